From an optimization exercise on the open Yosys and OpenROAD flow, aimed at small area and a short achievable clock period; shortcuts taken in it are not production practice. Where RTL was checked, it was by simulation tests only, not by an equivalence proof against the original. Runs are listed by start time; runs that overlapped did not see each other's results, and the first one shown may already differ from the original design. Some runs may be left out. An edit can pass the tests and still lose a function that they never use. The RTL of runs 2 to 4 was laid out without a check of its function. Power figures rest on the tool's default switching activity, not on a simulated workload.

--- flow/design.v ---
module ess_rx_codec (
    input  wire        clk,
    input  wire        rst,           
    input  wire        rx_valid,
    input  wire [31:0] rx_word,
    output reg         rx_rsp_valid,
    output reg  [31:0] rx_rsp,
    input  wire        cmd_valid,
    input  wire [31:0] cmd_word,
    output reg         cmd_rsp_valid,
    output reg  [31:0] cmd_rsp
);
    localparam integer P_CAP = 500;
    localparam integer NFR   = 125;      
    localparam integer NPR   = 64;       
    localparam [7:0] SM  = 8'h24;
    localparam [7:0] EM1 = 8'h40;
    localparam [7:0] EM2 = 8'h23;
    localparam [7:0] AK1 = 8'h2A;
    localparam [7:0] AK2 = 8'h25;
    localparam [3:0] RC_OK        = 4'h0;
    localparam [3:0] RC_FRAME     = 4'h1;
    localparam [3:0] RC_ACK       = 4'h2;
    localparam [3:0] RC_OVERFLOW  = 4'h3;
    localparam [3:0] RC_UNDERFLOW = 4'h4;
    localparam [3:0] RC_RANGE     = 4'h9;
    localparam [3:0] RC_ILLEGAL   = 4'hA;
    localparam [1:0] P_AWAIT_START = 2'd0;
    localparam [1:0] P_COLLECTING  = 2'd1;
    localparam [1:0] P_AWAIT_END1  = 2'd2;
    localparam [1:0] P_AWAIT_END2  = 2'd3;
    localparam [1:0] A_START   = 2'd0;
    localparam [1:0] A_GOT_SM  = 2'd1;
    localparam [1:0] A_GOT_AK1 = 2'd2;
    reg [1:0] cnt;            
    reg [8:0] rdidx;
    reg [8:0] wridx;
    reg [8:0] fill;
    reg [8:0] ap;             
    reg [2:0] pq_n;           
    reg [7:0] hq [0:3];       
    reg       armed;
    reg       dpend;
    reg       inb;
    reg [7:0] len;
    reg [7:0] flen;
    reg [7:0] pcount;
    reg [1:0] pst;
    reg       fv;
    reg [1:0] ast;
    reg [7:0] pay0;           
    reg [3:0] fw_v;
    reg [7:0] fw_d [0:3];
    reg [6:0] fw_r [0:3];
    reg [3:0] pw_v;
    reg [7:0] pw_d [0:3];
    reg [5:0] pw_r [0:3];
    wire [3:0]  c_op  = cmd_word[31:28];
    wire        c_s   = cmd_word[27];
    wire [10:0] c_rsv = cmd_word[26:16];
    wire [7:0]  c_a   = cmd_word[15:8];
    wire [7:0]  c_d   = cmd_word[7:0];
    wire c_hi_zero = (c_rsv == 11'd0);
    wire c_nop    = cmd_word == 32'h0000_0000;
    wire c_pop    = cmd_word == 32'h3000_0000;
    wire c_rearm  = cmd_word == 32'h4000_0000;
    wire c_setlen = (c_op == 4'h5) && !c_s && c_hi_zero && (c_a == 8'd0);
    wire c_parse  = (c_op == 4'h6) && !c_s && c_hi_zero && (c_a == 8'd0);
    wire c_parsef = cmd_word == 32'h6800_0000;
    wire c_pack   = (c_op == 4'h7) && !c_s && c_hi_zero && (c_a == 8'd0);
    wire c_packf  = cmd_word == 32'h7800_0000;
    wire c_rdpay  = (c_op == 4'h9) && !c_s && c_hi_zero && (c_d == 8'd0);
    wire c_rdreg  = (c_op == 4'hD) && !c_s && c_hi_zero && (c_d == 8'd0);
    wire c_legal = c_nop | c_pop | c_rearm | c_setlen | c_parse | c_parsef |
                   c_pack | c_packf | c_rdpay | c_rdreg;
    wire r_nop    = rx_word == 32'h0000_0000;
    wire r_push   = rx_word[31:8] == 24'h100000;
    wire r_detach = rx_word == 32'h2000_0000;
    wire [7:0] r_d = rx_word[7:0];
    wire [8*4*NFR-1:0] fq;        
    wire [8*4*NPR-1:0] pq;        
    wire       fw_we = fw_v[cnt];
    wire [7:0] fw_wd = fw_d[cnt];
    wire [6:0] fw_wr = fw_r[cnt];
    wire       pw_we = pw_v[cnt];
    wire [7:0] pw_wd = pw_d[cnt];
    wire [5:0] pw_wr = pw_r[cnt];
    genvar gr;
    generate
        for (gr = 0; gr < NFR; gr = gr + 1) begin : fring
            reg [7:0] p0, p1, p2, p3;
            always @(posedge clk) begin
                p0 <= p1;
                p1 <= p2;
                p2 <= p3;
                p3 <= (fw_we && fw_wr == gr) ? fw_wd : p0;
            end
            assign fq[gr*32 +: 32] = {p3, p2, p1, p0};
        end
        for (gr = 0; gr < NPR; gr = gr + 1) begin : pring
            reg [7:0] p0, p1, p2, p3;
            always @(posedge clk) begin
                p0 <= p1;
                p1 <= p2;
                p2 <= p3;
                p3 <= (pw_we && pw_wr == gr) ? pw_wd : p0;
            end
            assign pq[gr*32 +: 32] = {p3, p2, p1, p0};
        end
    endgenerate
    wire [6:0] ap_r    = ap[8:2];
    wire [7:0] tap_b   = fq[ap_r*32 +: 8];
    wire       ap_hit  = fw_v[cnt] && (fw_r[cnt] == ap_r);
    wire [7:0] feed_b  = ap_hit ? fw_wd : tap_b;
    wire [1:0] pa_j   = c_a[1:0];
    wire [5:0] pa_r   = c_a[7:2];
    wire [31:0] pa_w  = pq[pa_r*32 +: 32];
    wire [1:0] pa_pos = pa_j - cnt;
    wire [7:0] pa_ring = pa_w[pa_pos*8 +: 8];
    wire       pa_hit  = pw_v[pa_j] && (pw_r[pa_j] == pa_r);
    wire [7:0] pa_byte = (c_a == 8'd0) ? pay0 : pa_hit ? pw_d[pa_j] : pa_ring;
    wire fifo_empty = (fill == 9'd0);
    wire fifo_full  = (fill == P_CAP);
    wire c_takes   = cmd_valid && (c_pop || c_parsef || c_packf);
    wire c_take_ok = c_takes && !fifo_empty;
    wire [7:0] hd = hq[0];
    wire [7:0] c_byte = (c_parsef || c_packf) ? hd : c_d;
    wire do_dstep = cmd_valid && (c_parse  || (c_parsef && !fifo_empty));
    wire do_astep = cmd_valid && (c_pack   || (c_packf  && !fifo_empty));
    wire frame_done = (pst == P_AWAIT_END2) && (c_byte == EM2);
    wire ack_done   = (ast == A_GOT_AK1)    && (c_byte == AK2);
    wire [8:0] fill_c  = c_take_ok ? fill - 9'd1 : fill;
    wire       armed_c = (cmd_valid && c_rearm) ? 1'b1 : armed;
    wire       dpend_c = (cmd_valid && c_rearm) ? 1'b0 : dpend;
    reg  [15:0] reg_val;
    reg         reg_ok;
    always @(*) begin
        reg_ok  = 1'b1;
        reg_val = 16'd0;
        case (c_a)
            8'h00: reg_val = {11'd0, inb, 1'b0, fv, dpend, armed};
            8'h01: reg_val = {12'd0, ast, pst};
            8'h02: reg_val = {7'd0, fill};
            8'h03: reg_val = {7'd0, rdidx};
            8'h04: reg_val = {7'd0, wridx};
            8'h05: reg_val = {8'd0, len};
            8'h06: reg_val = {8'd0, flen};
            8'h07: reg_val = {8'd0, pcount};
            8'h08: reg_val = 16'd0;
            8'h09: reg_val = 16'd0;
            8'h0A: reg_val = P_CAP;
            default: reg_ok = 1'b0;
        endcase
    end
    reg [3:0]  c_rc;
    reg [15:0] c_data;
    always @(*) begin
        c_rc   = RC_OK;
        c_data = 16'd0;
        if (!c_legal) begin
            c_rc = RC_ILLEGAL;
        end else if (c_pop) begin
            if (fifo_empty) c_rc = RC_UNDERFLOW;
            else            c_data = {8'd0, hd};
        end else if (c_parse || c_parsef) begin
            if (c_parsef && fifo_empty) begin
                c_rc = RC_UNDERFLOW;
            end else if (frame_done) begin
                c_rc   = RC_FRAME;
                c_data = {flen, c_byte};
            end else begin
                c_data = {8'd0, c_byte};
            end
        end else if (c_pack || c_packf) begin
            if (c_packf && fifo_empty) begin
                c_rc = RC_UNDERFLOW;
            end else begin
                if (ack_done) c_rc = RC_ACK;
                c_data = {8'd0, c_byte};
            end
        end else if (c_rdpay) begin
            if (c_a == 8'hFF) c_rc = RC_RANGE;
            else              c_data = {8'd0, pa_byte};
        end else if (c_rdreg) begin
            if (reg_ok) c_data = reg_val;
            else        c_rc   = RC_RANGE;
        end
    end
    wire r_push_v   = rx_valid && r_push;
    wire r_detach_v = rx_valid && r_detach;
    wire r_full     = fifo_full && !c_take_ok;
    wire r_push_ok  = r_push_v && !r_full;
    wire [8:0] wridx_inc = (wridx == P_CAP-1) ? 9'd0 : wridx + 9'd1;
    wire [8:0] rdidx_inc = (rdidx == P_CAP-1) ? 9'd0 : rdidx + 9'd1;
    wire [8:0] ap_inc    = (ap == P_CAP-1) ? 9'd0 : ap + 9'd1;
    wire arr_empty = (ap == wridx);
    wire pq_room   = (pq_n != 3'd4) || c_take_ok;
    wire ins_feed  = (ap[1:0] == cnt) && !arr_empty && pq_room;
    wire ins_push  = r_push_ok && arr_empty && pq_room;
    wire ins       = ins_feed || ins_push;
    wire [7:0] ins_b = arr_empty ? r_d : feed_b;
    wire [2:0] pq_n_c = c_take_ok ? pq_n - 3'd1 : pq_n;
    wire arr_push  = r_push_ok && !ins_push;
    reg [3:0] r_rc;
    always @(*) begin
        r_rc = RC_OK;
        if (!(r_nop || r_push || r_detach)) r_rc = RC_ILLEGAL;
        else if (r_push && r_full)          r_rc = RC_OVERFLOW;
    end
    wire pay_we = do_dstep && (pst == P_COLLECTING);
    integer j;
    always @(posedge clk) begin
        rx_rsp  <= {r_rc, 28'd0};
        cmd_rsp <= {c_rc, 12'd0, c_data};
        for (j = 0; j < 4; j = j + 1) begin
            if (ins && pq_n_c == j)
                hq[j] <= ins_b;
            else if (c_take_ok)
                hq[j] <= (j == 3) ? hq[3] : hq[j+1];
        end
        if (pay_we && pcount == 8'd0) pay0 <= c_byte;
        for (j = 0; j < 4; j = j + 1) begin
            if (arr_push && wridx[1:0] == j) begin
                fw_d[j] <= r_d;
                fw_r[j] <= wridx[8:2];
            end
            if (pay_we && pcount[1:0] == j && pcount != 8'd0) begin
                pw_d[j] <= c_byte;
                pw_r[j] <= pcount[7:2];
            end
        end
        if (rst) begin
            cnt           <= 2'd0;
            fw_v          <= 4'd0;
            pw_v          <= 4'd0;
            rdidx         <= 9'd0;
            wridx         <= 9'd0;
            ap            <= 9'd0;
            pq_n          <= 3'd0;
            fill          <= 9'd0;
            armed         <= 1'b0;
            dpend         <= 1'b0;
            inb           <= 1'b0;
            len           <= 8'd0;
            flen          <= 8'd0;
            pcount        <= 8'd0;
            pst           <= P_AWAIT_START;
            fv            <= 1'b0;
            ast           <= A_START;
            rx_rsp_valid  <= 1'b0;
            cmd_rsp_valid <= 1'b0;
        end else begin
            cnt <= cnt + 2'd1;
            for (j = 0; j < 4; j = j + 1) begin
                if (arr_push && wridx[1:0] == j)
                    fw_v[j] <= 1'b1;
                else if (cnt == j)
                    fw_v[j] <= 1'b0;
                if (pay_we && pcount[1:0] == j && pcount != 8'd0)
                    pw_v[j] <= 1'b1;
                else if (cnt == j)
                    pw_v[j] <= 1'b0;
            end
            rx_rsp_valid  <= rx_valid;
            cmd_rsp_valid <= cmd_valid;
            if (c_take_ok) rdidx <= rdidx_inc;
            if (r_push_ok) wridx <= wridx_inc;
            fill <= r_push_ok ? fill_c + 9'd1 : fill_c;
            if (ins) ap <= ap_inc;
            pq_n <= ins ? pq_n_c + 3'd1 : pq_n_c;
            if (r_detach_v) begin
                armed <= 1'b0;
                dpend <= 1'b1;
                inb   <= 1'b0;
            end else begin
                armed <= armed_c;
                dpend <= dpend_c;
                if (r_push_v && armed_c) inb <= 1'b1;
            end
            if (cmd_valid && c_setlen) len <= c_d;
            if (do_dstep) begin
                case (pst)
                    P_AWAIT_START: begin
                        if (c_byte == SM) begin
                            flen   <= len;
                            pcount <= 8'd0;
                            fv     <= 1'b0;
                            pst    <= (len == 8'd0) ? P_AWAIT_END1 : P_COLLECTING;
                        end
                    end
                    P_COLLECTING: begin
                        pcount <= pcount + 8'd1;
                        if (pcount + 8'd1 == flen) pst <= P_AWAIT_END1;
                    end
                    P_AWAIT_END1: begin
                        pst <= (c_byte == EM1) ? P_AWAIT_END2 : P_AWAIT_START;
                    end
                    P_AWAIT_END2: begin
                        pst <= P_AWAIT_START;
                        if (c_byte == EM2) fv <= 1'b1;
                    end
                endcase
            end
            if (do_astep) begin
                case (ast)
                    A_START:   if (c_byte == SM) ast <= A_GOT_SM;
                    A_GOT_SM:  ast <= (c_byte == AK1) ? A_GOT_AK1 : A_START;
                    default:   ast <= A_START;
                endcase
            end
        end
    end
endmodule
--- flow/run.sh ---
#!/bin/bash
# synth_recipe.tcl (not shown) runs the flow's synth.tcl, then flattens the netlist and writes it again
# the make line also repeats each setting of config.mk as NAME=value (left out here)
make -C /OpenROAD-flow-scripts/flow DESIGN_CONFIG=/design/flow/config.mk WORK_HOME=/design/flow/orfs CLKGATE_MAP_FILE= SYNTH_SCRIPT=/design/flow/synth_recipe.tcl finish
--- flow/config.mk ---
export PLATFORM = sky130hd
export DESIGN_NAME = ess_rx_codec
export DESIGN_NICKNAME = ess_rx_codec
export VERILOG_FILES = /design/flow/design.v
export SDC_FILE = /design/flow/constraint.sdc
export NUM_CORES = 4
export LEC_CHECK = 0
export CAP_MARGIN = 20
export CORE_MARGIN = 2
export CORE_UTILIZATION = 40
export SLEW_MARGIN = 20
--- flow/constraint.sdc ---
create_clock -name core_clock -period 10.0 [get_ports {clk}]
set_input_delay 2.0000 -clock core_clock [delete_from_list [all_inputs] [get_ports {clk}]]
set_output_delay 2.0000 -clock core_clock [all_outputs]
set_load 0.01 [all_outputs]
==> impl_metrics.toml, run 1 <==
[worst_setup_path]
crit_arrival_ns = 6.63
start_kind = "input port"
cp.required_ns = 10.64
end_kind = "register"
cp_cell_sequence = "buf_8 -> nor4_4 -> nand2_1 -> or4_1 -> nor2_1 -> xnor2_1 -> inv_1 -> ha_1 -> nand3_2 -> nand2_1"
reg2reg_to = "fring[56].p3[6]$_DFF_P_"
timing.rr.start = "cnt[0]$_SDFF_PP0_"
rrSetupSlack_ns = 4.19
crit_buf_inv = 2
worst-path-stages = 10
startpoint = "cmd_word[12]"
cp_top_family = "simple AND/OR/NAND/NOR gates"
crit_type = "in2reg"
reg2reg_depth = 10
crit_fanout = 43
max_stage_delay_ns = 0.92
crit_path_frequent_cell = "nand2_1"
crit_slowest_cell = "nor4_4"

[synth]
ys_ff_latch = 6310
synth_edf_count = 156
synth.distinct_cells = 88
synth_cells = 11429
async_flop_share_pct = 0
synthTopCellsByArea = "dfxtp_1 69%, mux4_2 11%, mux2_2 7.7%"
yosysTopAreaCellShare_pct = 69.5
yosysSeqAreaShare_pct = 72.1
synth_top_area_cell = "dfxtp_1"
yosysMostFrequentCell = "dfxtp_1"
synthFlopType = "dfxtp_1"
syn_area_per_cell_sq_um = 15.5
synth_common_cells = "6,154 x dfxtp_1, 1,212 x mux2_2, 852 x mux4_2"
yosys_warnings = 6
synth_area_sq_um = 177000

[die]
start_util_pct = 40.2
chipWidth_um = 670
die_area_sq_um = 449000
rows = 244
die_height_um = 670
fp.coreArea_sq_um = 441000
pin_count = 134

[placed_design]
place_ws_ns = 3.13
dpl_cell_area_sq_um = 185000
dp_hpwl_mm = 291
io_buffers = 92
routabilityCongestion = 0.916
dp.cells = 17010

[sta]
fin_crit_ns = 5.99
hold_ws_ns = 0.231
hold_viol_final = 0
worst_pin_slew_ns = 1.29
clock_skew_ns = 0.105
setup_tns_ns = 0
max_freq_mhz = 167
finalSetupViolations = 0
drv_slew = 0
max-slew-margin-rel_pct = 14.0
final.setup.worst_slack_ns = 4.01
fin_crit_sh_pct = 59.9
rsz0062_at_grt = "no"

[cells_and_area]
fin_util_pct = 46.4
multi_input_area_sq_um = 47300
design_area_sq_um = 205000
nets = 11800
syn_to_final_growth_pct = 15.5
final.fill_count = 37887
fin_cells = 18090
regArea_sq_um = 128000
drive_above_1_share_pct = 26.7

[detailed_routing]
postRouteAntennaNets = 0
vias_per_cell = 5.02
drt_iter0_drc = 6852
drc_errors = 0
first_pass_iters = 5
wl_mm = 450
num_vias = 90724
wire_per_inst_um = 24.9

[clock_tree]
cts-hold-fix-buffers = 0
cts_sinks = 6310
cts_buffers = 598
clk_latency_ns = 1.05
cts_root_buf = "clkbuf_16"
ctsHtreeMaxLevel = 6
ctsResizeCount = 0
cts_tree = "done"
postCtsSetupBuffers = 0
cts.path.max_buffers = 4
clkTransAtPathRegs_ns = 0.06

[global_route]
grt_start_max_net_pins = 125
grt_overflow_total = 0
grt_pass1_wl_mm = 657
grt_use_total_pct = 19.6
antenna_found_initial = 45
grt_pass1_vias = 95463

[min_path]
hold_start = "fring[56].p2[6]$_DFF_P_"
hold_end = "fring[56].p1[6]$_DFF_P_"
hold_class = "reg2reg"
holdPathStages = 0

[pwr]
power_density_nw_per_um2 = 239
peakVddDrop_uv = 180
leakage_nw = 78.3
power.total_mw = 48.9

[status]
run_status = "no timing/DRC/antenna violations"

[flow_run]
max-cap-violations = 0
-- layout by cell type, fill, tap and decap left out, types with 21 or more instances in the layout --
cell / n
clkbuf_8: 134
nand2_1: 635
mux2_2: 1203
bufinv_16: 30
clkbuf_16: 612
a21oi_1: 88
nor2_1: 278
nor3_1: 36
and2_1: 32
o211ai_1: 29
inv_1: 35
clkbuf_1: 131
buf_4: 125
nor2b_1: 35
conb_1: 41
o22ai_1: 46
edfxtp_1: 156
a211oi_1: 25
mux4_2: 852
a22oi_1: 62
mux2i_1: 182
xor2_1: 33
ha_1: 25
o21ai_0: 398
diode_2: 21
nor2_2: 41
nand3_1: 55
clkdlybuf4s50_1: 83
and3_1: 23
xnor2_1: 39
a221oi_1: 23
dfxtp_1: 6150
clkinv_2: 81
nand4_1: 27
-- cells by family (layout without fill, tap and decap cells) --
family          after synthesis  in the layout  share of synthesized area, %
compound gates              840            840                          2.98
simple gates               1286           1286                          3.18
buf+inv                     630           1326                          1.51
flops                      6310           6310                          72.1
fa+ha+maj                    25             25                         0.176
xor+xnor                     74             74                         0.366
mux                        2263           2263                          19.6
other cells                   1             62                       0.00212
-- worst max-delay path by stage --
stage | endpoint | slack, ns
6_report | hq[1][1]$_DFFE_PP_ | 4.01
5_1_grt | hq[1][7]$_DFFE_PP_ | 3.74
4_1_cts | hq[1][1]$_DFFE_PP_ | 4.20
2_1_floorplan | hq[1][6]$_DFFE_PP_ | 4.75
3_5_place_dp | hq[1][7]$_DFFE_PP_ | 3.13
3_3_place_gp | hq[1][7]$_DFFE_PP_ | 2.64
-- per-layer routing --
metal	global-route usage, %	wire [um]	vias to the layer above
li1	-	-	40870
met1	25.3	192000	46142
met2	32.4	214000	2787
met3	3.48	24900	909
met4	8.19	19500	16
met5	0	106	-
-- power by group --
group / internal, mW / leakage (nW) / switching (mW)
registers: 25.2 / 51.0 / 0.00417
clock network: 13.1 / 9.79 / 9.51
logic: 0.252 / 17.5 / 0.783
total: 38.6 / 78.3 / 10.3
-- flip-flops by register name, summed over array words and instances (netlist names), 9 cells and up --
| signal | flops |
|---|---|
| fring.p0 | 1000 |
| fring.p1 | 1000 |
| fring.p2 | 1000 |
| fring.p3 | 1000 |
| pring.p0 | 512 |
| pring.p1 | 512 |
| pring.p2 | 512 |
| pring.p3 | 512 |
| fw_d | 32 |
| hq | 32 |
| pw_d | 32 |
| fw_r | 28 |
| pw_r | 24 |
| cmd_rsp | 20 |
| ap | 9 |
| fill | 9 |
| rdidx | 9 |
| wridx | 9 |
-- final cells by class --
| type | instances | share of cell area [%] |
|---|---|---|
| Sequential cell | 6310 | 62.5 |
| Tap cell | 5904 | 3.61 |
| Clock inverter | 178 | 1.10 |
| Inverter | 42 | 0.0788 |
| Timing Repair Buffer | 226 | 0.989 |
| Clock buffer | 880 | 8.63 |
| Multi-Input combinational cell | 4529 | 23.1 |
| Antenna cell | 21 | 0.0257 |
-- worst reg2reg max path, delay by kind of cell, from the launching register on --
| kind | cells | cell delay [ns] |
|---|---|---|
| AO/OA/AOI/OAI | 1 | 0.55 |
| multiplexers | 1 | 0.44 |
| buffers and inverters | 4 | 1.52 |
| AND/OR/NAND/NOR | 3 | 2.19 |
| adder cells (fa/ha/maj) | 1 | 0.22 |
| flip-flops | 1 | 0.70 |
==> run 2, diff against run 1 <==
--- a/flow/design.v
+++ b/flow/design.v
@@ -110,12 +110,24 @@
     endgenerate
     wire [6:0] ap_r    = ap[8:2];
-    wire [7:0] tap_b   = fq[ap_r*32 +: 8];
+    reg  [7:0] tap_b;
+    integer k;
+    always @(*) begin
+        tap_b = 8'd0;
+        for (k = 0; k < NFR; k = k + 1)
+            tap_b = tap_b | ({8{ap_r == k}} & fq[k*32 +: 8]);
+    end
     wire       ap_hit  = fw_v[cnt] && (fw_r[cnt] == ap_r);
     wire [7:0] feed_b  = ap_hit ? fw_wd : tap_b;
     wire [1:0] pa_j   = c_a[1:0];
     wire [5:0] pa_r   = c_a[7:2];
-    wire [31:0] pa_w  = pq[pa_r*32 +: 32];
     wire [1:0] pa_pos = pa_j - cnt;
-    wire [7:0] pa_ring = pa_w[pa_pos*8 +: 8];
+    wire [7:0] pa_phys = {pa_r, pa_pos};
+    reg  [7:0] pa_ring;
+    integer m;
+    always @(*) begin
+        pa_ring = 8'd0;
+        for (m = 0; m < 4*NPR; m = m + 1)
+            pa_ring = pa_ring | ({8{pa_phys == m}} & pq[m*8 +: 8]);
+    end
     wire       pa_hit  = pw_v[pa_j] && (pw_r[pa_j] == pa_r);
     wire [7:0] pa_byte = (c_a == 8'd0) ? pay0 : pa_hit ? pw_d[pa_j] : pa_ring;
--- a/flow/config.mk
+++ b/flow/config.mk
@@ -8,4 +8,4 @@
 export CAP_MARGIN = 20
 export CORE_MARGIN = 2
-export CORE_UTILIZATION = 40
+export CORE_UTILIZATION = 60
 export SLEW_MARGIN = 20
==> run 2 against run 1 <==
  * The flow now stops in 5_1_grt
  * Area after synthesis fell by 0.37%
  * Synthesized cell count increased by 27%
==> impl_metrics.toml, run 2 <==
[status]
run_status = "aborted with a tool error"
haltStage = "5_1_grt"
tool.error = "[ERROR GRT-0232] Routing congestion too high. Check the congestion heatmap in the GUI."

[die]
start_util_pct = 60.2
pin_count = 134
rows = 199
chipWidth_um = 547
die_height_um = 547

[synth]
synth_comb_area_leader = "compound AO/OA/AOI/OAI gates"
synthTopCellsByArea = "dfxtp_1 70%, o21ai_0 3.4%, mux2_2 3.4%"
synth_top_area_cell = "dfxtp_1"
synth_common_cells = "6,154 x dfxtp_1, 1,526 x nand2_1, 1,211 x o21ai_0"
synth_area_sq_um = 177000
synth.distinct_cells = 91
async_flop_share_pct = 0
synthXorXnorAreaFrac_pct = 0.380
yosysMostFrequentCell = "dfxtp_1"
synth_cells = 14478
synthFlopType = "dfxtp_1"
ys_ff_latch = 6310
yosys_warnings = 6
synth_edf_count = 156
yosysSeqAreaShare_pct = 72.4
synth_compound_area_share_pct = 10.7
synth_adder_area_share_pct = 0.177
synthMuxAreaShare_pct = 4.53
yosysTopAreaCellShare_pct = 69.7
syn_area_per_cell_sq_um = 12.2
synth_simple_gate_area_share_pct = 9.48

[clock_tree]
cts_root_buf = "clkbuf_16"
cts_buffers = 576
ctsHtreeMaxLevel = 6
cts-hold-fix-buffers = 0
cts_sinks = 6310
ctsResizeCount = 0
postCtsSetupBuffers = 0
cts.path.max_buffers = 4

[global_route]
grt_overflow_total = 699
grt_use_total_pct = 82.1
grt_start_max_net_pins = 117

[placed_design]
io_buffers = 92
routabilityCongestion = 1.19
dpl_cell_area_sq_um = 184000
dp_hpwl_mm = 610
## run 2: stage by stage
step	std cells	utilization [%]	setup WS (ns)	hold WS, ns
2_1_floorplan	14518	-	4.76	0.310
3_3_place_gp	18075	62.7	2.73	0.310
3_5_place_dp	18085	62.8	2.97	0.312
4_1_cts	19134	69.8	3.32	0.302
## run 2: cells by family after synthesis
group | after synthesis
xor gates and xnor gates | 73
DFF | 6310
other | 1
muxes | 707
and+or+nand+nor | 3468
buffers and inverters | 1004
adders and majority gates | 25
AOI/OAI and AO/OA | 2890
## run 2: power by group through the flow
stage          registers [mW]  logic [mW]  clock network [mW]
2_1_floorplan            25.8       0.576                   0
3_3_place_gp             25.8        1.44                   0
3_5_place_dp             25.8        1.46                   0
4_1_cts                  25.2        1.48                23.9
## run 2: worst max path at each step
stage	slack, ns	end	cells past startpoint	start
floorplan	4.76	cmd_rsp[4]$_SDFF_PP0_	17	cmd_word[8]
detailed placement	2.97	cmd_rsp[5]$_SDFF_PP0_	12	cmd_word[8]
CTS	3.32	hq[2][3]$_DFFE_PP_	10	ap[3]$_SDFFE_PP0N_
global placement	2.73	cmd_rsp[4]$_SDFF_PP0_	14	cmd_word[8]
## run 2: layer usage
| metal | GRT overflow | global-route usage, % |
|---|---|---|
| met1 | 55 | 83.4 |
| met2 | 265 | 92.5 |
| met3 | 80 | 72.7 |
| met4 | 290 | 77.6 |
| met5 | 9 | 54.6 |
==> run 3, diff against run 2 <==
--- a/flow/design.v
+++ b/flow/design.v
@@ -40,4 +40,5 @@
     reg [2:0] pq_n;           
     reg [7:0] hq [0:3];       
+    reg [7:0] pf;             
     reg       armed;
     reg       dpend;
@@ -110,23 +111,36 @@
     endgenerate
     wire [6:0] ap_r    = ap[8:2];
-    reg  [7:0] tap_b;
+    wire       ap_at   = (ap[1:0] == cnt);
+    wire       ps_next = ap_at && (cnt == 2'd3);     
+    reg  [NFR-1:0] ap_dec;
+    reg  [NFR-1:0] ps_sel;
+    reg  [7:0] pf_d;
     integer k;
     always @(*) begin
-        tap_b = 8'd0;
         for (k = 0; k < NFR; k = k + 1)
-            tap_b = tap_b | ({8{ap_r == k}} & fq[k*32 +: 8]);
+            ap_dec[k] = (ap_r == k);
+        for (k = 0; k < NFR; k = k + 1)
+            ps_sel[k] = ps_next ? ap_dec[(k + NFR - 1) % NFR] : ap_dec[k];
+        pf_d = 8'd0;
+        for (k = 0; k < NFR; k = k + 1)
+            pf_d = pf_d | ({8{ps_sel[k]}} & fq[k*32 + 8 +: 8]);
     end
     wire       ap_hit  = fw_v[cnt] && (fw_r[cnt] == ap_r);
-    wire [7:0] feed_b  = ap_hit ? fw_wd : tap_b;
+    wire [7:0] feed_b  = ap_hit ? fw_wd : pf;
     wire [1:0] pa_j   = c_a[1:0];
     wire [5:0] pa_r   = c_a[7:2];
-    wire [1:0] pa_pos = pa_j - cnt;
-    wire [7:0] pa_phys = {pa_r, pa_pos};
+    reg  [3:0] pa_jdec;
+    reg  [3:0] pa_psel;
     reg  [7:0] pa_ring;
-    integer m;
+    integer m, q;
     always @(*) begin
+        for (q = 0; q < 4; q = q + 1)
+            pa_jdec[q] = (pa_j == q);
+        for (q = 0; q < 4; q = q + 1)
+            pa_psel[q] = pa_jdec[(q + cnt) & 3];
         pa_ring = 8'd0;
-        for (m = 0; m < 4*NPR; m = m + 1)
-            pa_ring = pa_ring | ({8{pa_phys == m}} & pq[m*8 +: 8]);
+        for (m = 0; m < NPR; m = m + 1)
+            for (q = 0; q < 4; q = q + 1)
+                pa_ring = pa_ring | ({8{(pa_r == m) && pa_psel[q]}} & pq[m*32 + q*8 +: 8]);
     end
     wire       pa_hit  = pw_v[pa_j] && (pw_r[pa_j] == pa_r);
@@ -225,4 +239,5 @@
         rx_rsp  <= {r_rc, 28'd0};
         cmd_rsp <= {c_rc, 12'd0, c_data};
+        pf <= pf_d;
         for (j = 0; j < 4; j = j + 1) begin
             if (ins && pq_n_c == j)
--- a/flow/config.mk
+++ b/flow/config.mk
@@ -8,4 +8,5 @@
 export CAP_MARGIN = 20
 export CORE_MARGIN = 2
-export CORE_UTILIZATION = 60
+export CORE_UTILIZATION = 45
+export SETUP_SLACK_MARGIN = 5
 export SLEW_MARGIN = 20
==> run 3 against run 2 <==
  * Now clean on timing, DRC and antenna
  * Synthesized cell count shrank 3.4%
  * Area after synthesis shrank 1.1%
==> impl_metrics.toml, run 3 <==
[status]
run_status = "no timing/DRC/antenna violations"

[worst_setup_path]
cp.required_ns = 10.97
crit_slowest_cell = "a32oi_1"
timing.rr.start = "ap[7]$_SDFFE_PP0N_"
crit_fanout = 38
reg2reg_depth = 11
reg2reg_to = "pf[0]$_DFF_P_"
start_kind = "input port"
crit_buf_inv = 3
crit_arrival_ns = 6.34
max_stage_delay_ns = 1.10
cp_cell_sequence = "buf_12 -> buf_6 -> nand4bb_1 -> buf_4 -> nor2_2 -> a32oi_1 -> a31oi_1 -> a311oi_1 -> nand3_1 -> nor4_1 -> o211ai_1"
crit_type = "in2reg"
rrSetupSlack_ns = 4.75
cp_top_family = "compound AO/OA/AOI/OAI gates"
startpoint = "cmd_word[15]"
end_kind = "register"

[cells_and_area]
final_cell_mix = "6,157 x dfxtp_1, 1,410 x nand2_1, 1,073 x o21ai_0"
multi_input_area_sq_um = 45500
final.fill_count = 32831
nets = 14602
regArea_sq_um = 128000
final_common_cell = "dfxtp_1"
syn_to_final_growth_pct = 18.5
drive_above_1_share_pct = 17.4
design_area_sq_um = 207000

[min_path]
hold_start = "fring[27].p2[1]$_DFF_P_"
hold_end = "fring[27].p1[1]$_DFF_P_"
holdPathStages = 0
hold_class = "reg2reg"

[die]
fp.coreArea_sq_um = 386000
die_height_um = 627
start_util_pct = 45.2
chipWidth_um = 627
pin_count = 134
rows = 228
die_area_sq_um = 393000

[clock_tree]
clk_latency_ns = 1.13
cts-hold-fix-buffers = 0
cts_sinks = 6318
cts_tree = "done"
cts_root_buf = "clkbuf_16"
clkTransAtPathRegs_ns = 0.06
cts.path.max_buffers = 4
ctsHtreeMaxLevel = 6
cts_buffers = 610

[sta]
final.setup.worst_slack_ns = 4.63
drv_slew = 0
finalSetupViolations = 0
hold_viol_final = 0
hold_ws_ns = 0.286
max-slew-margin-rel_pct = 7.48
max_freq_mhz = 186
worst_pin_slew_ns = 1.39
fin_crit_sh_pct = 53.7
rsz0062_at_grt = "yes"
setup_tns_ns = 0
fin_crit_ns = 5.37
clock_skew_ns = 0.0566

[global_route]
grt_start_max_net_pins = 101
grt_pass1_wl_mm = 1130
grt_overflow_total = 0
grt_use_total_pct = 43.2
antenna_found_initial = 120
grt_pass1_vias = 116007

[pwr]
power_density_nw_per_um2 = 245
leakage_nw = 77.4
peakVddDrop_uv = 233

[placed_design]
place_ws_ns = 2.74
io_buffers = 92
dp_hpwl_mm = 584
routabilityCongestion = 1.10
dpl_cell_area_sq_um = 185000

[detailed_routing]
vias_per_cell = 6.25
wire_per_inst_um = 42.6
wl_mm = 864
drt_iter0_drc = 19662
drc_errors = 0
postRouteAntennaNets = 0
num_vias = 126892
first_pass_iters = 8

[synth]
yosys_warnings = 6
synthFlopType = "dfxtp_1"
syn_area_per_cell_sq_um = 12.5
synth_common_cells = "6,162 x dfxtp_1, 1,449 x nand2_1, 1,078 x o21ai_0"
synth_top_area_cell = "dfxtp_1"
synth_cells = 13981
yosysMostFrequentCell = "dfxtp_1"
yosysSeqAreaShare_pct = 73.3
synthTopCellsByArea = "dfxtp_1 71%, mux2_2 4.1%, nand2_1 3.1%"
synth_edf_count = 156
synth.distinct_cells = 99
synth_area_sq_um = 175000
ys_ff_latch = 6318
async_flop_share_pct = 0
yosysTopAreaCellShare_pct = 70.6

[flow_run]
max-cap-violations = 0
-- run 3: changes by cell type after synthesis, moves of 40 or more --
cell	delta
nor2_1	+142
buf_2	-41
nand3_1	-233
nand2_1	-77
a221oi_1	+108
clkbuf_1	-94
a22o_1	+84
mux2_2	+101
a22oi_1	+106
nand4_1	-111
o21ai_0	-133
mux2i_1	-40
-- run 3: where the power goes --
group / total, mW / leakage [nW] / internal (mW) / switching, mW
sequential: 25.5 / 51.1 / 25.4 / 0.0865
combinational: 1.55 / 16.2 / 0.239 / 1.31
clock: 23.7 / 10.1 / 13.6 / 10.1
-- run 3: layout make-up --
cell class	count	area share [%]
Multi-Input combinational cell	6862	22.0
Clock inverter	210	1.29
Antenna cell	120	0.145
Inverter	34	0.0671
Sequential cell	6318	61.9
Timing Repair Buffer	684	2.90
Clock buffer	891	8.63
Tap cell	5175	3.13
-- run 3: per-stage QoR --
step / util (%) / instances / power (mW)
6_report: 53.6 / 20294 / 50.7
5_1_grt: 53.5 / 20200 / 51.6
4_1_cts: 53.3 / 20152 / 50.6
3_5_place_dp: 47.9 / 19034 / 27.4
3_3_place_gp: 47.8 / 19021 / 27.4
2_1_floorplan: - / 14021 / 26.5
-- run 3: cell families after synthesis --
group,after synthesis,synth area share (%)
AOI/OAI and AO/OA,2961,11.4
DFF,6318,73.3
adders and majority gates,24,0.172
and+or+nand+nor,2993,7.86
muxes,764,4.96
buffers and inverters,843,1.96
other,1,0.00215
xor gates and xnor gates,77,0.386
-- run 3: worst max-delay path by stage --
stage                     depth (start not counted)  slack (ns)                     to
after floorplan                                  11        5.01     hq[1][0]$_DFFE_PP_
after global placement                           13        2.59  cmd_rsp[4]$_SDFF_PP0_
after detailed placement                         13        2.74  cmd_rsp[4]$_SDFF_PP0_
after CTS                                        15        4.77  cmd_rsp[4]$_SDFF_PP0_
after global routing                             15        4.91  cmd_rsp[4]$_SDFF_PP0_
final                                            11        4.63  cmd_rsp[7]$_SDFF_PP0_
-- run 3: repair_timing --
item,CTS,global route
setup buffers,15,7
gates cloned,2,2
setup endpoints to repair,769,454
gates resized for setup,102,81
endpoints found under the hold margin,0,0
pin swaps,18,7
-- run 3: per-layer routing --
layer / routed length, um / vias up / track usage, %
met3: 97700 / 3502 / 15.3
met4: 94100 / 20 / 38.6
met2: 357000 / 10258 / 61.5
met1: 316000 / 62325 / 51.1
li1: - / 50787 / -
met5: 157 / - / 0.0617
==> run 4, diff against run 3 <==
--- a/flow/design.v
+++ b/flow/design.v
@@ -9,5 +9,5 @@
     input  wire [31:0] cmd_word,
     output reg         cmd_rsp_valid,
-    output reg  [31:0] cmd_rsp
+    output wire [31:0] cmd_rsp
 );
     localparam integer P_CAP = 500;
@@ -34,4 +34,8 @@
     localparam [1:0] A_GOT_AK1 = 2'd2;
     reg [1:0] cnt;            
+    reg [3:0] coh;            
+    reg [31:0] rsp_q;         
+    reg [7:0]  rsp_b;         
+    assign cmd_rsp = {rsp_q[31:8], rsp_q[7:0] | rsp_b};
     reg [8:0] rdidx;
     reg [8:0] wridx;
@@ -132,18 +136,27 @@
     reg  [3:0] pa_jdec;
     reg  [3:0] pa_psel;
-    reg  [7:0] pa_ring;
-    integer m, q;
+    reg  [7:0] pa_ring_lo;    
+    reg  [7:0] pa_ring_hi;    
+    integer m, q, e;
     always @(*) begin
         for (q = 0; q < 4; q = q + 1)
             pa_jdec[q] = (pa_j == q);
-        for (q = 0; q < 4; q = q + 1)
-            pa_psel[q] = pa_jdec[(q + cnt) & 3];
-        pa_ring = 8'd0;
+        for (q = 0; q < 4; q = q + 1) begin
+            pa_psel[q] = 1'b0;
+            for (e = 0; e < 4; e = e + 1)
+                pa_psel[q] = pa_psel[q] | (pa_jdec[e] & coh[(e - q) & 3]);
+        end
+        pa_ring_lo = 8'd0;
+        pa_ring_hi = 8'd0;
         for (m = 0; m < NPR; m = m + 1)
             for (q = 0; q < 4; q = q + 1)
-                pa_ring = pa_ring | ({8{(pa_r == m) && pa_psel[q]}} & pq[m*32 + q*8 +: 8]);
+                if (m < NPR/2)
+                    pa_ring_lo = pa_ring_lo | ({8{(pa_r == m) && pa_psel[q]}} & pq[m*32 + q*8 +: 8]);
+                else
+                    pa_ring_hi = pa_ring_hi | ({8{(pa_r == m) && pa_psel[q]}} & pq[m*32 + q*8 +: 8]);
     end
     wire       pa_hit  = pw_v[pa_j] && (pw_r[pa_j] == pa_r);
-    wire [7:0] pa_byte = (c_a == 8'd0) ? pay0 : pa_hit ? pw_d[pa_j] : pa_ring;
+    wire [7:0] pa_byte = (c_a == 8'd0) ? pay0 : pa_hit ? pw_d[pa_j] : pa_ring_lo;
+    wire       pa_hi_ok = c_rdpay && (c_a != 8'd0) && (c_a != 8'hFF) && !pa_hit;
     wire fifo_empty = (fill == 9'd0);
     wire fifo_full  = (fill == P_CAP);
@@ -222,5 +235,5 @@
     wire arr_empty = (ap == wridx);
     wire pq_room   = (pq_n != 3'd4) || c_take_ok;
-    wire ins_feed  = (ap[1:0] == cnt) && !arr_empty && pq_room;
+    wire ins_feed  = ap_at && !arr_empty && pq_room;
     wire ins_push  = r_push_ok && arr_empty && pq_room;
     wire ins       = ins_feed || ins_push;
@@ -228,4 +241,16 @@
     wire [2:0] pq_n_c = c_take_ok ? pq_n - 3'd1 : pq_n;
     wire arr_push  = r_push_ok && !ins_push;
+    wire ins_t  = (ap_at && !arr_empty) || (r_push_v && arr_empty);
+    wire ins_k  = ((ap_at && !arr_empty) || (r_push_v && !fifo_full && arr_empty)) &&
+                  (pq_n != 3'd4);
+    reg [7:0] hq_t [0:3];
+    reg [7:0] hq_k [0:3];
+    integer i;
+    always @(*) begin
+        for (i = 0; i < 4; i = i + 1) begin
+            hq_t[i] = (ins_t && pq_n == i + 1) ? ins_b : ((i == 3) ? hq[3] : hq[i+1]);
+            hq_k[i] = (ins_k && pq_n == i)     ? ins_b : hq[i];
+        end
+    end
     reg [3:0] r_rc;
     always @(*) begin
@@ -238,12 +263,9 @@
     always @(posedge clk) begin
         rx_rsp  <= {r_rc, 28'd0};
-        cmd_rsp <= {c_rc, 12'd0, c_data};
+        rsp_q   <= {c_rc, 12'd0, c_data};
+        rsp_b   <= pa_hi_ok ? pa_ring_hi : 8'd0;
         pf <= pf_d;
-        for (j = 0; j < 4; j = j + 1) begin
-            if (ins && pq_n_c == j)
-                hq[j] <= ins_b;
-            else if (c_take_ok)
-                hq[j] <= (j == 3) ? hq[3] : hq[j+1];
-        end
+        for (j = 0; j < 4; j = j + 1)
+            hq[j] <= c_take_ok ? hq_t[j] : hq_k[j];
         if (pay_we && pcount == 8'd0) pay0 <= c_byte;
         for (j = 0; j < 4; j = j + 1) begin
@@ -259,4 +281,5 @@
         if (rst) begin
             cnt           <= 2'd0;
+            coh           <= 4'b0001;
             fw_v          <= 4'd0;
             pw_v          <= 4'd0;
@@ -279,4 +302,5 @@
         end else begin
             cnt <= cnt + 2'd1;
+            coh <= {coh[2:0], coh[3]};
             for (j = 0; j < 4; j = j + 1) begin
                 if (arr_push && wridx[1:0] == j)
==> flow/flow/run.sh (new file) <==
#!/bin/bash
# Standard ORFS layout, with repair_timing aiming past the clock period's
# slack, buf_6 port buffers, and a CTS without dummy loads and with larger
# sink clusters.
set -euo pipefail
bash standard.sh \
  SETUP_SLACK_MARGIN=6.5 \
  "BUFFER_PORTS_ARGS=-buffer_cell sky130_fd_sc_hd__buf_6" \
  "CTS_ARGS=-sink_clustering_enable -repair_clock_nets -dont_use_dummy_load -sink_clustering_size 20 -sink_clustering_max_diameter 60" \
  finish > standard_make.log 2>&1
==> flow/standard.sh (new file) <==
#!/bin/bash
# synth_recipe.tcl (not shown) runs the flow's synth.tcl, then flattens the netlist and writes it again
# the make line also repeats each setting of config.mk as NAME=value (left out here)
make -C /OpenROAD-flow-scripts/flow DESIGN_CONFIG=/design/flow/config.mk WORK_HOME=/design/flow/orfs CLKGATE_MAP_FILE= SYNTH_SCRIPT=/design/flow/synth_recipe.tcl "${@:-finish}"
--- a/flow/config.mk
+++ b/flow/config.mk
@@ -9,4 +9,4 @@
 export CORE_MARGIN = 2
 export CORE_UTILIZATION = 45
-export SETUP_SLACK_MARGIN = 5
 export SLEW_MARGIN = 20
+export TNS_END_PERCENT = 10
removed: flow/run.sh
==> run 4 against run 3 <==
  * Still clean on timing, DRC and antenna
  * Sequential cell count grew 12
  * Maximum frequency grew 21%
  * Sequential power is essentially flat
  * Global-route usage shrank 6.9 points
  * Clock power shrank 35%
  * Critical path depth grew 1
  * Critical endpoint is now pf[2]$_DFF_P_
  * Largest power group unchanged
==> impl_metrics.toml, run 4 <==
[status]
run_status = "no timing/DRC/antenna violations"

[clock_tree]
cts-hold-fix-buffers = 0
cts.path.max_buffers = 4
clkTransAtPathRegs_ns = 0.08
cts_tree = "done"
cts_buffers = 409
clk_latency_ns = 1.07
cts_root_buf = "clkbuf_16"
ctsHtreeMaxLevel = 5
cts_sinks = 6330

[synth]
synth_area_sq_um = 175000
synthTopCellsByArea = "dfxtp_1 71%, mux2_2 3.7%, nand2_1 3.2%"
synthMuxAreaShare_pct = 4.50
synth_cells = 13867
synth.distinct_cells = 107
synth_compound_area_share_pct = 11.9
yosys_warnings = 8
synth_top_area_cell = "dfxtp_1"
yosysMostFrequentCell = "dfxtp_1"
synth_edf_count = 156
ys_ff_latch = 6330
synth_common_cells = "6,174 x dfxtp_1, 1,477 x nand2_1, 1,088 x o21ai_0"
synth_adder_area_share_pct = 0.164
synth_simple_gate_area_share_pct = 7.90
synthXorXnorAreaFrac_pct = 0.353
yosysSeqAreaShare_pct = 73.3
synthFlopType = "dfxtp_1"
async_flop_share_pct = 0
yosysTopAreaCellShare_pct = 70.6
synth_comb_area_leader = "compound AO/OA/AOI/OAI gates"
syn_area_per_cell_sq_um = 12.6

[placed_design]
routabilityCongestion = 1.10
dp_hpwl_mm = 485
dpl_cell_area_sq_um = 184000
dp.cells = 18919
place_ws_ns = 3.74
io_buffers = 92

[pwr]
peakVddDrop_uv = 179
power_density_nw_per_um2 = 207
leakage_nw = 77.0
power.total_mw = 42.5

[sta]
hold_ws_ns = 0.266
fin_crit_ns = 4.44
hold_viol_final = 0
fin_crit_sh_pct = 44.4
drv_slew = 0
max_freq_mhz = 225
setup_tns_ns = 0
clock_skew_ns = 0.111
rsz0062_at_grt = "yes"
max-slew-margin-rel_pct = 15.2
finalSetupViolations = 0
final.setup.worst_slack_ns = 5.56
worst_pin_slew_ns = 1.27

[worst_setup_path]
end_kind = "register"
crit_fanout = 8
start_kind = "register"
cp.required_ns = 10.89
crit_type = "reg2reg"
crit_arrival_ns = 5.34

[detailed_routing]
vias_per_cell = 6.15
wire_per_inst_um = 37.5
num_vias = 122644
wl_mm = 748
first_pass_iters = 11
postRouteAntennaNets = 0
drc_errors = 0
drt_iter0_drc = 18887

[cells_and_area]
final_cell_mix = "6,163 x dfxtp_1, 1,381 x nand2_1, 1,072 x o21ai_0"
final_common_cell = "dfxtp_1"
nets = 14805
fin_cells = 19942
design_area_sq_um = 205000
syn_to_final_growth_pct = 17.2
fin_util_pct = 53.1
drive_above_1_share_pct = 19.7

[global_route]
grt_overflow_total = 0
grt_use_total_pct = 36.2
grt_pass1_vias = 111129
antenna_found_initial = 79
grt_start_max_net_pins = 96
grt_pass1_wl_mm = 972

[min_path]
hold_class = "reg2reg"

[die]
chipWidth_um = 628
rows = 228
die_height_um = 628
pin_count = 134
fp.coreArea_sq_um = 386000
die_area_sq_um = 394000
start_util_pct = 45.3

[flow_run]
max-cap-violations = 0
[run 4: changes by cell type in the layout (fill, tap and decap cells not counted), moves of 92 or more]
cell	before	now
a221oi_1	127	219
a22o_1	185	294
a32oi_1	169	58
buf_4	518	721
buf_6	34	197
clkbuf_1	142	0
clkbuf_16	626	431
clkbuf_8	126	1
clkinv_2	104	1
nand3_1	365	228
[run 4: repair_timing]
| action | 4_1_cts | 5_1_grt |
|---|---|---|
| pin swaps | 76 | 188 |
| setup endpoints to repair | 1777 | 1483 |
| cloned | 16 | 29 |
| resized for setup | 470 | 591 |
| setup buffers | 172 | 337 |
[run 4: worst paths after layout]
| check | start | endpoint | slack [ns] | cells after the start |
|---|---|---|---|---|
| hold reg to reg | fring[60].p2[7]$_DFF_P_ | fring[60].p1[7]$_DFF_P_ | 0.27 | 0 |
| setup / recovery | ap[7]$_SDFFE_PP0N_ | pf[2]$_DFF_P_ | 5.56 | 12 |
| setup reg to reg | ap[7]$_SDFFE_PP0N_ | pf[2]$_DFF_P_ | 5.56 | 12 |
| hold / removal | fring[60].p2[7]$_DFF_P_ | fring[60].p1[7]$_DFF_P_ | 0.27 | 0 |
[run 4: cells by family after synthesis]
group / after synthesis
AO/OA/AOI/OAI: 3034
XOR/XNOR: 68
adder cells (fa/ha/maj): 23
buffers and inverters: 754
flip-flops: 6330
multiplexers: 683
other: 1
AND/OR/NAND/NOR: 2974
[run 4: final cells by class]
type                       count  area [sq um]
sequential                  6330        128000
inverter                      42           178
clock buffer                 409         10200
antenna                       55           138
fill                       32767        181000
multi-input combinational   6828         48100
timing repair buffer        1103         11600
tap                         5175          6470
[run 4: power breakdown]
part,internal (mW),total (mW),leakage [nW],switching [mW]
clock,7.20,15.4,5.04,8.17
sequential,25.6,25.7,51.3,0.158
combinational,0.364,1.35,20.6,0.984
total,33.1,42.5,77.0,9.32
[run 4: worst max-delay path: stages, from the launching register on]
cell and delay, ns:
dfxtp_4 0.43, buf_16 0.19, buf_12 0.16, buf_4 0.15
nand4b_1 0.17, nor2_1 0.06, buf_4 0.23, a22oi_1 0.75
nand2_1 0.41, o21ai_0 0.82, nand3_1 0.41, nor3_1 0.34
nand4b_1 0.13
[run 4: layer usage]
layer,vias to the layer above,routed length (um),GRT usage (%)
met2,9208,304000,52.1
met4,40,73800,27.0
met3,2910,88000,10.6
li1,50629,-,-
met1,59857,281000,46.0
met5,-,494,0.679
==> run 5, diff against run 4 <==
--- a/flow/design.v
+++ b/flow/design.v
@@ -12,5 +12,6 @@
 );
     localparam integer P_CAP = 500;
-    localparam integer NFR   = 125;      
+    localparam integer NFR   = 63;       
+    localparam integer F_PHY = 504;
     localparam integer NPR   = 64;       
     localparam [7:0] SM  = 8'h24;
@@ -33,5 +34,6 @@
     localparam [1:0] A_GOT_SM  = 2'd1;
     localparam [1:0] A_GOT_AK1 = 2'd2;
-    reg [1:0] cnt;            
+    reg [2:0] c8;             
+    wire [1:0] cnt = c8[1:0];
     reg [3:0] coh;            
     reg [31:0] rsp_q;         
@@ -41,8 +43,10 @@
     reg [8:0] wridx;
     reg [8:0] fill;
+    reg [8:0] wp;             
     reg [8:0] ap;             
-    reg [2:0] pq_n;           
-    reg [7:0] hq [0:3];       
+    reg [3:0] pq_n;           
+    reg [7:0] hq [0:7];       
     reg [7:0] pf;             
+    reg [7:0] pg [0:7];       
     reg       armed;
     reg       dpend;
@@ -55,7 +59,6 @@
     reg [1:0] ast;
     reg [7:0] pay0;           
-    reg [3:0] fw_v;
-    reg [7:0] fw_d [0:3];
-    reg [6:0] fw_r [0:3];
+    reg [7:0] fw_v;
+    reg [7:0] fw_d [0:7];
     reg [3:0] pw_v;
     reg [7:0] pw_d [0:3];
@@ -83,9 +86,19 @@
     wire r_detach = rx_word == 32'h2000_0000;
     wire [7:0] r_d = rx_word[7:0];
-    wire [8*4*NFR-1:0] fq;        
+    wire [8*8*NFR-1:0] fq;        
     wire [8*4*NPR-1:0] pq;        
-    wire       fw_we = fw_v[cnt];
-    wire [7:0] fw_wd = fw_d[cnt];
-    wire [6:0] fw_wr = fw_r[cnt];
+    wire       fw_we = fw_v[c8];
+    wire [7:0] fw_wd = fw_d[c8];
+    wire [5:0] wp_r  = wp[8:3];
+    wire       fw_in_wp = (c8 < wp[2:0]);
+    reg  [NFR-1:0] wp_dec;
+    reg  [NFR-1:0] fw_sel;
+    integer n;
+    always @(*) begin
+        for (n = 0; n < NFR; n = n + 1)
+            wp_dec[n] = (wp_r == n);
+        for (n = 0; n < NFR; n = n + 1)
+            fw_sel[n] = fw_we && (fw_in_wp ? wp_dec[n] : wp_dec[(n + 1) % NFR]);
+    end
     wire       pw_we = pw_v[cnt];
     wire [7:0] pw_wd = pw_d[cnt];
@@ -94,12 +107,16 @@
     generate
         for (gr = 0; gr < NFR; gr = gr + 1) begin : fring
-            reg [7:0] p0, p1, p2, p3;
+            reg [7:0] p0, p1, p2, p3, p4, p5, p6, p7;
             always @(posedge clk) begin
                 p0 <= p1;
                 p1 <= p2;
                 p2 <= p3;
-                p3 <= (fw_we && fw_wr == gr) ? fw_wd : p0;
+                p3 <= p4;
+                p4 <= p5;
+                p5 <= p6;
+                p6 <= p7;
+                p7 <= fw_sel[gr] ? fw_wd : p0;
             end
-            assign fq[gr*32 +: 32] = {p3, p2, p1, p0};
+            assign fq[gr*64 +: 64] = {p7, p6, p5, p4, p3, p2, p1, p0};
         end
         for (gr = 0; gr < NPR; gr = gr + 1) begin : pring
@@ -114,11 +131,14 @@
         end
     endgenerate
-    wire [6:0] ap_r    = ap[8:2];
-    wire       ap_at   = (ap[1:0] == cnt);
-    wire       ps_next = ap_at && (cnt == 2'd3);     
+    localparam integer NG = 8;                
+    wire [5:0] ap_r    = ap[8:3];
+    wire       ap_at   = (ap[2:0] == c8);
+    wire [2:0] ph2     = c8 + 3'd2;           
+    wire       ps_next = (ph2 < ap[2:0]);     
     reg  [NFR-1:0] ap_dec;
     reg  [NFR-1:0] ps_sel;
+    reg  [7:0] pg_d [0:NG-1];
     reg  [7:0] pf_d;
-    integer k;
+    integer k, g;
     always @(*) begin
         for (k = 0; k < NFR; k = k + 1)
@@ -126,9 +146,14 @@
         for (k = 0; k < NFR; k = k + 1)
             ps_sel[k] = ps_next ? ap_dec[(k + NFR - 1) % NFR] : ap_dec[k];
-        pf_d = 8'd0;
+        for (g = 0; g < NG; g = g + 1)
+            pg_d[g] = 8'd0;
         for (k = 0; k < NFR; k = k + 1)
-            pf_d = pf_d | ({8{ps_sel[k]}} & fq[k*32 + 8 +: 8]);
+            pg_d[k / 8] = pg_d[k / 8] | ({8{ps_sel[k]}} & fq[k*64 + 16 +: 8]);
+        pf_d = 8'd0;
+        for (g = 0; g < NG; g = g + 1)
+            pf_d = pf_d | pg[g];
     end
-    wire       ap_hit  = fw_v[cnt] && (fw_r[cnt] == ap_r);
+    wire [5:0] ap_r1   = (ap_r == NFR-1) ? 6'd0 : ap_r + 6'd1;
+    wire       ap_hit  = fw_v[c8] && (fw_in_wp ? (wp_r == ap_r) : (wp_r == ap_r1));
     wire [7:0] feed_b  = ap_hit ? fw_wd : pf;
     wire [1:0] pa_j   = c_a[1:0];
@@ -232,22 +257,23 @@
     wire [8:0] wridx_inc = (wridx == P_CAP-1) ? 9'd0 : wridx + 9'd1;
     wire [8:0] rdidx_inc = (rdidx == P_CAP-1) ? 9'd0 : rdidx + 9'd1;
-    wire [8:0] ap_inc    = (ap == P_CAP-1) ? 9'd0 : ap + 9'd1;
-    wire arr_empty = (ap == wridx);
-    wire pq_room   = (pq_n != 3'd4) || c_take_ok;
+    wire [8:0] ap_inc    = (ap == F_PHY-1) ? 9'd0 : ap + 9'd1;
+    wire [8:0] wp_inc    = (wp == F_PHY-1) ? 9'd0 : wp + 9'd1;
+    wire arr_empty = (ap == wp);
+    wire pq_room   = (pq_n != 4'd8) || c_take_ok;
     wire ins_feed  = ap_at && !arr_empty && pq_room;
     wire ins_push  = r_push_ok && arr_empty && pq_room;
     wire ins       = ins_feed || ins_push;
     wire [7:0] ins_b = arr_empty ? r_d : feed_b;
-    wire [2:0] pq_n_c = c_take_ok ? pq_n - 3'd1 : pq_n;
+    wire [3:0] pq_n_c = c_take_ok ? pq_n - 4'd1 : pq_n;
     wire arr_push  = r_push_ok && !ins_push;
     wire ins_t  = (ap_at && !arr_empty) || (r_push_v && arr_empty);
     wire ins_k  = ((ap_at && !arr_empty) || (r_push_v && !fifo_full && arr_empty)) &&
-                  (pq_n != 3'd4);
-    reg [7:0] hq_t [0:3];
-    reg [7:0] hq_k [0:3];
+                  (pq_n != 4'd8);
+    reg [7:0] hq_t [0:7];
+    reg [7:0] hq_k [0:7];
     integer i;
     always @(*) begin
-        for (i = 0; i < 4; i = i + 1) begin
-            hq_t[i] = (ins_t && pq_n == i + 1) ? ins_b : ((i == 3) ? hq[3] : hq[i+1]);
+        for (i = 0; i < 8; i = i + 1) begin
+            hq_t[i] = (ins_t && pq_n == i + 1) ? ins_b : ((i == 7) ? hq[7] : hq[i+1]);
             hq_k[i] = (ins_k && pq_n == i)     ? ins_b : hq[i];
         end
@@ -266,12 +292,15 @@
         rsp_b   <= pa_hi_ok ? pa_ring_hi : 8'd0;
         pf <= pf_d;
-        for (j = 0; j < 4; j = j + 1)
+        for (j = 0; j < 8; j = j + 1)
+            pg[j] <= pg_d[j];
+        for (j = 0; j < 8; j = j + 1)
             hq[j] <= c_take_ok ? hq_t[j] : hq_k[j];
         if (pay_we && pcount == 8'd0) pay0 <= c_byte;
-        for (j = 0; j < 4; j = j + 1) begin
-            if (arr_push && wridx[1:0] == j) begin
+        for (j = 0; j < 8; j = j + 1) begin
+            if (arr_push && wp[2:0] == j) begin
                 fw_d[j] <= r_d;
-                fw_r[j] <= wridx[8:2];
             end
+        end
+        for (j = 0; j < 4; j = j + 1) begin
             if (pay_we && pcount[1:0] == j && pcount != 8'd0) begin
                 pw_d[j] <= c_byte;
@@ -280,12 +309,13 @@
         end
         if (rst) begin
-            cnt           <= 2'd0;
+            c8            <= 3'd0;
             coh           <= 4'b0001;
-            fw_v          <= 4'd0;
+            fw_v          <= 8'd0;
             pw_v          <= 4'd0;
             rdidx         <= 9'd0;
             wridx         <= 9'd0;
             ap            <= 9'd0;
-            pq_n          <= 3'd0;
+            wp            <= 9'd0;
+            pq_n          <= 4'd0;
             fill          <= 9'd0;
             armed         <= 1'b0;
@@ -301,11 +331,13 @@
             cmd_rsp_valid <= 1'b0;
         end else begin
-            cnt <= cnt + 2'd1;
+            c8  <= c8 + 3'd1;
             coh <= {coh[2:0], coh[3]};
-            for (j = 0; j < 4; j = j + 1) begin
-                if (arr_push && wridx[1:0] == j)
+            for (j = 0; j < 8; j = j + 1) begin
+                if (arr_push && wp[2:0] == j)
                     fw_v[j] <= 1'b1;
-                else if (cnt == j)
+                else if (c8 == j)
                     fw_v[j] <= 1'b0;
+            end
+            for (j = 0; j < 4; j = j + 1) begin
                 if (pay_we && pcount[1:0] == j && pcount != 8'd0)
                     pw_v[j] <= 1'b1;
@@ -317,7 +349,8 @@
             if (c_take_ok) rdidx <= rdidx_inc;
             if (r_push_ok) wridx <= wridx_inc;
+            if (r_push_ok) wp    <= wp_inc;
             fill <= r_push_ok ? fill_c + 9'd1 : fill_c;
             if (ins) ap <= ap_inc;
-            pq_n <= ins ? pq_n_c + 3'd1 : pq_n_c;
+            pq_n <= ins ? pq_n_c + 4'd1 : pq_n_c;
             if (r_detach_v) begin
                 armed <= 1'b0;
==> run 5 against run 4 <==
  * Still clean
  * Sequential power hardly changed
  * Synthesized cell count is 13% lower
  * Clock-buffer cell count decreased by 5
  * Via count shrank 18%
  * Utilization fell by 1.1 points
  * Clock skew is 0.029 ns lower
  * Combinational power barely moved
  * Maximum frequency increased by 11%
  * Critical path depth rose by 3
  * Register-to-register slack better by 0.59 ns
  * Sequential share of layout area is 5.4 points higher
  * Critical endpoint is now fill[4]$_SDFF_PP0_
  * Highest routed layer unchanged
==> impl_metrics.toml, run 5 <==
[die]
die_area_sq_um = 378000
pin_count = 134
fp.coreArea_sq_um = 372000
rows = 224
chipWidth_um = 615
start_util_pct = 45.1
die_height_um = 615

[placed_design]
routabilityCongestion = 0.960
dpl_cell_area_sq_um = 176000
io_buffers = 92
dp_hpwl_mm = 349

[detailed_routing]
wl_mm = 560
num_vias = 100299
wire_per_inst_um = 31.7
vias_per_cell = 5.67
drt_iter0_drc = 12431
postRouteAntennaNets = 0
drc_errors = 0
first_pass_iters = 7

[synth]
yosys_warnings = 9
synth_area_sq_um = 168000
async_flop_share_pct = 0
syn_area_per_cell_sq_um = 13.9
synth_common_cells = "6,285 x dfxtp_1, 879 x nand2_1, 656 x a22oi_1"
synth_cells = 12086
yosysTopAreaCellShare_pct = 75.0
synth_top_area_cell = "dfxtp_1"
yosysMostFrequentCell = "dfxtp_1"
synthFlopType = "dfxtp_1"
synth.distinct_cells = 88
ys_ff_latch = 6477
yosysSeqAreaShare_pct = 78.4
synth_edf_count = 192
synthTopCellsByArea = "dfxtp_1 75%, mux2_2 4.1%, edfxtp_1 3.4%"

[sta]
max-slew-margin-rel_pct = 11.3
fin_crit_sh_pct = 40.1
fin_crit_ns = 4.01
setup_tns_ns = 0
drv_slew = 0
max_freq_mhz = 249
finalSetupViolations = 0
rsz0062_at_grt = "yes"
worst_pin_slew_ns = 1.32
clock_skew_ns = 0.0821
hold_viol_final = 0

[clock_tree]
cts.path.max_buffers = 4
clk_latency_ns = 0.98
cts_tree = "done"
ctsHtreeMaxLevel = 5
cts_sinks = 6477
cts_buffers = 404
cts_root_buf = "clkbuf_16"
clkTransAtPathRegs_ns = 0.08

[cells_and_area]
final.fill_count = 31092
final_common_cell = "dfxtp_1"
syn_to_final_growth_pct = 15.3
design_area_sq_um = 194000
fin_util_pct = 52.0
final_cell_mix = "6,280 x dfxtp_1, 851 x nand2_1, 641 x a22oi_1"
nets = 12797
drive_above_1_share_pct = 17.5

[global_route]
grt_overflow_total = 0
grt_start_max_net_pins = 46
grt_pass1_vias = 99738
antenna_found_initial = 46
grt_use_total_pct = 28.7
grt_pass1_wl_mm = 774

[pwr]
peakVddDrop_uv = 167
power.total_mw = 42.4
leakage_nw = 73.2
power_density_nw_per_um2 = 219

[worst_setup_path]
cp_top_family = "simple AND/OR/NAND/NOR gates"
crit_buf_inv = 4
max_stage_delay_ns = 0.68
crit_arrival_ns = 4.82
cp_cell_sequence = "buf_12 -> or4_4 -> or2_4 -> buf_4 -> nor4_4 -> buf_6 -> nand2_8 -> o21ai_4 -> ha_4 -> inv_2 -> nor2_2 -> a21boi_4 -> a31oi_2 -> xor2_1 -> nor2_1"
start_kind = "input port"
crit_type = "in2reg"
crit_fanout = 31
crit_slowest_cell = "or4_4"
cp.required_ns = 10.81
end_kind = "register"

[min_path]
hold_class = "reg2reg"

[flow_run]
max-cap-violations = 0

[status]
run_status = "no timing/DRC/antenna violations"
[run 5: changes by cell type after synthesis, sizes merged, moves of 36 or more]
cell	change
nand2	-598
o21ai	-492
a22o	-220
a221oi	-196
nor2	-119
a222oi	+117
dfxtp	+111
buf	-91
clkbuf	-65
and3	-45
edfxtp	+36
[run 5: final timing paths]
path                                              start                       to  slack (ns)  cells past startpoint
worst max-delay path                       cmd_word[15]       fill[4]$_SDFF_PP0_        5.99                     15
worst min-delay path            fring[31].p5[6]$_DFF_P_  fring[31].p4[6]$_DFF_P_        0.26                      0
worst max register to register         c8[2]$_SDFF_PP0_  fring[48].p7[3]$_DFF_P_        6.15                      9
worst min register to register  fring[31].p5[6]$_DFF_P_  fring[31].p4[6]$_DFF_P_        0.26                      0
[run 5: cell families (layout without fill, tap and decap cells)]
| group | Yosys count | in the layout | share of synthesized area, % |
|---|---|---|---|
| other cells | 1 | 58 | 0.00223 |
| buf+inv | 613 | 1162 | 1.50 |
| flops | 6477 | 6477 | 78.4 |
| mux | 675 | 679 | 4.65 |
| simple gates | 2068 | 2074 | 5.75 |
| compound gates | 2136 | 2140 | 9.03 |
| fa+ha+maj | 38 | 38 | 0.283 |
| xor+xnor | 78 | 78 | 0.407 |
[run 5: repair_timing]
| action | CTS | global route |
|---|---|---|
| setup buffers | 261 | 40 |
| pin swaps | 155 | 33 |
| gates cloned | 43 | 5 |
| hold endpoints to repair | 0 | 0 |
| endpoints found under the setup margin | 1498 | 1304 |
| hold buffers | 0 | 0 |
| resized for setup | 638 | 78 |
[run 5: per-stage QoR]
stage	worst slack, ns	instances	hold slack (ns)
floorplan	5.16	12126	0.310
global placement	3.79	16904	0.310
detailed placement	3.78	16908	0.312
CTS	5.97	17616	0.263
global route	5.94	17664	0.261
finish	5.99	17678	0.257
[run 5: where the power goes]
part           total (mW)  switching, mW  internal [mW]
combinational        1.36          0.994          0.367
clock                15.2           8.03           7.12
sequential           25.9        0.00790           25.9
total                42.4           9.04           33.4
[run 5: layout make-up]
| class | count | area, sq um | share of cell area (%) |
|---|---|---|---|
| diodes | 17 | 42.5 | 0.0220 |
| inverters | 57 | 218 | 0.112 |
| flip-flops and latches | 6477 | 132000 | 68.0 |
| clock buffers | 404 | 10100 | 5.22 |
| well taps | 4972 | 6220 | 3.21 |
| repair buffers | 701 | 8270 | 4.27 |
| multi-input cells | 5050 | 37100 | 19.2 |
[run 5: layer usage]
metal	track usage [%]	up-vias	routed length, um
met4	17.3	20	41100
met2	44.7	5255	247000
met1	36.8	49982	225000
met3	5.94	1646	47500
met5	0	-	128
li1	-	43396	-
==> run 6, diff against run 5 <==
--- a/flow/flow/run.sh
+++ b/flow/flow/run.sh
@@ -5,5 +5,5 @@
 set -euo pipefail
 bash standard.sh \
-  SETUP_SLACK_MARGIN=6.5 \
+  SETUP_SLACK_MARGIN=7.0 \
   "BUFFER_PORTS_ARGS=-buffer_cell sky130_fd_sc_hd__buf_6" \
   "CTS_ARGS=-sink_clustering_enable -repair_clock_nets -dont_use_dummy_load -sink_clustering_size 20 -sink_clustering_max_diameter 60" \
==> run 6 against run 5 <==
  * Worst hold slack improved by 0.0028 ns
  * Critical path depth is 3 lower
  * Routed wire length grew 0.44%
  * Clock-buffer cell count rose by 3
  * Register-to-register slack hardly changed
  * Final cell count increased by 0.70%
  * Sequential power is essentially flat
  * Critical path type unchanged
  * Largest cell class unchanged
  * Highest routed layer unchanged
==> impl_metrics.toml, run 6 <==
[synth]
synth_top_area_cell = "dfxtp_1"
yosysMostFrequentCell = "dfxtp_1"
async_flop_share_pct = 0
synth_common_cells = "6,285 x dfxtp_1, 879 x nand2_1, 656 x a22oi_1"
synth_area_sq_um = 168000
ys_ff_latch = 6477
synth_edf_count = 192
yosysSeqAreaShare_pct = 78.4
yosys_warnings = 9
syn_area_per_cell_sq_um = 13.9
yosysTopAreaCellShare_pct = 75.0
synthTopCellsByArea = "dfxtp_1 75%, mux2_2 4.1%, edfxtp_1 3.4%"
synth.distinct_cells = 88
synthFlopType = "dfxtp_1"
synth_cells = 12086

[die]
chipWidth_um = 615
pin_count = 134
start_util_pct = 45.1
die_height_um = 615
rows = 224
die_area_sq_um = 378000
fp.coreArea_sq_um = 372000

[sta]
fin_crit_sh_pct = 41.0
setup_tns_ns = 0
max_freq_mhz = 244
rsz0062_at_grt = "yes"
finalSetupViolations = 0
fin_crit_ns = 4.10
drv_slew = 0
clock_skew_ns = 0.111
worst_pin_slew_ns = 1.28
hold_viol_final = 0
max-slew-margin-rel_pct = 14.4

[detailed_routing]
wire_per_inst_um = 31.6
num_vias = 102232
first_pass_iters = 12
vias_per_cell = 5.74
postRouteAntennaNets = 0
drt_iter0_drc = 14007
drc_errors = 0
wl_mm = 563

[cells_and_area]
fin_cells = 17802
final_common_cell = "dfxtp_1"
drive_above_1_share_pct = 19.0
final_cell_mix = "6,271 x dfxtp_1, 853 x nand2_1, 637 x a22oi_1"
syn_to_final_growth_pct = 16.3
nets = 12922
final.fill_count = 30777

[pwr]
peakVddDrop_uv = 167
leakage_nw = 73.9
power_density_nw_per_um2 = 218
power.total_mw = 42.5

[global_route]
antenna_found_initial = 31
grt_pass1_vias = 100087
grt_pass1_wl_mm = 771
grt_overflow_total = 0
grt_use_total_pct = 28.5
grt_start_max_net_pins = 59

[clock_tree]
ctsHtreeMaxLevel = 5
cts_root_buf = "clkbuf_16"
cts.path.max_buffers = 4
cts_tree = "done"
cts-hold-fix-buffers = 0
cts_sinks = 6477
cts_buffers = 407
clkTransAtPathRegs_ns = 0.07
clk_latency_ns = 0.99

[placed_design]
routabilityCongestion = 1.01
io_buffers = 92
dp.cells = 16918
dp_hpwl_mm = 346

[worst_setup_path]
timing.rr.start = "c8[1]$_SDFF_PP0_"
end_kind = "register"
reg2reg_depth = 10
cp.required_ns = 10.83
crit_fanout = 5
startpoint = "cmd_word[15]"
rrSetupSlack_ns = 6.14
start_kind = "input port"
crit_end = "wridx[6]$_SDFFE_PP0P_"
reg2reg_to = "pg[7][2]$_DFF_P_"
crit_arrival_ns = 4.93
crit_type = "in2reg"

[flow_run]
max-cap-violations = 0

[min_path]
hold_start = "fring[33].p6[1]$_DFF_P_"
holdPathStages = 0
hold_class = "reg2reg"

[status]
run_status = "no timing/DRC/antenna violations"
## run 6: worst min-delay path by stage
stage                         endpoint  slack [ns]
3_5_place_dp   fring[12].p0[1]$_DFF_P_        0.31
2_1_floorplan   fring[0].p0[0]$_DFF_P_        0.31
6_report       fring[33].p5[1]$_DFF_P_        0.26
3_3_place_gp   fring[55].p2[2]$_DFF_P_        0.31
4_1_cts        fring[40].p4[0]$_DFF_P_        0.24
5_1_grt        fring[40].p4[0]$_DFF_P_        0.24
## run 6: cell type report
type                       count  area, sq um  area share (%)
clock buffer                 407        10200            5.22
antenna                       16         40.0          0.0205
tap                         4972         6220            3.19
sequential                  6477       132000            67.4
timing repair buffer         817         9180            4.71
multi-input combinational   5056        37700            19.3
inverter                      57          220           0.113
## run 6: repair_timing
item                                    4_1_cts  5_1_grt
setup buffers                               225      175
pin swaps                                   122      162
cloned                                       49       12
endpoints found under the setup margin     1525     1518
gates resized for setup                     490      391
## run 6: per-layer routing
| layer | GRT usage [%] | vias up | routed length [um] |
|---|---|---|---|
| li1 | - | 43637 | - |
| met1 | 36.4 | 50477 | 222000 |
| met2 | 43.4 | 6113 | 241000 |
| met3 | 7.56 | 1985 | 56300 |
| met4 | 16.9 | 20 | 43200 |
| met5 | 0.189 | - | 335 |
## run 6: kinds of logic (layout without fill, tap and decap cells)
kind of cell	count (synthesis)	in the layout	share of synthesized area (%)
compound gates	2136	2139	9.03
mux	675	680	4.65
xor+xnor	78	78	0.407
buf+inv	613	1281	1.50
flops	6477	6477	78.4
other cells	1	57	0.00223
simple gates	2068	2080	5.75
fa+ha+maj	38	38	0.283
## run 6: power breakdown
part	switching [mW]	leakage, nW	internal [mW]
clock network	8.01	5.02	7.17
registers	0.00854	52.4	25.9
logic	1.03	16.5	0.389
## run 6: metrics by stage
step	setup WS [ns]	area, sq um	utilization [%]	hold slack (ns)
floorplan	5.16	168000	-	0.310
global placement	3.72	176000	47.3	0.309
detailed placement	3.77	176000	47.4	0.312
CTS	5.98	192000	51.5	0.239
global route	5.85	195000	52.5	0.235
finish	5.90	195000	52.5	0.260
## run 6: worst max-delay path, stage by stage
cell	delay [ns]
buf_16	0.12
or4_4	0.69
buf_4	0.20
a211oi_4	0.23
nand4_1	0.19
buf_6	0.18
buf_12	0.12
a21oi_4	0.21
buf_6	0.15
nand4_1	0.23
or3_4	0.45
a21oi_2	0.13
==> run 7, diff against run 6 <==
--- a/flow/design.v
+++ b/flow/design.v
@@ -64,4 +64,10 @@
     reg [7:0] pw_d [0:3];
     reg [5:0] pw_r [0:3];
+    reg       nf_v;
+    reg [7:0] nf_d;
+    reg [5:0] nf_r;
+    reg       np_v;
+    reg [7:0] np_d;
+    reg [5:0] np_r;
     wire [3:0]  c_op  = cmd_word[31:28];
     wire        c_s   = cmd_word[27];
@@ -88,20 +94,9 @@
     wire [8*8*NFR-1:0] fq;        
     wire [8*4*NPR-1:0] pq;        
-    wire       fw_we = fw_v[c8];
-    wire [7:0] fw_wd = fw_d[c8];
-    wire [5:0] wp_r  = wp[8:3];
-    wire       fw_in_wp = (c8 < wp[2:0]);
-    reg  [NFR-1:0] wp_dec;
-    reg  [NFR-1:0] fw_sel;
-    integer n;
-    always @(*) begin
-        for (n = 0; n < NFR; n = n + 1)
-            wp_dec[n] = (wp_r == n);
-        for (n = 0; n < NFR; n = n + 1)
-            fw_sel[n] = fw_we && (fw_in_wp ? wp_dec[n] : wp_dec[(n + 1) % NFR]);
-    end
-    wire       pw_we = pw_v[cnt];
-    wire [7:0] pw_wd = pw_d[cnt];
-    wire [5:0] pw_wr = pw_r[cnt];
+    wire [5:0] wp_r    = wp[8:3];
+    wire [5:0] wp_r_m1 = (wp_r == 6'd0) ? NFR-1 : wp_r - 6'd1;
+    wire [2:0] e1      = c8 + 3'd1;
+    wire [5:0] wr_e1   = (e1 < wp[2:0]) ? wp_r : wp_r_m1;
+    wire [1:0] q1      = cnt + 2'd1;
     genvar gr;
     generate
@@ -116,5 +111,5 @@
                 p5 <= p6;
                 p6 <= p7;
-                p7 <= fw_sel[gr] ? fw_wd : p0;
+                p7 <= (nf_v && nf_r == gr) ? nf_d : p0;
             end
             assign fq[gr*64 +: 64] = {p7, p6, p5, p4, p3, p2, p1, p0};
@@ -126,5 +121,5 @@
                 p1 <= p2;
                 p2 <= p3;
-                p3 <= (pw_we && pw_wr == gr) ? pw_wd : p0;
+                p3 <= (np_v && np_r == gr) ? np_d : p0;
             end
             assign pq[gr*32 +: 32] = {p3, p2, p1, p0};
@@ -154,7 +149,6 @@
             pf_d = pf_d | pg[g];
     end
-    wire [5:0] ap_r1   = (ap_r == NFR-1) ? 6'd0 : ap_r + 6'd1;
-    wire       ap_hit  = fw_v[c8] && (fw_in_wp ? (wp_r == ap_r) : (wp_r == ap_r1));
-    wire [7:0] feed_b  = ap_hit ? fw_wd : pf;
+    wire       ap_hit  = nf_v && (nf_r == ap_r);
+    wire [7:0] feed_b  = ap_hit ? nf_d : pf;
     wire [1:0] pa_j   = c_a[1:0];
     wire [5:0] pa_r   = c_a[7:2];
@@ -194,5 +188,6 @@
     wire frame_done = (pst == P_AWAIT_END2) && (c_byte == EM2);
     wire ack_done   = (ast == A_GOT_AK1)    && (c_byte == AK2);
-    wire [8:0] fill_c  = c_take_ok ? fill - 9'd1 : fill;
+    wire [8:0] fill_m1 = fill - 9'd1;
+    wire [8:0] fill_p1 = fill + 9'd1;
     wire       armed_c = (cmd_valid && c_rearm) ? 1'b1 : armed;
     wire       dpend_c = (cmd_valid && c_rearm) ? 1'b0 : dpend;
@@ -265,5 +260,6 @@
     wire ins       = ins_feed || ins_push;
     wire [7:0] ins_b = arr_empty ? r_d : feed_b;
-    wire [3:0] pq_n_c = c_take_ok ? pq_n - 4'd1 : pq_n;
+    wire [3:0] pq_n_m1 = pq_n - 4'd1;
+    wire [3:0] pq_n_p1 = pq_n + 4'd1;
     wire arr_push  = r_push_ok && !ins_push;
     wire ins_t  = (ap_at && !arr_empty) || (r_push_v && arr_empty);
@@ -286,4 +282,6 @@
     end
     wire pay_we = do_dstep && (pst == P_COLLECTING);
+    wire cap_f = arr_push && (wp[2:0] == e1);
+    wire cap_p = pay_we && (pcount[1:0] == q1) && (pcount != 8'd0);
     integer j;
     always @(posedge clk) begin
@@ -292,4 +290,8 @@
         rsp_b   <= pa_hi_ok ? pa_ring_hi : 8'd0;
         pf <= pf_d;
+        nf_d <= cap_f ? r_d : fw_d[e1];
+        nf_r <= cap_f ? wp_r : wr_e1;
+        np_d <= cap_p ? c_byte : pw_d[q1];
+        np_r <= cap_p ? pcount[7:2] : pw_r[q1];
         for (j = 0; j < 8; j = j + 1)
             pg[j] <= pg_d[j];
@@ -312,4 +314,6 @@
             coh           <= 4'b0001;
             fw_v          <= 8'd0;
+            nf_v          <= 1'b0;
+            np_v          <= 1'b0;
             pw_v          <= 4'd0;
             rdidx         <= 9'd0;
@@ -332,4 +336,6 @@
         end else begin
             c8  <= c8 + 3'd1;
+            nf_v <= cap_f || fw_v[e1];
+            np_v <= cap_p || pw_v[q1];
             coh <= {coh[2:0], coh[3]};
             for (j = 0; j < 8; j = j + 1) begin
@@ -350,7 +356,13 @@
             if (r_push_ok) wridx <= wridx_inc;
             if (r_push_ok) wp    <= wp_inc;
-            fill <= r_push_ok ? fill_c + 9'd1 : fill_c;
-            if (ins) ap <= ap_inc;
-            pq_n <= ins ? pq_n_c + 4'd1 : pq_n_c;
+            if (c_take_ok) begin
+                fill <= r_push_v ? fill : fill_m1;
+                if (ins_t) ap <= ap_inc;
+                pq_n <= ins_t ? pq_n : pq_n_m1;
+            end else begin
+                fill <= (r_push_v && !fifo_full) ? fill_p1 : fill;
+                if (ins_k) ap <= ap_inc;
+                pq_n <= ins_k ? pq_n_p1 : pq_n;
+            end
             if (r_detach_v) begin
                 armed <= 1'b0;
--- a/flow/flow/run.sh
+++ b/flow/flow/run.sh
@@ -5,5 +5,5 @@
 set -euo pipefail
 bash standard.sh \
-  SETUP_SLACK_MARGIN=7.0 \
+  SETUP_SLACK_MARGIN=6.5 \
   "BUFFER_PORTS_ARGS=-buffer_cell sky130_fd_sc_hd__buf_6" \
   "CTS_ARGS=-sink_clustering_enable -repair_clock_nets -dont_use_dummy_load -sink_clustering_size 20 -sink_clustering_max_diameter 60" \
==> run 7 against run 6 <==
  * Still clean on timing, DRC and antenna
  * Final cell count is 3.3% lower
  * Via count down 4.7%
  * Clock power grew 3%
  * Area after synthesis up 1.1%
  * Clock-buffer cell count increased by 15
  * Critical endpoint is now rsp_q[7]$_SDFF_PP0_
  * Largest power group unchanged
  * Highest routed layer unchanged
==> impl_metrics.toml, run 7 <==
[clock_tree]
clkTransAtPathRegs_ns = 0.08
cts.path.max_buffers = 4
cts_root_buf = "clkbuf_16"
clk_latency_ns = 1.01
cts_tree = "done"
cts_buffers = 422
ctsHtreeMaxLevel = 5
cts_sinks = 6507

[sta]
fin_crit_sh_pct = 41.8
finalSetupViolations = 0
hold_ws_ns = 0.256
fin_crit_ns = 4.18
setup_tns_ns = 0
rsz0062_at_grt = "yes"
max-slew-margin-rel_pct = 16.0
clock_skew_ns = 0.119
drv_slew = 0
max_freq_mhz = 239
worst_pin_slew_ns = 1.26
final.setup.worst_slack_ns = 5.82
hold_viol_final = 0

[die]
die_area_sq_um = 382000
chipWidth_um = 618
rows = 225
pin_count = 134
die_height_um = 618
fp.coreArea_sq_um = 376000
start_util_pct = 45.2

[detailed_routing]
wire_per_inst_um = 32.8
vias_per_cell = 5.66
num_vias = 97442
wl_mm = 564
drt_iter0_drc = 11686
drc_errors = 0
first_pass_iters = 7
postRouteAntennaNets = 0

[global_route]
antenna_found_initial = 38
grt_overflow_total = 0
grt_start_max_net_pins = 65
grt_use_total_pct = 28.8
grt_pass1_vias = 96963
grt_pass1_wl_mm = 774

[synth]
yosys_warnings = 9
synthTopCellsByArea = "dfxtp_1 75%, mux2_2 6.9%, edfxtp_1 3.4%"
yosysMostFrequentCell = "dfxtp_1"
ys_ff_latch = 6507
synth_area_sq_um = 170000
yosysSeqAreaShare_pct = 77.9
yosysTopAreaCellShare_pct = 74.5
synthFlopType = "dfxtp_1"
synth.distinct_cells = 97
syn_area_per_cell_sq_um = 14.6
synth_cells = 11629
synth_edf_count = 192
synth_common_cells = "6,315 x dfxtp_1, 1,036 x mux2_2, 598 x a22oi_1"
async_flop_share_pct = 0
synth_top_area_cell = "dfxtp_1"

[placed_design]
dp_hpwl_mm = 359
place_ws_ns = 3.64
dp.cells = 16513
dpl_cell_area_sq_um = 178000
io_buffers = 92
routabilityCongestion = 0.991

[status]
run_status = "no timing/DRC/antenna violations"

[pwr]
power.total_mw = 42.8
power_density_nw_per_um2 = 222
peakVddDrop_uv = 191
leakage_nw = 74.6

[worst_setup_path]
start_kind = "input port"
crit_fanout = 6
crit_arrival_ns = 5.02
crit_type = "in2reg"
end_kind = "register"
cp.required_ns = 10.83

[cells_and_area]
syn_to_final_growth_pct = 13.9
fin_cells = 17215
final_cell_mix = "6,291 x dfxtp_1, 1,028 x mux2_2, 593 x a22oi_1"
fin_util_pct = 51.5
drive_above_1_share_pct = 20.7
final_common_cell = "dfxtp_1"
design_area_sq_um = 193000
nets = 12268

[flow_run]
max-cap-violations = 0

[min_path]
hold_class = "reg2reg"
## run 7: cell count changes in the layout (fill, tap and decap cells not counted), sizes merged, moves of 49 or more
| cell | delta |
|---|---|
| a22oi | -58 |
| buf | -215 |
| diode | +49 |
| mux2 | +432 |
| nand2 | -472 |
| nand4 | -50 |
| o21ai | -447 |
## run 7: path summary, 6_finish.rpt
check / slack [ns] / startpoint / to / depth (start not counted)
worst max-delay path: 5.82 / cmd_word[8] / rsp_q[7]$_SDFF_PP0_ / 11
worst min-delay path: 0.26 / fring[36].p7[3]$_DFF_P_ / fring[36].p6[3]$_DFF_P_ / 0
worst max register to register: 5.96 / c8[1]$_SDFF_PP0_ / pg[5][7]$_DFF_P_ / 12
worst min register to register: 0.26 / fring[36].p7[3]$_DFF_P_ / fring[36].p6[3]$_DFF_P_ / 0
## run 7: final cells by class
class	count	area (sq um)
Antenna cell	65	163
Clock buffer	422	10600
Fill cell	31318	182000
Inverter	53	236
Multi-Input combinational cell	4585	37300
Sequential cell	6507	132000
Tap cell	4994	6250
Timing Repair Buffer	589	6480
## run 7: critical path: stages
cell       delay, ns
buf_16          0.11
mux4_4          0.72
buf_16          0.21
buf_16          0.16
and3_4          0.21
a32oi_1         0.16
nand3_1         0.10
or4_4           0.44
a2111oi_4       0.28
nand4b_1        0.23
a221o_1         0.36
## run 7: kinds of logic (layout without fill, tap and decap cells)
logic type,Yosys count,count (layout),synth area share (%)
fa+ha+maj,42,42,0.314
flops,6507,6507,77.9
xor+xnor,71,71,0.366
buf+inv,581,1064,1.47
simple gates,1607,1608,4.72
other cells,1,106,0.00221
compound gates,1687,1689,7.55
mux,1133,1134,7.68
## run 7: power by group
group | switching [mW] | leakage, nW | internal, mW | total, mW
clock network | 8.13 | 5.20 | 7.43 | 15.6
registers | 0.250 | 52.6 | 26.0 | 26.3
logic | 0.696 | 16.8 | 0.297 | 0.993
## run 7: metal layers
metal	vias to the layer above	part of all wire [%]	track usage, %
met4	16	6.7	16.3
met3	1501	8.2	5.94
met5	-	0.022	0
li1	41955	-	-
met1	48989	41	37.0
met2	4981	44	45.1
## run 7: timing repair
action / in CTS / in global routing
pin swaps: 89 / 43
setup buffers: 158 / 26
setup endpoints to repair: 483 / 481
resized for setup: 397 / 77
hold buffers: 0 / 0
cloned: 29 / 2
==> run 8, diff against run 7 <==
--- a/flow/flow/run.sh
+++ b/flow/flow/run.sh
@@ -5,5 +5,5 @@
 set -euo pipefail
 bash standard.sh \
-  SETUP_SLACK_MARGIN=6.5 \
+  SETUP_SLACK_MARGIN=6.0 \
   "BUFFER_PORTS_ARGS=-buffer_cell sky130_fd_sc_hd__buf_6" \
   "CTS_ARGS=-sink_clustering_enable -repair_clock_nets -dont_use_dummy_load -sink_clustering_size 20 -sink_clustering_max_diameter 60" \
==> run 8 against run 7 <==
  * Area after synthesis unchanged
  * Largest power group unchanged
  * Register-to-register slack worse by 0.07 ns
  * First-iteration DRC count down 4.0%
  * Maximum frequency down 4.3%
  * Die area unchanged
  * Clock power about the same
  * Via count down 0.52%
  * Combinational power down 5.6%
==> impl_metrics.toml, run 8 <==
[status]
run_status = "no timing/DRC/antenna violations"

[detailed_routing]
wire_per_inst_um = 33.3
wl_mm = 571
first_pass_iters = 10
vias_per_cell = 5.65
num_vias = 96931
postRouteAntennaNets = 0
drt_iter0_drc = 11217
drc_errors = 0

[clock_tree]
cts_tree = "done"
cts_buffers = 418
cts_sinks = 6507
clkTransAtPathRegs_ns = 0.08
ctsHtreeMaxLevel = 5
clk_latency_ns = 0.98
cts.path.max_buffers = 4
cts_root_buf = "clkbuf_16"
cts-hold-fix-buffers = 0

[die]
die_height_um = 618
die_area_sq_um = 382000
fp.coreArea_sq_um = 376000
start_util_pct = 45.2
chipWidth_um = 618
rows = 225
pin_count = 134

[pwr]
peakVddDrop_uv = 182
switching_share_pct = 21.2
power_density_nw_per_um2 = 223
leakage_nw = 73.9
seq_power_share_pct = 61.5
power_frac_comb_pct = 2.2
p_switching_mw = 9.04
clkPwrFrac_pct = 36.3
power.total_mw = 42.7
p_int_mw = 33.6

[worst_setup_path]
timing.rr.start = "c8[2]$_SDFF_PP0_"
rrSetupSlack_ns = 5.89
crit_fanout = 16
crit_type = "in2reg"
start_kind = "input port"
reg2reg_to = "pg[4][1]$_DFF_P_"
end_kind = "register"
cp.required_ns = 10.86
crit_arrival_ns = 5.23
reg2reg_depth = 9

[sta]
fin_crit_sh_pct = 43.7
max_freq_mhz = 229
drv_slew = 0
finalSetupViolations = 0
max-slew-margin-rel_pct = 10.2
fin_crit_ns = 4.37
setup_tns_ns = 0
rsz0062_at_grt = "yes"
worst_pin_slew_ns = 1.35
clock_skew_ns = 0.0886
final.setup.worst_slack_ns = 5.63
hold_viol_final = 0

[synth]
synth_top_area_cell = "dfxtp_1"
synth_edf_count = 192
synth.distinct_cells = 97
yosysTopAreaCellShare_pct = 74.5
synthTopCellsByArea = "dfxtp_1 75%, mux2_2 6.9%, edfxtp_1 3.4%"
ys_ff_latch = 6507
synth_area_sq_um = 170000
syn_area_per_cell_sq_um = 14.6
synth_cells = 11629
yosysMostFrequentCell = "dfxtp_1"
synth_common_cells = "6,315 x dfxtp_1, 1,036 x mux2_2, 598 x a22oi_1"
async_flop_share_pct = 0
synthFlopType = "dfxtp_1"
yosysSeqAreaShare_pct = 77.9
yosys_warnings = 9

[global_route]
grt_use_total_pct = 29.1
grt_start_max_net_pins = 77
grt_pass1_vias = 95939
grt_overflow_total = 0
grt_pass1_wl_mm = 778
antenna_found_initial = 33

[placed_design]
dpl_cell_area_sq_um = 178000
dp_hpwl_mm = 368
routabilityCongestion = 1.00
io_buffers = 92
place_ws_ns = 3.69

[min_path]
holdPathStages = 0
hold_start = "fring[8].p3[7]$_DFF_P_"
hold_class = "reg2reg"
hold_end = "fring[8].p2[7]$_DFF_P_"

[cells_and_area]
syn_to_final_growth_pct = 12.7
drive_above_1_share_pct = 19.5
nets = 12190
final_cell_mix = "6,298 x dfxtp_1, 1,036 x mux2_2, 597 x a22oi_1"
final_common_cell = "dfxtp_1"
design_area_sq_um = 191000
fin_util_pct = 50.9
final.fill_count = 31414

[flow_run]
max-cap-violations = 0
[run 8: how the worst max path moves through the flow]
stage | start | to | slack [ns] | depth (start not counted)
floorplan | cmd_word[14] | fill[8]$_SDFFE_PP0P_ | 5.39 | 14
global route | rsp_q[0]$_SDFF_PP0_ | cmd_rsp[0] | 5.71 | 2
detailed placement | cmd_word[8] | rsp_q[1]$_SDFF_PP0_ | 3.69 | 9
finish | cmd_word[8] | rsp_q[1]$_SDFF_PP0_ | 5.63 | 10
global placement | cmd_word[8] | rsp_q[1]$_SDFF_PP0_ | 3.71 | 9
CTS | c8[0]$_SDFF_PP0_ | pg[5][4]$_DFF_P_ | 5.74 | 12
[run 8: area by class of cell]
type                    instances  area, sq um  share of cell area, %
repair buffers                513         5200                   2.72
diodes                         70          175                 0.0916
well taps                    4994         6250                   3.27
inverters                      53          215                  0.113
multi-input cells            4587        36700                   19.2
flip-flops and latches       6507       132000                   69.2
clock buffers                 418        10500                   5.47
[run 8: what timing repair did]
action	in CTS	in global routing
pin swaps	47	11
setup buffers	91	22
cloned	22	3
resized for setup	196	38
setup endpoints to repair	408	426
[run 8: stage by stage]
stage	std cells	hold slack, ns
final	17142	0.263
after global routing	17123	0.252
after CTS	17047	0.249
after detailed placement	16516	0.312
after global placement	16511	0.310
after floorplan	11669	0.310
[run 8: logic make-up after synthesis]
group / Yosys count / synth area share [%]
xor gates and xnor gates: 71 / 0.366
muxes: 1133 / 7.68
other: 1 / 0.00221
DFF: 6507 / 77.9
and+or+nand+nor: 1607 / 4.72
AOI/OAI and AO/OA: 1687 / 7.55
buffers and inverters: 581 / 1.47
adders and majority gates: 42 / 0.314
[run 8: power groups by stage]
stage | Combinational (mW) | Clock (mW) | Sequential [mW]
2_1_floorplan | 0.442 | 0 | 26.7
3_3_place_gp | 0.755 | 0 | 26.9
3_5_place_dp | 0.763 | 0 | 26.9
4_1_cts | 0.904 | 15.7 | 26.3
5_1_grt | 0.942 | 16.7 | 26.3
6_report | 0.937 | 15.5 | 26.3
[run 8: worst max-delay path, cell delays in order]
cell     delay, ns
buf_16        0.14
buf_12        0.12
mux4_2        0.62
xor2_1        0.21
nor4_2        0.58
nand3_1       0.22
buf_12        0.23
o21ai_2       0.49
a31oi_2       0.24
a211o_1       0.31
[run 8: metal layers]
metal  global-route usage, %  vias up  part of all wire [%]  routed length [um]
met4                    15.7       20                   6.1               34900
met2                    44.6     4799                    44              251000
met5                       0        -                 0.053                 305
met1                    38.0    48958                    42              237000
met3                    6.82     1375                   8.3               47200
li1                        -    41779                     -                   -
==> run 9, diff against run 8 <==
--- a/flow/design.v
+++ b/flow/design.v
@@ -157,4 +157,6 @@
     reg  [7:0] pa_ring_lo;    
     reg  [7:0] pa_ring_hi;    
+    reg  [7:0] pa_cl [0:3];
+    reg  [7:0] pa_ch [0:3];
     integer m, q, e;
     always @(*) begin
@@ -166,12 +168,19 @@
                 pa_psel[q] = pa_psel[q] | (pa_jdec[e] & coh[(e - q) & 3]);
         end
-        pa_ring_lo = 8'd0;
-        pa_ring_hi = 8'd0;
-        for (m = 0; m < NPR; m = m + 1)
-            for (q = 0; q < 4; q = q + 1)
+        for (q = 0; q < 4; q = q + 1) begin
+            pa_cl[q] = 8'd0;
+            pa_ch[q] = 8'd0;
+            for (m = 0; m < NPR; m = m + 1)
                 if (m < NPR/2)
-                    pa_ring_lo = pa_ring_lo | ({8{(pa_r == m) && pa_psel[q]}} & pq[m*32 + q*8 +: 8]);
+                    pa_cl[q] = pa_cl[q] | ({8{pa_r == m}} & pq[m*32 + q*8 +: 8]);
                 else
-                    pa_ring_hi = pa_ring_hi | ({8{(pa_r == m) && pa_psel[q]}} & pq[m*32 + q*8 +: 8]);
+                    pa_ch[q] = pa_ch[q] | ({8{pa_r == m}} & pq[m*32 + q*8 +: 8]);
+        end
+        pa_ring_lo = 8'd0;
+        pa_ring_hi = 8'd0;
+        for (q = 0; q < 4; q = q + 1) begin
+            pa_ring_lo = pa_ring_lo | ({8{pa_psel[q]}} & pa_cl[q]);
+            pa_ring_hi = pa_ring_hi | ({8{pa_psel[q]}} & pa_ch[q]);
+        end
     end
     wire       pa_hit  = pw_v[pa_j] && (pw_r[pa_j] == pa_r);
--- a/flow/flow/run.sh
+++ b/flow/flow/run.sh
@@ -5,5 +5,5 @@
 set -euo pipefail
 bash standard.sh \
-  SETUP_SLACK_MARGIN=6.0 \
+  SETUP_SLACK_MARGIN=6.5 \
   "BUFFER_PORTS_ARGS=-buffer_cell sky130_fd_sc_hd__buf_6" \
   "CTS_ARGS=-sink_clustering_enable -repair_clock_nets -dont_use_dummy_load -sink_clustering_size 20 -sink_clustering_max_diameter 60" \
==> run 9 against run 8 <==
  * Die area shrank 1.1%
  * Register-to-register slack gained 0.29 ns
  * Sequential cell count is the same
  * Via count shrank 8.0%
  * Still clean on timing, DRC and antenna
==> impl_metrics.toml, run 9 <==
[synth]
yosysSeqAreaShare_pct = 78.7
ys_ff_latch = 6507
syn_area_per_cell_sq_um = 14.8
synth.distinct_cells = 86
yosysMostFrequentCell = "dfxtp_1"
synthTopCellsByArea = "dfxtp_1 75%, mux2_2 6.9%, a22oi_1 3.6%"
synthFlopType = "dfxtp_1"
synth_cells = 11326
synth_edf_count = 192
async_flop_share_pct = 0
synth_common_cells = "6,315 x dfxtp_1, 1,024 x mux2_2, 807 x a22oi_1"
synth_top_area_cell = "dfxtp_1"
yosysTopAreaCellShare_pct = 75.3
synth_area_sq_um = 168000
yosys_warnings = 11

[die]
die_area_sq_um = 378000
die_height_um = 615
chipWidth_um = 615
pin_count = 134
start_util_pct = 45.1
fp.coreArea_sq_um = 372000
rows = 224

[clock_tree]
clk_latency_ns = 1.00
cts-hold-fix-buffers = 0
cts_buffers = 410
ctsHtreeMaxLevel = 5
cts_root_buf = "clkbuf_16"
cts_sinks = 6507
cts_tree = "done"
cts.path.max_buffers = 4
clkTransAtPathRegs_ns = 0.08

[cells_and_area]
final_common_cell = "dfxtp_1"
final_cell_mix = "6,295 x dfxtp_1, 1,024 x mux2_2, 806 x a22oi_1"
nets = 11702
syn_to_final_growth_pct = 11.2
design_area_sq_um = 187000
drive_above_1_share_pct = 17.8
fin_cells = 16568

[min_path]
hold_class = "reg2reg"
hold_start = "pring[13].p3[0]$_DFF_P_"

[worst_setup_path]
end_kind = "register"
timing.rr.start = "c8[1]$_SDFF_PP0_"
crit_fanout = 32
start_kind = "input port"
startpoint = "cmd_word[14]"
crit_type = "in2reg"
crit_arrival_ns = 4.88
cp.required_ns = 10.84

[detailed_routing]
vias_per_cell = 5.38
wire_per_inst_um = 26.8
postRouteAntennaNets = 0
first_pass_iters = 9
wl_mm = 444
drc_errors = 0
num_vias = 89150
drt_iter0_drc = 8935

[placed_design]
dp_hpwl_mm = 279
dp.cells = 16086
routabilityCongestion = 0.905
place_ws_ns = 4.25
io_buffers = 92
dpl_cell_area_sq_um = 175000

[pwr]
p_switching_mw = 8.65
power_density_nw_per_um2 = 225
seq_power_share_pct = 62.3
p_int_mw = 33.4
switching_share_pct = 20.6
peakVddDrop_uv = 182
leakage_nw = 72.1
clkPwrFrac_pct = 36.0
power_frac_comb_pct = 1.7

[flow_run]
max-cap-violations = 0

[sta]
finalSetupViolations = 0
setup_tns_ns = 0
hold_viol_final = 0
max_freq_mhz = 248
rsz0062_at_grt = "yes"
final.setup.worst_slack_ns = 5.96
worst_pin_slew_ns = 1.28
fin_crit_ns = 4.04
drv_slew = 0
clock_skew_ns = 0.141
hold_ws_ns = 0.216
fin_crit_sh_pct = 40.4
max-slew-margin-rel_pct = 14.5

[global_route]
grt_pass1_wl_mm = 636
grt_start_max_net_pins = 80
antenna_found_initial = 14
grt_overflow_total = 0
grt_pass1_vias = 91237
grt_use_total_pct = 22.7

[status]
run_status = "no timing/DRC/antenna violations"
## run 9: changes by cell type after synthesis, sizes merged, moves of 31 or more
cell / before / now
a32oi: 85 / 5
a222oi: 135 / 69
nand2: 409 / 344
a22o: 124 / 188
nand3: 226 / 98
nand4: 118 / 209
a221oi: 141 / 192
a22oi: 598 / 807
nor2: 383 / 310
a21oi: 146 / 108
a31oi: 69 / 25
and3: 84 / 50
nor4: 85 / 54
## run 9: final cells by class
cell class	count	area, sq um
Fill cell	31178	185000
Sequential cell	6507	132000
Timing Repair Buffer	327	3200
Multi-Input combinational cell	4280	34500
Tap cell	4972	6220
Antenna cell	6	15.0
Clock buffer	410	10300
Inverter	66	259
## run 9: layer usage
layer	vias up	part of all wire (%)	routed length [um]	global-route usage, %
met5	-	0.019	86	0
met4	14	5.8	25700	11.5
met3	1161	6.6	29400	4.00
met2	3481	46	206000	37.5
met1	44433	41	182000	28.6
li1	40061	-	-	-
## run 9: path summary, 6_finish.rpt
| kind | end | slack [ns] | cells past startpoint |
|---|---|---|---|
| min | pring[13].p2[0]$_DFF_P_ | 0.22 | 0 |
| max | rsp_b[6]$_SDFF_PN0_ | 5.96 | 9 |
| min reg2reg | pring[13].p2[0]$_DFF_P_ | 0.22 | 0 |
| max reg2reg | pg[1][3]$_DFF_P_ | 6.18 | 11 |
## run 9: repair_timing
item / CTS / global route
resized for setup: 148 / 34
setup buffers: 48 / 9
endpoints found under the setup margin: 451 / 442
hold endpoints to repair: 0 / 0
cloned: 8 / 0
pin swaps: 33 / 10
## run 9: kinds of logic (layout without fill, tap and decap cells)
logic type                 Yosys count  after routing  synth area share (%)
AOI/OAI and AO/OA                 1671           1671                  7.55
xor gates and xnor gates            72             72                 0.376
and+or+nand+nor                   1345           1347                  4.04
other                                1             47               0.00223
muxes                             1107           1107                  7.49
DFF                               6507           6507                  78.7
adders and majority gates           42             42                 0.318
buffers and inverters              581            803                  1.48
## run 9: per-stage QoR
step	power (mW)	utilization, %
6_report	42.1	50.2
5_1_grt	43.3	50.2
4_1_cts	42.3	50.1
3_5_place_dp	27.5	47.1
3_3_place_gp	27.5	47.0
2_1_floorplan	27.0	-
## run 9: critical path, stage by stage
cell and delay [ns]:
buf_6 0.15, nand2_1 0.54, nor3_2 0.10, buf_4 0.34, a22o_1 0.30, a221oi_1 0.23
nand3_1 0.16, o41ai_1 0.81, a31oi_1 0.19
## run 9: power groups by stage
stage | Clock (mW) | Sequential [mW] | Combinational [mW]
final | 15.2 | 26.2 | 0.699
after global routing | 16.4 | 26.2 | 0.722
after CTS | 15.4 | 26.2 | 0.692
after detailed placement | 0 | 26.8 | 0.666
after global placement | 0 | 26.8 | 0.659
after floorplan | 0 | 26.7 | 0.382
==> run 10, diff against run 9 <==
==> flow/flow/run.sh (replaced) <==
#!/bin/bash
# Standard ORFS layout, with repair_timing aiming past the clock period's
# slack, buf_6 port buffers, and a CTS without dummy loads, with small sink
# clusters driven by clkbuf_8.
set -euo pipefail
bash standard.sh \
  SETUP_SLACK_MARGIN=6.5 \
  "BUFFER_PORTS_ARGS=-buffer_cell sky130_fd_sc_hd__buf_6" \
  "CTS_ARGS=-sink_clustering_enable -repair_clock_nets -dont_use_dummy_load -sink_clustering_size 16 -sink_clustering_max_diameter 45 -buf_list {sky130_fd_sc_hd__clkbuf_8 sky130_fd_sc_hd__clkbuf_16} -root_buf sky130_fd_sc_hd__clkbuf_16 -sink_clustering_buffer sky130_fd_sc_hd__clkbuf_8" \
  finish > standard_make.log 2>&1
==> run 10 against run 9 <==
  * Clock skew shrank 0.056 ns
  * Critical path depth increased by 1
  * First-iteration DRC count down 6.2%
  * Utilization shrank 0.49 points
  * Maximum frequency is 2.4% lower
  * Sequential cell count did not move
  * Synthesized cell count did not move
  * Via count up 0.73%
  * Sequential power barely moved
  * Total power is 4.1% lower
  * Sequential share of layout area is 0.71 points higher
==> impl_metrics.toml, run 10 <==
[cells_and_area]
fin_util_pct = 49.7
final_common_cell = "dfxtp_1"
nets = 11853
fin_cells = 16722
drive_above_1_share_pct = 18.8
final_cell_mix = "6,294 x dfxtp_1, 1,024 x mux2_2, 806 x a22oi_1"
syn_to_final_growth_pct = 10.1

[sta]
max_freq_mhz = 242
finalSetupViolations = 0
hold_viol_final = 0
rsz0062_at_grt = "yes"
clock_skew_ns = 0.0850
fin_crit_sh_pct = 41.4
hold_ws_ns = 0.285
worst_pin_slew_ns = 1.31
fin_crit_ns = 4.14
max-slew-margin-rel_pct = 12.3
setup_tns_ns = 0
drv_slew = 0

[worst_setup_path]
end_kind = "register"
crit_type = "in2reg"
start_kind = "input port"
crit_fanout = 32
startpoint = "cmd_word[14]"
timing.rr.start = "ap[1]$_SDFFE_PP0P_"
rrSetupSlack_ns = 6.33
cp.required_ns = 10.84
crit_arrival_ns = 4.98

[min_path]
hold_class = "reg2reg"
hold_start = "fring[4].p3[2]$_DFF_P_"

[flow_run]
max-cap-violations = 0

[die]
die_height_um = 615
die_area_sq_um = 378000
pin_count = 134
fp.coreArea_sq_um = 372000
rows = 224
chipWidth_um = 615
start_util_pct = 45.1

[pwr]
clkPwrFrac_pct = 33.2
leakage_nw = 71.4
power_density_nw_per_um2 = 218
power_frac_comb_pct = 1.7
seq_power_share_pct = 65.0
switching_share_pct = 21.2
peakVddDrop_uv = 166
power.total_mw = 40.3
p_switching_mw = 8.54
p_int_mw = 31.8

[synth]
synth_cells = 11326
yosys_warnings = 11
ys_ff_latch = 6507
yosysTopAreaCellShare_pct = 75.3
async_flop_share_pct = 0
synth.distinct_cells = 86
synth_edf_count = 192
yosysMostFrequentCell = "dfxtp_1"
synth_area_sq_um = 168000
synth_common_cells = "6,315 x dfxtp_1, 1,024 x mux2_2, 807 x a22oi_1"
synthTopCellsByArea = "dfxtp_1 75%, mux2_2 6.9%, a22oi_1 3.6%"
yosysSeqAreaShare_pct = 78.7
synth_top_area_cell = "dfxtp_1"
synthFlopType = "dfxtp_1"
syn_area_per_cell_sq_um = 14.8

[clock_tree]
cts_tree = "done"
ctsHtreeMaxLevel = 6
clkTransAtPathRegs_ns = 0.09
cts_sinks = 6507
cts_buffers = 556
cts.path.max_buffers = 4
cts_root_buf = "clkbuf_16"
clk_latency_ns = 0.98

[detailed_routing]
drc_errors = 0
vias_per_cell = 5.37
num_vias = 89805
wl_mm = 444
drt_iter0_drc = 8384
wire_per_inst_um = 26.6
first_pass_iters = 18
postRouteAntennaNets = 0

[global_route]
grt_overflow_total = 0
grt_use_total_pct = 22.7
antenna_found_initial = 14
grt_pass1_wl_mm = 637
grt_start_max_net_pins = 80
grt_pass1_vias = 92115

[status]
run_status = "no timing/DRC/antenna violations"

[placed_design]
io_buffers = 92
dp.cells = 16086
dp_hpwl_mm = 279
routabilityCongestion = 0.905
[run 10: cell count changes in the layout (fill, tap and decap cells not counted), sizes merged]
cell	change
buf	+6
clkbuf	+146
diode	+3
inv	+2
nand3	-1
clkinvlp	-2
[run 10: through the flow]
step	worst slack [ns]	area, sq um
2_1_floorplan	5.19	168000
3_3_place_gp	4.08	175000
3_5_place_dp	4.25	175000
4_1_cts	6.09	185000
5_1_grt	5.94	185000
6_report	5.86	185000
[run 10: path summary, 6_finish.rpt]
kind,cells after the start,endpoint
hold / removal,0,fring[4].p2[2]$_DFF_P_
setup reg to reg,11,pg[1][2]$_DFF_P_
setup / recovery,10,rsp_b[1]$_SDFF_PN0_
hold reg to reg,0,fring[4].p2[2]$_DFF_P_
[run 10: power by group through the flow]
stage               Clock, mW  Sequential (mW)  Combinational, mW
CTS                      13.7             26.2              0.692
floorplan                   0             26.7              0.382
global placement            0             26.8              0.659
detailed placement          0             26.8              0.666
global route             14.7             26.2              0.724
finish                   13.4             26.2              0.702
[run 10: timing repair]
item	CTS	global route
cloned	7	0
setup endpoints to repair	452	444
hold buffers	0	0
resized for setup	130	27
setup buffers	45	19
pin swaps	31	7
hold endpoints to repair	0	0
[run 10: kinds of logic (layout without fill, tap and decap cells)]
logic type / after synthesis / after routing / share of synthesized area [%]
buf+inv: 581 / 955 / 1.48
mux: 1107 / 1107 / 7.49
flops: 6507 / 6507 / 78.7
simple gates: 1345 / 1346 / 4.04
other cells: 1 / 50 / 0.00223
fa+ha+maj: 42 / 42 / 0.318
compound gates: 1671 / 1671 / 7.55
xor+xnor: 72 / 72 / 0.376
[run 10: area by class of cell]
type,count,area [sq um]
Clock buffer,556,8430
Timing Repair Buffer,333,3290
Antenna cell,9,22.5
Tap cell,4972,6220
Multi-Input combinational cell,4279,34400
Inverter,66,251
Fill cell,31397,187000
Sequential cell,6507,132000
[run 10: critical path, stage by stage]
cell,delay (ns)
buf_6,0.15
nand2_1,0.53
nor3_2,0.09
buf_4,0.36
a22oi_1,0.31
nand4_1,0.18
nor3_1,0.26
a21oi_1,0.09
nor4_1,0.87
nor2_1,0.11
[run 10: metal layers]
| layer | GRT usage, % | routed length [um] |
|---|---|---|
| met5 | 0 | 90 |
| met4 | 11.9 | 25500 |
| met3 | 4.54 | 29700 |
| met2 | 37.3 | 206000 |
| met1 | 28.4 | 183000 |
==> run 11, diff against run 10 <==
--- a/flow/design.v
+++ b/flow/design.v
@@ -192,9 +192,16 @@
     wire c_take_ok = c_takes && !fifo_empty;
     wire [7:0] hd = hq[0];
-    wire [7:0] c_byte = (c_parsef || c_packf) ? hd : c_d;
+    wire       c_sel_hd = c_s;
+    wire [7:0] c_byte = c_sel_hd ? hd : c_d;
+    wire b_sm  = c_sel_hd ? (hd == SM)  : (c_d == SM);
+    wire b_em1 = c_sel_hd ? (hd == EM1) : (c_d == EM1);
+    wire b_em2 = c_sel_hd ? (hd == EM2) : (c_d == EM2);
+    wire b_ak1 = c_sel_hd ? (hd == AK1) : (c_d == AK1);
+    wire b_ak2 = c_sel_hd ? (hd == AK2) : (c_d == AK2);
+    wire pc_last = (pcount + 8'd1 == flen);
     wire do_dstep = cmd_valid && (c_parse  || (c_parsef && !fifo_empty));
     wire do_astep = cmd_valid && (c_pack   || (c_packf  && !fifo_empty));
-    wire frame_done = (pst == P_AWAIT_END2) && (c_byte == EM2);
-    wire ack_done   = (ast == A_GOT_AK1)    && (c_byte == AK2);
+    wire frame_done = (pst == P_AWAIT_END2) && b_em2;
+    wire ack_done   = (ast == A_GOT_AK1)    && b_ak2;
     wire [8:0] fill_m1 = fill - 9'd1;
     wire [8:0] fill_p1 = fill + 9'd1;
@@ -387,5 +394,5 @@
                 case (pst)
                     P_AWAIT_START: begin
-                        if (c_byte == SM) begin
+                        if (b_sm) begin
                             flen   <= len;
                             pcount <= 8'd0;
@@ -396,12 +403,12 @@
                     P_COLLECTING: begin
                         pcount <= pcount + 8'd1;
-                        if (pcount + 8'd1 == flen) pst <= P_AWAIT_END1;
+                        if (pc_last) pst <= P_AWAIT_END1;
                     end
                     P_AWAIT_END1: begin
-                        pst <= (c_byte == EM1) ? P_AWAIT_END2 : P_AWAIT_START;
+                        pst <= b_em1 ? P_AWAIT_END2 : P_AWAIT_START;
                     end
                     P_AWAIT_END2: begin
                         pst <= P_AWAIT_START;
-                        if (c_byte == EM2) fv <= 1'b1;
+                        if (b_em2) fv <= 1'b1;
                     end
                 endcase
@@ -409,6 +416,6 @@
             if (do_astep) begin
                 case (ast)
-                    A_START:   if (c_byte == SM) ast <= A_GOT_SM;
-                    A_GOT_SM:  ast <= (c_byte == AK1) ? A_GOT_AK1 : A_START;
+                    A_START:   if (b_sm) ast <= A_GOT_SM;
+                    A_GOT_SM:  ast <= b_ak1 ? A_GOT_AK1 : A_START;
                     default:   ast <= A_START;
                 endcase
==> flow/flow/run.sh (replaced) <==
#!/bin/bash
# Standard ORFS layout, with repair_timing aiming past the clock period's
# slack, buf_6 port buffers, and a CTS without dummy loads and with larger
# sink clusters.
set -euo pipefail
bash standard.sh \
  SETUP_SLACK_MARGIN=6.5 \
  "BUFFER_PORTS_ARGS=-buffer_cell sky130_fd_sc_hd__buf_6" \
  "CTS_ARGS=-sink_clustering_enable -repair_clock_nets -dont_use_dummy_load -sink_clustering_size 20 -sink_clustering_max_diameter 60" \
  finish > standard_make.log 2>&1
==> run 11 against run 10 <==
  * Still clean
  * Largest power group unchanged
  * Synthesized cell count grew 1.5%
  * Clock power grew 13%
  * Largest cell class unchanged
  * Utilization grew 0.83 points
  * Clock skew grew 0.030 ns
  * Total power grew 4.3%
  * Worst hold slack lost 0.016 ns
  * Critical endpoint is now rsp_b[0]$_SDFF_PN0_
  * Maximum frequency grew 4.5%
  * Critical path type unchanged
  * Setup slack gained 0.18 ns
  * Cell area grew 1.8%
==> impl_metrics.toml, run 11 <==
[status]
run_status = "no timing/DRC/antenna violations"

[die]
die_height_um = 616
pin_count = 134
start_util_pct = 45.3
chipWidth_um = 616
rows = 224
die_area_sq_um = 380000
fp.coreArea_sq_um = 372000

[detailed_routing]
postRouteAntennaNets = 0
wl_mm = 456
num_vias = 90451
wire_per_inst_um = 27.2
first_pass_iters = 8
drt_iter0_drc = 8591
vias_per_cell = 5.40
drc_errors = 0

[flow_run]
max-cap-violations = 0

[worst_setup_path]
reg2reg_depth = 6
crit_path_frequent_cell = "nor2_1"
crit_buf_inv = 2
crit_slowest_cell = "nor4_2"
crit_fanout = 27
crit_type = "in2reg"
cp_cell_sequence = "bufbuf_16 -> nand2b_1 -> nor2_2 -> buf_4 -> a22oi_1 -> nand4_1 -> nor2_1 -> a21oi_1 -> nor4_2 -> nor2_1"
start_kind = "input port"
cp.required_ns = 10.83
worst-path-stages = 10
crit_arrival_ns = 4.79
end_kind = "register"
rrSetupSlack_ns = 6.16
cp_top_family = "simple AND/OR/NAND/NOR gates"
max_stage_delay_ns = 0.66

[clock_tree]
cts.path.max_buffers = 4
cts_buffers = 407
cts_root_buf = "clkbuf_16"
clkTransAtPathRegs_ns = 0.06
cts_sinks = 6507
cts-hold-fix-buffers = 0
cts_tree = "done"
clk_latency_ns = 1.02
ctsHtreeMaxLevel = 5

[synth]
synth_comb_area_leader = "multiplexers"
yosysMostFrequentCell = "dfxtp_1"
yosysSeqAreaShare_pct = 78.4
synth_common_cells = "6,315 x dfxtp_1, 1,053 x mux2_2, 971 x a22oi_1"
ys_ff_latch = 6507
synthMuxAreaShare_pct = 7.74
synth_area_sq_um = 169000
synth_adder_area_share_pct = 0.316
synth_cells = 11494
synthXorXnorAreaFrac_pct = 0.343
syn_area_per_cell_sq_um = 14.7
synth_simple_gate_area_share_pct = 4.59
synth_compound_area_share_pct = 7.09
yosys_warnings = 11
synthTopCellsByArea = "dfxtp_1 75%, mux2_2 7.0%, a22oi_1 4.3%"
synth_edf_count = 192
async_flop_share_pct = 0
synthFlopType = "dfxtp_1"
synth.distinct_cells = 97
synth_top_area_cell = "dfxtp_1"
yosysTopAreaCellShare_pct = 75.0

[sta]
worst_pin_slew_ns = 1.27
fin_crit_sh_pct = 39.6
final.setup.worst_slack_ns = 6.04
max_freq_mhz = 253
rsz0062_at_grt = "yes"
clock_skew_ns = 0.115
fin_crit_ns = 3.96
drv_slew = 0
finalSetupViolations = 0
setup_tns_ns = 0
max-slew-margin-rel_pct = 15.1
hold_viol_final = 0

[cells_and_area]
final_common_cell = "dfxtp_1"
nets = 11892
design_area_sq_um = 188000
drive_above_1_share_pct = 18.6
final_cell_mix = "6,296 x dfxtp_1, 1,053 x mux2_2, 965 x a22oi_1"
syn_to_final_growth_pct = 11.7

[pwr]
power_frac_comb_pct = 1.7
peakVddDrop_uv = 183
leakage_nw = 73.3
seq_power_share_pct = 62.4
switching_share_pct = 20.7
power_density_nw_per_um2 = 224
clkPwrFrac_pct = 35.9
p_int_mw = 33.4
power.total_mw = 42.1
p_switching_mw = 8.69

[global_route]
grt_overflow_total = 0
grt_pass1_vias = 92443
grt_pass1_wl_mm = 653
antenna_found_initial = 14
grt_start_max_net_pins = 65
grt_use_total_pct = 23.3

[min_path]
hold_class = "reg2reg"
holdPathStages = 0

[placed_design]
io_buffers = 92
routabilityCongestion = 0.921
dpl_cell_area_sq_um = 176000
place_ws_ns = 3.74
dp_hpwl_mm = 287
## run 11: changes by cell type after synthesis, sizes merged, moves of 27 or more
cell    before   now
a22o       188    52
nand3       98   125
a221oi     192    53
and3        50   101
a22oi      807   971
nor4        54   101
mux2      1024  1054
nand2      344   451
## run 11: kinds of logic (layout without fill, tap and decap cells)
logic type,Yosys count,in the layout
flops,6507,6507
buf+inv,587,826
fa+ha+maj,42,42
compound gates,1607,1608
simple gates,1544,1550
mux,1140,1140
xor+xnor,66,66
other cells,1,49
## run 11: repair_timing
item | CTS | global route
setup endpoints to repair | 462 | 447
setup buffers | 53 | 20
resized for setup | 194 | 92
pin swaps | 38 | 26
cloned | 8 | 6
## run 11: area by class of cell
| type | instances | area [sq um] |
|---|---|---|
| Clock buffer | 407 | 10200 |
| Tap cell | 4972 | 6220 |
| Timing Repair Buffer | 363 | 3670 |
| Fill cell | 30961 | 184000 |
| Antenna cell | 8 | 20.0 |
| Inverter | 56 | 226 |
| Multi-Input combinational cell | 4447 | 35700 |
| Sequential cell | 6507 | 132000 |
## run 11: path summary, 6_finish.rpt
check,from,to
hold / removal,pring[24].p1[3]$_DFF_P_,pring[24].p0[3]$_DFF_P_
setup / recovery,cmd_word[12],rsp_b[0]$_SDFF_PN0_
setup reg to reg,ap[5]$_SDFFE_PP0P_,pg[3][1]$_DFF_P_
hold reg to reg,pring[24].p1[3]$_DFF_P_,pring[24].p0[3]$_DFF_P_
## run 11: per-stage QoR
stage / hold slack [ns] / util [%] / std cells
final: 0.269 / 50.5 / 16760
after floorplan: 0.310 / - / 11534
after global placement: 0.310 / 47.2 / 16253
after CTS: 0.235 / 50.4 / 16724
after global routing: 0.251 / 50.5 / 16755
after detailed placement: 0.312 / 47.2 / 16256
## run 11: power groups by stage
stage / Combinational [mW] / Clock, mW / Sequential (mW)
6_report: 0.718 / 15.1 / 26.2
5_1_grt: 0.741 / 16.3 / 26.2
4_1_cts: 0.710 / 15.4 / 26.2
3_5_place_dp: 0.669 / 0 / 26.8
3_3_place_gp: 0.662 / 0 / 26.8
2_1_floorplan: 0.395 / 0 / 26.6
## run 11: worst register-to-register path, cell delays in order, from the launching register on
cell and delay [ns]:
dfxtp_1 0.88, nand2b_2 0.68, o32a_1 0.64, nor2_1 0.38
a22o_1 0.37, a221oi_1 0.54, nand3_1 0.20
## run 11: routing by layer
layer  track usage [%]  part of all wire [%]
met1              30.1                    42
met2              38.3                    46
met3              4.04                   6.5
met4              10.9                   5.3
met5                 0                0.0099
==> run 12, diff against run 11 <==
--- a/flow/design.v
+++ b/flow/design.v
@@ -38,6 +38,10 @@
     reg [3:0] coh;            
     reg [31:0] rsp_q;         
+    reg [7:0]  rsp_a;         
     reg [7:0]  rsp_b;         
-    assign cmd_rsp = {rsp_q[31:8], rsp_q[7:0] | rsp_b};
+    reg        rsp_ae;        
+    reg        rsp_be;
+    assign cmd_rsp = {rsp_q[31:8], rsp_q[7:0] | ({8{rsp_ae}} & rsp_a) |
+                                                ({8{rsp_be}} & rsp_b)};
     reg [8:0] rdidx;
     reg [8:0] wridx;
@@ -185,6 +189,6 @@
     end
     wire       pa_hit  = pw_v[pa_j] && (pw_r[pa_j] == pa_r);
-    wire [7:0] pa_byte = (c_a == 8'd0) ? pay0 : pa_hit ? pw_d[pa_j] : pa_ring_lo;
-    wire       pa_hi_ok = c_rdpay && (c_a != 8'd0) && (c_a != 8'hFF) && !pa_hit;
+    wire [7:0] pa_byte = (c_a == 8'd0) ? pay0 : pa_hit ? pw_d[pa_j] : 8'd0;
+    wire       pa_rg_ok = c_rdpay && (c_a != 8'd0) && (c_a != 8'hFF) && !pa_hit;
     wire fifo_empty = (fill == 9'd0);
     wire fifo_full  = (fill == P_CAP);
@@ -304,5 +308,8 @@
         rx_rsp  <= {r_rc, 28'd0};
         rsp_q   <= {c_rc, 12'd0, c_data};
-        rsp_b   <= pa_hi_ok ? pa_ring_hi : 8'd0;
+        rsp_a   <= pa_ring_lo;
+        rsp_b   <= pa_ring_hi;
+        rsp_ae  <= pa_rg_ok && !c_a[7];
+        rsp_be  <= pa_rg_ok && c_a[7];
         pf <= pf_d;
         nf_d <= cap_f ? r_d : fw_d[e1];
==> run 12 against run 11 <==
  * Cell area down 0.28%
  * Synthesized cell count up 0.28%
  * Maximum frequency decreased by 3.4%
  * First-iteration DRC count is 0.20% higher
  * Critical path type unchanged
  * Sequential share of layout area is 0.30 points higher
  * Critical path depth decreased by 1
  * Sequential power is essentially flat
  * Non-clock buffer count down 21
  * Still clean on timing, DRC and antenna
  * Sequential cell count rose by 10
==> impl_metrics.toml, run 12 <==
[placed_design]
routabilityCongestion = 0.921
io_buffers = 92
dp_hpwl_mm = 285

[die]
pin_count = 134
rows = 225
chipWidth_um = 617
die_area_sq_um = 381000
die_height_um = 617
start_util_pct = 45.1
fp.coreArea_sq_um = 375000

[sta]
fin_crit_ns = 4.10
finalSetupViolations = 0
max_freq_mhz = 244
max-slew-margin-rel_pct = 19.1
clock_skew_ns = 0.124
hold_viol_final = 0
rsz0062_at_grt = "yes"
worst_pin_slew_ns = 1.21
drv_slew = 0
fin_crit_sh_pct = 41.0
setup_tns_ns = 0

[worst_setup_path]
crit_slowest_cell = "nand2_2"
start_kind = "input port"
crit_type = "in2reg"
max_stage_delay_ns = 0.74
cp.required_ns = 10.77
crit_fanout = 18
crit_arrival_ns = 4.87
end_kind = "register"
cp_cell_sequence = "buf_6 -> nand2_2 -> nor2_4 -> buf_16 -> a22oi_1 -> nand4_1 -> nor4_1 -> nor2_1 -> or4_1"

[synth]
synth_cells = 11526
synth_area_sq_um = 169000
synth_edf_count = 192
synthXorXnorAreaFrac_pct = 0.331
synth_common_cells = "6,325 x dfxtp_1, 1,057 x a22oi_1, 1,045 x mux2_2"
synth.distinct_cells = 92
yosysSeqAreaShare_pct = 78.2
synthTopCellsByArea = "dfxtp_1 75%, mux2_2 7.0%, a22oi_1 4.7%"
synth_top_area_cell = "dfxtp_1"
yosysMostFrequentCell = "dfxtp_1"
synth_comb_area_leader = "multiplexers"
syn_area_per_cell_sq_um = 14.7
synth_simple_gate_area_share_pct = 4.20
ys_ff_latch = 6517
synth_adder_area_share_pct = 0.315
yosys_warnings = 11
synthFlopType = "dfxtp_1"
async_flop_share_pct = 0
synth_compound_area_share_pct = 7.59
yosysTopAreaCellShare_pct = 74.8
synthMuxAreaShare_pct = 7.73

[global_route]
antenna_found_initial = 14
grt_use_total_pct = 22.7
grt_start_max_net_pins = 81
grt_pass1_vias = 92720
grt_pass1_wl_mm = 643
grt_overflow_total = 0

[clock_tree]
cts-hold-fix-buffers = 0
cts.path.max_buffers = 4
clk_latency_ns = 0.95
cts_root_buf = "clkbuf_16"
cts_sinks = 6517
ctsHtreeMaxLevel = 5
clkTransAtPathRegs_ns = 0.08
cts_tree = "done"
cts_buffers = 404

[pwr]
peakVddDrop_uv = 201
power_density_nw_per_um2 = 224
power.total_mw = 42.0
leakage_nw = 72.1

[detailed_routing]
postRouteAntennaNets = 0
drc_errors = 0
num_vias = 90867
drt_iter0_drc = 8608
wl_mm = 447
first_pass_iters = 8
vias_per_cell = 5.43
wire_per_inst_um = 26.7

[cells_and_area]
syn_to_final_growth_pct = 10.9
nets = 11858
drive_above_1_share_pct = 17.7
final_cell_mix = "6,302 x dfxtp_1, 1,057 x a22oi_1, 1,045 x mux2_2"
final_common_cell = "dfxtp_1"

[status]
run_status = "no timing/DRC/antenna violations"

[min_path]
hold_class = "reg2reg"

[flow_run]
max-cap-violations = 0
## run 12: changes by cell type in the layout (fill, tap and decap cells not counted), moves of 23 or more
cell,change
a22o_1,-27
nand3_1,-65
a22oi_1,+92
and3_1,-34
inv_1,+25
a221o_1,+42
nand4_1,+77
o211ai_1,+23
a32oi_1,-26
o2111ai_1,+96
nand2_1,-80
a21oi_1,-24
a222oi_1,-42
## run 12: through the flow
step	cells	worst slack (ns)	area (sq um)	util, %	hold WS (ns)
floorplan	11566	5.26	169000	-	0.310
global placement	16277	4.09	176000	47.1	0.310
detailed placement	16282	4.23	177000	47.1	0.312
CTS	16718	5.94	187000	49.9	0.240
global route	16741	5.86	188000	50.1	0.229
finish	16745	5.90	188000	50.1	0.234
## run 12: power breakdown
| part | total (mW) | switching [mW] | internal [mW] |
|---|---|---|---|
| Combinational | 0.759 | 0.614 | 0.146 |
| Clock | 15.1 | 7.93 | 7.12 |
| Sequential | 26.2 | 0.134 | 26.1 |
## run 12: path summary, 6_finish.rpt
check | from | to | slack [ns] | cells past startpoint
setup reg to reg | c8[0]$_SDFF_PP0_ | pg[1][0]$_DFF_P_ | 5.94 | 11
hold / removal | pring[6].p3[3]$_DFF_P_ | pring[6].p2[3]$_DFF_P_ | 0.23 | 0
hold reg to reg | pring[6].p3[3]$_DFF_P_ | pring[6].p2[3]$_DFF_P_ | 0.23 | 0
setup / recovery | cmd_word[15] | rsp_b[7]$_DFF_P_ | 5.90 | 9
## run 12: logic make-up after synthesis
family	count (synthesis)
AND/OR/NAND/NOR	1391
AO/OA/AOI/OAI	1723
buffers and inverters	654
flip-flops	6517
XOR/XNOR	64
other	1
multiplexers	1134
adder cells (fa/ha/maj)	42
## run 12: what timing repair did
item / CTS / global route
gates resized for setup: 77 / 61
cloned: 7 / 3
endpoints found under the hold margin: 0 / 0
setup buffers: 25 / 18
pin swaps: 20 / 32
setup endpoints to repair: 474 / 475
## run 12: layout make-up
| cell class | count | area [sq um] |
|---|---|---|
| inverters | 80 | 309 |
| flip-flops and latches | 6517 | 132000 |
| diodes | 5 | 12.5 |
| well taps | 4994 | 6250 |
| fillers | 31573 | 187000 |
| repair buffers | 342 | 3050 |
| multi-input cells | 4403 | 35500 |
| clock buffers | 404 | 10100 |
## run 12: critical path: cells and delay by family
| family | cells | cell delay [ns] |
|---|---|---|
| buf+inv | 2 | 0.41 |
| simple gates | 6 | 2.19 |
| compound gates | 1 | 0.20 |
## run 12: metal layers
metal	global-route usage (%)	up-vias	share of wire, %
li1	-	40734	-
met5	0	-	0.0051
met1	30.3	45655	43
met4	10.0	4	4.9
met3	3.62	974	6.4
met2	36.6	3500	45
==> run 13, diff against run 12 <==
--- a/flow/config.mk
+++ b/flow/config.mk
@@ -8,5 +8,5 @@
 export CAP_MARGIN = 20
 export CORE_MARGIN = 2
-export CORE_UTILIZATION = 45
+export CORE_UTILIZATION = 52
 export SLEW_MARGIN = 20
 export TNS_END_PERCENT = 10
==> run 13 against run 12 <==
  * Worst hold slack better by 0.033 ns
  * Largest power group unchanged
  * Highest routed layer unchanged
  * Critical path depth down 6
  * Largest cell class unchanged
  * Maximum frequency up 1.9%
  * Sequential cell count unchanged
==> impl_metrics.toml, run 13 <==
[status]
run_status = "no timing/DRC/antenna violations"

[sta]
drv_slew = 0
worst_pin_slew_ns = 1.25
hold_viol_final = 0
max-slew-margin-rel_pct = 16.3
finalSetupViolations = 0
fin_crit_sh_pct = 40.2
clock_skew_ns = 0.0887
setup_tns_ns = 0
rsz0062_at_grt = "yes"
fin_crit_ns = 4.02
max_freq_mhz = 249

[synth]
synth_edf_count = 192
async_flop_share_pct = 0
yosysSeqAreaShare_pct = 78.2
synth_common_cells = "6,325 x dfxtp_1, 1,057 x a22oi_1, 1,045 x mux2_2"
yosysTopAreaCellShare_pct = 74.8
yosysMostFrequentCell = "dfxtp_1"
synth_top_area_cell = "dfxtp_1"
synth_area_sq_um = 169000
synthTopCellsByArea = "dfxtp_1 75%, mux2_2 7.0%, a22oi_1 4.7%"
synth.distinct_cells = 92
syn_area_per_cell_sq_um = 14.7
ys_ff_latch = 6517
synthFlopType = "dfxtp_1"
yosys_warnings = 11
synth_cells = 11526

[cells_and_area]
final_common_cell = "dfxtp_1"
final_cell_mix = "6,304 x dfxtp_1, 1,049 x a22oi_1, 1,045 x mux2_2"
final.fill_count = 25325
fin_util_pct = 57.7
nets = 11839
drive_above_1_share_pct = 17.7
syn_to_final_growth_pct = 10.5

[detailed_routing]
vias_per_cell = 5.62
drt_iter0_drc = 7941
postRouteAntennaNets = 0
num_vias = 90171
first_pass_iters = 26
wl_mm = 440
drc_errors = 0
wire_per_inst_um = 27.4

[global_route]
grt_pass1_wl_mm = 633
grt_pass1_vias = 91765
grt_start_max_net_pins = 73
grt_use_total_pct = 25.9
grt_overflow_total = 0
antenna_found_initial = 10

[clock_tree]
cts_sinks = 6517
cts_buffers = 398
cts_tree = "done"
clkTransAtPathRegs_ns = 0.08
cts.path.max_buffers = 4
cts_root_buf = "clkbuf_16"
ctsHtreeMaxLevel = 5
clk_latency_ns = 0.98

[worst_setup_path]
cp.required_ns = 8.00
rrSetupSlack_ns = 6.31
crit_type = "reg2out"
start_kind = "register"
crit_arrival_ns = 2.02
crit_fanout = 5
end_kind = "output port"

[die]
chipWidth_um = 574
start_util_pct = 52.2
rows = 209
pin_count = 134
die_area_sq_um = 330000
fp.coreArea_sq_um = 324000
die_height_um = 574

[pwr]
power_density_nw_per_um2 = 224
leakage_nw = 72.1
peakVddDrop_uv = 154

[placed_design]
dp_hpwl_mm = 270
io_buffers = 92
routabilityCongestion = 0.914

[min_path]
hold_class = "reg2reg"

[flow_run]
max-cap-violations = 0
-- run 13: cell counts after synthesis --
Identical to the previous run, type by type.
-- run 13: metal layers --
metal	GRT usage, %	routed length [um]	up-vias
li1	-	-	40700
met5	0	7	-
met4	12.1	22900	2
met3	3.88	27900	1006
met2	41.6	200000	3333
met1	34.7	189000	45130
-- run 13: final timing paths --
path / start / end / depth (start not counted)
max: rsp_ae$_DFF_P_ / cmd_rsp[7] / 3
min: fring[15].p4[0]$_DFF_P_ / fring[15].p3[0]$_DFF_P_ / 0
max reg2reg: ap[6]$_SDFFE_PP0P_ / pg[0][5]$_DFF_P_ / 7
min reg2reg: fring[15].p4[0]$_DFF_P_ / fring[15].p3[0]$_DFF_P_ / 0
-- run 13: worst max-delay path: stages, from the launching register on --
cell and delay [ns]:
dfxtp_4 0.39, buf_12 0.14, a221o_1 0.37, buf_6 0.15
-- run 13: cell families after synthesis --
logic type,after synthesis,share of synthesized area (%)
buffers and inverters,654,1.59
flip-flops,6517,78.2
adder cells (fa/ha/maj),42,0.315
AND/OR/NAND/NOR,1391,4.20
XOR/XNOR,64,0.331
AO/OA/AOI/OAI,1723,7.59
other,1,0.00222
multiplexers,1134,7.73
-- run 13: timing repair --
| item | 4_1_cts | 5_1_grt |
|---|---|---|
| pin swaps | 15 | 41 |
| gates cloned | 3 | 5 |
| hold buffers | 0 | 0 |
| setup endpoints to repair | 485 | 476 |
| setup buffers | 14 | 56 |
| resized for setup | 63 | 121 |
-- run 13: layout make-up --
| cell class | instances | area, sq um | share of cell area, % |
|---|---|---|---|
| tap | 4325 | 5410 | 2.89 |
| inverter | 80 | 305 | 0.163 |
| multi-input combinational | 4401 | 35800 | 19.1 |
| timing repair buffer | 331 | 3140 | 1.68 |
| sequential | 6517 | 132000 | 70.8 |
| clock buffer | 398 | 9960 | 5.33 |
| antenna | 5 | 12.5 | 0.00669 |
-- run 13: through the flow --
stage / setup WS [ns] / instances / total power, mW / cell area (sq um) / hold slack [ns]
floorplan: 5.26 / 11566 / 27.1 / 169000 / 0.310
global placement: 4.35 / 15571 / 27.6 / 175000 / 0.310
detailed placement: 4.20 / 15574 / 27.6 / 175000 / 0.312
CTS: 5.92 / 15989 / 42.2 / 186000 / 0.271
global route: 5.94 / 16054 / 43.1 / 187000 / 0.272
finish: 5.98 / 16057 / 41.9 / 187000 / 0.267
-- run 13: power by group --
| part | total (mW) | internal [mW] | switching [mW] |
|---|---|---|---|
| Clock | 14.9 | 7.03 | 7.90 |
| Sequential | 26.2 | 26.1 | 0.163 |
| Combinational | 0.750 | 0.150 | 0.600 |
==> run 14, diff against run 13 <==
--- a/flow/design.v
+++ b/flow/design.v
@@ -38,10 +38,6 @@
     reg [3:0] coh;            
     reg [31:0] rsp_q;         
-    reg [7:0]  rsp_a;         
     reg [7:0]  rsp_b;         
-    reg        rsp_ae;        
-    reg        rsp_be;
-    assign cmd_rsp = {rsp_q[31:8], rsp_q[7:0] | ({8{rsp_ae}} & rsp_a) |
-                                                ({8{rsp_be}} & rsp_b)};
+    assign cmd_rsp = {rsp_q[31:8], rsp_q[7:0] | rsp_b};
     reg [8:0] rdidx;
     reg [8:0] wridx;
@@ -189,6 +185,6 @@
     end
     wire       pa_hit  = pw_v[pa_j] && (pw_r[pa_j] == pa_r);
-    wire [7:0] pa_byte = (c_a == 8'd0) ? pay0 : pa_hit ? pw_d[pa_j] : 8'd0;
-    wire       pa_rg_ok = c_rdpay && (c_a != 8'd0) && (c_a != 8'hFF) && !pa_hit;
+    wire [7:0] pa_byte = (c_a == 8'd0) ? pay0 : pa_hit ? pw_d[pa_j] : pa_ring_lo;
+    wire       pa_hi_ok = c_rdpay && (c_a != 8'd0) && (c_a != 8'hFF) && !pa_hit;
     wire fifo_empty = (fill == 9'd0);
     wire fifo_full  = (fill == P_CAP);
@@ -308,8 +304,5 @@
         rx_rsp  <= {r_rc, 28'd0};
         rsp_q   <= {c_rc, 12'd0, c_data};
-        rsp_a   <= pa_ring_lo;
-        rsp_b   <= pa_ring_hi;
-        rsp_ae  <= pa_rg_ok && !c_a[7];
-        rsp_be  <= pa_rg_ok && c_a[7];
+        rsp_b   <= pa_hi_ok ? pa_ring_hi : 8'd0;
         pf <= pf_d;
         nf_d <= cap_f ? r_d : fw_d[e1];
==> flow/flow/run.sh (replaced) <==
#!/bin/bash
# Standard ORFS layout, with repair_timing aiming past the clock period's
# slack, buf_6 port buffers, and a CTS without dummy loads, with small sink
# clusters driven by clkbuf_8.
set -euo pipefail
bash standard.sh \
  SETUP_SLACK_MARGIN=6.5 \
  "BUFFER_PORTS_ARGS=-buffer_cell sky130_fd_sc_hd__buf_6" \
  "CTS_ARGS=-sink_clustering_enable -repair_clock_nets -dont_use_dummy_load -sink_clustering_size 16 -sink_clustering_max_diameter 45 -buf_list {sky130_fd_sc_hd__clkbuf_8 sky130_fd_sc_hd__clkbuf_16} -root_buf sky130_fd_sc_hd__clkbuf_16 -sink_clustering_buffer sky130_fd_sc_hd__clkbuf_8" \
  finish > standard_make.log 2>&1
--- a/flow/config.mk
+++ b/flow/config.mk
@@ -8,5 +8,5 @@
 export CAP_MARGIN = 20
 export CORE_MARGIN = 2
-export CORE_UTILIZATION = 52
+export CORE_UTILIZATION = 45
 export SLEW_MARGIN = 20
 export TNS_END_PERCENT = 10
==> run 14 against run 13 <==
  * Setup slack improved by 0.093 ns
  * Utilization is 7.6 points lower
  * Sequential share of layout area hardly changed
  * Critical path depth up 3
  * First-iteration DRC count increased by 4.5%
  * Sequential power about the same
  * Final cell count up 5.4%
  * Clock-buffer cell count increased by 162
  * Area after synthesis decreased by 0.35%
  * Largest power group unchanged
==> impl_metrics.toml, run 14 <==
[placed_design]
place_ws_ns = 3.74
routabilityCongestion = 0.921
dpl_cell_area_sq_um = 176000
dp.cells = 16256
io_buffers = 92
dp_hpwl_mm = 287

[sta]
drv_slew = 0
hold_ws_ns = 0.276
final.setup.worst_slack_ns = 6.07
max-slew-margin-rel_pct = 16.5
finalSetupViolations = 0
worst_pin_slew_ns = 1.25
rsz0062_at_grt = "yes"
fin_crit_ns = 3.93
fin_crit_sh_pct = 39.3
clock_skew_ns = 0.0919
max_freq_mhz = 254
hold_viol_final = 0
setup_tns_ns = 0

[pwr]
leakage_nw = 72.8
power_frac_comb_pct = 1.8
peakVddDrop_uv = 175
p_switching_mw = 8.59
clkPwrFrac_pct = 33.3
p_int_mw = 31.8
power.total_mw = 40.4
power_density_nw_per_um2 = 216
switching_share_pct = 21.2
seq_power_share_pct = 64.9

[detailed_routing]
drt_iter0_drc = 8297
wl_mm = 458
num_vias = 90946
vias_per_cell = 5.38
wire_per_inst_um = 27.0
postRouteAntennaNets = 0
drc_errors = 0
first_pass_iters = 8

[clock_tree]
cts.path.max_buffers = 4
cts_buffers = 560
cts_tree = "done"
ctsHtreeMaxLevel = 6
clkTransAtPathRegs_ns = 0.09
clk_latency_ns = 1.03
cts-hold-fix-buffers = 0
cts_root_buf = "clkbuf_16"
cts_sinks = 6507

[synth]
ys_ff_latch = 6507
synth_area_sq_um = 169000
synth_top_area_cell = "dfxtp_1"
synthTopCellsByArea = "dfxtp_1 75%, mux2_2 7.0%, a22oi_1 4.3%"
yosys_warnings = 11
syn_area_per_cell_sq_um = 14.7
synth_edf_count = 192
async_flop_share_pct = 0
synthFlopType = "dfxtp_1"
synth_common_cells = "6,315 x dfxtp_1, 1,053 x mux2_2, 971 x a22oi_1"
yosysSeqAreaShare_pct = 78.4
yosysMostFrequentCell = "dfxtp_1"
synth.distinct_cells = 97
yosysTopAreaCellShare_pct = 75.0
synth_cells = 11494

[global_route]
grt_use_total_pct = 23.4
grt_overflow_total = 0
grt_pass1_wl_mm = 655
grt_start_max_net_pins = 65
antenna_found_initial = 15
grt_pass1_vias = 93447

[cells_and_area]
final_cell_mix = "6,296 x dfxtp_1, 1,052 x mux2_2, 962 x a22oi_1"
drive_above_1_share_pct = 19.8
fin_cells = 16920
final.fill_count = 31180
final_common_cell = "dfxtp_1"
nets = 12054
design_area_sq_um = 187000
fin_util_pct = 50.2
syn_to_final_growth_pct = 10.8

[worst_setup_path]
end_kind = "register"
timing.rr.start = "ap[5]$_SDFFE_PP0P_"
cp.required_ns = 10.84
reg2reg_to = "pg[3][2]$_DFF_P_"
start_kind = "register"
crit_fanout = 15
startpoint = "ap[5]$_SDFFE_PP0P_"
reg2reg_depth = 6
crit_type = "reg2reg"
crit_arrival_ns = 4.77
crit_end = "pg[3][2]$_DFF_P_"
rrSetupSlack_ns = 6.07

[die]
rows = 224
fp.coreArea_sq_um = 372000
chipWidth_um = 616
pin_count = 134
start_util_pct = 45.3
die_area_sq_um = 380000
die_height_um = 616

[status]
run_status = "no timing/DRC/antenna violations"

[flow_run]
max-cap-violations = 0

[min_path]
hold_class = "reg2reg"
==> run 14: cell types whose count changed in the layout (fill, tap and decap cells not counted), sizes merged, moves of 43 or more <==
| cell | delta |
|---|---|
| a221o | -43 |
| a22oi | -86 |
| nand3 | +65 |
| clkbuf | +162 |
| nand2 | +75 |
| o2111ai | -95 |
| nand4 | -76 |
==> run 14: power groups by stage <==
stage	Clock [mW]	Sequential (mW)	Combinational [mW]
2_1_floorplan	0	26.6	0.395
3_3_place_gp	0	26.8	0.662
3_5_place_dp	0	26.8	0.669
4_1_cts	13.8	26.2	0.710
5_1_grt	14.7	26.2	0.745
6_report	13.5	26.2	0.724
==> run 14: cells by family (layout without fill, tap and decap cells) <==
kind of cell,count (synthesis),in the layout,synth area share (%)
other cells,1,47,0.00222
compound gates,1607,1608,7.09
buf+inv,587,993,1.50
fa+ha+maj,42,42,0.316
mux,1140,1140,7.74
xor+xnor,66,66,0.343
flops,6507,6507,78.4
simple gates,1544,1545,4.59
==> run 14: per-layer routing <==
metal	wire [um]	track usage, %
met1	192000	30.0
met2	212000	38.3
met3	30600	4.33
met4	22900	10.9
met5	55	0
==> run 14: worst min path at each step <==
stage | cells after the start | startpoint | endpoint | slack (ns)
finish | 0 | fring[17].p5[4]$_DFF_P_ | fring[17].p4[4]$_DFF_P_ | 0.28
global route | 0 | fring[52].p4[5]$_DFF_P_ | fring[52].p3[5]$_DFF_P_ | 0.29
CTS | 0 | fring[17].p5[4]$_DFF_P_ | fring[17].p4[4]$_DFF_P_ | 0.29
detailed placement | 0 | fring[19].p7[3]$_DFF_P_ | fring[19].p6[3]$_DFF_P_ | 0.31
global placement | 0 | fring[49].p7[2]$_DFF_P_ | fring[49].p6[2]$_DFF_P_ | 0.31
floorplan | 0 | fring[0].p1[0]$_DFF_P_ | fring[0].p0[0]$_DFF_P_ | 0.31
==> run 14: timing repair <==
action | CTS | global route
setup endpoints to repair | 470 | 447
resized for setup | 218 | 115
setup buffers | 64 | 23
endpoints found under the hold margin | 0 | 0
pin swaps | 44 | 24
gates cloned | 6 | 3
==> run 14: area by class of cell <==
type / instances / area, sq um / area share [%]
Sequential cell: 6507 / 132000 / 70.8
Multi-Input combinational cell: 4442 / 35700 / 19.1
Clock buffer: 560 / 8480 / 4.54
Tap cell: 4972 / 6220 / 3.33
Timing Repair Buffer: 377 / 3910 / 2.09
Inverter: 56 / 226 / 0.121
Antenna cell: 6 / 15.0 / 0.00804
==> run 14: critical path, cell delays in order, from the launching register on <==
cell and delay (ns):
dfxtp_1 0.90, nand2b_2 0.68, o32a_1 0.63, nor2_1 0.38, a22o_1 0.33, a221oi_1 0.64, nand3_1 0.18
==> run 15, diff against run 14 <==
==> flow/flow/run.sh (replaced) <==
#!/bin/bash
# Standard ORFS layout, with repair_timing aiming past the clock period's
# slack, buf_6 port buffers, and a CTS without dummy loads and with larger
# sink clusters.
set -euo pipefail
bash standard.sh \
  SETUP_SLACK_MARGIN=6.5 \
  "BUFFER_PORTS_ARGS=-buffer_cell sky130_fd_sc_hd__buf_6" \
  "CTS_ARGS=-sink_clustering_enable -repair_clock_nets -dont_use_dummy_load -sink_clustering_size 20 -sink_clustering_max_diameter 60" \
  finish > standard_make.log 2>&1
--- a/flow/config.mk
+++ b/flow/config.mk
@@ -8,5 +8,5 @@
 export CAP_MARGIN = 20
 export CORE_MARGIN = 2
-export CORE_UTILIZATION = 45
+export CORE_UTILIZATION = 58
 export SLEW_MARGIN = 20
 export TNS_END_PERCENT = 10
==> run 15 against run 14 <==
  * Sequential cell count did not move
  * Cell area about the same
  * First-iteration DRC count is 12% higher
  * Still clean
  * Highest routed layer unchanged
  * Clock skew shrank 0.013 ns
  * Area after synthesis unchanged
  * Setup slack worse by 0.16 ns
  * Maximum frequency shrank 3.8%
  * Register-to-register slack improved by 0.22 ns
==> impl_metrics.toml, run 15 <==
[synth]
yosysMostFrequentCell = "dfxtp_1"
yosysTopAreaCellShare_pct = 75.0
synth_top_area_cell = "dfxtp_1"
yosys_warnings = 11
synthTopCellsByArea = "dfxtp_1 75%, mux2_2 7.0%, a22oi_1 4.3%"
synthFlopType = "dfxtp_1"
syn_area_per_cell_sq_um = 14.7
synth_cells = 11494
async_flop_share_pct = 0
synth_common_cells = "6,315 x dfxtp_1, 1,053 x mux2_2, 971 x a22oi_1"
synth_edf_count = 192
ys_ff_latch = 6507
synth.distinct_cells = 97
synth_area_sq_um = 169000
yosysSeqAreaShare_pct = 78.4

[status]
run_status = "no timing/DRC/antenna violations"

[clock_tree]
cts_buffers = 385
ctsHtreeMaxLevel = 5
cts.path.max_buffers = 4
cts_sinks = 6507
cts-hold-fix-buffers = 0
clkTransAtPathRegs_ns = 0.08
cts_root_buf = "clkbuf_16"
cts_tree = "done"
clk_latency_ns = 0.95

[pwr]
power_density_nw_per_um2 = 223
leakage_nw = 73.2
peakVddDrop_uv = 204

[sta]
clock_skew_ns = 0.0789
max-slew-margin-rel_pct = 17.0
worst_pin_slew_ns = 1.24
fin_crit_sh_pct = 40.9
finalSetupViolations = 0
rsz0062_at_grt = "yes"
hold_ws_ns = 0.282
fin_crit_ns = 4.09
drv_slew = 0
max_freq_mhz = 245
setup_tns_ns = 0
hold_viol_final = 0

[worst_setup_path]
crit_arrival_ns = 4.87
crit_slowest_cell = "mux2i_1"
crit_fanout = 18
cp_cell_sequence = "buf_6 -> mux2i_1 -> nand2b_1 -> nor3_1 -> nor4b_1 -> and3b_1 -> nand2b_1"
cp.required_ns = 10.78
crit_type = "in2reg"
max_stage_delay_ns = 0.76
crit_path_frequent_cell = "nand2b_1"
end_kind = "register"
start_kind = "input port"

[detailed_routing]
met2RoutedLength_mm = 206
wl_mm = 452
drc_errors = 0
num_vias = 90737
top_layer = "met5"
drt-met1-wl_mm = 193
drt_iter0_drc = 9254
vias_per_cell = 5.79
postRouteAntennaNets = 0
wire_per_inst_um = 28.8
first_pass_iters = 19
wl_met3_mm = 30.5

[global_route]
grt_start_max_net_pins = 65
grt_pass1_vias = 90363
grt_use_total_pct = 30.0
grt_pass1_wl_mm = 644
antenna_found_initial = 15
grt_overflow_total = 0

[placed_design]
dpl_cell_area_sq_um = 175000
routabilityCongestion = 0.997
io_buffers = 92
dp_hpwl_mm = 285

[die]
pin_count = 134
die_height_um = 543
fp.coreArea_sq_um = 289000
start_util_pct = 58.4
chipWidth_um = 543
rows = 197
die_area_sq_um = 295000

[cells_and_area]
fin_util_pct = 64.7
design_area_sq_um = 187000
drive_above_1_share_pct = 18.6
final.fill_count = 21039
nets = 11904
final_common_cell = "dfxtp_1"
final_cell_mix = "6,293 x dfxtp_1, 1,053 x mux2_2, 965 x a22oi_1"
syn_to_final_growth_pct = 10.8

[min_path]
hold_class = "reg2reg"

[flow_run]
max-cap-violations = 0
-- run 15: cell count changes in the layout (fill, tap and decap cells not counted), moves of 12 or more --
cell	before	now
nor2_4	38	56
clkbuf_16	71	386
nor2_2	39	22
buf_4	215	244
clkbuf_8	491	1
a21oi_2	22	10
-- run 15: worst max-delay path, delay by kind of cell --
kind / cells / cell delay [ns]
and+or+nand+nor: 5 / 1.90
buffers and inverters: 1 / 0.19
muxes: 1 / 0.76
-- run 15: area by class of cell --
type                            count  area [sq um]  share of cell area (%)
Timing Repair Buffer              400          3980                    2.13
Tap cell                         3880          4850                    2.60
Multi-Input combinational cell   4444         35800                    19.1
Inverter                           56           226                   0.121
Antenna cell                        6          15.0                 0.00804
Clock buffer                      385          9630                    5.16
Sequential cell                  6507        132000                    70.8
-- run 15: what timing repair did --
action | in CTS | in global routing
setup endpoints to repair | 422 | 414
endpoints found under the hold margin | 0 | 0
setup buffers | 75 | 38
pin swaps | 33 | 29
cloned | 7 | 4
gates resized for setup | 195 | 82
-- run 15: per-stage QoR --
stage	std cells	power (mW)	worst slack, ns
after floorplan	11534	27.0	5.53
after global placement	15156	27.5	4.05
after detailed placement	15163	27.5	3.93
after CTS	15630	41.8	6.03
after global routing	15675	42.8	5.94
final	15678	41.6	5.91
-- run 15: final timing paths --
path,slack [ns],end,startpoint,cells past startpoint
hold / removal,0.28,fring[34].p2[3]$_DFF_P_,fring[34].p3[3]$_DFF_P_,0
setup reg to reg,6.29,pg[7][3]$_DFF_P_,ap[4]$_SDFFE_PP0P_,8
setup / recovery,5.91,rsp_q[28]$_SDFF_PP0_,cmd_word[27],7
hold reg to reg,0.28,fring[34].p2[3]$_DFF_P_,fring[34].p3[3]$_DFF_P_,0
-- run 15: metal layers --
metal	up-vias	track usage [%]
met5	-	0
met4	6	13.2
met3	1042	4.47
met2	3780	47.8
met1	45365	40.7
li1	40544	-
-- run 15: logic make-up (layout without fill, tap and decap cells) --
group,count (synthesis),after routing,share of synthesized area (%)
flip-flops,6507,6507,78.4
AND/OR/NAND/NOR,1544,1547,4.59
XOR/XNOR,66,66,0.343
AO/OA/AOI/OAI,1607,1608,7.09
buffers and inverters,587,841,1.50
multiplexers,1140,1140,7.74
other,1,47,0.00222
adder cells (fa/ha/maj),42,42,0.316
-- run 15: report_power, final --
part           internal, mW  leakage (nW)  switching, mW
clock                  6.81          4.74           7.84
sequential             26.0          52.6          0.151
combinational         0.191          15.8          0.590
total                  33.0          73.2           8.58
==> run 16, diff against run 15 <==
==> flow/flow/run.sh (replaced) <==
#!/bin/bash
# Standard ORFS layout, with repair_timing aiming past the clock period's
# slack, buf_6 port buffers, and a CTS without dummy loads, with small sink
# clusters driven by clkbuf_8.
set -euo pipefail
bash standard.sh \
  SETUP_SLACK_MARGIN=6.5 \
  "BUFFER_PORTS_ARGS=-buffer_cell sky130_fd_sc_hd__buf_6" \
  "CTS_ARGS=-sink_clustering_enable -repair_clock_nets -dont_use_dummy_load -sink_clustering_size 16 -sink_clustering_max_diameter 45 -buf_list {sky130_fd_sc_hd__clkbuf_8 sky130_fd_sc_hd__clkbuf_16} -root_buf sky130_fd_sc_hd__clkbuf_16 -sink_clustering_buffer sky130_fd_sc_hd__clkbuf_8" \
  finish > standard_make.log 2>&1
--- a/flow/config.mk
+++ b/flow/config.mk
@@ -8,5 +8,5 @@
 export CAP_MARGIN = 20
 export CORE_MARGIN = 2
-export CORE_UTILIZATION = 58
+export CORE_UTILIZATION = 52
 export SLEW_MARGIN = 20
 export TNS_END_PERCENT = 10
==> run 16 against run 15 <==
  * Still clean
  * Synthesized cell count unchanged
  * Register-to-register slack worse by 0.04 ns
  * Global-route usage down 3.2 points
==> impl_metrics.toml, run 16 <==
[global_route]
grt_overflow_total = 0
grt_start_max_net_pins = 71
grt_pass1_vias = 92433
grt_pass1_wl_mm = 649
grt_use_total_pct = 26.8
antenna_found_initial = 9

[synth]
yosysSeqAreaShare_pct = 78.4
synth_cells = 11494
synthFlopType = "dfxtp_1"
synth_comb_area_leader = "multiplexers"
async_flop_share_pct = 0
synthTopCellsByArea = "dfxtp_1 75%, mux2_2 7.0%, a22oi_1 4.3%"
yosysMostFrequentCell = "dfxtp_1"
synth_area_sq_um = 169000
yosysTopAreaCellShare_pct = 75.0
synth_edf_count = 192
yosys_warnings = 11
synth_top_area_cell = "dfxtp_1"
synthMuxAreaShare_pct = 7.74
synth.distinct_cells = 97
synth_compound_area_share_pct = 7.09
ys_ff_latch = 6507
synth_adder_area_share_pct = 0.316
synth_simple_gate_area_share_pct = 4.59
syn_area_per_cell_sq_um = 14.7
synthXorXnorAreaFrac_pct = 0.343
synth_common_cells = "6,315 x dfxtp_1, 1,053 x mux2_2, 971 x a22oi_1"

[cells_and_area]
final_common_cell = "dfxtp_1"
nets = 12054
syn_to_final_growth_pct = 10.3
drive_above_1_share_pct = 19.7
final_cell_mix = "6,289 x dfxtp_1, 1,053 x mux2_2, 968 x a22oi_1"

[sta]
finalSetupViolations = 0
fin_crit_sh_pct = 39.1
max-slew-margin-rel_pct = 18.1
max_freq_mhz = 256
clock_skew_ns = 0.0956
setup_tns_ns = 0
rsz0062_at_grt = "yes"
hold_viol_final = 0
drv_slew = 0
fin_crit_ns = 3.91
final.setup.worst_slack_ns = 6.09
worst_pin_slew_ns = 1.19

[clock_tree]
cts_root_buf = "clkbuf_16"
cts_buffers = 560
cts_sinks = 6507
cts_tree = "done"
cts-hold-fix-buffers = 0
clk_latency_ns = 1.03
cts.path.max_buffers = 4
ctsHtreeMaxLevel = 6
clkTransAtPathRegs_ns = 0.08

[worst_setup_path]
end_kind = "register"
cp.required_ns = 10.90
crit_arrival_ns = 4.80
start_kind = "input port"
crit_fanout = 19
crit_type = "in2reg"

[detailed_routing]
met2RoutedLength_mm = 209
wl_mm = 454
first_pass_iters = 9
drc_errors = 0
drt-met1-wl_mm = 194
drt_iter0_drc = 8468
postRouteAntennaNets = 0
wire_per_inst_um = 27.9
num_vias = 90926
wl_met3_mm = 29.6
top_layer = "met5"
vias_per_cell = 5.58

[flow_run]
max-cap-violations = 0

[pwr]
peakVddDrop_uv = 180
leakage_nw = 72.7
power_density_nw_per_um2 = 217

[placed_design]
routabilityCongestion = 0.977
place_ws_ns = 4.04
io_buffers = 92
dp_hpwl_mm = 288

[min_path]
hold_class = "reg2reg"

[die]
rows = 209
pin_count = 134
start_util_pct = 52.1
fp.coreArea_sq_um = 323000
die_height_um = 573
chipWidth_um = 573
die_area_sq_um = 329000

[status]
run_status = "no timing/DRC/antenna violations"
run 16: worst paths after layout:
| path | startpoint | to | slack [ns] | depth (start not counted) |
|---|---|---|---|---|
| worst min register to register | fring[36].p7[0]$_DFF_P_ | fring[36].p6[0]$_DFF_P_ | 0.26 | 0 |
| worst max-delay path | cmd_word[14] | rsp_q[0]$_SDFF_PP0_ | 6.09 | 11 |
| worst max register to register | c8[1]$_SDFF_PP0_ | pg[0][5]$_DFF_P_ | 6.25 | 10 |
| worst min-delay path | fring[36].p7[0]$_DFF_P_ | fring[36].p6[0]$_DFF_P_ | 0.26 | 0 |
run 16: what timing repair did:
| item | 4_1_cts | 5_1_grt |
|---|---|---|
| pin swaps | 17 | 28 |
| gates cloned | 3 | 6 |
| setup buffers | 24 | 63 |
| setup endpoints to repair | 462 | 448 |
| resized for setup | 138 | 159 |
run 16: where the power goes:
part           switching, mW  internal [mW]  total, mW
Sequential             0.131           26.0       26.2
Combinational          0.595          0.171      0.765
Clock                   7.82           5.63       13.4
run 16: cell type report:
type / count / area, sq um
Tap cell: 4325 / 5410
Inverter: 56 / 226
Multi-Input combinational cell: 4443 / 35700
Clock buffer: 560 / 8480
Sequential cell: 6507 / 132000
Fill cell: 25522 / 138000
Timing Repair Buffer: 376 / 3840
Antenna cell: 15 / 37.5
run 16: metal layers:
| layer | vias up | track usage, % |
|---|---|---|
| met3 | 1040 | 4.29 |
| met1 | 45340 | 35.5 |
| li1 | 40813 | - |
| met4 | 2 | 12.1 |
| met2 | 3731 | 43.3 |
| met5 | - | 0 |
run 16: logic make-up (layout without fill, tap and decap cells):
| group | after synthesis | after routing |
|---|---|---|
| other | 1 | 56 |
| adder cells (fa/ha/maj) | 42 | 42 |
| multiplexers | 1140 | 1140 |
| AO/OA/AOI/OAI | 1607 | 1607 |
| AND/OR/NAND/NOR | 1544 | 1547 |
| flip-flops | 6507 | 6507 |
| XOR/XNOR | 66 | 66 |
| buffers and inverters | 587 | 992 |
run 16: per-stage QoR:
| stage | area (sq um) | std cells | total power, mW | hold WS (ns) | util (%) |
|---|---|---|---|---|---|
| after global routing | 186000 | 16274 | 41.7 | 0.274 | 57.5 |
| after detailed placement | 175000 | 15611 | 27.5 | 0.312 | 54.2 |
| final | 186000 | 16282 | 40.4 | 0.265 | 57.5 |
| after global placement | 175000 | 15603 | 27.5 | 0.309 | 54.1 |
| after CTS | 185000 | 16198 | 40.7 | 0.273 | 57.1 |
| after floorplan | 169000 | 11534 | 27.0 | 0.310 | - |
run 16: critical path, stage by stage:
cell	delay, ns
buf_16	0.13
buf_4	0.16
or4b_4	0.56
nor2_4	0.42
buf_4	0.47
a22oi_1	0.17
nand4_1	0.16
nor4_1	0.06
o22ai_1	0.24
o31ai_2	0.16
a22oi_1	0.24
==> run 17, diff against run 16 <==
--- a/flow/design.v
+++ b/flow/design.v
@@ -38,6 +38,10 @@
     reg [3:0] coh;            
     reg [31:0] rsp_q;         
+    reg [7:0]  rsp_a;         
     reg [7:0]  rsp_b;         
-    assign cmd_rsp = {rsp_q[31:8], rsp_q[7:0] | rsp_b};
+    reg        rsp_ae;        
+    reg        rsp_be;
+    assign cmd_rsp = {rsp_q[31:8], rsp_q[7:0] | ({8{rsp_ae}} & rsp_a) |
+                                                ({8{rsp_be}} & rsp_b)};
     reg [8:0] rdidx;
     reg [8:0] wridx;
@@ -185,6 +189,6 @@
     end
     wire       pa_hit  = pw_v[pa_j] && (pw_r[pa_j] == pa_r);
-    wire [7:0] pa_byte = (c_a == 8'd0) ? pay0 : pa_hit ? pw_d[pa_j] : pa_ring_lo;
-    wire       pa_hi_ok = c_rdpay && (c_a != 8'd0) && (c_a != 8'hFF) && !pa_hit;
+    wire [7:0] pa_byte = (c_a == 8'd0) ? pay0 : pa_hit ? pw_d[pa_j] : 8'd0;
+    wire       pa_rg_ok = c_rdpay && (c_a != 8'd0) && (c_a != 8'hFF) && !pa_hit;
     wire fifo_empty = (fill == 9'd0);
     wire fifo_full  = (fill == P_CAP);
@@ -304,5 +308,8 @@
         rx_rsp  <= {r_rc, 28'd0};
         rsp_q   <= {c_rc, 12'd0, c_data};
-        rsp_b   <= pa_hi_ok ? pa_ring_hi : 8'd0;
+        rsp_a   <= pa_ring_lo;
+        rsp_b   <= pa_ring_hi;
+        rsp_ae  <= pa_rg_ok && !c_a[7];
+        rsp_be  <= pa_rg_ok && c_a[7];
         pf <= pf_d;
         nf_d <= cap_f ? r_d : fw_d[e1];
==> run 17 against run 16 <==
  * Total power up 0.20%
  * Sequential share of layout area increased by 0.33 points
  * Sequential cell count grew 10
  * Maximum frequency down 3.3%
  * Global-route usage decreased by 0.80 points
  * Final cell count down 0.39%
  * First-iteration DRC count shrank 6.9%
  * Setup slack worse by 0.13 ns
  * Via count is 0.10% lower
  * Critical endpoint is now cmd_rsp[2]
==> impl_metrics.toml, run 17 <==
[worst_setup_path]
startpoint = "rsp_ae$_DFF_P_"
cp_cell_sequence = "a221o_2 -> buf_6"
max_stage_delay_ns = 0.47
start_kind = "register"
crit_type = "reg2out"
crit_fanout = 8
cp.required_ns = 8.00
end_kind = "output port"
reg2reg_to = "pg[2][0]$_DFF_P_"
crit_arrival_ns = 2.04
rrSetupSlack_ns = 6.21
timing.rr.start = "c8[1]$_SDFF_PP0_"
reg2reg_depth = 10
crit_slowest_cell = "a221o_2"

[die]
rows = 209
die_height_um = 574
start_util_pct = 52.2
die_area_sq_um = 330000
chipWidth_um = 574
fp.coreArea_sq_um = 324000
pin_count = 134

[global_route]
grt_use_total_pct = 26.0
grt_pass1_wl_mm = 635
grt_start_max_net_pins = 73
antenna_found_initial = 11
grt_overflow_total = 0
grt_pass1_vias = 92956

[clock_tree]
cts_buffers = 562
cts_sinks = 6517
cts_root_buf = "clkbuf_16"
cts.path.max_buffers = 4
ctsHtreeMaxLevel = 6
clk_latency_ns = 1.02
cts-hold-fix-buffers = 0
clkTransAtPathRegs_ns = 0.09
cts_tree = "done"

[cells_and_area]
nets = 12001
drive_above_1_share_pct = 18.7
final_cell_mix = "6,302 x dfxtp_1, 1,055 x a22oi_1, 1,045 x mux2_2"
design_area_sq_um = 185000
final_common_cell = "dfxtp_1"
syn_to_final_growth_pct = 9.54

[synth]
synthFlopType = "dfxtp_1"
yosys_warnings = 11
async_flop_share_pct = 0
synth_top_area_cell = "dfxtp_1"
synth_cells = 11526
yosysMostFrequentCell = "dfxtp_1"
synth.distinct_cells = 92
synth_edf_count = 192
synth_area_sq_um = 169000
yosysTopAreaCellShare_pct = 74.8
syn_area_per_cell_sq_um = 14.7
ys_ff_latch = 6517
yosysSeqAreaShare_pct = 78.2
synthTopCellsByArea = "dfxtp_1 75%, mux2_2 7.0%, a22oi_1 4.7%"
synth_common_cells = "6,325 x dfxtp_1, 1,057 x a22oi_1, 1,045 x mux2_2"

[detailed_routing]
vias_per_cell = 5.60
first_pass_iters = 23
wire_per_inst_um = 27.2
drc_errors = 0
num_vias = 90832
drt_iter0_drc = 7886
postRouteAntennaNets = 0
wl_mm = 442

[sta]
clock_skew_ns = 0.104
hold_ws_ns = 0.270
max_freq_mhz = 248
drv_slew = 0
worst_pin_slew_ns = 1.27
final.setup.worst_slack_ns = 5.96
finalSetupViolations = 0
rsz0062_at_grt = "yes"
fin_crit_ns = 4.04
setup_tns_ns = 0
hold_viol_final = 0
max-slew-margin-rel_pct = 14.9
fin_crit_sh_pct = 40.4

[min_path]
hold_class = "reg2reg"
hold_start = "fring[5].p5[1]$_DFF_P_"
hold_end = "fring[5].p4[1]$_DFF_P_"
holdPathStages = 0

[placed_design]
dp_hpwl_mm = 270
routabilityCongestion = 0.914
place_ws_ns = 4.20
io_buffers = 92
dpl_cell_area_sq_um = 175000

[pwr]
peakVddDrop_uv = 179
power_density_nw_per_um2 = 218
leakage_nw = 71.5

[status]
run_status = "no timing/DRC/antenna violations"

[flow_run]
max-cap-violations = 0
## run 17: cell types whose count changed after synthesis, sizes merged, moves of 26 or more
cell     previous run  this run
a222oi             83        41
o2111ai             2        97
a221o               5        48
buf               183       102
and3              101        60
nand2             451       376
a21oi             123        88
a22o               52        25
nand4             185       261
clkbuf            348       472
a32oi              30         4
nand3             125        60
a22oi             971      1057
## run 17: layout make-up
class / count / area, sq um
timing repair buffer: 330 / 3080
fill: 25612 / 139000
clock buffer: 562 / 8510
tap: 4325 / 5410
multi-input combinational: 4400 / 35600
sequential: 6517 / 132000
antenna: 5 / 12.5
inverter: 80 / 305
## run 17: power by group
| part | total (mW) | internal [mW] | switching, mW |
|---|---|---|---|
| Combinational | 0.749 | 0.152 | 0.597 |
| Sequential | 26.2 | 26.1 | 0.162 |
| Clock | 13.5 | 5.64 | 7.83 |
| Total | 40.5 | 31.9 | 8.59 |
## run 17: what timing repair did
item / CTS / global route
hold endpoints to repair: 0 / 0
pin swaps: 9 / 31
resized for setup: 57 / 84
cloned: 1 / 6
endpoints found under the setup margin: 484 / 476
setup buffers: 9 / 60
## run 17: worst max path at each step
stage                     cells after the start  slack, ns              endpoint
after floorplan                              14       5.26  fill[8]$_SDFFE_PP0P_
after global placement                        7       4.35  fw_d[6][0]$_DFFE_PP_
after detailed placement                      7       4.20    hq[6][4]$_DFFE_PP_
after CTS                                     2       5.90            cmd_rsp[2]
after global routing                          2       5.94            cmd_rsp[2]
final                                         2       5.96            cmd_rsp[2]
## run 17: worst max-delay path, delay by kind of cell, from the launching register on
kind                   cells  cell delay (ns)
buffers and inverters      1             0.16
AOI/OAI and AO/OA          1             0.47
DFF                        1             0.42
## run 17: kinds of logic (layout without fill, tap and decap cells)
logic type	after synthesis	count (layout)	share of synthesized area, %
buffers and inverters	654	972	1.59
AO/OA/AOI/OAI	1723	1724	7.59
flip-flops	6517	6517	78.2
XOR/XNOR	64	64	0.331
multiplexers	1134	1134	7.73
AND/OR/NAND/NOR	1391	1395	4.20
other	1	46	0.00222
adder cells (fa/ha/maj)	42	42	0.315
## run 17: through the flow
step                power (mW)  utilization (%)  cells
floorplan                 27.1                -  11566
global placement          27.6             54.1  15571
detailed placement        27.6             54.2  15574
CTS                       40.8             56.9  16146
global route              41.8             57.2  16216
finish                    40.5             57.2  16219
## run 17: per-layer routing
metal	wire length [um]	global-route usage [%]
met1	190000	34.6
met5	43	0
met2	202000	41.7
met3	28300	4.12
met4	21800	12.1
==> run 18, diff against run 17 <==
--- a/flow/design.v
+++ b/flow/design.v
@@ -38,10 +38,6 @@
     reg [3:0] coh;            
     reg [31:0] rsp_q;         
-    reg [7:0]  rsp_a;         
     reg [7:0]  rsp_b;         
-    reg        rsp_ae;        
-    reg        rsp_be;
-    assign cmd_rsp = {rsp_q[31:8], rsp_q[7:0] | ({8{rsp_ae}} & rsp_a) |
-                                                ({8{rsp_be}} & rsp_b)};
+    assign cmd_rsp = {rsp_q[31:8], rsp_q[7:0] | rsp_b};
     reg [8:0] rdidx;
     reg [8:0] wridx;
@@ -189,6 +185,6 @@
     end
     wire       pa_hit  = pw_v[pa_j] && (pw_r[pa_j] == pa_r);
-    wire [7:0] pa_byte = (c_a == 8'd0) ? pay0 : pa_hit ? pw_d[pa_j] : 8'd0;
-    wire       pa_rg_ok = c_rdpay && (c_a != 8'd0) && (c_a != 8'hFF) && !pa_hit;
+    wire [7:0] pa_byte = (c_a == 8'd0) ? pay0 : pa_hit ? pw_d[pa_j] : pa_ring_lo;
+    wire       pa_hi_ok = c_rdpay && (c_a != 8'd0) && (c_a != 8'hFF) && !pa_hit;
     wire fifo_empty = (fill == 9'd0);
     wire fifo_full  = (fill == P_CAP);
@@ -308,8 +304,5 @@
         rx_rsp  <= {r_rc, 28'd0};
         rsp_q   <= {c_rc, 12'd0, c_data};
-        rsp_a   <= pa_ring_lo;
-        rsp_b   <= pa_ring_hi;
-        rsp_ae  <= pa_rg_ok && !c_a[7];
-        rsp_be  <= pa_rg_ok && c_a[7];
+        rsp_b   <= pa_hi_ok ? pa_ring_hi : 8'd0;
         pf <= pf_d;
         nf_d <= cap_f ? r_d : fw_d[e1];
--- a/flow/config.mk
+++ b/flow/config.mk
@@ -10,3 +10,3 @@
 export CORE_UTILIZATION = 52
 export SLEW_MARGIN = 20
-export TNS_END_PERCENT = 10
+export TNS_END_PERCENT = 5
==> run 18 against run 17 <==
  * Still clean on timing, DRC and antenna
  * Routed wire length rose by 3.8%
  * Utilization up 0.29 points
  * Synthesized cell count down 0.28%
  * Final cell count up 0.35%
  * Area after synthesis fell by 0.35%
  * Clock-buffer cell count is 8 higher
  * Clock power about the same
  * First-iteration DRC count rose by 5.5%
  * Maximum frequency up 2.4%
  * Register-to-register slack better by 0.03 ns
  * Sequential cell count decreased by 10
  * Worst hold slack lost 0.0057 ns
  * Largest cell class unchanged
==> impl_metrics.toml, run 18 <==
[cells_and_area]
final_cell_mix = "6,289 x dfxtp_1, 1,053 x mux2_2, 963 x a22oi_1"
syn_to_final_growth_pct = 10.3
final.fill_count = 25653
nets = 12059
final_common_cell = "dfxtp_1"
drive_above_1_share_pct = 19.7
fin_cells = 16276

[status]
run_status = "no timing/DRC/antenna violations"

[sta]
clock_skew_ns = 0.0787
hold_ws_ns = 0.264
rsz0062_at_grt = "yes"
drv_slew = 0
setup_tns_ns = 0
finalSetupViolations = 0
max_freq_mhz = 253
max-slew-margin-rel_pct = 16.5
fin_crit_sh_pct = 39.5
hold_viol_final = 0
fin_crit_ns = 3.95
worst_pin_slew_ns = 1.25
final.setup.worst_slack_ns = 6.05

[detailed_routing]
drt_iter0_drc = 8323
postRouteAntennaNets = 0
wl_mm = 458
vias_per_cell = 5.59
first_pass_iters = 9
drc_errors = 0
wire_per_inst_um = 28.2
num_vias = 91036

[synth]
synthTopCellsByArea = "dfxtp_1 75%, mux2_2 7.0%, a22oi_1 4.3%"
yosys_warnings = 11
synthFlopType = "dfxtp_1"
yosysMostFrequentCell = "dfxtp_1"
syn_area_per_cell_sq_um = 14.7
synth.distinct_cells = 97
yosysTopAreaCellShare_pct = 75.0
synth_edf_count = 192
ys_ff_latch = 6507
synth_area_sq_um = 169000
synth_top_area_cell = "dfxtp_1"
synth_common_cells = "6,315 x dfxtp_1, 1,053 x mux2_2, 971 x a22oi_1"
yosysSeqAreaShare_pct = 78.4
async_flop_share_pct = 0
synth_cells = 11494

[clock_tree]
ctsHtreeMaxLevel = 6
cts_sinks = 6507
cts-hold-fix-buffers = 0
cts_buffers = 570
cts_tree = "done"
cts_root_buf = "clkbuf_16"
clk_latency_ns = 1.00
cts.path.max_buffers = 4
clkTransAtPathRegs_ns = 0.09

[worst_setup_path]
reg2reg_to = "pg[5][4]$_DFF_P_"
rrSetupSlack_ns = 6.24
max_stage_delay_ns = 0.48
crit_type = "in2reg"
reg2reg_depth = 11
cp_cell_sequence = "buf_16 -> buf_4 -> nand4b_1 -> nor2_2 -> buf_4 -> a22o_1 -> a221oi_1 -> nand3_1 -> o41ai_1 -> a31oi_2 -> a211o_1"
crit_arrival_ns = 4.81
crit_fanout = 29
crit_path_frequent_cell = "buf_4"
crit_slowest_cell = "o41ai_1"
cp.required_ns = 10.86
start_kind = "input port"
end_kind = "register"
timing.rr.start = "c8[1]$_SDFF_PP0_"

[die]
chipWidth_um = 573
pin_count = 134
fp.coreArea_sq_um = 323000
rows = 209
die_area_sq_um = 329000
start_util_pct = 52.1
die_height_um = 573

[pwr]
leakage_nw = 72.7
peakVddDrop_uv = 183
power_density_nw_per_um2 = 218

[placed_design]
routabilityCongestion = 0.921
place_ws_ns = 4.06
dp.cells = 15605
dp_hpwl_mm = 286
io_buffers = 92

[global_route]
antenna_found_initial = 14
grt_overflow_total = 0
grt_pass1_vias = 92216
grt_use_total_pct = 27.1
grt_start_max_net_pins = 71
grt_pass1_wl_mm = 653

[min_path]
hold_class = "reg2reg"
holdPathStages = 0
hold_end = "fring[44].p3[7]$_DFF_P_"
hold_start = "fring[44].p4[7]$_DFF_P_"

[flow_run]
max-cap-violations = 0
-- run 18: area by class of cell --
type	count	area [sq um]	area share, %
clock buffers	570	8620	4.64
diodes	4	10.0	0.00538
multi-input cells	4444	35600	19.1
inverters	56	230	0.124
repair buffers	370	3870	2.08
flip-flops and latches	6507	132000	71.1
well taps	4325	5410	2.91
-- run 18: stage by stage --
stage	util, %	cell area, sq um	power [mW]
final	57.5	186000	40.5
after global routing	57.5	186000	41.8
after CTS	57.4	186000	40.8
after detailed placement	54.2	175000	27.5
after global placement	54.1	175000	27.5
after floorplan	-	169000	27.0
-- run 18: per-layer routing --
metal / vias up / routed length, um / track usage (%) / part of all wire (%)
met5: - / 40 / 0 / 0.0087
met4: 8 / 22400 / 12.2 / 4.9
met3: 1126 / 30900 / 4.84 / 6.7
met2: 3658 / 209000 / 43.1 / 46
met1: 45419 / 196000 / 36.2 / 43
li1: 40825 / - / - / -
-- run 18: repair_timing --
item,in CTS,in global routing
pin swaps,49,20
endpoints found under the hold margin,0,0
cloned,12,4
setup buffers,66,15
gates resized for setup,213,40
setup endpoints to repair,410,412
-- run 18: kinds of logic (layout without fill, tap and decap cells) --
kind of cell	count (synthesis)	after routing	share of synthesized area, %
DFF	6507	6507	78.4
AOI/OAI and AO/OA	1607	1608	7.09
and+or+nand+nor	1544	1547	4.59
muxes	1140	1140	7.74
buffers and inverters	587	996	1.50
xor gates and xnor gates	66	66	0.343
adders and majority gates	42	42	0.316
other	1	45	0.00222
-- run 18: worst max-delay path by stage --
stage,end,from,slack (ns),depth (start not counted)
2_1_floorplan,fill[8]$_SDFFE_PP0P_,cmd_word[5],5.53,13
3_3_place_gp,rsp_q[7]$_SDFF_PP0_,cmd_word[14],3.32,8
3_5_place_dp,rsp_q[4]$_SDFF_PP0_,cmd_word[14],4.06,8
4_1_cts,cmd_rsp[2],rsp_b[2]$_SDFF_PN0_,6.12,2
5_1_grt,rsp_q[4]$_SDFF_PP0_,cmd_word[12],6.05,11
6_report,rsp_q[4]$_SDFF_PP0_,cmd_word[12],6.05,11
-- run 18: power breakdown --
part / total (mW) / switching (mW) / internal [mW]
logic: 0.731 / 0.554 / 0.177
registers: 26.2 / 0.180 / 26.0
clock network: 13.6 / 7.86 / 5.71
total: 40.5 / 8.59 / 31.9
-- run 18: critical path, delay by kind of cell --
family | cells | cell delay, ns
AO/OA/AOI/OAI | 5 | 1.65
buffers and inverters | 3 | 0.67
AND/OR/NAND/NOR | 3 | 0.47
==> run 19, diff against run 18 <==
--- a/flow/flow/run.sh
+++ b/flow/flow/run.sh
@@ -5,5 +5,5 @@
 set -euo pipefail
 bash standard.sh \
-  SETUP_SLACK_MARGIN=6.5 \
+  SETUP_SLACK_MARGIN=6.8 \
   "BUFFER_PORTS_ARGS=-buffer_cell sky130_fd_sc_hd__buf_6" \
   "CTS_ARGS=-sink_clustering_enable -repair_clock_nets -dont_use_dummy_load -sink_clustering_size 16 -sink_clustering_max_diameter 45 -buf_list {sky130_fd_sc_hd__clkbuf_8 sky130_fd_sc_hd__clkbuf_16} -root_buf sky130_fd_sc_hd__clkbuf_16 -sink_clustering_buffer sky130_fd_sc_hd__clkbuf_8" \
--- a/flow/config.mk
+++ b/flow/config.mk
@@ -10,3 +10,3 @@
 export CORE_UTILIZATION = 52
 export SLEW_MARGIN = 20
-export TNS_END_PERCENT = 5
+export TNS_END_PERCENT = 10
==> run 19 against run 18 <==
  * Register-to-register slack improved by 0.05 ns
  * Largest power group unchanged
  * Critical endpoint is now rsp_b[6]$_SDFF_PN0_
  * Clock-buffer cell count is 10 lower
  * Non-clock buffer count up 70
  * Utilization is 0.35 points higher
  * Still clean
  * Clock skew increased by 0.017 ns
  * Highest routed layer unchanged
==> impl_metrics.toml, run 19 <==
[status]
run_status = "no timing/DRC/antenna violations"

[die]
fp.coreArea_sq_um = 323000
rows = 209
die_height_um = 573
pin_count = 134
die_area_sq_um = 329000
chipWidth_um = 573
start_util_pct = 52.1

[synth]
syn_area_per_cell_sq_um = 14.7
synthFlopType = "dfxtp_1"
yosysSeqAreaShare_pct = 78.4
yosysMostFrequentCell = "dfxtp_1"
synthTopCellsByArea = "dfxtp_1 75%, mux2_2 7.0%, a22oi_1 4.3%"
synth.distinct_cells = 97
yosys_warnings = 11
synth_top_area_cell = "dfxtp_1"
synth_edf_count = 192
ys_ff_latch = 6507
synth_cells = 11494
synth_area_sq_um = 169000
synth_common_cells = "6,315 x dfxtp_1, 1,053 x mux2_2, 971 x a22oi_1"
yosysTopAreaCellShare_pct = 75.0
async_flop_share_pct = 0

[clock_tree]
cts_buffers = 560
ctsHtreeMaxLevel = 6
cts_tree = "done"
cts.path.max_buffers = 4
cts_sinks = 6507
clkTransAtPathRegs_ns = 0.09
cts_root_buf = "clkbuf_16"
clk_latency_ns = 1.03

[sta]
worst_pin_slew_ns = 1.23
max_freq_mhz = 260
max-slew-margin-rel_pct = 15.5
fin_crit_ns = 3.85
hold_viol_final = 0
finalSetupViolations = 0
fin_crit_sh_pct = 38.5
clock_skew_ns = 0.0953
rsz0062_at_grt = "yes"
final.setup.worst_slack_ns = 6.15
setup_tns_ns = 0
drv_slew = 0

[worst_setup_path]
crit_buf_inv = 3
start_kind = "input port"
crit_arrival_ns = 4.70
crit_type = "in2reg"
cp_top_family = "simple AND/OR/NAND/NOR gates"
reg2reg_to = "pg[1][2]$_DFF_P_"
end_kind = "register"
crit_slowest_cell = "nor3_2"
rrSetupSlack_ns = 6.29
cp_cell_sequence = "buf_12 -> or2_4 -> buf_4 -> nor3_2 -> buf_4 -> a22oi_1 -> nand4_1 -> nor4_1 -> o22ai_1 -> nor3_2 -> nor2_1"
cp.required_ns = 10.85
max_stage_delay_ns = 0.49
crit_fanout = 32
reg2reg_depth = 6
timing.rr.start = "ap[5]$_SDFFE_PP0P_"

[placed_design]
io_buffers = 92
dpl_cell_area_sq_um = 175000
place_ws_ns = 4.04
routabilityCongestion = 0.977
dp_hpwl_mm = 288

[flow_run]
max-cap-violations = 0

[pwr]
power_frac_comb_pct = 2.0
clkPwrFrac_pct = 33.3
seq_power_share_pct = 64.7
p_int_mw = 31.9
power_density_nw_per_um2 = 216
switching_share_pct = 21.2
peakVddDrop_uv = 180
p_switching_mw = 8.56
leakage_nw = 73.2
power.total_mw = 40.4

[detailed_routing]
num_vias = 91583
drc_errors = 0
drt_iter0_drc = 8329
wl_mm = 458
wire_per_inst_um = 28.0
postRouteAntennaNets = 0
first_pass_iters = 6
vias_per_cell = 5.60

[cells_and_area]
drive_above_1_share_pct = 20.6
fin_util_pct = 57.8
syn_to_final_growth_pct = 11.0
final_cell_mix = "6,285 x dfxtp_1, 1,052 x mux2_2, 966 x a22oi_1"
design_area_sq_um = 187000
final.fill_count = 25432
nets = 12130
final_common_cell = "dfxtp_1"

[min_path]
hold_end = "fring[36].p6[0]$_DFF_P_"
hold_class = "reg2reg"
hold_start = "fring[36].p7[0]$_DFF_P_"
holdPathStages = 0

[global_route]
antenna_found_initial = 9
grt_use_total_pct = 26.8
grt_pass1_wl_mm = 650
grt_pass1_vias = 92639
grt_overflow_total = 0
grt_start_max_net_pins = 71
## run 19: cell types whose count changed in the layout (fill, tap and decap cells not counted), moves of 7 or more
cell / before / now
a21oi_1: 113 / 99
a21oi_2: 10 / 20
a21oi_4: 0 / 10
buf_4: 222 / 257
buf_6: 108 / 127
buf_8: 4 / 12
bufbuf_16: 12 / 2
clkbuf_16: 69 / 80
clkbuf_8: 501 / 491
diode_2: 4 / 14
nor4_2: 26 / 16
nor4_4: 11 / 18
o21ai_0: 119 / 88
o21ai_1: 6 / 33
## run 19: power by group through the flow
stage	logic, mW	registers [mW]	clock network (mW)
2_1_floorplan	0.395	26.6	0
6_report	0.808	26.2	13.4
3_5_place_dp	0.715	26.8	0
3_3_place_gp	0.708	26.8	0
5_1_grt	0.833	26.2	14.7
4_1_cts	0.737	26.2	13.8
## run 19: worst reg2reg max path: stages, from the launching register on
cell and delay, ns:
dfxtp_1 0.83, nand2b_2 0.61, o32a_1 0.60, nor2_1 0.36
a22o_1 0.33, a221oi_1 0.65, nand3_1 0.18
## run 19: area by class of cell
type	count	area, sq um	area share, %
flip-flops and latches	6507	132000	70.7
multi-input cells	4455	36100	19.3
clock buffers	560	8480	4.53
well taps	4325	5410	2.89
repair buffers	440	4540	2.43
inverters	56	229	0.122
diodes	14	35.0	0.0187
## run 19: worst max-delay path by stage
stage / from / to / cells past startpoint
after global placement: cmd_word[10] / rsp_q[7]$_SDFF_PP0_ / 9
after detailed placement: cmd_word[13] / ap[7]$_SDFFE_PP0P_ / 10
after floorplan: cmd_word[5] / fill[8]$_SDFFE_PP0P_ / 13
final: cmd_word[10] / rsp_b[6]$_SDFF_PN0_ / 11
after CTS: cmd_word[14] / fill[8]$_SDFFE_PP0P_ / 16
after global routing: cmd_word[14] / fill[8]$_SDFFE_PP0P_ / 17
## run 19: stage by stage
step | hold WS, ns | cells
finish | 0.263 | 16357
CTS | 0.273 | 16214
global route | 0.269 | 16348
floorplan | 0.310 | 11534
global placement | 0.309 | 15603
detailed placement | 0.312 | 15611
## run 19: routing by layer
layer | vias to the layer above | track usage (%) | share of wire (%)
li1 | 40990 | - | -
met1 | 45691 | 35.6 | 42
met2 | 3843 | 43.4 | 46
met3 | 1055 | 4.28 | 6.7
met4 | 4 | 12.0 | 5.0
met5 | - | 0 | 0.0059
## run 19: logic make-up (layout without fill, tap and decap cells)
logic type / after synthesis / count (layout) / synth area share [%]
flip-flops: 6507 / 6507 / 78.4
AO/OA/AOI/OAI: 1607 / 1613 / 7.09
AND/OR/NAND/NOR: 1544 / 1553 / 4.59
multiplexers: 1140 / 1140 / 7.74
buffers and inverters: 587 / 1056 / 1.50
XOR/XNOR: 66 / 66 / 0.343
adder cells (fa/ha/maj): 42 / 42 / 0.316
other: 1 / 55 / 0.00222
## run 19: repair_timing
| action | in CTS | in global routing |
|---|---|---|
| setup endpoints to repair | 485 | 482 |
| cloned | 9 | 19 |
| endpoints found under the hold margin | 0 | 0 |
| setup buffers | 34 | 110 |
| pin swaps | 50 | 57 |
| gates resized for setup | 193 | 236 |
| hold buffers | 0 | 0 |
==> run 20, diff against run 19 <==
--- a/flow/flow/run.sh
+++ b/flow/flow/run.sh
@@ -5,5 +5,5 @@
 set -euo pipefail
 bash standard.sh \
-  SETUP_SLACK_MARGIN=6.8 \
+  SETUP_SLACK_MARGIN=7.0 \
   "BUFFER_PORTS_ARGS=-buffer_cell sky130_fd_sc_hd__buf_6" \
   "CTS_ARGS=-sink_clustering_enable -repair_clock_nets -dont_use_dummy_load -sink_clustering_size 16 -sink_clustering_max_diameter 45 -buf_list {sky130_fd_sc_hd__clkbuf_8 sky130_fd_sc_hd__clkbuf_16} -root_buf sky130_fd_sc_hd__clkbuf_16 -sink_clustering_buffer sky130_fd_sc_hd__clkbuf_8" \
==> run 20 against run 19 <==
  * Clock-buffer cell count unchanged
  * Global-route usage is the same
  * Sequential share of layout area is 0.21 points lower
  * Critical path depth shrank 2
  * Sequential cell count unchanged
  * Final cell count is 0.10% higher
  * Clock skew shrank 0.014 ns
  * Synthesized cell count did not move
  * Setup slack gained 0.018 ns
  * First-iteration DRC count increased by 0.41%
  * Largest power group unchanged
==> impl_metrics.toml, run 20 <==
[status]
run_status = "no timing/DRC/antenna violations"

[synth]
syn_area_per_cell_sq_um = 14.7
synth_edf_count = 192
synth_common_cells = "6,315 x dfxtp_1, 1,053 x mux2_2, 971 x a22oi_1"
synth_top_area_cell = "dfxtp_1"
async_flop_share_pct = 0
yosysSeqAreaShare_pct = 78.4
yosysMostFrequentCell = "dfxtp_1"
synth_area_sq_um = 169000
synthFlopType = "dfxtp_1"
yosysTopAreaCellShare_pct = 75.0
yosys_warnings = 11
ys_ff_latch = 6507
synthTopCellsByArea = "dfxtp_1 75%, mux2_2 7.0%, a22oi_1 4.3%"
synth_cells = 11494
synth.distinct_cells = 97

[cells_and_area]
fin_cells = 16374
nets = 12147
final_cell_mix = "6,285 x dfxtp_1, 1,050 x mux2_2, 965 x a22oi_1"
fin_util_pct = 58.0
drive_above_1_share_pct = 20.9
syn_to_final_growth_pct = 11.3
final_common_cell = "dfxtp_1"

[sta]
finalSetupViolations = 0
drv_slew = 0
rsz0062_at_grt = "yes"
fin_crit_sh_pct = 38.3
hold_viol_final = 0
max-slew-margin-rel_pct = 12.1
setup_tns_ns = 0
hold_ws_ns = 0.272
fin_crit_ns = 3.83
max_freq_mhz = 261
clock_skew_ns = 0.0813
worst_pin_slew_ns = 1.28

[pwr]
peakVddDrop_uv = 180
power.total_mw = 40.4
clkPwrFrac_pct = 33.2
switching_share_pct = 21.2
leakage_nw = 73.4
seq_power_share_pct = 64.7
power_density_nw_per_um2 = 216
power_frac_comb_pct = 2.1
p_switching_mw = 8.57
p_int_mw = 31.9

[global_route]
grt_pass1_wl_mm = 650
antenna_found_initial = 10
grt_pass1_vias = 92639
grt_use_total_pct = 26.8
grt_start_max_net_pins = 71
grt_overflow_total = 0

[worst_setup_path]
crit_fanout = 8
end_kind = "register"
cp.required_ns = 10.61
crit_arrival_ns = 4.44
startpoint = "cmd_word[14]"
rrSetupSlack_ns = 6.20
start_kind = "input port"
crit_type = "in2reg"
timing.rr.start = "ap[5]$_SDFFE_PP0P_"

[clock_tree]
clk_latency_ns = 1.01
ctsHtreeMaxLevel = 6
cts_root_buf = "clkbuf_16"
cts_buffers = 560
clkTransAtPathRegs_ns = 0.09
cts_tree = "done"
cts_sinks = 6507
cts-hold-fix-buffers = 0
cts.path.max_buffers = 4

[detailed_routing]
num_vias = 91713
drt_iter0_drc = 8363
first_pass_iters = 9
wl_mm = 461
postRouteAntennaNets = 0
wire_per_inst_um = 28.2
vias_per_cell = 5.60
drc_errors = 0

[placed_design]
io_buffers = 92
dp_hpwl_mm = 288
dp.cells = 15611
routabilityCongestion = 0.977

[die]
die_height_um = 573
pin_count = 134
rows = 209
start_util_pct = 52.1
fp.coreArea_sq_um = 323000
die_area_sq_um = 329000
chipWidth_um = 573

[min_path]
hold_class = "reg2reg"
hold_start = "fring[41].p7[7]$_DFF_P_"

[flow_run]
max-cap-violations = 0
run 20: changes by cell type in the layout (fill, tap and decap cells not counted), sizes merged:
cell      change
clkinvlp      +1
clkbuf        +6
buf          +11
inv           -1
run 20: per-stage QoR:
step	setup slack [ns]	area, sq um
finish	6.17	188000
floorplan	5.53	169000
CTS	6.14	185000
global route	6.06	188000
global placement	3.81	175000
detailed placement	4.04	175000
run 20: worst paths after layout:
path / to / cells past startpoint
setup / recovery: pay0[3]$_DFFE_PP_ / 9
hold / removal: fring[41].p6[7]$_DFF_P_ / 0
hold reg to reg: fring[41].p6[7]$_DFF_P_ / 0
setup reg to reg: pg[1][2]$_DFF_P_ / 6
run 20: final cells by class:
type	count	area, sq um
timing repair buffer	457	4900
sequential	6507	132000
antenna	14	35.0
multi-input combinational	4455	36300
inverter	56	233
clock buffer	560	8480
tap	4325	5410
fill	25371	136000
run 20: critical path: stages:
cell and delay, ns:
buf_16 0.13, nor4_4 0.29, buf_6 0.17, nand3_4 0.11, buf_4 0.17, nor2_4 0.24, nand4_4 0.17, or3_1 0.47
nor2_1 0.66
run 20: power by group through the flow:
| stage | clock network (mW) | registers (mW) | logic (mW) |
|---|---|---|---|
| floorplan | 0 | 26.6 | 0.395 |
| global placement | 0 | 26.8 | 0.708 |
| detailed placement | 0 | 26.8 | 0.715 |
| CTS | 13.8 | 26.2 | 0.737 |
| global route | 14.7 | 26.2 | 0.856 |
| finish | 13.4 | 26.2 | 0.832 |
run 20: cell families after synthesis:
family	count (synthesis)	share of synthesized area, %
flip-flops	6507	78.4
AO/OA/AOI/OAI	1607	7.09
AND/OR/NAND/NOR	1544	4.59
multiplexers	1140	7.74
buffers and inverters	587	1.50
XOR/XNOR	66	0.343
adder cells (fa/ha/maj)	42	0.316
other	1	0.00222
run 20: timing repair:
item	in CTS	in global routing
setup buffers	34	122
endpoints found under the hold margin	0	0
pin swaps	51	85
gates resized for setup	194	311
endpoints found under the setup margin	494	493
gates cloned	9	24
run 20: metal layers:
metal	wire length, um	up-vias	GRT usage, %
met1	195000	45760	35.6
met4	22800	2	12.0
met3	30500	1052	4.28
li1	-	41038	-
met2	213000	3861	43.4
met5	13	-	0
==> run 21, diff against run 20 <==
--- a/flow/flow/run.sh
+++ b/flow/flow/run.sh
@@ -5,5 +5,5 @@
 set -euo pipefail
 bash standard.sh \
-  SETUP_SLACK_MARGIN=7.0 \
+  SETUP_SLACK_MARGIN=6.8 \
   "BUFFER_PORTS_ARGS=-buffer_cell sky130_fd_sc_hd__buf_6" \
   "CTS_ARGS=-sink_clustering_enable -repair_clock_nets -dont_use_dummy_load -sink_clustering_size 16 -sink_clustering_max_diameter 45 -buf_list {sky130_fd_sc_hd__clkbuf_8 sky130_fd_sc_hd__clkbuf_16} -root_buf sky130_fd_sc_hd__clkbuf_16 -sink_clustering_buffer sky130_fd_sc_hd__clkbuf_8" \
--- a/flow/config.mk
+++ b/flow/config.mk
@@ -10,3 +10,3 @@
 export CORE_UTILIZATION = 52
 export SLEW_MARGIN = 20
-export TNS_END_PERCENT = 10
+export TNS_END_PERCENT = 20
==> run 21 against run 20 <==
  * Worst hold slack improved by 0.013 ns
  * Largest power group unchanged
  * Critical path type is now reg2out
  * Largest cell class unchanged
  * Sequential cell count unchanged
  * Cell area is 1.3% higher
  * Critical path depth decreased by 7
  * Sequential share of layout area decreased by 0.91 points
  * Register-to-register slack improved by 0.18 ns
==> impl_metrics.toml, run 21 <==
[cells_and_area]
final_common_cell = "dfxtp_1"
syn_to_final_growth_pct = 12.8
design_area_sq_um = 190000
fin_util_pct = 58.8
final_cell_mix = "6,284 x dfxtp_1, 1,052 x mux2_2, 940 x a22oi_1"
nets = 12262
final.fill_count = 25128
drive_above_1_share_pct = 22.2

[global_route]
grt_use_total_pct = 27.9
grt_pass1_vias = 93709
grt_start_max_net_pins = 65
antenna_found_initial = 16
grt_overflow_total = 0
grt_pass1_wl_mm = 671

[flow_run]
max-cap-violations = 0

[synth]
synth_area_sq_um = 169000
async_flop_share_pct = 0
synthFlopType = "dfxtp_1"
synthXorXnorAreaFrac_pct = 0.343
synth_common_cells = "6,315 x dfxtp_1, 1,053 x mux2_2, 971 x a22oi_1"
synth_comb_area_leader = "multiplexers"
yosysSeqAreaShare_pct = 78.4
yosysMostFrequentCell = "dfxtp_1"
synth_top_area_cell = "dfxtp_1"
synth_compound_area_share_pct = 7.09
synth_edf_count = 192
ys_ff_latch = 6507
synthMuxAreaShare_pct = 7.74
synth_adder_area_share_pct = 0.316
yosys_warnings = 11
synth.distinct_cells = 97
syn_area_per_cell_sq_um = 14.7
yosysTopAreaCellShare_pct = 75.0
synthTopCellsByArea = "dfxtp_1 75%, mux2_2 7.0%, a22oi_1 4.3%"
synth_cells = 11494
synth_simple_gate_area_share_pct = 4.59

[pwr]
p_int_mw = 32.1
power_density_nw_per_um2 = 214
seq_power_share_pct = 64.3
clkPwrFrac_pct = 33.6
leakage_nw = 74.4
switching_share_pct = 21.3
peakVddDrop_uv = 180
power_frac_comb_pct = 2.0
p_switching_mw = 8.69

[detailed_routing]
wire_per_inst_um = 28.9
num_vias = 92636
drt_iter0_drc = 9630
wl_mm = 476
first_pass_iters = 9
drc_errors = 0
postRouteAntennaNets = 0
vias_per_cell = 5.62

[sta]
setup_tns_ns = 0
hold_ws_ns = 0.286
worst_pin_slew_ns = 1.27
rsz0062_at_grt = "yes"
max_freq_mhz = 264
max-slew-margin-rel_pct = 15.2
clock_skew_ns = 0.0717
finalSetupViolations = 0
fin_crit_ns = 3.78
hold_viol_final = 0
fin_crit_sh_pct = 37.8
drv_slew = 0

[die]
die_height_um = 573
fp.coreArea_sq_um = 323000
start_util_pct = 52.1
die_area_sq_um = 329000
rows = 209
pin_count = 134
chipWidth_um = 573

[clock_tree]
cts_buffers = 579
cts-hold-fix-buffers = 0
clkTransAtPathRegs_ns = 0.09
cts_sinks = 6507
cts_root_buf = "clkbuf_16"
ctsHtreeMaxLevel = 6
clk_latency_ns = 1.01
cts.path.max_buffers = 4
cts_tree = "done"

[worst_setup_path]
reg2reg_depth = 14
crit_type = "reg2out"
cp_top_family = "flip-flops"
timing.rr.start = "fill[2]$_SDFFE_PP0P_"
rrSetupSlack_ns = 6.38
end_kind = "output port"
crit_buf_inv = 1
crit_end = "cmd_rsp[0]"
crit_slowest_cell = "dfxtp_4"
worst-path-stages = 2
cp.required_ns = 8.00
crit_arrival_ns = 1.78
max_stage_delay_ns = 0.39
reg2reg_to = "fill[8]$_SDFFE_PP0P_"
cp_cell_sequence = "or2_4 -> buf_6"
startpoint = "rsp_q[0]$_SDFF_PP0_"
crit_fanout = 1
start_kind = "register"

[min_path]
hold_class = "reg2reg"
holdPathStages = 0

[status]
run_status = "no timing/DRC/antenna violations"

[placed_design]
io_buffers = 92
dpl_cell_area_sq_um = 175000
routabilityCongestion = 0.952
dp_hpwl_mm = 293
==> run 21: cell counts after synthesis <==
No cell type changed its count.
==> run 21: final cells by class <==
cell class | count | area, sq um | share of cell area [%]
antenna | 9 | 22.5 | 0.0118
clock buffer | 579 | 8750 | 4.60
sequential | 6507 | 132000 | 69.6
timing repair buffer | 550 | 6360 | 3.34
tap | 4325 | 5410 | 2.85
inverter | 56 | 244 | 0.128
multi-input combinational | 4458 | 37000 | 19.5
==> run 21: per-stage QoR <==
step           total power, mW  cells  setup WS (ns)
2_1_floorplan             27.0  11534           5.53
3_3_place_gp              27.5  15601           3.95
3_5_place_dp              27.5  15607           4.08
4_1_cts                   41.0  16386           6.04
5_1_grt                   42.0  16481           6.15
6_report                  40.7  16484           6.22
==> run 21: cells by family after synthesis <==
family          count (synthesis)
flops                        6507
compound gates               1607
simple gates                 1544
mux                          1140
buf+inv                       587
xor+xnor                       66
fa+ha+maj                      42
other cells                     1
==> run 21: power by group through the flow <==
stage               clock network (mW)  registers [mW]  logic, mW
floorplan                            0            26.6      0.395
global placement                     0            26.8      0.680
detailed placement                   0            26.8      0.687
CTS                               14.0            26.2      0.801
global route                      15.0            26.2      0.854
finish                            13.7            26.2      0.834
==> run 21: worst register-to-register path, cell delays in order (launching register included) <==
cell and delay, ns:
dfxtp_1 0.39, or4_1 0.53, or4_1 0.59, and3_4 0.31, nand2_8 0.11, clkinv_8 0.08, buf_4 0.13, ha_1 0.34
o21ai_2 0.09, a21boi_2 0.17, o21ai_2 0.09, a21oi_2 0.14, xnor2_1 0.08, or3_1 0.31, a21oi_1 0.12
==> run 21: worst min path at each step <==
stage	slack, ns	to	start
5_1_grt	0.29	fring[39].p3[0]$_DFF_P_	fring[39].p4[0]$_DFF_P_
3_3_place_gp	0.31	fring[62].p5[3]$_DFF_P_	fring[62].p6[3]$_DFF_P_
3_5_place_dp	0.31	fring[0].p0[0]$_DFF_P_	fring[0].p1[0]$_DFF_P_
4_1_cts	0.28	fring[34].p3[7]$_DFF_P_	fring[34].p4[7]$_DFF_P_
2_1_floorplan	0.31	fring[0].p0[0]$_DFF_P_	fring[0].p1[0]$_DFF_P_
6_report	0.29	fring[33].p2[4]$_DFF_P_	fring[33].p3[4]$_DFF_P_
==> run 21: layer usage <==
layer | up-vias | track usage [%] | share of wire [%]
met5 | - | 0 | 0.0086
li1 | 41260 | - | -
met1 | 46303 | 37.4 | 43
met4 | 8 | 12.8 | 5.2
met3 | 1128 | 4.57 | 6.7
met2 | 3937 | 44.5 | 46
==> run 21: what timing repair did <==
item / in CTS / in global routing
pin swaps: 114 / 92
endpoints found under the setup margin: 505 / 469
gates cloned: 26 / 16
setup buffers: 174 / 73
gates resized for setup: 436 / 266

-- static timing again, ports no longer ideal --
How much do the figures lean on ideal ports? The routed layouts below were timed once more, with nothing changed but the port constraints.
Step 1 sets driving cells, clkbuf_16 on the clock port and buf_2 on the other inputs (assumed; they add their load-dependent delay and slew).
Step 2, shift: input delay + t, output delay - t, t = (earliest + latest rising clock arrival at the registers) / 2. This alone moves slack from input paths to output paths.
Slacks: no drivers / after step 1 / after step 2; pairs: no drivers / after step 1.
run	t (ns)	setup slack, ns	hold WS [ns]
run 1	1.110	4.009 / 4.081 / 2.971	0.231 / 0.231 / 0.231
run 3	1.204	4.630 / 4.656 / 3.452	0.286 / 0.286 / 0.286
run 4	1.121	5.556 / 5.556 / 4.631	0.266 / 0.266 / 0.266
run 5	1.058	5.992 / 5.723 / 4.665	0.257 / 0.257 / 0.257
run 6	1.039	5.896 / 5.550 / 4.510	0.260 / 0.260 / 0.260
run 7	1.054	5.817 / 5.503 / 4.448	0.256 / 0.256 / 0.256
run 8	1.056	5.630 / 5.229 / 4.173	0.263 / 0.263 / 0.263
run 9	1.040	5.961 / 5.892 / 4.852	0.216 / 0.216 / 0.216
run 10	1.062	5.862 / 5.767 / 4.705	0.285 / 0.285 / 0.285
run 11	1.043	6.041 / 5.889 / 4.846	0.269 / 0.269 / 0.269
run 12	1.012	5.900 / 5.862 / 4.850	0.234 / 0.234 / 0.234
run 13	1.035	5.977 / 5.877 / 5.002	0.267 / 0.267 / 0.267
run 14	1.071	6.070 / 5.912 / 4.841	0.276 / 0.276 / 0.276
run 15	1.004	5.912 / 5.928 / 4.925	0.282 / 0.282 / 0.282
run 16	1.078	6.094 / 6.069 / 5.004	0.265 / 0.265 / 0.265
run 17	1.077	5.961 / 5.860 / 4.903	0.270 / 0.270 / 0.270
run 18	1.066	6.055 / 6.033 / 4.967	0.264 / 0.264 / 0.264
run 19	1.077	6.151 / 6.069 / 5.008	0.263 / 0.263 / 0.263
run 20	1.070	6.169 / 6.082 / 5.053	0.272 / 0.272 / 0.272
run 21	1.069	6.218 / 6.118 / 5.101	0.286 / 0.286 / 0.286
After both steps every run listed still meets setup and hold. For run 8, which loses most, drivers alone change the setup slack by -0.401 ns; drivers and shift together by -1.457 ns.
